Background: an optimization exercise with open tools, aiming at small area, a short achievable clock period and few clock cycles. Do not read the settings as production practice.
Where RTL was checked, it was by simulation tests only, not by an equivalence proof against the original.
Runs are listed by start time; runs that overlapped did not see each other's results, and the first one shown may already differ from the original design.
The series may have gaps, and a smaller design here may also do less where the tests do not look.
Only the layout flow was run in runs 2 to 4 and 7; the RTL was not checked for function there.

`design/flow/run.sh`:
```
#!/bin/bash
# synth_recipe.tcl (not shown) runs the flow's synth.tcl, then flattens the netlist and writes it again
# the make line also repeats each setting of config.mk as NAME=value (left out here)
make -C /OpenROAD-flow-scripts/flow DESIGN_CONFIG=/design/flow/config.mk WORK_HOME=/design/flow/orfs CLKGATE_MAP_FILE= SYNTH_SCRIPT=/design/flow/synth_recipe.tcl finish
```
`design/flow/constraint.sdc`:
```
create_clock -name core_clock -period 11.0 [get_ports {clk}]
set_input_delay 2.2000 -clock core_clock [delete_from_list [all_inputs] [get_ports {clk}]]
set_output_delay 2.2000 -clock core_clock [all_outputs]
set_load 0.01 [all_outputs]
```
`design/flow/config.mk`:
```
export PLATFORM = sky130hd
export DESIGN_NAME = vwac
export DESIGN_NICKNAME = vwac
export VERILOG_FILES = /design/flow/design.v
export SDC_FILE = /design/flow/constraint.sdc
export NUM_CORES = 8
export LEC_CHECK = 0
export CAP_MARGIN = 20
export CORE_MARGIN = 2
export CORE_UTILIZATION = 30
export PLACE_DENSITY = 0.35
export SLEW_MARGIN = 20
```
`design/flow/design.v`:
```
module vwac (
  input  wire        clk,
  input  wire        rst,         
  input  wire        bus_valid,   
  input  wire        bus_write,   
  input  wire [11:0] bus_addr,    
  input  wire [31:0] bus_wdata,
  output reg  [31:0] bus_rdata    
);
  localparam integer P    = 112;             
  localparam integer NW   = (P + 31) / 32;   
  localparam integer MAXB = P / 8;           
  localparam integer MAXL = P / 4;           
  localparam [3:0] S_IDLE      = 4'd0,
                   S_ENC_GATE  = 4'd1,
                   S_ENC_LAT1  = 4'd2,
                   S_ENC_UTF8  = 4'd3,
                   S_ENC_CLS   = 4'd4,
                   S_ENC_TRY   = 4'd5,
                   S_ENC_PACK  = 4'd6,
                   S_DEC_CHECK = 4'd7,
                   S_DEC_UNPK  = 4'd8,
                   S_DEC_UTF8  = 4'd9,
                   S_BADCMD    = 4'd10,
                   S_COMMIT    = 4'd11,
                   S_FAULT     = 4'd12;
  localparam [3:0] R_SUCCESS  = 4'h0,
                   R_NOFIT    = 4'h1,
                   R_FOREIGN  = 4'h2,
                   R_CONTRACT = 4'h8,
                   R_BAD_ID   = 4'h9,
                   R_BAD_U16  = 4'hA,
                   R_BAD_U8   = 4'hB,
                   R_BAD_CODE = 4'hC,
                   R_BAD_LEN  = 4'hD,
                   R_BAD_CMD  = 4'hE;
  localparam [2:0] K_PUNCT = 3'd0,
                   K_UPPER = 3'd1,
                   K_LOWER = 3'd2,
                   K_DIGIT = 3'd3,
                   K_ACCNT = 3'd4,
                   K_OTHER = 3'd5;
  localparam [1:0] E_OK = 2'd0, E_UNRES = 2'd1, E_MISS = 2'd2;
  function [3:0] step_of;
    input [3:0] id;
    case (id)
      4'd1, 4'd2:       step_of = 4'd4;
      4'd3, 4'd4, 4'd5: step_of = 4'd5;
      4'd6, 4'd7, 4'd8: step_of = 4'd6;
      4'd9:             step_of = 4'd7;
      default:          step_of = 4'd8;
    endcase
  endfunction
  localparam integer CAP4 = (P / 4 > 63) ? 63 : P / 4;
  localparam integer CAP5 = (P / 5 > 63) ? 63 : P / 5;
  localparam integer CAP6 = (P / 6 > 63) ? 63 : P / 6;
  localparam integer CAP7 = (P / 7 > 63) ? 63 : P / 7;
  localparam integer CAP8 = (P / 8 > 63) ? 63 : P / 8;
  function [6:0] cap_of;
    input [3:0] id;
    case (id)
      4'd1, 4'd2:       cap_of = CAP4;
      4'd3, 4'd4, 4'd5: cap_of = CAP5;
      4'd6, 4'd7, 4'd8: cap_of = CAP6;
      4'd9:             cap_of = CAP7;
      default:          cap_of = CAP8;
    endcase
  endfunction
  function [3:0] punct_idx;
    input [15:0] u;
    case (u)
      16'h0020: punct_idx = 4'd0;
      16'h005F: punct_idx = 4'd1;
      16'h002E: punct_idx = 4'd2;
      16'h002D: punct_idx = 4'd3;
      16'h003A: punct_idx = 4'd4;
      16'h002F: punct_idx = 4'd5;
      16'h002B: punct_idx = 4'd6;
      16'h002C: punct_idx = 4'd7;
      16'h0027: punct_idx = 4'd8;
      16'h0040: punct_idx = 4'd9;
      default:  punct_idx = 4'hF;
    endcase
  endfunction
  function [7:0] mark_of;
    input [3:0] idx;
    case (idx)
      4'd0: mark_of = 8'h20;
      4'd1: mark_of = 8'h5F;
      4'd2: mark_of = 8'h2E;
      4'd3: mark_of = 8'h2D;
      4'd4: mark_of = 8'h3A;
      4'd5: mark_of = 8'h2F;
      4'd6: mark_of = 8'h2B;
      4'd7: mark_of = 8'h2C;
      4'd8: mark_of = 8'h27;
      default: mark_of = 8'h40;
    endcase
  endfunction
  function [10:0] classify;
    input [15:0] u;
    reg [3:0] pi;
    begin
      pi = punct_idx(u);
      if (pi != 4'hF)                                    classify = {K_PUNCT, 4'd0, pi};
      else if (u >= 16'h41 && u <= 16'h5A)               classify = {K_UPPER, u[7:0]};
      else if (u >= 16'h61 && u <= 16'h7A)               classify = {K_LOWER, u[7:0]};
      else if (u >= 16'h30 && u <= 16'h39)               classify = {K_DIGIT, u[7:0]};
      else if (u >= 16'hC0 && u <= 16'hFF && u != 16'hD7 && u != 16'hF7)
                                                         classify = {K_ACCNT, u[7:0]};
      else                                               classify = {K_OTHER, 8'd0};
    end
  endfunction
  function [8:0] keep_of;
    input [10:0] c;
    case (c[10:8])
      K_PUNCT:
        case (c[3:0])
          4'd0:       keep_of = 9'h1EF;
          4'd1:       keep_of = 9'h1FC;
          4'd2, 4'd3: keep_of = 9'h1BF;
          4'd4:       keep_of = 9'h0AE;
          4'd5:       keep_of = 9'h0AC;
          4'd6, 4'd7: keep_of = 9'h0B3;
          4'd8:       keep_of = 9'h0A1;
          default:    keep_of = 9'h0B0;
        endcase
      K_UPPER: keep_of = 9'h1C4;
      K_LOWER: keep_of = 9'h1F8;
      K_DIGIT: keep_of = 9'h163;
      K_ACCNT: keep_of = 9'h100;
      default: keep_of = 9'h000;
    endcase
  endfunction
  function [8:0] lut_enc;
    input [3:0]  id;
    input [10:0] c;
    reg [2:0] k;
    reg [7:0] v;
    reg [3:0] pi;
    reg [1:0] r;
    reg [7:0] code;
    begin
      k = c[10:8]; v = c[7:0]; pi = c[3:0];
      r = E_MISS; code = 8'd0;
      case (id)
        4'd1: begin  
          if (k == K_DIGIT) begin r = E_OK; code = v - 8'h30; end
          else if (k == K_PUNCT)
            case (pi)
              4'd0: begin r = E_OK; code = 8'h0A; end
              4'd2: begin r = E_OK; code = 8'h0B; end
              4'd3: begin r = E_OK; code = 8'h0C; end
              4'd6: begin r = E_OK; code = 8'h0D; end
              4'd7: begin r = E_OK; code = 8'h0E; end
              4'd8: begin r = E_OK; code = 8'h0F; end
              default: ;
            endcase
        end
        4'd2: begin  
          if (k == K_DIGIT) begin r = E_OK; code = v - 8'h30; end
          else if (k == K_PUNCT)
            case (pi)
              4'd0: begin r = E_OK; code = 8'h0A; end
              4'd2: r = E_UNRES;
              4'd3: begin r = E_OK; code = 8'h0C; end
              4'd4: begin r = E_OK; code = 8'h0D; end
              4'd6: begin r = E_OK; code = 8'h0E; end
              4'd7: begin r = E_OK; code = 8'h0F; end
              default: ;
            endcase
        end
        4'd3: begin  
          if (k == K_UPPER) begin r = E_OK; code = v - 8'h40; end
          else if (k == K_PUNCT && pi == 4'd0) begin r = E_OK; code = 8'h00; end
          else if (k == K_PUNCT && pi <= 4'd5) begin r = E_OK; code = 8'h1A + pi; end
        end
        4'd4: begin  
          if (k == K_LOWER) begin r = E_OK; code = v - 8'h60; end
          else if (k == K_PUNCT && pi == 4'd0) begin r = E_OK; code = 8'h00; end
          else if (k == K_PUNCT && pi <= 4'd5) begin r = E_OK; code = 8'h1A + pi; end
        end
        4'd5: begin  
          if (k == K_LOWER) begin r = E_OK; code = v - 8'h60; end
          else if (k == K_PUNCT)
            case (pi)
              4'd7: begin r = E_OK; code = 8'h00; end
              4'd1: begin r = E_OK; code = 8'h1B; end
              4'd2: begin r = E_OK; code = 8'h1C; end
              4'd3: begin r = E_OK; code = 8'h1D; end
              4'd6: begin r = E_OK; code = 8'h1E; end
              4'd9: begin r = E_OK; code = 8'h1F; end
              default: ;
            endcase
        end
        4'd6: begin  
          if (k == K_DIGIT) begin r = E_OK; code = v - 8'h2F; end
          else if (k == K_LOWER) begin r = E_OK; code = v - 8'h56; end
          else if (k == K_PUNCT && pi == 4'd0) begin r = E_OK; code = 8'h00; end
          else if (k == K_PUNCT) begin r = E_OK; code = 8'h24 + pi; end
        end
        4'd7: begin  
          if (k == K_DIGIT) begin r = E_OK; code = v - 8'h2F; end
          else if (k == K_UPPER) begin r = E_OK; code = v - 8'h36; end
          else if (k == K_LOWER) begin r = E_OK; code = v - 8'h3C; end
          else if (k == K_PUNCT && pi == 4'd0) begin r = E_OK; code = 8'h00; end
          else if (k == K_PUNCT && pi == 4'd1) begin r = E_OK; code = 8'h3F; end
        end
        4'd8: begin  
          if (k == K_UPPER) begin r = E_OK; code = v - 8'h40; end
          else if (k == K_LOWER) begin r = E_OK; code = v - 8'h46; end
          else if (k == K_PUNCT && pi == 4'd0) begin r = E_OK; code = 8'h00; end
          else if (k == K_PUNCT && pi <= 4'd5) begin r = E_OK; code = 8'h34 + pi; end
          else if (k == K_PUNCT) r = E_UNRES;
        end
        4'd9: begin  
          if (k == K_DIGIT) begin r = E_OK; code = v - 8'h2F; end
          else if (k == K_UPPER) begin r = E_OK; code = v - 8'h36; end
          else if (k == K_LOWER) begin r = E_OK; code = v - 8'h3C; end
          else if (k == K_ACCNT) begin
            r = E_OK;
            if (v <= 8'hD6)      code = v - 8'h81;
            else if (v <= 8'hF6) code = v - 8'h82;
            else                 code = v - 8'h83;
          end
          else if (k == K_PUNCT)
            case (pi)
              4'd0: begin r = E_OK; code = 8'h00; end
              4'd1: r = E_UNRES;
              4'd2: begin r = E_OK; code = 8'h7E; end
              4'd3: begin r = E_OK; code = 8'h7F; end
              default: ;
            endcase
        end
        default: ;
      endcase
      lut_enc = {r, code[6:0]};
    end
  endfunction
  function [16:0] lut_dec;
    input [3:0] id;
    input [7:0] g;
    reg       none;
    reg [7:0] ch;
    begin
      none = 1'b0; ch = 8'h00;
      case (id)
        4'd1, 4'd2: begin
          if (g <= 8'h09) ch = 8'h30 + g;
          else if (id == 4'd1)
            case (g)
              8'h0A: ch = 8'h20; 8'h0B: ch = 8'h2E; 8'h0C: ch = 8'h2D;
              8'h0D: ch = 8'h2B; 8'h0E: ch = 8'h2C; default: ch = 8'h27;
            endcase
          else
            case (g)
              8'h0A: ch = 8'h20; 8'h0B: none = 1'b1; 8'h0C: ch = 8'h2D;
              8'h0D: ch = 8'h3A; 8'h0E: ch = 8'h2B; default: ch = 8'h2C;
            endcase
        end
        4'd3, 4'd4: begin
          if (g == 8'h00)      ch = 8'h20;
          else if (g <= 8'h1A) ch = g + ((id == 4'd3) ? 8'h40 : 8'h60);
          else                 ch = mark_of(g[3:0] - 4'hA);    
        end
        4'd5: begin
          if (g == 8'h00)      ch = 8'h2C;
          else if (g <= 8'h1A) ch = g + 8'h60;
          else
            case (g)
              8'h1B: ch = 8'h5F; 8'h1C: ch = 8'h2E; 8'h1D: ch = 8'h2D;
              8'h1E: ch = 8'h2B; default: ch = 8'h40;
            endcase
        end
        4'd6: begin
          if (g == 8'h00)      ch = 8'h20;
          else if (g <= 8'h0A) ch = g + 8'h2F;
          else if (g <= 8'h24) ch = g + 8'h56;
          else if (g <= 8'h2D) ch = mark_of(g - 8'h24);
          else                 none = 1'b1;
        end
        4'd7: begin
          if (g == 8'h00)      ch = 8'h20;
          else if (g <= 8'h0A) ch = g + 8'h2F;
          else if (g <= 8'h24) ch = g + 8'h36;
          else if (g <= 8'h3E) ch = g + 8'h3C;
          else                 ch = 8'h5F;
        end
        4'd8: begin
          if (g == 8'h00)      ch = 8'h20;
          else if (g <= 8'h1A) ch = g + 8'h40;
          else if (g <= 8'h34) ch = g + 8'h46;
          else if (g <= 8'h39) ch = mark_of(g - 8'h34);
          else                 none = 1'b1;
        end
        4'd9: begin
          if (g == 8'h00)      ch = 8'h20;
          else if (g <= 8'h0A) ch = g + 8'h2F;
          else if (g <= 8'h24) ch = g + 8'h36;
          else if (g <= 8'h3E) ch = g + 8'h3C;
          else if (g <= 8'h55) ch = g + 8'h81;
          else if (g <= 8'h74) ch = g + 8'h82;
          else if (g <= 8'h7C) ch = g + 8'h83;
          else if (g == 8'h7D) none = 1'b1;
          else if (g == 8'h7E) ch = 8'h2E;
          else                 ch = 8'h2D;
        end
        default: none = 1'b1;
      endcase
      lut_dec = {none, 8'h00, ch};
    end
  endfunction
  reg [15:0]  in_len;
  reg [11:0]  hdr;
  reg [6:0]   out_len;
  reg [P-1:0] payload;
  reg [15:0]  char_in  [0:63];
  reg [15:0]  char_out [0:MAXL-1];    
  reg         st_done, st_ok, st_ovr;
  reg [3:0]   st_result;
  reg [3:0]   fsm;
  reg [1:0]   op;
  reg [P-1:0] acc;
  reg [8:0]   cand;
  reg [10:0]  cls   [0:MAXL-1];
  reg [7:0]   bytes [0:MAXB-1];    
  reg [15:0]  dout  [0:MAXL-1];    
  reg [7:0]   nbytes;
  reg [6:0]   i;               
  reg [3:0]   tryid;
  reg [3:0]   res_id;          
  reg [5:0]   res_len;
  reg [6:0]   nout;            
  wire busy  = (fsm != S_IDLE) && (fsm != S_FAULT);
  wire fault = (fsm == S_FAULT);
  wire [15:0] L = in_len;
  reg [31:0] rd_val;
  always @* begin
    rd_val = 32'd0;
    case (bus_addr[11:8])
      4'h0: begin
        if (bus_addr[7:6] == 2'b01) begin
          if (bus_addr[5:2] < NW) rd_val = payload >> (32 * bus_addr[5:2]);
        end else if (bus_addr[7:6] == 2'b00) begin
          case (bus_addr[5:2])
            4'd1: rd_val = {23'd0, st_ovr, st_result, fault, st_ok, st_done, busy};
            4'd2: rd_val = P;
            4'd3: rd_val = {16'd0, in_len};
            4'd4: rd_val = {20'd0, hdr};
            4'd5: rd_val = {25'd0, out_len};
            default: rd_val = 32'd0;
          endcase
        end
      end
      4'h1: rd_val = {16'd0, char_in[bus_addr[7:2]]};
      4'h2: if (bus_addr[7:2] < MAXL) rd_val = {16'd0, char_out[bus_addr[7:2]]};
      default: rd_val = 32'd0;
    endcase
  end
  always @(posedge clk) begin
    if (rst)                         bus_rdata <= 32'd0;
    else if (bus_valid && !bus_write) bus_rdata <= rd_val;
  end
  wire [15:0] cur_u  = char_in[i[5:0]];
  wire [15:0] next_u = char_in[i[5:0] + 6'd1];
  wire [10:0] cur_cls_new = classify(cur_u);
  wire [8:0]  enc_r  = lut_enc(tryid, cls[i[5:0]]);
  wire [3:0]  step   = step_of(tryid);
  reg [8:0] cand_init;
  integer ci;
  always @* begin
    cand_init = 9'd0;
    for (ci = 1; ci <= 9; ci = ci + 1)
      if (cap_of(ci) >= L) cand_init[ci-1] = 1'b1;
  end
  reg        u8_bad;
  reg [2:0]  u8_nb;
  reg [1:0]  u8_used;
  reg [31:0] u8_b;       
  reg [20:0] u8_cp;
  always @* begin
    u8_bad = 1'b0; u8_nb = 3'd1; u8_used = 2'd1; u8_b = 32'd0; u8_cp = {5'd0, cur_u};
    if (cur_u >= 16'hD800 && cur_u <= 16'hDBFF) begin
      if ({9'd0, i} + 16'd1 < L && next_u >= 16'hDC00 && next_u <= 16'hDFFF) begin
        u8_cp   = 21'h10000 + {1'b0, cur_u[9:0], next_u[9:0]};
        u8_used = 2'd2;
      end else
        u8_bad = 1'b1;
    end else if (cur_u >= 16'hDC00 && cur_u <= 16'hDFFF)
      u8_bad = 1'b1;
    if (u8_cp < 21'h80) begin
      u8_nb = 3'd1; u8_b = {u8_cp[7:0], 24'd0};
    end else if (u8_cp < 21'h800) begin
      u8_nb = 3'd2; u8_b = {3'b110, u8_cp[10:6], 2'b10, u8_cp[5:0], 16'd0};
    end else if (u8_cp < 21'h10000) begin
      u8_nb = 3'd3; u8_b = {4'b1110, u8_cp[15:12], 2'b10, u8_cp[11:6], 2'b10, u8_cp[5:0], 8'd0};
    end else begin
      u8_nb = 3'd4; u8_b = {5'b11110, u8_cp[20:18], 2'b10, u8_cp[17:12], 2'b10, u8_cp[11:6], 2'b10, u8_cp[5:0]};
    end
  end
  reg [P-1:0] bytes_cat;
  integer bi;
  always @* begin
    for (bi = 0; bi < MAXB; bi = bi + 1)
      bytes_cat[8*(MAXB-1-bi) +: 8] = bytes[bi];
  end
  function [7:0] byte_at;
    input [7:0] idx;
    byte_at = (idx < MAXB) ? bytes[idx] : 8'd0;
  endfunction
  wire [7:0] d0 = byte_at({1'b0, i});
  wire [7:0] d1 = byte_at({1'b0, i} + 8'd1);
  wire [7:0] d2 = byte_at({1'b0, i} + 8'd2);
  wire [7:0] d3 = byte_at({1'b0, i} + 8'd3);
  reg        d_bad;
  reg [2:0]  d_n;
  reg [20:0] d_cp;
  reg [1:0]  d_units;
  reg [15:0] d_u0, d_u1;
  reg [20:0] d_cpm;
  always @* begin
    d_bad = 1'b0; d_n = 3'd1; d_cp = 21'd0;
    if (d0 < 8'h80) begin
      d_n = 3'd1; d_cp = {13'd0, d0};
    end else if (d0 >= 8'hC2 && d0 <= 8'hDF) begin
      d_n = 3'd2; d_cp = {10'd0, d0[4:0], d1[5:0]};
      if (d1[7:6] != 2'b10) d_bad = 1'b1;
    end else if (d0[7:4] == 4'hE) begin
      d_n = 3'd3; d_cp = {5'd0, d0[3:0], d1[5:0], d2[5:0]};
      if (d0 == 8'hE0) begin
        if (d1 < 8'hA0 || d1 > 8'hBF) d_bad = 1'b1;
      end else if (d0 == 8'hED) begin
        if (d1 < 8'h80 || d1 > 8'h9F) d_bad = 1'b1;
      end else if (d1[7:6] != 2'b10) d_bad = 1'b1;
      if (d2[7:6] != 2'b10) d_bad = 1'b1;
    end else if (d0 >= 8'hF0 && d0 <= 8'hF4) begin
      d_n = 3'd4; d_cp = {d0[2:0], d1[5:0], d2[5:0], d3[5:0]};
      if (d0 == 8'hF0) begin
        if (d1 < 8'h90 || d1 > 8'hBF) d_bad = 1'b1;
      end else if (d0 == 8'hF4) begin
        if (d1 < 8'h80 || d1 > 8'h8F) d_bad = 1'b1;
      end else if (d1[7:6] != 2'b10) d_bad = 1'b1;
      if (d2[7:6] != 2'b10 || d3[7:6] != 2'b10) d_bad = 1'b1;
    end else
      d_bad = 1'b1;
    if ({1'b0, i} + {5'd0, d_n} > {2'd0, hdr[5:0]}) d_bad = 1'b1;    
    d_cpm = d_cp - 21'h10000;
    if (d_cp <= 21'hFFFF) begin
      d_units = 2'd1; d_u0 = d_cp[15:0]; d_u1 = 16'd0;
    end else begin
      d_units = 2'd2; d_u0 = 16'hD800 + {6'd0, d_cpm[19:10]}; d_u1 = 16'hDC00 + {6'd0, d_cpm[9:0]};
    end
  end
  wire [1:0] h_tag = hdr[11:10];
  wire [3:0] h_id  = hdr[9:6];
  wire [5:0] h_len = hdr[5:0];
  wire [3:0] h_step = step_of(h_id);
  wire [7:0] h_mask = (8'd1 << h_step) - 8'd1;
  wire [7:0] grp    = acc[7:0] & h_mask;
  wire [16:0] dec_r = lut_dec(h_id, grp);
  wire host_wr = bus_valid && bus_write;
  integer k;
  always @(posedge clk) begin
    if (rst) begin
      in_len <= 16'd0; hdr <= 12'd0; out_len <= 7'd0; payload <= {P{1'b0}};
      st_done <= 1'b0; st_ok <= 1'b0; st_ovr <= 1'b0; st_result <= 4'd0;
      fsm <= S_IDLE; op <= 2'd0; acc <= {P{1'b0}}; cand <= 9'd0;
      nbytes <= 8'd0; i <= 7'd0; tryid <= 4'd0; res_id <= 4'd0; res_len <= 6'd0; nout <= 7'd0;
      for (k = 0; k < 64; k = k + 1) char_in[k] <= 16'd0;
      for (k = 0; k < MAXL; k = k + 1) begin
        char_out[k] <= 16'd0; cls[k] <= 11'd0; dout[k] <= 16'd0;
      end
      for (k = 0; k < MAXB; k = k + 1) bytes[k] <= 8'd0;
    end else begin
      if (host_wr) begin
        if (busy)
          st_ovr <= 1'b1;
        else begin
          case (bus_addr[11:8])
            4'h0: begin
              if (bus_addr[7:6] == 2'b01) begin
                if (bus_addr[5:2] < NW)
                  payload <= (payload & ~({{(P-32){1'b0}}, 32'hFFFF_FFFF} << (32 * bus_addr[5:2])))
                           | ({{(P-32){1'b0}}, bus_wdata} << (32 * bus_addr[5:2]));
              end else if (bus_addr[7:6] == 2'b00) begin
                case (bus_addr[5:2])
                  4'd0: if (!fault && bus_wdata[1:0] != 2'd0) begin
                    op <= bus_wdata[1:0];
                    st_done <= 1'b0; st_ok <= 1'b0; st_result <= 4'd0; st_ovr <= 1'b0;
                    case (bus_wdata[1:0])
                      2'd1:    fsm <= S_ENC_GATE;
                      2'd2:    fsm <= S_DEC_CHECK;
                      default: fsm <= S_BADCMD;
                    endcase
                  end
                  4'd3: in_len <= bus_wdata[15:0];
                  4'd4: hdr    <= bus_wdata[11:0];
                  default: ;
                endcase
              end
            end
            4'h1: char_in[bus_addr[7:2]] <= bus_wdata[15:0];
            default: ;
          endcase
        end
      end
      case (fsm)
        S_ENC_GATE: begin
          if (L > 16'd63 || L > P / 4) begin
            st_done <= 1'b1; st_ok <= 1'b0; st_result <= R_NOFIT; fsm <= S_IDLE;
          end else if (L == 16'd0) begin
            acc <= {P{1'b0}}; res_id <= 4'd0; res_len <= 6'd0; fsm <= S_COMMIT;
          end else if (L <= MAXB) begin
            i <= 7'd0; acc <= {P{1'b0}}; fsm <= S_ENC_LAT1;
          end else begin
            i <= 7'd0; cand <= cand_init; fsm <= S_ENC_CLS;
          end
        end
        S_ENC_LAT1: begin
          if ({9'd0, i} == L) begin
            res_id <= 4'd10; res_len <= L[5:0]; fsm <= S_COMMIT;
          end else if (cur_u > 16'h00FF) begin
            cand <= 9'd0; i <= 7'd0; nbytes <= 8'd0; fsm <= S_ENC_UTF8;
          end else begin
            acc <= {acc[P-9:0], cur_u[7:0]};
            i <= i + 7'd1;
          end
        end
        S_ENC_UTF8: begin
          if ({9'd0, i} >= L) begin
            if (nbytes <= MAXB) begin
              acc <= bytes_cat >> (8 * (MAXB - nbytes));
              res_id <= 4'd0; res_len <= nbytes[5:0]; fsm <= S_COMMIT;
            end else begin
              st_done <= 1'b1; st_ok <= 1'b0; st_result <= R_NOFIT; fsm <= S_IDLE;
            end
          end else if (u8_bad) begin
            st_done <= 1'b1; st_ok <= 1'b0; st_result <= R_BAD_U16; fsm <= S_FAULT;
          end else begin
            for (k = 0; k < MAXB; k = k + 1)
              if (k >= nbytes && k < nbytes + u8_nb)
                bytes[k] <= u8_b[31 - 8*(k - nbytes) -: 8];
            nbytes <= nbytes + {5'd0, u8_nb};
            i <= i + {5'd0, u8_used};
          end
        end
        S_ENC_CLS: begin
          if ({9'd0, i} == L || cand == 9'd0) begin
            tryid <= 4'd1; fsm <= S_ENC_TRY;
          end else begin
            cls[i[5:0]] <= cur_cls_new;
            cand <= cand & keep_of(cur_cls_new);
            i <= i + 7'd1;
          end
        end
        S_ENC_TRY: begin
          if (tryid == 4'd10) begin
            st_done <= 1'b1; st_ok <= 1'b0; st_result <= R_NOFIT; fsm <= S_IDLE;
          end else if (cand[tryid-4'd1] && {9'd0, cap_of(tryid)} >= L) begin
            i <= 7'd0; acc <= {P{1'b0}}; fsm <= S_ENC_PACK;
          end else
            tryid <= tryid + 4'd1;
        end
        S_ENC_PACK: begin
          if ({9'd0, i} == L) begin
            res_id <= tryid; res_len <= L[5:0]; fsm <= S_COMMIT;
          end else if (enc_r[8:7] == E_UNRES) begin
            tryid <= tryid + 4'd1; fsm <= S_ENC_TRY;
          end else if (enc_r[8:7] == E_MISS) begin
            st_done <= 1'b1; st_ok <= 1'b0; st_result <= R_CONTRACT; fsm <= S_FAULT;
          end else begin
            acc <= (acc << step) | {{(P-7){1'b0}}, enc_r[6:0]};
            i <= i + 7'd1;
          end
        end
        S_DEC_CHECK: begin
          if (h_tag != 2'b10) begin
            st_done <= 1'b1; st_ok <= 1'b0; st_result <= R_FOREIGN; fsm <= S_IDLE;
          end else if (payload == {P{1'b0}}) begin
            nout <= 7'd0; fsm <= S_COMMIT;
          end else if (h_id > 4'd10) begin
            st_done <= 1'b1; st_ok <= 1'b0; st_result <= R_BAD_ID; fsm <= S_FAULT;
          end else if ({1'b0, h_len} > cap_of(h_id)) begin
            st_done <= 1'b1; st_ok <= 1'b0; st_result <= R_BAD_LEN; fsm <= S_FAULT;
          end else begin
            acc <= payload; i <= {1'b0, h_len}; fsm <= S_DEC_UNPK;
          end
        end
        S_DEC_UNPK: begin
          if (i == 7'd0) begin
            if (h_id == 4'd0) begin
              nout <= 7'd0; fsm <= S_DEC_UTF8;
            end else begin
              nout <= {1'b0, h_len}; fsm <= S_COMMIT;
            end
          end else if (h_id >= 4'd1 && h_id <= 4'd9 && dec_r[16]) begin
            st_done <= 1'b1; st_ok <= 1'b0; st_result <= R_BAD_CODE; fsm <= S_FAULT;
          end else begin
            if (h_id == 4'd0)       bytes[i[5:0] - 6'd1] <= grp;
            else if (h_id == 4'd10) dout[i[5:0] - 6'd1]  <= {8'd0, grp};
            else                    dout[i[5:0] - 6'd1]  <= dec_r[15:0];
            acc <= acc >> h_step;
            i <= i - 7'd1;
          end
        end
        S_DEC_UTF8: begin
          if (i[5:0] == h_len) begin
            fsm <= S_COMMIT;
          end else if (d_bad) begin
            st_done <= 1'b1; st_ok <= 1'b0; st_result <= R_BAD_U8; fsm <= S_FAULT;
          end else begin
            dout[nout[5:0]] <= d_u0;
            if (d_units == 2'd2) dout[nout[5:0] + 6'd1] <= d_u1;
            nout <= nout + {5'd0, d_units};
            i <= i + {4'd0, d_n};
          end
        end
        S_BADCMD: begin
          st_done <= 1'b1; st_ok <= 1'b0; st_result <= R_BAD_CMD; fsm <= S_FAULT;
        end
        S_COMMIT: begin
          if (op == 2'd1) begin
            hdr <= {2'b10, res_id, res_len};
            payload <= acc;
          end else begin
            out_len <= nout;
            for (k = 0; k < MAXL; k = k + 1)
              char_out[k] <= (k < nout) ? dout[k] : 16'd0;
          end
          st_done <= 1'b1; st_ok <= 1'b1; st_result <= R_SUCCESS; fsm <= S_IDLE;
        end
        default: ;
      endcase
    end
  end
endmodule
```
==> results of run 1 <==
==> cell type report <==
cell class / instances / area [µm²] / area share (%)
clock buffer: 488 / 9997 / 5.272
multi-input combinational: 10869 / 86380 / 45.55
sequential: 2769 / 74750 / 39.42
antenna: 66 / 165.2 / 0.08709
inverter: 189 / 732.0 / 0.3860
tap: 7452 / 9324 / 4.917
timing repair buffer: 803 / 6507 / 3.432
clock inverter: 176 / 1779 / 0.9382
==> worst register-to-register path: cells and delay by family, from the launching register on <==
kind | cells | cell delay, ps
AOI/OAI and AO/OA | 9 | 3690
xor gates and xnor gates | 1 | 90
adders and majority gates | 2 | 450
buffers and inverters | 3 | 830
DFF | 1 | 750
and+or+nand+nor | 14 | 4630
==> state kept, by name (all words and copies together) (netlist names), 4 cells and up, named ones only <==
register and cells:
char_in 1024, char_out 448, dout 448, cls 352
bytes 128, acc 112, payload 112, bus_rdata 32
in_len 16, hdr 12, cand 9, nbytes 8
i 7, nout 7, out_len 7, res_len 6
fsm 4, h_step 4, res_id 4, st_result 4
step 4, tryid 4
==> layer usage <==
| metal | part of all wire (%) | vias to the layer above | global-route usage [%] | routed length, µm |
|---|---|---|---|---|
| met4 | 6.8 | 50 | 19.31 | 68190 |
| met5 | 0.033 | - | 0 | 334 |
| met2 | 44 | 9399 | 53.09 | 445500 |
| met1 | 40 | 77497 | 45.02 | 401800 |
| met3 | 9.0 | 1969 | 7.350 | 90690 |
| li1 | - | 59463 | - | - |
==> cells by family after synthesis <==
| logic type | share of synthesized area, % |
|---|---|
| flip-flops | 44.59 |
| adder cells (fa/ha/maj) | 1.180 |
| AND/OR/NAND/NOR | 14.67 |
| XOR/XNOR | 0.6222 |
| buffers and inverters | 4.530 |
| AO/OA/AOI/OAI | 15.24 |
| multiplexers | 19.16 |
==> path summary, 6_finish.rpt <==
path | end | slack (ps) | cells past startpoint
worst max-delay path | bytes[2][5]$_DFFE_PP_ | 250 | 29
worst min-delay path | char_out[23][15]$_SDFFE_PP0P_ | 450 | 2
worst max register to register | bytes[2][5]$_DFFE_PP_ | 250 | 29
worst min register to register | char_out[23][15]$_SDFFE_PP0P_ | 450 | 2
==> timing repair <==
action,in CTS,in global routing
hold endpoints to repair,0,0
hold buffers,0,0
setup endpoints to repair,0,12
gates resized for setup,0,1
==> through the flow <==
stage | hold WS [ps] | area (µm²) | setup slack, ps | util, % | std cells
2_1_floorplan | 431.5 | 167500 | 1846 | - | 15507
3_3_place_gp | 441.1 | 177400 | 558.5 | 31.89 | 22071
3_5_place_dp | 449.2 | 177600 | 456.0 | 31.91 | 22077
4_1_cts | 453.8 | 189400 | 400.3 | 34.03 | 22741
5_1_grt | 475.6 | 189500 | 64.26 | 34.06 | 22754
6_report | 452.7 | 189600 | 250.9 | 34.08 | 22812
==> synth_stat cells, types with 50 or more instances <==
cell type  instances  area, µm²
a221oi_1         127       1112
buf_1            154      578.1
a22o_1           132       1156
ha_1             150       1877
mux2_2           112       1261
and2_1           277       1733
a31oi_1          114      713.2
clkbuf_1        1302       4887
nand2b_1          50      312.8
mux2i_1          436       4364
and3_1           890       5568
o21ai_0          621       3108
nand2_1         1375       5161
inv_1            169      634.4
o221ai_1         105      919.6
buf_4             68      510.5
buf_2            138      690.7
a21oi_1          621       3108
nor4_1            70      437.9
a311oi_1         113      989.7
nor3_1           213       1066
a211oi_1         185       1389
dfxtp_1          845      16920
nand3_1          270       1351
nor2_1          1550       5818
a22oi_1          681       5112
nand4_1          167       1045
nor2b_1          115      719.4
mux4_2          1173      26420
a222oi_1          91      910.9
xnor2_1           93      814.5
o22ai_1          397       2484
o211ai_1         101      758.2
edfxtp_1        1924      57780
==> flow_summary_export.csv, run 1 <==
group,metric,value,unit
timing,setup_viol,0,
logic_synthesis,yosys_register_bits,2769,
timing,max_slew_margin,11.94,%
worst_setup_path,worst-path-buf-inv,3,
floorplan,die_y,751.2,µm
logic_synthesis,synth-edff-count,1924,
worst_setup_path,crit_arrival,11460,ps
min_path,hold_path_startpoint,"char_out[23][15]$_SDFFE_PP0P_",
placement,gp_congestion,1.018,
run,cap_violations,0,
floorplan,num_rows,274,
logic_synthesis,synth_ff_type,"edfxtp_1",
routing,wirelength,1007,mm
timing,slew_viol_final,0,
clock_network,clk_pin_slew,60,ps
clock_network,h-tree-depth,5,
clock_network,cts_root_buf,"clkbuf_16",
floorplan,die_x,751.2,µm
logic_synthesis,ys_seq_area_share,44.59,%
finish,areaGrowthSynthToFinish,13.21,%
worst_setup_path,critPathMaxFanout,27,
finish,nets,15192,
clock_network,postCtsSetupBuffers,0,
floorplan,start_util,30.10,%
logic_synthesis,netlist_instances,15507,
finish,final_cell_mix,"edfxtp_1, nor2_1, nand2_1, mux4_2, and3_1",
routing,dr.pass1.iters,7,
floorplan,die-area,0.5643,mm²
clock_network,tritoncts,"built",
timing,setup-tns-final,0,ps
worst_setup_path,cpMostUsedCell,"a21oi_1",
routing,drt_iter0_drc,21975,
worst_setup_path,path_class,"reg2reg",
routing,drt.antenna.violating_nets,0,
floorplan,coreArea,0.5564,mm²
clock_network,cts_buffer_depth,4,
global_route,first_global_vias,141084,
global_route,grt_max_degree,165,
finish,final_common_cell,"edfxtp_1",
worst_setup_path,crit_family,"simple AND/OR/NAND/NOR gates",
routing,route.detailed.drc,0,
timing,rsz0062_at_grt,"false",
logic_synthesis,netlist_area,0.1675,mm²
logic_synthesis,ys_types,110,
floorplan,boundaryPins,80,
timing,fin_crit_sh,97.72,%
run_status,status,"timing/DRC/antenna clean",
global_route,track_usage,34.46,%
routing,num_vias,148378,
logic_synthesis,async_flop_share,0,%
global_route,overflow,0,
timing,hold_viol_final,0,
placement,post-dp-hpwl,704.1,mm
clock_network,cts_buffers,358,
timing,finClkSkew,75.71,ps
placement,io_buffers,77,
finish,num-fill-cells,55562,
logic_synthesis,synthesis.nets,15709,
timing,layout_min_cycle_time,10750,ps
min_path,hp-class,"reg2reg",
routing,vias_per_cell,6.504,
global_route,grt_pass1_wl,1331,mm
worst_setup_path,crit_path_top_delay_cell,"nor2b_1",
worst_setup_path,slowest_delay,1010,ps
timing,max_freq,93.03,MHz
worst_setup_path,critPathLaunchType,"flip-flop",
worst_setup_path,cp_data_required_time,11710,ps
clock_network,cts.sinks,2769,
logic_synthesis,syn_area_per_cell,10.80,µm²
clock_network,insertion_delay,1030,ps
logic_synthesis,yosysWarnings,2,
worst_setup_path,crit_path_end_kind,"flip-flop",
timing,tightest_slew,1321,ps
finish,drive_gt1_share,18.86,%
routing,wl_per_cell,44.12,µm
global_route,antenna_found_initial,117,
Testbench counts, summed over its fixed seeds: cycles 59,142.
Power of run 1 is not shown: the default activity estimate is doubtful for this run.
==> run 2, diff against run 1 <==
==> design/flow/design.v (replaced) <==
module vwac (
  input  wire        clk,
  input  wire        rst,         
  input  wire        bus_valid,   
  input  wire        bus_write,   
  input  wire [11:0] bus_addr,    
  input  wire [31:0] bus_wdata,
  output reg  [31:0] bus_rdata    
);
  localparam [3:0] S_IDLE    = 4'd0,
                   S_FAULT   = 4'd1,
                   S_BADCMD  = 4'd2,
                   S_ESTART  = 4'd3,
                   S_ESCAN   = 4'd4,
                   S_EPACK   = 4'd5,
                   S_ECOMMIT = 4'd6,
                   S_DSTART  = 4'd7,
                   S_DGEN    = 4'd8,
                   S_DCOMMIT = 4'd9;
  localparam [3:0] R_SUCCESS  = 4'h0,
                   R_NOFIT    = 4'h1,
                   R_FOREIGN  = 4'h2,
                   R_BAD_ID   = 4'h9,
                   R_BAD_U16  = 4'hA,
                   R_BAD_U8   = 4'hB,
                   R_BAD_CODE = 4'hC,
                   R_BAD_LEN  = 4'hD,
                   R_BAD_CMD  = 4'hE;
  localparam [2:0] K_PUNCT = 3'd0,
                   K_UPPER = 3'd1,
                   K_LOWER = 3'd2,
                   K_DIGIT = 3'd3,
                   K_ACCNT = 3'd4,
                   K_OTHER = 3'd5;
  localparam [1:0] M_ALPHA = 2'd0, M_LATIN = 2'd1, M_UTF = 2'd2;
  function [3:0] step_of;
    input [3:0] id;
    case (id)
      4'd1, 4'd2:       step_of = 4'd4;
      4'd3, 4'd4, 4'd5: step_of = 4'd5;
      4'd6, 4'd7, 4'd8: step_of = 4'd6;
      4'd9:             step_of = 4'd7;
      default:          step_of = 4'd8;
    endcase
  endfunction
  function [5:0] cap_of;
    input [3:0] id;
    case (id)
      4'd1, 4'd2:       cap_of = 6'd28;
      4'd3, 4'd4, 4'd5: cap_of = 6'd22;
      4'd6, 4'd7, 4'd8: cap_of = 6'd18;
      4'd9:             cap_of = 6'd16;
      default:          cap_of = 6'd14;
    endcase
  endfunction
  function [3:0] punct_idx;
    input [15:0] u;
    case (u)
      16'h0020: punct_idx = 4'd0;
      16'h005F: punct_idx = 4'd1;
      16'h002E: punct_idx = 4'd2;
      16'h002D: punct_idx = 4'd3;
      16'h003A: punct_idx = 4'd4;
      16'h002F: punct_idx = 4'd5;
      16'h002B: punct_idx = 4'd6;
      16'h002C: punct_idx = 4'd7;
      16'h0027: punct_idx = 4'd8;
      16'h0040: punct_idx = 4'd9;
      default:  punct_idx = 4'hF;
    endcase
  endfunction
  function [7:0] mark_of;
    input [3:0] idx;
    case (idx)
      4'd0: mark_of = 8'h20;
      4'd1: mark_of = 8'h5F;
      4'd2: mark_of = 8'h2E;
      4'd3: mark_of = 8'h2D;
      4'd4: mark_of = 8'h3A;
      4'd5: mark_of = 8'h2F;
      4'd6: mark_of = 8'h2B;
      4'd7: mark_of = 8'h2C;
      4'd8: mark_of = 8'h27;
      default: mark_of = 8'h40;
    endcase
  endfunction
  function [10:0] classify;
    input [15:0] u;
    reg [3:0] pi;
    begin
      pi = punct_idx(u);
      if (pi != 4'hF)                                    classify = {K_PUNCT, 4'd0, pi};
      else if (u >= 16'h41 && u <= 16'h5A)               classify = {K_UPPER, u[7:0]};
      else if (u >= 16'h61 && u <= 16'h7A)               classify = {K_LOWER, u[7:0]};
      else if (u >= 16'h30 && u <= 16'h39)               classify = {K_DIGIT, u[7:0]};
      else if (u >= 16'hC0 && u <= 16'hFF && u != 16'hD7 && u != 16'hF7)
                                                         classify = {K_ACCNT, u[7:0]};
      else                                               classify = {K_OTHER, 8'd0};
    end
  endfunction
  function [8:0] keep_of;
    input [10:0] c;
    case (c[10:8])
      K_PUNCT:
        case (c[3:0])
          4'd0:       keep_of = 9'h1EF;
          4'd1:       keep_of = 9'h1FC;
          4'd2, 4'd3: keep_of = 9'h1BF;
          4'd4:       keep_of = 9'h0AE;
          4'd5:       keep_of = 9'h0AC;
          4'd6, 4'd7: keep_of = 9'h0B3;
          4'd8:       keep_of = 9'h0A1;
          default:    keep_of = 9'h0B0;
        endcase
      K_UPPER: keep_of = 9'h1C4;
      K_LOWER: keep_of = 9'h1F8;
      K_DIGIT: keep_of = 9'h163;
      K_ACCNT: keep_of = 9'h100;
      default: keep_of = 9'h000;
    endcase
  endfunction
  function [6:0] enc_code;
    input [3:0]  id;
    input [10:0] c;
    reg [2:0] k;
    reg [7:0] v;
    reg [3:0] pi;
    reg [7:0] code;
    begin
      k = c[10:8]; v = c[7:0]; pi = c[3:0];
      code = 8'd0;
      case (id)
        4'd1: begin  
          if (k == K_DIGIT) code = v - 8'h30;
          else
            case (pi)
              4'd0: code = 8'h0A;
              4'd2: code = 8'h0B;
              4'd3: code = 8'h0C;
              4'd6: code = 8'h0D;
              4'd7: code = 8'h0E;
              default: code = 8'h0F;
            endcase
        end
        4'd2: begin  
          if (k == K_DIGIT) code = v - 8'h30;
          else
            case (pi)
              4'd0: code = 8'h0A;
              4'd3: code = 8'h0C;
              4'd4: code = 8'h0D;
              4'd6: code = 8'h0E;
              default: code = 8'h0F;
            endcase
        end
        4'd3: begin  
          if (k == K_UPPER) code = v - 8'h40;
          else if (pi == 4'd0) code = 8'h00;
          else code = 8'h1A + {4'd0, pi};
        end
        4'd4: begin  
          if (k == K_LOWER) code = v - 8'h60;
          else if (pi == 4'd0) code = 8'h00;
          else code = 8'h1A + {4'd0, pi};
        end
        4'd5: begin  
          if (k == K_LOWER) code = v - 8'h60;
          else
            case (pi)
              4'd7: code = 8'h00;
              4'd1: code = 8'h1B;
              4'd2: code = 8'h1C;
              4'd3: code = 8'h1D;
              4'd6: code = 8'h1E;
              default: code = 8'h1F;
            endcase
        end
        4'd6: begin  
          if (k == K_DIGIT) code = v - 8'h2F;
          else if (k == K_LOWER) code = v - 8'h56;
          else if (pi == 4'd0) code = 8'h00;
          else code = 8'h24 + {4'd0, pi};
        end
        4'd7: begin  
          if (k == K_DIGIT) code = v - 8'h2F;
          else if (k == K_UPPER) code = v - 8'h36;
          else if (k == K_LOWER) code = v - 8'h3C;
          else if (pi == 4'd0) code = 8'h00;
          else code = 8'h3F;
        end
        4'd8: begin  
          if (k == K_UPPER) code = v - 8'h40;
          else if (k == K_LOWER) code = v - 8'h46;
          else if (pi == 4'd0) code = 8'h00;
          else code = 8'h34 + {4'd0, pi};
        end
        default: begin  
          if (k == K_DIGIT) code = v - 8'h2F;
          else if (k == K_UPPER) code = v - 8'h36;
          else if (k == K_LOWER) code = v - 8'h3C;
          else if (k == K_ACCNT) begin
            if (v <= 8'hD6)      code = v - 8'h81;
            else if (v <= 8'hF6) code = v - 8'h82;
            else                 code = v - 8'h83;
          end
          else if (pi == 4'd0) code = 8'h00;
          else if (pi == 4'd2) code = 8'h7E;
          else code = 8'h7F;
        end
      endcase
      enc_code = code[6:0];
    end
  endfunction
  function [8:0] lut_dec;
    input [3:0] id;
    input [7:0] g;
    reg       none;
    reg [7:0] ch;
    begin
      none = 1'b0; ch = 8'h00;
      case (id)
        4'd1, 4'd2: begin
          if (g <= 8'h09) ch = 8'h30 + g;
          else if (id == 4'd1)
            case (g)
              8'h0A: ch = 8'h20; 8'h0B: ch = 8'h2E; 8'h0C: ch = 8'h2D;
              8'h0D: ch = 8'h2B; 8'h0E: ch = 8'h2C; default: ch = 8'h27;
            endcase
          else
            case (g)
              8'h0A: ch = 8'h20; 8'h0B: none = 1'b1; 8'h0C: ch = 8'h2D;
              8'h0D: ch = 8'h3A; 8'h0E: ch = 8'h2B; default: ch = 8'h2C;
            endcase
        end
        4'd3, 4'd4: begin
          if (g == 8'h00)      ch = 8'h20;
          else if (g <= 8'h1A) ch = g + ((id == 4'd3) ? 8'h40 : 8'h60);
          else                 ch = mark_of(g[3:0] - 4'hA);
        end
        4'd5: begin
          if (g == 8'h00)      ch = 8'h2C;
          else if (g <= 8'h1A) ch = g + 8'h60;
          else
            case (g)
              8'h1B: ch = 8'h5F; 8'h1C: ch = 8'h2E; 8'h1D: ch = 8'h2D;
              8'h1E: ch = 8'h2B; default: ch = 8'h40;
            endcase
        end
        4'd6: begin
          if (g == 8'h00)      ch = 8'h20;
          else if (g <= 8'h0A) ch = g + 8'h2F;
          else if (g <= 8'h24) ch = g + 8'h56;
          else if (g <= 8'h2D) ch = mark_of(g[3:0] - 4'h4);
          else                 none = 1'b1;
        end
        4'd7: begin
          if (g == 8'h00)      ch = 8'h20;
          else if (g <= 8'h0A) ch = g + 8'h2F;
          else if (g <= 8'h24) ch = g + 8'h36;
          else if (g <= 8'h3E) ch = g + 8'h3C;
          else                 ch = 8'h5F;
        end
        4'd8: begin
          if (g == 8'h00)      ch = 8'h20;
          else if (g <= 8'h1A) ch = g + 8'h40;
          else if (g <= 8'h34) ch = g + 8'h46;
          else if (g <= 8'h39) ch = mark_of(g[3:0] - 4'h4);
          else                 none = 1'b1;
        end
        4'd9: begin
          if (g == 8'h00)      ch = 8'h20;
          else if (g <= 8'h0A) ch = g + 8'h2F;
          else if (g <= 8'h24) ch = g + 8'h36;
          else if (g <= 8'h3E) ch = g + 8'h3C;
          else if (g <= 8'h55) ch = g + 8'h81;
          else if (g <= 8'h74) ch = g + 8'h82;
          else if (g <= 8'h7C) ch = g + 8'h83;
          else if (g == 8'h7D) none = 1'b1;
          else if (g == 8'h7E) ch = 8'h2E;
          else                 ch = 8'h2D;
        end
        default: ch = g;    
      endcase
      lut_dec = {none, ch};
    end
  endfunction
  reg [15:0]  char_in [0:63];
  reg [15:0]  in_len;
  reg [11:0]  hdr;
  reg [111:0] payload;
  reg [4:0]   out_len;
  reg         out_wide;
  reg [223:0] co;             
  reg [3:0]   st;
  reg         st_done, st_ok, st_ovr;
  reg [3:0]   st_res;
  wire busy  = (st != S_IDLE) && (st != S_FAULT);
  wire fault = (st == S_FAULT);
  reg [111:0] acc;            
  reg [111:0] stg;            
  reg         rec_ok;         
  reg         rec_wide;
  reg [4:0]   rec_n;
  reg [5:0]   r;              
  reg         pend;           
  reg         v;              
  reg [15:0]  u_r;
  reg         a_lat;          
  reg [8:0]   a_keep;
  reg [2:0]   a_unres;        
  reg         a_ubad, a_upend;
  reg [3:0]   a_ub;           
  reg [1:0]   pk_mode;
  reg [3:0]   pk_id;
  reg [3:0]   pk_s;
  reg [5:0]   pk_len;
  reg [1:0]   bi;
  reg [1:0]   carry;
  reg [1:0]   ph;             
  reg [6:0]   bp;
  reg [2:0]   gc;
  reg [7:0]   gg;
  reg [5:0]   gn;
  reg [4:0]   nout;
  reg [1:0]   cc;
  reg [17:0]  cacc;
  reg [1:0]   lc;
  reg [9:0]   hsp;
  wire rd_req  = bus_valid & ~bus_write;
  wire wr_req  = bus_valid & bus_write;
  wire a_lo    = (bus_addr[11:8] == 4'h0);
  wire a_cin   = (bus_addr[11:8] == 4'h1);
  wire a_cout  = (bus_addr[11:8] == 4'h2);
  wire [5:0] a_k = bus_addr[7:2];
  wire host_cin_rd = rd_req & a_cin;
  wire port_free   = ~host_cin_rd;
  wire wr_ok   = wr_req & ~busy;
  wire wr_cin  = wr_ok & a_cin;
  wire wr_reg  = wr_ok & a_lo & (bus_addr[7:6] == 2'b00);
  wire wr_pay  = wr_ok & a_lo & (bus_addr[7:6] == 2'b01) & (bus_addr[5:4] == 2'b00);
  wire wr_cmd  = wr_reg & (bus_addr[5:2] == 4'd0) & ~fault & (bus_wdata[1:0] != 2'd0);
  wire wr_inl  = wr_reg & (bus_addr[5:2] == 4'd3);
  wire wr_hdr  = wr_reg & (bus_addr[5:2] == 4'd4);
  wire [5:0]  port_idx = host_cin_rd ? a_k : r;
  wire [15:0] port_q   = char_in[port_idx];
  reg  [7:0]  co_lo, co_hi;
  integer j;
  always @* begin
    co_lo = 8'd0;
    for (j = 0; j < 28; j = j + 1)
      if (a_k[4:0] == j) co_lo = co[8*j +: 8];
    co_hi = 8'd0;
    for (j = 0; j < 14; j = j + 1)
      if (a_k[3:0] == j) co_hi = co[8*(14+j) +: 8];
  end
  wire co_valid = ({1'b0, a_k} < {2'b00, out_len});
  wire [15:0] co_unit = co_valid ? {out_wide ? co_hi : 8'h00, co_lo} : 16'd0;
  reg [31:0] rd_val;
  always @* begin
    rd_val = 32'd0;
    if (a_lo) begin
      if (bus_addr[7:6] == 2'b00) begin
        case (bus_addr[5:2])
          4'd1: rd_val = {23'd0, st_ovr, st_res, fault, st_ok, st_done, busy};
          4'd2: rd_val = 32'd112;
          4'd3: rd_val = {16'd0, in_len};
          4'd4: rd_val = {20'd0, hdr};
          4'd5: rd_val = {27'd0, out_len};
          default: rd_val = 32'd0;
        endcase
      end else if (bus_addr[7:6] == 2'b01) begin
        case (bus_addr[5:2])
          4'd0: rd_val = payload[31:0];
          4'd1: rd_val = payload[63:32];
          4'd2: rd_val = payload[95:64];
          4'd3: rd_val = {16'd0, payload[111:96]};
          default: rd_val = 32'd0;
        endcase
      end
    end else if (a_cin)
      rd_val = {16'd0, port_q};
    else if (a_cout)
      rd_val = {16'd0, co_unit};
  end
  always @(posedge clk)
    bus_rdata <= rd_val;
  wire [15:0] cin_d = bus_wdata[15:0] & {16{~rst}};
  genvar gi;
  generate
    for (gi = 0; gi < 64; gi = gi + 1) begin : g_cin
      always @(posedge clk)
        if (rst | (wr_cin & (a_k == gi)))
          char_in[gi] <= cin_d;
    end
  endgenerate
  wire [10:0] ucls   = classify(u_r);
  wire [8:0]  ukeep  = keep_of(ucls);
  wire        u_pun  = (ucls[10:8] == K_PUNCT);
  wire [2:0]  uunres = {u_pun & (ucls[3:0] == 4'd1),
                        u_pun & (ucls[3:0] >= 4'd6),
                        u_pun & (ucls[3:0] == 4'd2)};
  wire        u_hs   = (u_r[15:10] == 6'b110110);
  wire        u_ls   = (u_r[15:10] == 6'b110111);
  wire [1:0]  u_nb   = (u_r[15:7] == 9'd0) ? 2'd1 : (u_r[15:11] == 5'd0) ? 2'd2 : 2'd3;
  wire        f_lat   = a_lat & (u_r[15:8] == 8'd0);
  wire [8:0]  f_keep  = a_keep & ukeep;
  wire [2:0]  f_unres = a_unres | uunres;
  reg         f_ubad, f_upend;
  reg  [4:0]  f_ubs;
  always @* begin
    f_ubad = a_ubad; f_upend = a_upend; f_ubs = {1'b0, a_ub};
    if (a_upend) begin
      if (u_ls) begin f_upend = 1'b0; f_ubs = f_ubs + 5'd4; end
      else f_ubad = 1'b1;
    end else if (u_hs) f_upend = 1'b1;
    else if (u_ls)     f_ubad = 1'b1;
    else               f_ubs = f_ubs + {3'd0, u_nb};
  end
  wire [3:0] f_ub = f_ubs[4] ? 4'hF : f_ubs[3:0];
  wire        L_big   = (in_len > 16'd28);
  wire        L_zero  = (in_len == 16'd0);
  wire        L_short = (in_len <= 16'd14);
  wire [4:0]  L5      = in_len[4:0];
  wire [8:0]  capm = {(L5 <= 5'd16), {3{L5 <= 5'd18}}, {3{L5 <= 5'd22}}, 2'b11};
  wire [8:0]  okm  = a_keep & capm & ~{a_unres[2], a_unres[1], 5'b00000, a_unres[0], 1'b0};
  reg  [3:0]  win;
  integer wi;
  always @* begin
    win = 4'd0;
    for (wi = 9; wi >= 1; wi = wi - 1)
      if (okm[wi-1]) win = wi;
  end
  wire [6:0]  pk_code = enc_code(pk_id, ucls);
  wire [10:0] hs_w    = {1'b0, u_r[9:0]} + 11'h040;
  reg  [7:0]  ubyte;
  reg  [1:0]  unb;
  always @* begin
    unb = u_nb; ubyte = u_r[7:0];
    if (u_hs) begin
      unb = 2'd2;
      ubyte = (bi == 2'd0) ? {5'b11110, hs_w[10:8]} : {2'b10, hs_w[7:2]};
    end else if (u_ls) begin
      unb = 2'd2;
      ubyte = (bi == 2'd0) ? {2'b10, carry, u_r[9:6]} : {2'b10, u_r[5:0]};
    end else if (u_nb == 2'd2)
      ubyte = (bi == 2'd0) ? {3'b110, u_r[10:6]} : {2'b10, u_r[5:0]};
    else if (u_nb == 2'd3)
      ubyte = (bi == 2'd0) ? {4'b1110, u_r[15:12]} :
              (bi == 2'd1) ? {2'b10, u_r[11:6]} : {2'b10, u_r[5:0]};
  end
  wire pk_last = (pk_mode != M_UTF) | (bi == unb - 2'd1);
  wire [1:0] h_tag = hdr[11:10];
  wire [3:0] h_id  = hdr[9:6];
  wire [5:0] h_len = hdr[5:0];
  wire [3:0] h_step = step_of(h_id);
  wire       pay_zero = (payload == 112'd0);
  wire       pbit  = payload[bp];
  wire [8:0] gdec  = lut_dec(h_id, gg);
  wire       g_cont = (gg[7:6] == 2'b10);
  reg        g_bad;
  reg [20:0] g_cp;
  always @* begin
    g_bad = 1'b0; g_cp = 21'd0;
    if (gg[7] == 1'b0) begin
      g_cp = {14'd0, gg[6:0]};
      if (cc != 2'd0) g_bad = 1'b1;
    end else if (gg >= 8'hC2 && gg <= 8'hDF) begin
      g_cp = {10'd0, gg[4:0], cacc[17:12]};
      if (cc != 2'd1) g_bad = 1'b1;
    end else if (gg[7:4] == 4'hE) begin
      g_cp = {5'd0, gg[3:0], cacc[17:6]};
      if (cc != 2'd2) g_bad = 1'b1;
      if (gg == 8'hE0 && lc[1] == 1'b0) g_bad = 1'b1;
      if (gg == 8'hED && lc[1] == 1'b1) g_bad = 1'b1;
    end else if (gg >= 8'hF0 && gg <= 8'hF4) begin
      g_cp = {gg[2:0], cacc};
      if (cc != 2'd3) g_bad = 1'b1;
      if (gg == 8'hF0 && lc == 2'b00) g_bad = 1'b1;
      if (gg == 8'hF4 && lc != 2'b00) g_bad = 1'b1;
    end else
      g_bad = 1'b1;
  end
  wire [20:0] g_cpm = g_cp - 21'h10000;
  wire        g_sup = (g_cp[20:16] != 5'd0);
  wire fold_st = (st == S_IDLE) | (st == S_FAULT) | (st == S_ESCAN) | (st == S_ESTART);
  wire consume = v & pk_last & (st == S_EPACK);
  reg  rd_now;
  always @* begin
    case (st)
      S_IDLE, S_FAULT: rd_now = pend & port_free;
      S_ESCAN:         rd_now = ({10'd0, r} < in_len) & port_free;
      S_EPACK:         rd_now = ({10'd0, r} < in_len) & (~v | consume) & port_free;
      default:         rd_now = 1'b0;
    endcase
  end
  wire fold_now = v & fold_st;
  wire [5:0] r_eff = r + {5'd0, rd_now};
  always @(posedge clk) begin
    if (rst) begin
      st <= S_IDLE;
      st_done <= 1'b0; st_ok <= 1'b0; st_ovr <= 1'b0; st_res <= 4'd0;
      in_len <= 16'd0; hdr <= 12'd0; payload <= 112'd0;
      out_len <= 5'd0; out_wide <= 1'b0;
      rec_ok <= 1'b0; rec_wide <= 1'b0; rec_n <= 5'd0;
      r <= 6'd0; pend <= 1'b0; v <= 1'b0;
      a_lat <= 1'b1; a_keep <= 9'h1FF; a_unres <= 3'd0;
      a_ubad <= 1'b0; a_upend <= 1'b0; a_ub <= 4'd0;
    end else begin
      if (rd_now) begin
        u_r <= port_q;
        r <= r + 6'd1;
        pend <= 1'b0;
      end
      if (rd_now) v <= 1'b1;
      else if (fold_now | consume) v <= 1'b0;
      if (fold_now) begin
        a_lat <= f_lat; a_keep <= f_keep; a_unres <= f_unres;
        a_ubad <= f_ubad; a_upend <= f_upend; a_ub <= f_ub;
      end
      if (wr_req & busy) st_ovr <= 1'b1;
      if (wr_inl) in_len <= bus_wdata[15:0];
      if (wr_hdr) begin hdr <= bus_wdata[11:0]; rec_ok <= 1'b0; end
      if (wr_pay) begin
        rec_ok <= 1'b0;
        case (bus_addr[3:2])
          2'd0: payload[31:0]   <= bus_wdata;
          2'd1: payload[63:32]  <= bus_wdata;
          2'd2: payload[95:64]  <= bus_wdata;
          default: payload[111:96] <= bus_wdata[15:0];
        endcase
      end
      if (wr_cin) begin
        if (a_k == 6'd0) begin
          r <= 6'd0; pend <= 1'b1; v <= 1'b0;
          a_lat <= 1'b1; a_keep <= 9'h1FF; a_unres <= 3'd0;
          a_ubad <= 1'b0; a_upend <= 1'b0; a_ub <= 4'd0;
        end else if (a_k < r_eff) begin
          r <= 6'd0; pend <= 1'b0; v <= 1'b0;
          a_lat <= 1'b1; a_keep <= 9'h1FF; a_unres <= 3'd0;
          a_ubad <= 1'b0; a_upend <= 1'b0; a_ub <= 4'd0;
        end else if (a_k == r_eff && r_eff <= 6'd28)
          pend <= 1'b1;
      end
      if (wr_cmd) begin
        st_done <= 1'b0; st_ok <= 1'b0; st_res <= 4'd0; st_ovr <= 1'b0;
        pend <= 1'b0;
        case (bus_wdata[1:0])
          2'd1:    st <= S_ESTART;
          2'd2:    st <= S_DSTART;
          default: st <= S_BADCMD;
        endcase
      end
      case (st)
        S_BADCMD: begin
          st_done <= 1'b1; st_res <= R_BAD_CMD; st <= S_FAULT;
        end
        S_ESTART: begin
          if (L_big) begin
            st_done <= 1'b1; st_res <= R_NOFIT; st <= S_IDLE;
          end else if (L_zero) begin
            acc <= 112'd0; pk_id <= 4'd0; pk_len <= 6'd0; pk_mode <= M_LATIN;
            st <= S_ECOMMIT;
          end else if (v) begin
          end else if (r != in_len[5:0]) begin
            if (r > in_len[5:0]) begin
              r <= 6'd0;
              a_lat <= 1'b1; a_keep <= 9'h1FF; a_unres <= 3'd0;
              a_ubad <= 1'b0; a_upend <= 1'b0; a_ub <= 4'd0;
            end
            st <= S_ESCAN;
          end else if (L_short) begin
            if (a_lat) begin
              pk_mode <= M_LATIN; pk_id <= 4'd10; pk_s <= 4'd8; pk_len <= in_len[5:0];
              r <= 6'd0; acc <= 112'd0; bi <= 2'd0;
              st <= S_EPACK;
            end else if (a_ubad | a_upend) begin
              st_done <= 1'b1; st_res <= R_BAD_U16; st <= S_FAULT;
            end else if (a_ub > 4'd14) begin
              st_done <= 1'b1; st_res <= R_NOFIT; st <= S_IDLE;
            end else begin
              pk_mode <= M_UTF; pk_id <= 4'd0; pk_s <= 4'd8; pk_len <= {2'b00, a_ub};
              r <= 6'd0; acc <= 112'd0; bi <= 2'd0;
              st <= S_EPACK;
            end
          end else if (win == 4'd0) begin
            st_done <= 1'b1; st_res <= R_NOFIT; st <= S_IDLE;
          end else begin
            pk_mode <= M_ALPHA; pk_id <= win; pk_s <= step_of(win); pk_len <= in_len[5:0];
            r <= 6'd0; acc <= 112'd0; bi <= 2'd0;
            st <= S_EPACK;
          end
        end
        S_ESCAN: begin
          if (({10'd0, r} == in_len) && !v) st <= S_ESTART;
        end
        S_EPACK: begin
          if (v) begin
            if (pk_mode == M_UTF) begin
              bi <= pk_last ? 2'd0 : bi + 2'd1;
              if (u_hs && bi == 2'd1) carry <= hs_w[1:0];
            end
            case (pk_mode == M_ALPHA ? pk_s : 4'd8)
              4'd4:    acc <= {acc[107:0], pk_code[3:0]};
              4'd5:    acc <= {acc[106:0], pk_code[4:0]};
              4'd6:    acc <= {acc[105:0], pk_code[5:0]};
              4'd7:    acc <= {acc[104:0], pk_code[6:0]};
              default: acc <= {acc[103:0], (pk_mode == M_UTF) ? ubyte : u_r[7:0]};
            endcase
          end
          if (({10'd0, r} == in_len) && (!v || consume)) st <= S_ECOMMIT;
        end
        S_ECOMMIT: begin
          hdr <= {2'b10, pk_id, pk_len};
          payload <= acc;
          for (j = 0; j < 14; j = j + 1) begin
            acc[8*j +: 8] <= char_in[j][7:0];
            stg[8*j +: 8] <= (pk_mode == M_UTF) ? char_in[j][15:8] : char_in[14+j][7:0];
          end
          rec_ok <= 1'b1; rec_n <= L5; rec_wide <= (pk_mode == M_UTF);
          st_done <= 1'b1; st_ok <= 1'b1; st_res <= R_SUCCESS; st <= S_IDLE;
        end
        S_DSTART: begin
          if (h_tag != 2'b10) begin
            st_done <= 1'b1; st_res <= R_FOREIGN; st <= S_IDLE;
          end else if (pay_zero) begin
            out_len <= 5'd0;
            st_done <= 1'b1; st_ok <= 1'b1; st_res <= R_SUCCESS; st <= S_IDLE;
          end else if (rec_ok) begin
            co <= {stg, acc}; out_len <= rec_n; out_wide <= rec_wide;
            st_done <= 1'b1; st_ok <= 1'b1; st_res <= R_SUCCESS; st <= S_IDLE;
          end else if (h_id > 4'd10) begin
            st_done <= 1'b1; st_res <= R_BAD_ID; st <= S_FAULT;
          end else if (h_len > cap_of(h_id)) begin
            st_done <= 1'b1; st_res <= R_BAD_LEN; st <= S_FAULT;
          end else begin
            ph <= 2'd0; bp <= 7'd0; gc <= 3'd0; gg <= 8'd0; gn <= h_len; nout <= 5'd0;
            cc <= 2'd0; cacc <= 18'd0;
            if (h_len == 6'd0) begin
              rec_ok <= 1'b1; rec_n <= 5'd0; rec_wide <= (h_id == 4'd0);
              st <= S_DCOMMIT;
            end else
              st <= S_DGEN;
          end
        end
        S_DGEN: begin
          case (ph)
            2'd0: begin
              gg[gc] <= pbit;
              bp <= bp + 7'd1;
              if ({1'b0, gc} == h_step - 4'd1) ph <= 2'd1;
              else gc <= gc + 3'd1;
            end
            2'd1: begin
              gg <= 8'd0; gc <= 3'd0;
              if (h_id != 4'd0) begin
                if (gdec[8]) begin
                  st_done <= 1'b1; st_res <= R_BAD_CODE; st <= S_FAULT;
                end else begin
                  acc <= {acc[103:0], gdec[7:0]};
                  stg <= {stg[103:0], acc[111:104]};
                  nout <= nout + 5'd1;
                  gn <= gn - 6'd1;
                  if (gn == 6'd1) begin
                    rec_ok <= 1'b1; rec_n <= nout + 5'd1; rec_wide <= 1'b0;
                    st <= S_DCOMMIT;
                  end else
                    ph <= 2'd0;
                end
              end else if (g_cont) begin
                gn <= gn - 6'd1;
                if (cc == 2'd3 || gn == 6'd1) begin
                  st_done <= 1'b1; st_res <= R_BAD_U8; st <= S_FAULT;
                end else begin
                  cacc <= {gg[5:0], cacc[17:6]};
                  cc <= cc + 2'd1;
                  lc <= gg[5:4];
                  ph <= 2'd0;
                end
              end else if (g_bad) begin
                st_done <= 1'b1; st_res <= R_BAD_U8; st <= S_FAULT;
              end else begin
                gn <= gn - 6'd1;
                cc <= 2'd0; cacc <= 18'd0;
                nout <= nout + 5'd1;
                if (g_sup) begin
                  acc <= {acc[103:0], g_cpm[7:0]};
                  stg <= {stg[103:0], 6'b110111, g_cpm[9:8]};
                  hsp <= g_cpm[19:10];
                  ph <= 2'd2;
                end else begin
                  acc <= {acc[103:0], g_cp[7:0]};
                  stg <= {stg[103:0], g_cp[15:8]};
                  if (gn == 6'd1) begin
                    rec_ok <= 1'b1; rec_n <= nout + 5'd1; rec_wide <= 1'b1;
                    st <= S_DCOMMIT;
                  end else
                    ph <= 2'd0;
                end
              end
            end
            default: begin
              acc <= {acc[103:0], hsp[7:0]};
              stg <= {stg[103:0], 6'b110110, hsp[9:8]};
              nout <= nout + 5'd1;
              if (gn == 6'd0) begin
                rec_ok <= 1'b1; rec_n <= nout + 5'd1; rec_wide <= 1'b1;
                st <= S_DCOMMIT;
              end else
                ph <= 2'd0;
            end
          endcase
        end
        S_DCOMMIT: begin
          co <= {stg, acc}; out_len <= rec_n; out_wide <= rec_wide;
          st_done <= 1'b1; st_ok <= 1'b1; st_res <= R_SUCCESS; st <= S_IDLE;
        end
        default: ;
      endcase
    end
  end
endmodule
==> run 2 against run 1 <==
Clock skew decreased by 12 ps. Design area decreased by 46%. Critical path type is now in2reg. First-iteration DRC count decreased by 48%. Register-to-register slack improved by 3300 ps. Final cell count decreased by 49%. Still clean on timing, DRC and antenna.
==> flow_summary_export.csv, run 2 <==
group,metric,value,unit
logic_synthesis,yosysTopAreaCell,"edfxtp_1",
logic_synthesis,synth_top_area_share,53.99,%
routing,wl_per_cell,45.21,µm
finish,areaGrowthSynthToFinish,16.37,%
routing,wl_met3,45.26,mm
floorplan,die-area,0.2956,mm²
logic_synthesis,synth-edff-count,1571,
finish,utilization,35.02,%
placement,gp_congestion,0.9607,
routing,drt.antenna.violating_nets,0,
timing,setup-tns-final,0,ps
run,cap_violations,0,
floorplan,die_y,543.7,µm
worst_setup_path,critPathLaunchType,"input pin",
timing,slew_viol_final,0,
clock_network,cts.sinks,1801,
logic_synthesis,netlist_instances,7627,
worst_setup_path,path_class,"in2reg",
routing,top_layer,"met5",
clock_network,postCtsSetupBuffers,0,
timing,rsz0062_at_grt,"false",
placement,io_buffers,77,
worst_setup_path,critPathMaxFanout,74,
routing,route.detailed.drc,0,
routing,vias_per_cell,6.387,
logic_synthesis,synthTopCellsByArea,"edfxtp_1, dfxtp_1, a22oi_1",
clock_network,cts_resized,0,
logic_synthesis,synthesis.nets,7783,
clock_network,cts_hold_buf,0,
routing,wirelength,530.9,mm
run_status,status,"timing/DRC/antenna clean",
routing,num_vias,74999,
floorplan,coreArea,0.2903,mm²
floorplan,num_rows,198,
clock_network,insertion_delay,920,ps
finish,num-fill-cells,29100,
global_route,antenna_found_initial,62,
logic_synthesis,synth.top_cells.by_count,"edfxtp_1, nand2_1, nor2_1",
routing,wl_met1,227.0,mm
min_path,hp-class,"reg2reg",
clock_network,clk_pin_slew,60,ps
timing,layout_min_cycle_time,7851,ps
finish,final_cell_mix,"edfxtp_1, nand2_1, nor2_1, a21oi_1, a22oi_1",
logic_synthesis,syn_area_per_cell,11.46,µm²
timing,max_slew_margin,14.74,%
logic_synthesis,yosysWarnings,2,
global_route,grt_max_degree,190,
worst_setup_path,crit_arrival,8640,ps
logic_synthesis,synth_ff_type,"edfxtp_1",
timing,setup_viol,0,
global_route,overflow,0,
clock_network,cts_buffers,217,
logic_synthesis,ys_seq_area_share,59.26,%
logic_synthesis,yosys_register_bits,1801,
clock_network,cts_root_buf,"clkbuf_16",
clock_network,tritoncts,"built",
routing,drt_iter0_drc,11354,
logic_synthesis,synth.most_common_cell,"edfxtp_1",
logic_synthesis,async_flop_share,0,%
global_route,grt_pass1_wl,692.1,mm
floorplan,boundaryPins,80,
timing,finClkSkew,63.31,ps
timing,fin_crit_sh,71.38,%
clock_network,cts_buffer_depth,4,
finish,nets,7800,
logic_synthesis,netlist_area,0.08737,mm²
worst_setup_path,cp_data_required_time,11790,ps
finish,drive_gt1_share,12.24,%
timing,hold_viol_final,0,
finish,final_common_cell,"edfxtp_1",
floorplan,start_util,30.09,%
routing,wl_met2,231.2,mm
logic_synthesis,ys_types,98,
timing,tightest_slew,1279,ps
finish,reg_top3,"char_in: 1024 flops, co: 224 flops",
routing,dr.pass1.iters,8,
global_route,first_global_vias,69452,
finish,largest_reg_flops,1024,
timing,max_freq,127.4,MHz
finish,largest-register,"char_in",
clock_network,h-tree-depth,4,
global_route,track_usage,34.95,%
worst_setup_path,crit_path_end_kind,"flip-flop",
floorplan,die_x,543.7,µm
placement,post-dp-hpwl,364.3,mm
## run 2: final cells by class
cell class | instances | area, µm² | area share, %
Antenna cell | 21 | 52.55 | 0.05169
Multi-Input combinational cell | 5096 | 34110 | 33.54
Inverter | 104 | 395.4 | 0.3889
Clock buffer | 280 | 5809 | 5.714
Sequential cell | 1801 | 51780 | 50.93
Clock inverter | 116 | 1166 | 1.147
Tap cell | 3900 | 4880 | 4.799
Timing Repair Buffer | 424 | 3485 | 3.427
## run 2: through the flow
step / setup WS (ps) / instance area (µm²) / hold WS, ps / cells
floorplan: 2715 / 87380 / 400.3 / 7627
finish: 3149 / 101700 / 416.9 / 11742
CTS: 3547 / 101600 / 418.0 / 11717
detailed placement: 2707 / 94600 / 404.5 / 11321
global route: 3048 / 101600 / 430.1 / 11723
global placement: 2511 / 94540 / 402.7 / 11319
## run 2: cell families after synthesis
logic type,count (synthesis),share of synthesized area (%)
AND/OR/NAND/NOR,2160,11.44
XOR/XNOR,62,0.6215
flip-flops,1801,59.26
multiplexers,227,3.123
buffers and inverters,730,3.188
adder cells (fa/ha/maj),109,1.567
AO/OA/AOI/OAI,2538,20.80
## run 2: critical path, cell delays in order
cell and delay, ps:
clkdlybuf4s50_1 810, nand3b_1 660, nor2_4 840, buf_12 390, or3_1 220, o31ai_4 70, buf_4 330, nor4_1 410
nand3_1 720, buf_4 490, nor3b_1 160, a21oi_1 840, mux2i_1 160, o32ai_1 150
## run 2: final timing paths
path	start	to	slack, ps	cells past startpoint
worst max-delay path	bus_addr[8]	bus_rdata[9]$_DFF_P_	3150	14
worst min register to register	stg[106]$_DFFE_PP_	co[218]$_DFFE_PP_	420	0
worst max register to register	u_r[6]$_DFFE_PP_	acc[3]$_DFFE_PP_	3510	22
worst min-delay path	stg[106]$_DFFE_PP_	co[218]$_DFFE_PP_	420	0
## run 2: per-layer routing
layer | vias to the layer above | GRT usage (%)
met5 | - | 0
met2 | 4242 | 52.85
met1 | 39499 | 48.25
met3 | 798 | 7.016
li1 | 30446 | -
met4 | 14 | 15.26
Power of run 2 is not shown: the default activity estimate is doubtful for this run.
==> run 3, diff against run 2 <==
--- a/design/flow/design.v
+++ b/design/flow/design.v
@@ -317,4 +317,6 @@
   reg [1:0]   bi;
   reg [1:0]   carry;
+  reg         v2;             
+  reg [7:0]   ins_r;
   reg [1:0]   ph;             
   reg [6:0]   bp;
@@ -495,5 +497,5 @@
   end
   wire fold_now = v & fold_st;
-  wire [5:0] r_eff = r + {5'd0, rd_now};
+  wire [5:0] r_eff = r + {5'd0, pend};
   always @(posedge clk) begin
     if (rst) begin
@@ -572,5 +574,5 @@
             if (a_lat) begin
               pk_mode <= M_LATIN; pk_id <= 4'd10; pk_s <= 4'd8; pk_len <= in_len[5:0];
-              r <= 6'd0; acc <= 112'd0; bi <= 2'd0;
+              r <= 6'd0; acc <= 112'd0; bi <= 2'd0; v2 <= 1'b0;
               st <= S_EPACK;
             end else if (a_ubad | a_upend) begin
@@ -580,5 +582,5 @@
             end else begin
               pk_mode <= M_UTF; pk_id <= 4'd0; pk_s <= 4'd8; pk_len <= {2'b00, a_ub};
-              r <= 6'd0; acc <= 112'd0; bi <= 2'd0;
+              r <= 6'd0; acc <= 112'd0; bi <= 2'd0; v2 <= 1'b0;
               st <= S_EPACK;
             end
@@ -587,5 +589,5 @@
           end else begin
             pk_mode <= M_ALPHA; pk_id <= win; pk_s <= step_of(win); pk_len <= in_len[5:0];
-            r <= 6'd0; acc <= 112'd0; bi <= 2'd0;
+            r <= 6'd0; acc <= 112'd0; bi <= 2'd0; v2 <= 1'b0;
             st <= S_EPACK;
           end
@@ -600,13 +602,17 @@
               if (u_hs && bi == 2'd1) carry <= hs_w[1:0];
             end
-            case (pk_mode == M_ALPHA ? pk_s : 4'd8)
-              4'd4:    acc <= {acc[107:0], pk_code[3:0]};
-              4'd5:    acc <= {acc[106:0], pk_code[4:0]};
-              4'd6:    acc <= {acc[105:0], pk_code[5:0]};
-              4'd7:    acc <= {acc[104:0], pk_code[6:0]};
-              default: acc <= {acc[103:0], (pk_mode == M_UTF) ? ubyte : u_r[7:0]};
-            endcase
+            ins_r <= (pk_mode == M_ALPHA) ? {1'b0, pk_code} :
+                     (pk_mode == M_UTF)   ? ubyte : u_r[7:0];
           end
-          if (({10'd0, r} == in_len) && (!v || consume)) st <= S_ECOMMIT;
+          v2 <= v;
+          if (v2)
+            case (pk_s)
+              4'd4:    acc <= {acc[107:0], ins_r[3:0]};
+              4'd5:    acc <= {acc[106:0], ins_r[4:0]};
+              4'd6:    acc <= {acc[105:0], ins_r[5:0]};
+              4'd7:    acc <= {acc[104:0], ins_r[6:0]};
+              default: acc <= {acc[103:0], ins_r[7:0]};
+            endcase
+          if (({10'd0, r} == in_len) && !v) st <= S_ECOMMIT;
         end
         S_ECOMMIT: begin
--- a/design/flow/config.mk
+++ b/design/flow/config.mk
@@ -10,3 +10,4 @@
 export CORE_UTILIZATION = 30
 export PLACE_DENSITY = 0.35
+export SETUP_SLACK_MARGIN = 5
 export SLEW_MARGIN = 20
==> run 3 against run 2 <==
Still clean. Hold slack improved by 4.2 ps. Flip-flop and latch count is 9 higher. Maximum frequency increased by 28%. Critical path type unchanged. Count of clock-buffer cells in the layout down 12. Sequential share of layout area is 0.86 points higher.
==> flow_summary_export.csv, run 3 <==
group,metric,value,unit
min_path,hold_path_depth,0,
logic_synthesis,netlist_instances,7203,
timing,setup-tns-final,0,ps
finish,largest_reg_flops,1024,
min_path,hp-class,"reg2reg",
logic_synthesis,yosys_register_bits,1810,
run_status,status,"timing/DRC/antenna clean",
timing,layout_min_cycle_time,6124,ps
worst_setup_path,startpoint,"bus_addr[4]",
routing,route.detailed.drc,0,
routing,num_vias,70426,
logic_synthesis,synth_ff_type,"edfxtp_1",
routing,wl_met1,213.8,mm
timing,setup_slack,4876,ps
logic_synthesis,synthesis.nets,7359,
timing,setup_viol,0,
timing,finClkSkew,132.8,ps
finish,final_common_cell,"edfxtp_1",
placement,place_inst,10787,
routing,wl_met3,38.12,mm
worst_setup_path,crit_path_end_kind,"flip-flop",
logic_synthesis,syn_area_per_cell,12.02,µm²
global_route,grt_max_degree,149,
logic_synthesis,synth-edff-count,1580,
finish,nets,7394,
placement,io_buffers,77,
run,cap_violations,0,
finish,largest-register,"char_in",
worst_setup_path,rr_startpoint,"u_r[0]$_DFFE_PP_",
routing,drt.antenna.violating_nets,0,
clock_network,cts.sinks,1810,
floorplan,num_rows,197,
finish,final_cell_mix,"edfxtp_1, nand2_1, nor2_1, a22oi_1, a21oi_1",
timing,fin_crit_sh,55.67,%
logic_synthesis,ys_seq_area_share,60.13,%
routing,drt_iter0_drc,10327,
global_route,antenna_found_initial,45,
logic_synthesis,netlist_area,0.08656,mm²
worst_setup_path,cp_data_required_time,11750,ps
timing,hold_viol_final,0,
routing,wl_met2,221.5,mm
clock_network,clk_pin_slew,60,ps
worst_setup_path,critPathLaunchType,"input pin",
floorplan,coreArea,0.2877,mm²
finish,reg_top3,"char_in: 1024 flops, co: 224 flops",
clock_network,cts_buffers,218,
min_path,hold_path_startpoint,"stg[110]$_DFFE_PP_",
finish,ff_latch_area,0.05205,mm²
placement,place_ws,2886,ps
timing,max_slew_margin,15.66,%
routing,wl_per_cell,44.47,µm
worst_setup_path,critPathMaxFanout,21,
logic_synthesis,async_flop_share,0,%
logic_synthesis,yosysTopAreaCell,"edfxtp_1",
timing,whs,421.1,ps
global_route,first_global_vias,66152,
timing,slew_viol_final,0,
timing,rsz0062_at_grt,"false",
routing,wirelength,498.7,mm
logic_synthesis,yosysWarnings,2,
floorplan,die_x,541.1,µm
clock_network,cts_buffer_depth,4,
worst_setup_path,path_class,"in2reg",
placement,gp_congestion,0.9411,
floorplan,die-area,0.2928,mm²
logic_synthesis,synth.most_common_cell,"edfxtp_1",
finish,fin_cells,11216,
routing,top_layer,"met5",
worst_setup_path,reg2regPathDepth,18,
global_route,grt_pass1_wl,652.2,mm
floorplan,start_util,30.09,%
finish,multi_input_area,0.03313,mm²
clock_network,h-tree-depth,4,
logic_synthesis,synthTopCellsByArea,"edfxtp_1, dfxtp_1, mux4_2",
routing,dr.pass1.iters,8,
placement,post-dp-hpwl,340.3,mm
clock_network,tritoncts,"built",
finish,drive_gt1_share,13.67,%
floorplan,die_y,541.1,µm
floorplan,boundaryPins,80,
timing,max_freq,163.3,MHz
clock_network,insertion_delay,960,ps
routing,vias_per_cell,6.279,
finish,num-fill-cells,28381,
worst_setup_path,crit_arrival,6870,ps
logic_synthesis,synth_top_area_share,54.81,%
logic_synthesis,ys_types,104,
global_route,track_usage,33.07,%
clock_network,cts_root_buf,"clkbuf_16",
logic_synthesis,synth.top_cells.by_count,"edfxtp_1, nand2_1, nor2_1",
finish,areaGrowthSynthToFinish,16.11,%
global_route,overflow,0,
timing,tightest_slew,1233,ps
==> run 3: final cells by class <==
type,instances,area share (%)
clock inverter,134,1.373
antenna,15,0.03735
multi-input combinational,4751,32.97
sequential,1810,51.79
inverter,100,0.3735
clock buffer,268,5.706
tap,3781,4.707
timing repair buffer,357,3.042
==> run 3: kinds of logic (layout without fill, tap and decap cells) <==
logic type                 after synthesis  after routing  share of synthesized area, %
other                                    0             15                             0
muxes                                  337            337                         5.808
AOI/OAI and AO/OA                     2157           2157                         17.90
DFF                                   1810           1810                         60.13
adders and majority gates              108            108                         1.570
buffers and inverters                  642            859                         2.846
xor gates and xnor gates                62             62                        0.6274
and+or+nand+nor                       2087           2087                         11.11
==> run 3: layer usage <==
layer,vias up,global-route usage (%)
met5,-,0
li1,28648,-
met2,3779,51.02
met4,4,14.45
met3,750,4.989
met1,37245,45.94
==> run 3: per-stage QoR <==
step / cell area (µm²) / util [%]
after floorplan: 86650 / -
after global placement: 92770 / 32.25
after detailed placement: 92810 / 32.27
after CTS: 100300 / 34.85
after global routing: 100500 / 34.93
final: 100500 / 34.94
==> run 3: critical path: stages <==
cell and delay, ps:
buf_2 550, nand2b_1 430, buf_4 290, nor2_4 130, a41o_2 590, a22o_1 350, a221oi_1 370, nand4_1 370
nor4_4 850, a31oi_2 280, a211oi_1 290, a21oi_1 70
==> run 3: what timing repair did <==
item                       CTS  global route
setup buffers                9             2
gates resized for setup     58            38
cloned                       0             1
setup endpoints to repair   55            18
pin swaps                   15            14
hold buffers                 0             0
==> run 3: path summary, 6_finish.rpt <==
check	to	slack [ps]
max	bus_rdata[14]$_DFF_P_	4880
min	co[222]$_DFFE_PP_	420
min reg2reg	co[222]$_DFFE_PP_	420
max reg2reg	ins_r[6]$_DFFE_PP_	5310
Power of run 3 is not shown: the default activity estimate is doubtful for this run.
==> run 4, diff against run 3 <==
--- a/design/flow/design.v
+++ b/design/flow/design.v
@@ -344,6 +344,14 @@
   wire wr_inl  = wr_reg & (bus_addr[5:2] == 4'd3);
   wire wr_hdr  = wr_reg & (bus_addr[5:2] == 4'd4);
-  wire [5:0]  port_idx = host_cin_rd ? a_k : r;
-  wire [15:0] port_q   = char_in[port_idx];
+  reg  [63:0] psel;
+  reg  [15:0] port_q;
+  integer e;
+  always @* begin
+    port_q = 16'd0;
+    for (e = 0; e < 64; e = e + 1) begin
+      psel[e] = host_cin_rd ? (a_k == e) : (r == e);
+      port_q  = port_q | ({16{psel[e]}} & char_in[e]);
+    end
+  end
   reg  [7:0]  co_lo, co_hi;
   integer j;
@@ -351,38 +359,29 @@
     co_lo = 8'd0;
     for (j = 0; j < 28; j = j + 1)
-      if (a_k[4:0] == j) co_lo = co[8*j +: 8];
+      co_lo = co_lo | ({8{a_k[4:0] == j}} & co[8*j +: 8]);
     co_hi = 8'd0;
     for (j = 0; j < 14; j = j + 1)
-      if (a_k[3:0] == j) co_hi = co[8*(14+j) +: 8];
+      co_hi = co_hi | ({8{a_k[3:0] == j}} & co[8*(14+j) +: 8]);
   end
   wire co_valid = ({1'b0, a_k} < {2'b00, out_len});
-  wire [15:0] co_unit = co_valid ? {out_wide ? co_hi : 8'h00, co_lo} : 16'd0;
-  reg [31:0] rd_val;
-  always @* begin
-    rd_val = 32'd0;
-    if (a_lo) begin
-      if (bus_addr[7:6] == 2'b00) begin
-        case (bus_addr[5:2])
-          4'd1: rd_val = {23'd0, st_ovr, st_res, fault, st_ok, st_done, busy};
-          4'd2: rd_val = 32'd112;
-          4'd3: rd_val = {16'd0, in_len};
-          4'd4: rd_val = {20'd0, hdr};
-          4'd5: rd_val = {27'd0, out_len};
-          default: rd_val = 32'd0;
-        endcase
-      end else if (bus_addr[7:6] == 2'b01) begin
-        case (bus_addr[5:2])
-          4'd0: rd_val = payload[31:0];
-          4'd1: rd_val = payload[63:32];
-          4'd2: rd_val = payload[95:64];
-          4'd3: rd_val = {16'd0, payload[111:96]};
-          default: rd_val = 32'd0;
-        endcase
-      end
-    end else if (a_cin)
-      rd_val = {16'd0, port_q};
-    else if (a_cout)
-      rd_val = {16'd0, co_unit};
-  end
+  wire [15:0] co_unit = {16{co_valid}} & {out_wide ? co_hi : 8'h00, co_lo};
+  wire a_reg = a_lo & (bus_addr[7:6] == 2'b00);
+  wire a_pay = a_lo & (bus_addr[7:6] == 2'b01) & (bus_addr[5:4] == 2'b00);
+  wire [31:0] rd_reg =
+      ({32{bus_addr[5:2] == 4'd1}} & {23'd0, st_ovr, st_res, fault, st_ok, st_done, busy})
+    | ({32{bus_addr[5:2] == 4'd2}} & 32'd112)
+    | ({32{bus_addr[5:2] == 4'd3}} & {16'd0, in_len})
+    | ({32{bus_addr[5:2] == 4'd4}} & {20'd0, hdr})
+    | ({32{bus_addr[5:2] == 4'd5}} & {27'd0, out_len});
+  wire [31:0] rd_pay =
+      ({32{bus_addr[3:2] == 2'd0}} & payload[31:0])
+    | ({32{bus_addr[3:2] == 2'd1}} & payload[63:32])
+    | ({32{bus_addr[3:2] == 2'd2}} & payload[95:64])
+    | ({32{bus_addr[3:2] == 2'd3}} & {16'd0, payload[111:96]});
+  wire [31:0] rd_val =
+      ({32{a_reg}} & rd_reg)
+    | ({32{a_pay}} & rd_pay)
+    | ({32{a_cin}} & {16'd0, port_q})
+    | ({32{a_cout}} & {16'd0, co_unit});
   always @(posedge clk)
     bus_rdata <= rd_val;
--- a/design/flow/config.mk
+++ b/design/flow/config.mk
@@ -8,6 +8,6 @@
 export CAP_MARGIN = 20
 export CORE_MARGIN = 2
-export CORE_UTILIZATION = 30
-export PLACE_DENSITY = 0.35
+export CORE_UTILIZATION = 55
+export PLACE_DENSITY = 0.65
 export SETUP_SLACK_MARGIN = 5
 export SLEW_MARGIN = 20
==> run 4 against run 3 <==
Still clean. Non-clock buffer count rose by 20. Maximum frequency fell by 0.67%. Design area fell by 4.0%. Count of clock-buffer cells in the layout fell by 26. Hold slack got worse by 0.88 ps. Register-to-register slack got worse by 200 ps. Wire length fell by 20%. Utilization rose by 28 points. Critical endpoint is now bus_rdata[8]$_DFF_P_.
==> flow_summary_export.csv, run 4 <==
group,metric,value,unit
timing,max_freq,162.2,MHz
routing,drt_iter0_drc,14112,
timing,hold_viol_final,0,
min_path,hold_path_startpoint,"stg[109]$_DFFE_PP_",
finish,reg_top3,"char_in: 1024 flops, co: 224 flops",
logic_synthesis,netlist_area,0.08486,mm²
logic_synthesis,synthTopCellsByArea,"edfxtp_1, dfxtp_1, a22oi_1",
timing,setup-tns-final,0,ps
run,cap_violations,0,
clock_network,insertion_delay,880,ps
floorplan,boundaryPins,80,
finish,largest-register,"char_in",
routing,vias_per_cell,7.669,
floorplan,die-area,0.1574,mm²
placement,gp_congestion,1.032,
logic_synthesis,ys_types,93,
worst_setup_path,crit_arrival,6880,ps
finish,final_cell_mix,"edfxtp_1, nand2_1, a22oi_1, nor2_1, o21ai_0",
logic_synthesis,async_flop_share,0,%
logic_synthesis,synthesis.nets,7020,
routing,route.detailed.drc,0,
floorplan,num_rows,144,
finish,num-fill-cells,12000,
timing,layout_min_cycle_time,6165,ps
logic_synthesis,yosysWarnings,2,
routing,drt.antenna.violating_nets,0,
logic_synthesis,ys_seq_area_share,61.34,%
clock_network,tritoncts,"built",
logic_synthesis,synth_ff_type,"edfxtp_1",
worst_setup_path,critPathMaxFanout,16,
global_route,top_usage_layer,"met2",
placement,io_buffers,77,
clock_network,h-tree-depth,4,
finish,areaGrowthSynthToFinish,13.67,%
clock_network,cts.sinks,1810,
timing,tightest_slew,1338,ps
worst_setup_path,startpoint,"bus_addr[8]",
floorplan,die_x,396.8,µm
timing,rsz0062_at_grt,"true",
worst_setup_path,cp_data_required_time,11720,ps
timing,max_slew_margin,10.31,%
timing,setup_viol,0,
floorplan,coreArea,0.1537,mm²
global_route,grt_use_met3,22.60,%
clock_network,cts_buffers,183,
floorplan,start_util,55.21,%
timing,slew_viol_final,0,
floorplan,die_y,396.8,µm
logic_synthesis,netlist_instances,6861,
logic_synthesis,yosysTopAreaCell,"edfxtp_1",
run_status,status,"timing/DRC/antenna clean",
placement,post-dp-hpwl,265.5,mm
worst_setup_path,rr_startpoint,"gg[7]$_SDFFCE_PN0P_",
logic_synthesis,synth.most_common_cell,"edfxtp_1",
worst_setup_path,critPathLaunchType,"input pin",
finish,drive_gt1_share,13.09,%
finish,final_common_cell,"edfxtp_1",
timing,fin_crit_sh,56.05,%
logic_synthesis,synth_top_area_share,55.91,%
global_route,track_usage,49.75,%
clock_network,cts_hold_buf,0,
logic_synthesis,yosys_register_bits,1810,
worst_setup_path,cpMostUsedCell,"buf_4",
routing,wirelength,397.2,mm
routing,dr.pass1.iters,18,
routing,wl_per_cell,43.26,µm
finish,nets,7116,
timing,finClkSkew,53.52,ps
clock_network,cts_buffer_depth,3,
clock_network,clk_pin_slew,60,ps
min_path,hp-class,"reg2reg",
global_route,antenna_found_initial,34,
logic_synthesis,synth.top_cells.by_count,"edfxtp_1, nand2_1, nor2_1",
finish,multi_input_area,0.03217,mm²
finish,largest_reg_flops,1024,
worst_setup_path,crit_chain,"clkdlybuf4s50_1 -> or4b_4 -> nor3b_4 -> buf_12 -> buf_4 -> buf_16 -> o31ai_4 -> buf_4 -> a22o_1 -> a221oi_1 -> nand4_1 -> nor4_1 -> nand2_1 -> a211o_1",
global_route,grt_pass1_wl,534.6,mm
logic_synthesis,syn_area_per_cell,12.37,µm²
global_route,overflow,0,
global_route,grt_max_degree,167,
global_route,first_global_vias,63665,
global_route,met1_usage,62.74,%
global_route,globalRouteMet2Util,68.10,%
routing,num_vias,70413,
clock_network,cts_root_buf,"clkbuf_16",
worst_setup_path,path_class,"in2reg",
worst_setup_path,crit_path_end_kind,"flip-flop",
finish,ff_latch_area,0.05205,mm²
worst_setup_path,crit_path_top_delay_cell,"a221oi_1",
logic_synthesis,synth-edff-count,1580,
worst_setup_path,slowest_delay,730,ps
run 4: changes by cell type after synthesis, moves of 52 or more:
cell	previous run	this run
nor2_1	600	470
nand3_1	127	191
a22oi_1	388	458
o21ai_0	227	296
mux2i_1	185	271
a21o_1	85	33
a31oi_1	160	59
a211oi_1	211	152
run 4: layout make-up:
type / instances / area share, %
flip-flops and latches: 1810 / 53.96
multi-input cells: 4489 / 33.35
clock buffers: 242 / 5.072
repair buffers: 377 / 3.452
well taps: 2044 / 2.651
clock inverters: 97 / 1.052
inverters: 96 / 0.3930
diodes: 27 / 0.07005
run 4: routing by layer:
| metal | share of wire [%] | vias to the layer above |
|---|---|---|
| met2 | 40 | 6962 |
| met3 | 17 | 1712 |
| li1 | - | 27394 |
| met5 | 0.16 | - |
| met4 | 9.0 | 38 |
| met1 | 34 | 34307 |
run 4: cells by family after synthesis:
group	synth area share [%]
AOI/OAI and AO/OA	16.28
and+or+nand+nor	10.49
DFF	61.34
buffers and inverters	2.510
muxes	7.032
adders and majority gates	1.646
xor gates and xnor gates	0.7019
run 4: worst paths after layout:
kind | end | slack [ps] | cells past startpoint
setup / recovery | bus_rdata[8]$_DFF_P_ | 4830 | 14
hold / removal | co[221]$_DFFE_PP_ | 420 | 0
setup reg to reg | acc[43]$_DFFE_PP_ | 5110 | 13
hold reg to reg | co[221]$_DFFE_PP_ | 420 | 0
run 4: critical path: cells and delay by family:
family	cells	cell delay (ps)
AO/OA/AOI/OAI	4	1510
buffers and inverters	5	1340
AND/OR/NAND/NOR	5	1760
run 4: timing repair:
action / in CTS / in global routing
setup endpoints to repair: 113 / 159
gates cloned: 3 / 2
resized for setup: 23 / 47
pin swaps: 8 / 12
setup buffers: 16 / 29
run 4: stage by stage:
stage | area [µm²] | instances | util (%) | hold WS [ps] | setup WS (ps)
2_1_floorplan | 84990 | 6861 | - | 400.3 | 4394
3_3_place_gp | 89540 | 8762 | 58.26 | 401.8 | 3102
3_5_place_dp | 89550 | 8762 | 58.27 | 405.6 | 3056
4_1_cts | 95800 | 9120 | 62.33 | 419.1 | 4912
5_1_grt | 96400 | 9158 | 62.72 | 428.2 | 4986
6_report | 96460 | 9182 | 62.76 | 420.2 | 4835
Power of run 4 is not shown: the default activity estimate is doubtful for this run.
==> run 5, diff against run 4 <==
--- a/design/flow/design.v
+++ b/design/flow/design.v
@@ -319,4 +319,6 @@
   reg         v2;             
   reg [7:0]   ins_r;
+  reg [2:0]   wc;             
+  reg [6:0]   wb;
   reg [1:0]   ph;             
   reg [6:0]   bp;
@@ -484,4 +486,19 @@
   wire [20:0] g_cpm = g_cp - 21'h10000;
   wire        g_sup = (g_cp[20:16] != 5'd0);
+  reg  [14:0] comb;
+  always @* begin
+    case (pk_s)
+      4'd4:    comb = {4'd0, wb, ins_r[3:0]};
+      4'd5:    comb = {3'd0, wb, ins_r[4:0]};
+      4'd6:    comb = {2'd0, wb, ins_r[5:0]};
+      4'd7:    comb = {1'd0, wb, ins_r[6:0]};
+      default: comb = {wb, ins_r[7:0]};
+    endcase
+  end
+  wire [3:0]  tot   = {1'b0, wc} + pk_s;
+  wire [7:0]  wbyte = comb >> (tot[2:0]);
+  wire [3:0]  wstep = step_of(win);
+  wire [2:0]  lsm   = in_len[2:0] * wstep[2:0];
+  wire [2:0]  wpad  = 3'd0 - lsm;
   wire fold_st = (st == S_IDLE) | (st == S_FAULT) | (st == S_ESCAN) | (st == S_ESTART);
   wire consume = v & pk_last & (st == S_EPACK);
@@ -573,5 +590,5 @@
             if (a_lat) begin
               pk_mode <= M_LATIN; pk_id <= 4'd10; pk_s <= 4'd8; pk_len <= in_len[5:0];
-              r <= 6'd0; acc <= 112'd0; bi <= 2'd0; v2 <= 1'b0;
+              r <= 6'd0; acc <= 112'd0; bi <= 2'd0; v2 <= 1'b0; wc <= 3'd0;
               st <= S_EPACK;
             end else if (a_ubad | a_upend) begin
@@ -581,5 +598,5 @@
             end else begin
               pk_mode <= M_UTF; pk_id <= 4'd0; pk_s <= 4'd8; pk_len <= {2'b00, a_ub};
-              r <= 6'd0; acc <= 112'd0; bi <= 2'd0; v2 <= 1'b0;
+              r <= 6'd0; acc <= 112'd0; bi <= 2'd0; v2 <= 1'b0; wc <= 3'd0;
               st <= S_EPACK;
             end
@@ -587,6 +604,6 @@
             st_done <= 1'b1; st_res <= R_NOFIT; st <= S_IDLE;
           end else begin
-            pk_mode <= M_ALPHA; pk_id <= win; pk_s <= step_of(win); pk_len <= in_len[5:0];
-            r <= 6'd0; acc <= 112'd0; bi <= 2'd0; v2 <= 1'b0;
+            pk_mode <= M_ALPHA; pk_id <= win; pk_s <= wstep; pk_len <= in_len[5:0];
+            r <= 6'd0; acc <= 112'd0; bi <= 2'd0; v2 <= 1'b0; wc <= wpad; wb <= 7'd0;
             st <= S_EPACK;
           end
@@ -605,12 +622,12 @@
           end
           v2 <= v;
-          if (v2)
-            case (pk_s)
-              4'd4:    acc <= {acc[107:0], ins_r[3:0]};
-              4'd5:    acc <= {acc[106:0], ins_r[4:0]};
-              4'd6:    acc <= {acc[105:0], ins_r[5:0]};
-              4'd7:    acc <= {acc[104:0], ins_r[6:0]};
-              default: acc <= {acc[103:0], ins_r[7:0]};
-            endcase
+          if (v2) begin
+            if (tot[3]) begin
+              acc <= {acc[103:0], wbyte};
+              wc <= tot[2:0];
+            end else
+              wc <= tot[2:0];
+            wb <= comb[6:0];
+          end
           if (({10'd0, r} == in_len) && !v) st <= S_ECOMMIT;
         end
==> run 5 against run 4 <==
Hold slack improved by 4.7 ps. First-iteration DRC count down 8.5%. Design area shrank 2.5%. Via count fell by 4.1%. Critical path type unchanged. Largest cell class unchanged.
==> flow_summary_export.csv, run 5 <==
group,metric,value,unit
run_status,status,"timing/DRC/antenna clean",
logic_synthesis,ys_seq_area_share,63.04,%
timing,hold_viol_final,0,
finish,nets,6829,
worst_setup_path,reg2regPathDepth,18,
clock_network,cts.sinks,1820,
logic_synthesis,synth-edff-count,1590,
placement,gp_congestion,1.009,
logic_synthesis,synth.top_cells.by_count,"edfxtp_1, nand2_1, nor2_1",
routing,wirelength,383.2,mm
routing,num_vias,67498,
clock_network,tritoncts,"built",
finish,num-fill-cells,11699,
clock_network,insertion_delay,890,ps
logic_synthesis,netlist_instances,6642,
logic_synthesis,synthAdderAreaFrac,1.781,%
logic_synthesis,yosysTopAreaCell,"edfxtp_1",
global_route,overflow,0,
logic_synthesis,synth-simple-area-share,10.19,%
global_route,grt_pass1_wl,514.2,mm
routing,dr.pass1.iters,9,
run,cap_violations,0,
timing,tightest_slew,1376,ps
min_path,hp-class,"reg2reg",
timing,rsz0062_at_grt,"true",
floorplan,start_util,55.38,%
floorplan,die-area,0.1541,mm²
timing,finClkSkew,94.90,ps
timing,setup-tns-final,0,ps
logic_synthesis,async_flop_share,0,%
finish,final_cell_mix,"edfxtp_1, nand2_1, nor2_1, a22o_1, a221oi_1",
worst_setup_path,critPathLaunchType,"input pin",
min_path,worstHoldEndpoint,"co[223]$_DFFE_PP_",
clock_network,cts_buffers,184,
clock_network,cts_root_buf,"clkbuf_16",
finish,final_common_cell,"edfxtp_1",
worst_setup_path,rr_endpoint,"ins_r[3]$_DFFE_PP_",
clock_network,h-tree-depth,4,
routing,vias_per_cell,7.629,
finish,largest_reg_flops,1024,
logic_synthesis,syn_area_per_cell,12.50,µm²
global_route,first_global_vias,61345,
floorplan,boundaryPins,80,
floorplan,num_rows,142,
finish,reg_top3,"char_in: 1024 flops, co: 224 flops",
logic_synthesis,synthMuxAreaShare,3.746,%
clock_network,cts_hold_buf,0,
routing,route.detailed.drc,0,
worst_setup_path,crit_path_end_kind,"flip-flop",
logic_synthesis,ys_types,96,
worst_setup_path,path_class,"in2reg",
logic_synthesis,synth_comb_area_leader,"compound AO/OA/AOI/OAI gates",
floorplan,die_x,392.6,µm
finish,drive_gt1_share,11.74,%
worst_setup_path,critPathMaxFanout,16,
min_path,hold_path_startpoint,"stg[111]$_DFFE_PP_",
logic_synthesis,netlist_area,0.08304,mm²
logic_synthesis,synth_ff_type,"edfxtp_1",
min_path,hold_path_depth,0,
worst_setup_path,cp_data_required_time,11430,ps
floorplan,die_y,392.6,µm
floorplan,coreArea,0.1500,mm²
timing,max_slew_margin,8.255,%
logic_synthesis,synthTopCellsByArea,"edfxtp_1, dfxtp_1, a22o_1",
logic_synthesis,yosysWarnings,2,
worst_setup_path,rr_startpoint,"u_r[7]$_DFFE_PP_",
global_route,antenna_found_initial,22,
clock_network,clk_pin_slew,60,ps
placement,io_buffers,77,
logic_synthesis,synth_compound_area_share,17.98,%
finish,areaGrowthSynthToFinish,13.23,%
routing,drt.antenna.violating_nets,0,
global_route,grt_max_degree,162,
logic_synthesis,synth.most_common_cell,"edfxtp_1",
worst_setup_path,crit_arrival,6690,ps
routing,wl_per_cell,43.31,µm
logic_synthesis,synth-xor-area-share,0.7278,%
timing,setup_viol,0,
logic_synthesis,synth_top_area_share,57.50,%
timing,slew_viol_final,0,
timing,max_freq,159.8,MHz
logic_synthesis,synthesis.nets,6807,
global_route,track_usage,49.13,%
placement,post-dp-hpwl,249.1,mm
timing,layout_min_cycle_time,6259,ps
routing,drt_iter0_drc,12917,
timing,fin_crit_sh,56.90,%
clock_network,cts_buffer_depth,3,
finish,largest-register,"char_in",
logic_synthesis,yosys_register_bits,1820,
worst_setup_path,r2r_slack,5160,ps
==> run 5: cell count changes after synthesis, sizes merged, moves of 16 or more <==
| cell | before | now |
|---|---|---|
| a31oi | 61 | 161 |
| o21ai | 303 | 183 |
| nand2 | 764 | 586 |
| nor3 | 82 | 101 |
| nor2 | 470 | 544 |
| a221oi | 175 | 330 |
| a21o | 33 | 82 |
| mux4 | 140 | 40 |
| a22o | 151 | 402 |
| nand3 | 191 | 121 |
| mux2i | 271 | 205 |
| a22oi | 458 | 84 |
| o211ai | 30 | 46 |
| a222oi | 42 | 8 |
==> run 5: logic make-up (layout without fill, tap and decap cells) <==
family / after synthesis / in the layout
AO/OA/AOI/OAI: 2010 / 2010
XOR/XNOR: 69 / 69
AND/OR/NAND/NOR: 1817 / 1819
buffers and inverters: 550 / 726
adder cells (fa/ha/maj): 117 / 117
multiplexers: 259 / 259
other: 0 / 11
flip-flops: 1820 / 1820
==> run 5: timing repair <==
action / 4_1_cts / 5_1_grt
endpoints found under the setup margin: 114 / 168
setup buffers: 8 / 4
gates resized for setup: 29 / 30
pin swaps: 2 / 4
cloned: 3 / 0
==> run 5: layout make-up <==
| cell class | count | area [µm²] | area share, % |
|---|---|---|---|
| multi-input combinational | 4274 | 30150 | 32.07 |
| clock inverter | 112 | 1217 | 1.295 |
| tap | 2016 | 2522 | 2.683 |
| inverter | 86 | 334.1 | 0.3553 |
| clock buffer | 230 | 4827 | 5.134 |
| timing repair buffer | 298 | 2592 | 2.757 |
| antenna | 11 | 27.53 | 0.02928 |
| sequential | 1820 | 52350 | 55.68 |
==> run 5: worst max-delay path by stage <==
stage	start	endpoint	slack, ps	cells after the start
2_1_floorplan	gg[0]$_SDFFCE_PN0P_	acc[0]$_DFFE_PP_	4410	15
3_3_place_gp	bus_addr[9]	bus_rdata[2]$_DFF_P_	3110	14
3_5_place_dp	bus_addr[9]	bus_rdata[2]$_DFF_P_	3100	14
4_1_cts	bus_addr[9]	bus_rdata[13]$_DFF_P_	4960	16
5_1_grt	bus_addr[10]	bus_rdata[11]$_DFF_P_	4940	13
6_report	bus_addr[4]	u_r[6]$_DFFE_PP_	4740	14
==> run 5: critical path, cell delays in order <==
cell and delay (ps):
clkdlybuf4s50_1 460, buf_4 310, nand2b_2 330, nor2_1 80, buf_4 270, and2_1 200
buf_4 210, nand3b_1 160, o31ai_4 90, buf_4 330, a22o_1 310, a221oi_1 490
nand4_1 270, or4_1 900
==> run 5: layer usage <==
layer	up-vias	part of all wire, %	global-route usage [%]	routed length [µm]
met4	29	9.5	35.81	36520
met1	32951	34	61.11	128700
met2	6352	41	68.71	156300
met3	1664	16	20.20	61150
met5	-	0.13	1.467	494
li1	26502	-	-	-
==> run 5: metrics by stage <==
step / area [µm²] / hold slack [ps] / instances / util, % / worst slack, ps
floorplan: 83220 / 400.3 / 6642 / - / 4406
global placement: 87470 / 402.5 / 8477 / 58.33 / 3107
detailed placement: 87470 / 409.9 / 8477 / 58.33 / 3096
CTS: 93760 / 424.6 / 8830 / 62.53 / 4956
global route: 94000 / 428.2 / 8838 / 62.68 / 4944
finish: 94020 / 424.9 / 8847 / 62.70 / 4741
Testbench counts for the RTL of run 5, summed over its fixed seeds: cycles 51,516.
Power of run 5 is not shown: the default activity estimate is doubtful for this run.
==> run 6, diff against run 5 <==
==> design/flow/flow/run.sh (new file) <==
#!/bin/bash
set -euo pipefail
MARGIN=7
make() { command make "$@" SETUP_SLACK_MARGIN=$MARGIN; }
export -f make
export MARGIN
bash standard.sh finish > run_flow.log 2>&1
==> design/flow/standard.sh (new file) <==
#!/bin/bash
# synth_recipe.tcl (not shown) runs the flow's synth.tcl, then flattens the netlist and writes it again
# the make line also repeats each setting of config.mk as NAME=value (left out here)
make -C /OpenROAD-flow-scripts/flow DESIGN_CONFIG=/design/flow/config.mk WORK_HOME=/design/flow/orfs CLKGATE_MAP_FILE= SYNTH_SCRIPT=/design/flow/synth_recipe.tcl "${@:-finish}"
--- a/design/flow/config.mk
+++ b/design/flow/config.mk
@@ -10,4 +10,3 @@
 export CORE_UTILIZATION = 55
 export PLACE_DENSITY = 0.65
-export SETUP_SLACK_MARGIN = 5
 export SLEW_MARGIN = 20
removed: design/flow/run.sh
==> run 6 against run 5 <==
Critical path type unchanged. Still clean. Synthesized cell count unchanged. Utilization up 6.4 points. Wire length up 7.9%. Worst setup slack better by 1200 ps. Non-clock buffer count up 472. Clock skew down 2.3 ps. Area after synthesis unchanged.
==> flow_summary_export.csv, run 6 <==
group,metric,value,unit
routing,wirelength,413.5,mm
clock_network,tritoncts,"built",
global_route,overflow,0,
floorplan,die_x,392.6,µm
timing,fin_crit_sh,46.26,%
timing,max_freq,196.5,MHz
floorplan,die-area,0.1541,mm²
logic_synthesis,netlist_instances,6642,
placement,place_inst,8478,
clock_network,cts_buffers,183,
worst_setup_path,startpoint,"bus_addr[9]",
timing,slew_viol_final,0,
placement,post-dp-hpwl,248.9,mm
routing,num_vias,72438,
worst_setup_path,crit_path_end_kind,"flip-flop",
placement,io_buffers,77,
logic_synthesis,yosysTopAreaCell,"edfxtp_1",
logic_synthesis,synth_top_area_share,57.50,%
timing,max_slew_margin,16.24,%
logic_synthesis,synth.most_common_cell,"edfxtp_1",
finish,final_cell_mix,"edfxtp_1, nand2_1, nor2_1, buf_4, a22o_1",
routing,dr.pass1.iters,17,
logic_synthesis,synth-edff-count,1590,
global_route,antenna_found_initial,31,
routing,vias_per_cell,7.756,
clock_network,cts_root_buf,"clkbuf_16",
timing,setup_viol,0,
logic_synthesis,netlist_area,0.08304,mm²
finish,reg_top3,"char_in: 1024 flops, co: 224 flops",
floorplan,boundaryPins,80,
finish,drive_gt1_share,22.79,%
logic_synthesis,synth.top_cells.by_count,"edfxtp_1, nand2_1, nor2_1",
timing,setup_slack,5912,ps
logic_synthesis,yosysWarnings,2,
logic_synthesis,syn_area_per_cell,12.50,µm²
clock_network,clk_pin_slew,60,ps
timing,setup-tns-final,0,ps
run_status,status,"timing/DRC/antenna clean",
timing,finClkSkew,92.59,ps
clock_network,cts.sinks,1820,
clock_network,h-tree-depth,4,
timing,rsz0062_at_grt,"true",
finish,fin_cells,9340,
worst_setup_path,cp_data_required_time,11720,ps
floorplan,start_util,55.38,%
finish,largest_reg_flops,1024,
placement,gp_congestion,1.032,
finish,final_common_cell,"edfxtp_1",
timing,tightest_slew,1247,ps
worst_setup_path,critPathLaunchType,"input pin",
timing,hold_viol_final,0,
logic_synthesis,synthTopCellsByArea,"edfxtp_1, dfxtp_1, a22o_1",
min_path,hp-class,"reg2reg",
worst_setup_path,reg2regPathDepth,16,
finish,nets,7303,
routing,drt_iter0_drc,14868,
finish,areaGrowthSynthToFinish,24.80,%
routing,wl_per_cell,44.27,µm
run,cap_violations,0,
worst_setup_path,r2r_slack,6330,ps
global_route,first_global_vias,64409,
placement,place_ws,3251,ps
logic_synthesis,synth_ff_type,"edfxtp_1",
global_route,track_usage,52.33,%
logic_synthesis,ys_seq_area_share,63.04,%
global_route,grt_max_degree,166,
logic_synthesis,synthesis.nets,6807,
worst_setup_path,rr_startpoint,"u_r[12]$_DFFE_PP_",
clock_network,insertion_delay,890,ps
routing,route.detailed.drc,0,
global_route,grt_pass1_wl,544.8,mm
routing,drt.antenna.violating_nets,0,
worst_setup_path,rr_endpoint,"ins_r[3]$_DFFE_PP_",
worst_setup_path,critPathMaxFanout,5,
clock_network,cts_buffer_depth,3,
logic_synthesis,yosys_register_bits,1820,
worst_setup_path,crit_path_end,"bus_rdata[11]$_DFF_P_",
finish,largest-register,"char_in",
floorplan,num_rows,142,
worst_setup_path,path_class,"in2reg",
logic_synthesis,async_flop_share,0,%
finish,utilization,69.11,%
timing,layout_min_cycle_time,5088,ps
worst_setup_path,crit_arrival,5800,ps
floorplan,die_y,392.6,µm
logic_synthesis,ys_types,96,
floorplan,coreArea,0.1500,mm²
==> run 6: cell count changes in the layout (fill, tap and decap cells not counted), sizes merged, moves of 2 or more <==
cell           previous run  this run
bufinv                   15        17
clkinvlp                  7        11
and3b                     7         5
clkinv                   93        83
diode                    11        31
buf                     224       692
clkbuf                  231       237
bufbuf                    1         7
dlygate4sd2               0        11
and2                     29        32
clkdlybuf4s50            72        52
==> run 6: area by class of cell <==
cell class | count | area [µm²]
Sequential cell | 1820 | 52370
Fill cell | 10454 | 46320
Multi-Input combinational cell | 4277 | 33050
Timing Repair Buffer | 770 | 9198
Clock buffer | 231 | 4811
Tap cell | 2016 | 2522
Clock inverter | 109 | 1205
Inverter | 86 | 400.4
Antenna cell | 31 | 77.57
==> run 6: routing by layer <==
layer  routed length (µm)  global-route usage, %  vias to the layer above
met5                  725                  4.051                        -
met4                43750                  39.74                       29
met3                71720                  26.40                     2377
met2               164000                  71.51                     7721
met1               133300                  62.38                    34780
li1                     -                      -                    27531
==> run 6: cells by family (layout without fill, tap and decap cells) <==
group,count (synthesis),in the layout,share of synthesized area (%)
other,0,31,0
AOI/OAI and AO/OA,2010,2011,17.98
DFF,1820,1820,63.04
muxes,259,259,3.746
adders and majority gates,117,117,1.781
xor gates and xnor gates,69,69,0.7278
buffers and inverters,550,1196,2.528
and+or+nand+nor,1817,1821,10.19
==> run 6: critical path: stages <==
cell and delay, ps:
buf_8 100, nor3_4 260, and2_4 210, and3b_4 210, buf_12 110, buf_12 150
buf_8 150, buf_16 140, o31ai_4 150, buf_6 210, buf_8 150, a22o_1 200
a221oi_2 200, nand4_1 330, or4_4 690, a211o_1 310
==> run 6: through the flow <==
stage / instance area [µm²] / hold WS [ps]
after floorplan: 85150 / 400.3
after global placement: 88040 / 401.3
after detailed placement: 88060 / 405.4
after CTS: 101700 / 423.2
after global routing: 103600 / 425.6
final: 103600 / 418.4
==> run 6: repair_timing <==
action,4_1_cts,5_1_grt
pin swaps,179,108
resized for setup,692,188
hold buffers,0,0
setup endpoints to repair,1707,734
gates cloned,34,5
setup buffers,356,96
==> run 6: how the worst min path moves through the flow <==
stage	slack (ps)	from	endpoint	cells after the start
CTS	420	stg[108]$_DFFE_PP_	co[220]$_DFFE_PP_	0
global route	430	stg[109]$_DFFE_PP_	co[221]$_DFFE_PP_	0
global placement	400	stg[107]$_DFFE_PP_	co[219]$_DFFE_PP_	0
detailed placement	410	stg[104]$_DFFE_PP_	co[216]$_DFFE_PP_	0
finish	420	stg[109]$_DFFE_PP_	co[221]$_DFFE_PP_	0
floorplan	400	stg[104]$_DFFE_PP_	co[216]$_DFFE_PP_	0
Power of run 6 is not shown: the default activity estimate is doubtful for this run.
==> run 7, diff against run 6 <==
--- a/design/flow/design.v
+++ b/design/flow/design.v
@@ -6,5 +6,5 @@
   input  wire [11:0] bus_addr,    
   input  wire [31:0] bus_wdata,
-  output reg  [31:0] bus_rdata    
+  output wire [31:0] bus_rdata    
 );
   localparam [3:0] S_IDLE    = 4'd0,
@@ -121,93 +121,50 @@
   endfunction
   function [6:0] enc_code;
-    input [3:0]  id;
-    input [10:0] c;
-    reg [2:0] k;
-    reg [7:0] v;
+    input [3:0] id;
+    input [7:0] b;
     reg [3:0] pi;
-    reg [7:0] code;
+    reg       isd, isu, isl, isp;
+    reg [6:0] base, add, pc;
     begin
-      k = c[10:8]; v = c[7:0]; pi = c[3:0];
-      code = 8'd0;
+      pi  = punct_idx({8'd0, b});
+      isp = (pi != 4'hF);
+      isd = (b[7:4] == 4'h3);              
+      isu = (b[7:5] == 3'b010);            
+      isl = (b[7:5] == 3'b011);            
+      base = isd ? {3'd0, b[3:0]} : (isu | isl) ? {2'd0, b[4:0]} : b[6:0];
+      add = 7'd0; pc = 7'd0;
       case (id)
-        4'd1: begin  
-          if (k == K_DIGIT) code = v - 8'h30;
-          else
-            case (pi)
-              4'd0: code = 8'h0A;
-              4'd2: code = 8'h0B;
-              4'd3: code = 8'h0C;
-              4'd6: code = 8'h0D;
-              4'd7: code = 8'h0E;
-              default: code = 8'h0F;
-            endcase
-        end
-        4'd2: begin  
-          if (k == K_DIGIT) code = v - 8'h30;
-          else
-            case (pi)
-              4'd0: code = 8'h0A;
-              4'd3: code = 8'h0C;
-              4'd4: code = 8'h0D;
-              4'd6: code = 8'h0E;
-              default: code = 8'h0F;
-            endcase
-        end
-        4'd3: begin  
-          if (k == K_UPPER) code = v - 8'h40;
-          else if (pi == 4'd0) code = 8'h00;
-          else code = 8'h1A + {4'd0, pi};
-        end
-        4'd4: begin  
-          if (k == K_LOWER) code = v - 8'h60;
-          else if (pi == 4'd0) code = 8'h00;
-          else code = 8'h1A + {4'd0, pi};
-        end
-        4'd5: begin  
-          if (k == K_LOWER) code = v - 8'h60;
-          else
-            case (pi)
-              4'd7: code = 8'h00;
-              4'd1: code = 8'h1B;
-              4'd2: code = 8'h1C;
-              4'd3: code = 8'h1D;
-              4'd6: code = 8'h1E;
-              default: code = 8'h1F;
-            endcase
-        end
-        4'd6: begin  
-          if (k == K_DIGIT) code = v - 8'h2F;
-          else if (k == K_LOWER) code = v - 8'h56;
-          else if (pi == 4'd0) code = 8'h00;
-          else code = 8'h24 + {4'd0, pi};
-        end
-        4'd7: begin  
-          if (k == K_DIGIT) code = v - 8'h2F;
-          else if (k == K_UPPER) code = v - 8'h36;
-          else if (k == K_LOWER) code = v - 8'h3C;
-          else if (pi == 4'd0) code = 8'h00;
-          else code = 8'h3F;
-        end
-        4'd8: begin  
-          if (k == K_UPPER) code = v - 8'h40;
-          else if (k == K_LOWER) code = v - 8'h46;
-          else if (pi == 4'd0) code = 8'h00;
-          else code = 8'h34 + {4'd0, pi};
-        end
-        default: begin  
-          if (k == K_DIGIT) code = v - 8'h2F;
-          else if (k == K_UPPER) code = v - 8'h36;
-          else if (k == K_LOWER) code = v - 8'h3C;
-          else if (k == K_ACCNT) begin
-            if (v <= 8'hD6)      code = v - 8'h81;
-            else if (v <= 8'hF6) code = v - 8'h82;
-            else                 code = v - 8'h83;
-          end
-          else if (pi == 4'd0) code = 8'h00;
-          else if (pi == 4'd2) code = 8'h7E;
-          else code = 8'h7F;
-        end
+        4'd1: case (pi)
+                4'd0: pc = 7'h0A; 4'd2: pc = 7'h0B; 4'd3: pc = 7'h0C;
+                4'd6: pc = 7'h0D; 4'd7: pc = 7'h0E; default: pc = 7'h0F;
+              endcase
+        4'd2: case (pi)
+                4'd0: pc = 7'h0A; 4'd3: pc = 7'h0C; 4'd4: pc = 7'h0D;
+                4'd6: pc = 7'h0E; default: pc = 7'h0F;
+              endcase
+        4'd3, 4'd4: pc = (pi == 4'd0) ? 7'h00 : 7'h1A + {3'd0, pi};
+        4'd5: case (pi)
+                4'd7: pc = 7'h00; 4'd1: pc = 7'h1B; 4'd2: pc = 7'h1C;
+                4'd3: pc = 7'h1D; 4'd6: pc = 7'h1E; default: pc = 7'h1F;
+              endcase
+        4'd6: begin
+                add = isd ? 7'd1 : 7'd10;
+                pc = (pi == 4'd0) ? 7'h00 : 7'h24 + {3'd0, pi};
+              end
+        4'd7: begin
+                add = isd ? 7'd1 : isu ? 7'd10 : 7'd36;
+                pc = (pi == 4'd0) ? 7'h00 : 7'h3F;
+              end
+        4'd8: begin
+                add = isu ? 7'd0 : 7'd26;
+                pc = (pi == 4'd0) ? 7'h00 : 7'h34 + {3'd0, pi};
+              end
+        default: begin
+                add = isd ? 7'd1 : isu ? 7'd10 : isl ? 7'd36 :
+                      (b <= 8'hD6) ? 7'h7F : (b <= 8'hF6) ? 7'h7E : 7'h7D;
+                pc = (pi == 4'd0) ? 7'h00 : (pi == 4'd2) ? 7'h7E : 7'h7F;
+              end
       endcase
-      enc_code = code[6:0];
+      enc_code = isp ? pc : base + add;
     end
   endfunction
@@ -215,72 +172,53 @@
     input [3:0] id;
     input [7:0] g;
-    reg       none;
-    reg [7:0] ch;
+    reg [7:0] off; reg none; reg mark; reg [3:0] mi;
     begin
-      none = 1'b0; ch = 8'h00;
+      none = 1'b0; mark = 1'b0; mi = 4'd0; off = 8'd0;
       case (id)
-        4'd1, 4'd2: begin
-          if (g <= 8'h09) ch = 8'h30 + g;
-          else if (id == 4'd1)
-            case (g)
-              8'h0A: ch = 8'h20; 8'h0B: ch = 8'h2E; 8'h0C: ch = 8'h2D;
-              8'h0D: ch = 8'h2B; 8'h0E: ch = 8'h2C; default: ch = 8'h27;
-            endcase
-          else
-            case (g)
-              8'h0A: ch = 8'h20; 8'h0B: none = 1'b1; 8'h0C: ch = 8'h2D;
-              8'h0D: ch = 8'h3A; 8'h0E: ch = 8'h2B; default: ch = 8'h2C;
-            endcase
-        end
-        4'd3, 4'd4: begin
-          if (g == 8'h00)      ch = 8'h20;
-          else if (g <= 8'h1A) ch = g + ((id == 4'd3) ? 8'h40 : 8'h60);
-          else                 ch = mark_of(g[3:0] - 4'hA);
-        end
-        4'd5: begin
-          if (g == 8'h00)      ch = 8'h2C;
-          else if (g <= 8'h1A) ch = g + 8'h60;
-          else
-            case (g)
-              8'h1B: ch = 8'h5F; 8'h1C: ch = 8'h2E; 8'h1D: ch = 8'h2D;
-              8'h1E: ch = 8'h2B; default: ch = 8'h40;
-            endcase
-        end
-        4'd6: begin
-          if (g == 8'h00)      ch = 8'h20;
-          else if (g <= 8'h0A) ch = g + 8'h2F;
-          else if (g <= 8'h24) ch = g + 8'h56;
-          else if (g <= 8'h2D) ch = mark_of(g[3:0] - 4'h4);
-          else                 none = 1'b1;
-        end
-        4'd7: begin
-          if (g == 8'h00)      ch = 8'h20;
-          else if (g <= 8'h0A) ch = g + 8'h2F;
-          else if (g <= 8'h24) ch = g + 8'h36;
-          else if (g <= 8'h3E) ch = g + 8'h3C;
-          else                 ch = 8'h5F;
-        end
-        4'd8: begin
-          if (g == 8'h00)      ch = 8'h20;
-          else if (g <= 8'h1A) ch = g + 8'h40;
-          else if (g <= 8'h34) ch = g + 8'h46;
-          else if (g <= 8'h39) ch = mark_of(g[3:0] - 4'h4);
-          else                 none = 1'b1;
-        end
-        4'd9: begin
-          if (g == 8'h00)      ch = 8'h20;
-          else if (g <= 8'h0A) ch = g + 8'h2F;
-          else if (g <= 8'h24) ch = g + 8'h36;
-          else if (g <= 8'h3E) ch = g + 8'h3C;
-          else if (g <= 8'h55) ch = g + 8'h81;
-          else if (g <= 8'h74) ch = g + 8'h82;
-          else if (g <= 8'h7C) ch = g + 8'h83;
-          else if (g == 8'h7D) none = 1'b1;
-          else if (g == 8'h7E) ch = 8'h2E;
-          else                 ch = 8'h2D;
-        end
-        default: ch = g;    
+        4'd1: if (g <= 8'd9) off = 8'h30;
+              else begin mark = 1'b1;
+                case (g[2:0]) 3'd2: mi = 4'd0; 3'd3: mi = 4'd2; 3'd4: mi = 4'd3; 3'd5: mi = 4'd6; 3'd6: mi = 4'd7; default: mi = 4'd8; endcase
+              end
+        4'd2: if (g <= 8'd9) off = 8'h30;
+              else if (g == 8'd11) none = 1'b1;
+              else begin mark = 1'b1;
+                case (g[2:0]) 3'd2: mi = 4'd0; 3'd4: mi = 4'd3; 3'd5: mi = 4'd4; 3'd6: mi = 4'd6; default: mi = 4'd7; endcase
+              end
+        4'd3, 4'd4:
+              if (g == 8'd0) mark = 1'b1;
+              else if (g <= 8'd26) off = (id == 4'd3) ? 8'h40 : 8'h60;
+              else begin mark = 1'b1; mi = g[3:0] - 4'hA; end
+        4'd5: if (g == 8'd0) begin mark = 1'b1; mi = 4'd7; end
+              else if (g <= 8'd26) off = 8'h60;
+              else begin mark = 1'b1;
+                case (g[2:0]) 3'd3: mi = 4'd1; 3'd4: mi = 4'd2; 3'd5: mi = 4'd3; 3'd6: mi = 4'd6; default: mi = 4'd9; endcase
+              end
+        4'd6: if (g == 8'd0) mark = 1'b1;
+              else if (g <= 8'd10) off = 8'h2F;
+              else if (g <= 8'd36) off = 8'h56;
+              else if (g <= 8'd45) begin mark = 1'b1; mi = g[3:0] - 4'h4; end
+              else none = 1'b1;
+        4'd7: if (g == 8'd0) mark = 1'b1;
+              else if (g <= 8'd10) off = 8'h2F;
+              else if (g <= 8'd36) off = 8'h36;
+              else if (g <= 8'd62) off = 8'h3C;
+              else begin mark = 1'b1; mi = 4'd1; end
+        4'd8: if (g == 8'd0) mark = 1'b1;
+              else if (g <= 8'd26) off = 8'h40;
+              else if (g <= 8'd52) off = 8'h46;
+              else if (g <= 8'd57) begin mark = 1'b1; mi = g[3:0] - 4'h4; end
+              else none = 1'b1;
+        4'd9: if (g == 8'd0) mark = 1'b1;
+              else if (g <= 8'd10) off = 8'h2F;
+              else if (g <= 8'd36) off = 8'h36;
+              else if (g <= 8'd62) off = 8'h3C;
+              else if (g <= 8'd85) off = 8'h81;
+              else if (g <= 8'd116) off = 8'h82;
+              else if (g <= 8'd124) off = 8'h83;
+              else if (g == 8'd125) none = 1'b1;
+              else begin mark = 1'b1; mi = (g == 8'd126) ? 4'd2 : 4'd3; end
+        default: off = 8'd0;    
       endcase
-      lut_dec = {none, ch};
+      lut_dec = {none, mark ? mark_of(mi) : g + off};
     end
   endfunction
@@ -303,5 +241,7 @@
   reg [4:0]   rec_n;
   reg [5:0]   r;              
-  reg         pend;           
+  reg         wq_v;           
+  reg [5:0]   wq_k;
+  reg [4:0]   pi;             
   reg         v;              
   reg [15:0]  u_r;
@@ -337,6 +277,4 @@
   wire a_cout  = (bus_addr[11:8] == 4'h2);
   wire [5:0] a_k = bus_addr[7:2];
-  wire host_cin_rd = rd_req & a_cin;
-  wire port_free   = ~host_cin_rd;
   wire wr_ok   = wr_req & ~busy;
   wire wr_cin  = wr_ok & a_cin;
@@ -346,13 +284,22 @@
   wire wr_inl  = wr_reg & (bus_addr[5:2] == 4'd3);
   wire wr_hdr  = wr_reg & (bus_addr[5:2] == 4'd4);
-  reg  [63:0] psel;
-  reg  [15:0] port_q;
+  wire        eng_pk  = (st == S_EPACK) | (st == S_ESTART);
+  wire [4:0]  eng_idx = eng_pk ? pi : wq_v ? wq_k[4:0] : r[4:0];
+  reg  [15:0] cin_q0, cin_q1, cin_q2, cin_q3, eng_q;
   integer e;
   always @* begin
-    port_q = 16'd0;
-    for (e = 0; e < 64; e = e + 1) begin
-      psel[e] = host_cin_rd ? (a_k == e) : (r == e);
-      port_q  = port_q | ({16{psel[e]}} & char_in[e]);
+    cin_q0 = 16'd0;
+    cin_q1 = 16'd0;
+    cin_q2 = 16'd0;
+    cin_q3 = 16'd0;
+    for (e = 0; e < 16; e = e + 1) begin
+      cin_q0 = cin_q0 | ({16{a_k[3:0] == e}} & char_in[e]);
+      cin_q1 = cin_q1 | ({16{a_k[3:0] == e}} & char_in[16+e]);
+      cin_q2 = cin_q2 | ({16{a_k[3:0] == e}} & char_in[32+e]);
+      cin_q3 = cin_q3 | ({16{a_k[3:0] == e}} & char_in[48+e]);
     end
+    eng_q = 16'd0;
+    for (e = 0; e < 28; e = e + 1)
+      eng_q = eng_q | ({16{eng_idx == e}} & char_in[e]);
   end
   reg  [7:0]  co_lo, co_hi;
@@ -381,11 +328,28 @@
     | ({32{bus_addr[3:2] == 2'd2}} & payload[95:64])
     | ({32{bus_addr[3:2] == 2'd3}} & {16'd0, payload[111:96]});
-  wire [31:0] rd_val =
+  wire [31:0] rd_oth =
       ({32{a_reg}} & rd_reg)
     | ({32{a_pay}} & rd_pay)
-    | ({32{a_cin}} & {16'd0, port_q})
     | ({32{a_cout}} & {16'd0, co_unit});
-  always @(posedge clk)
-    bus_rdata <= rd_val;
+  reg  [15:0] rq_0, rq_1, rq_2, rq_3;
+  reg  [31:0] rq_oth;
+  reg  [2:0]  rq_sel;
+  always @(posedge clk) begin
+    rq_0   <= cin_q0;
+    rq_1   <= cin_q1;
+    rq_2   <= cin_q2;
+    rq_3   <= cin_q3;
+    rq_oth <= rd_oth;
+    rq_sel <= {a_cin, a_k[5:4]};
+  end
+  reg [15:0] rq_cin;
+  always @*
+    case (rq_sel[1:0])
+      2'd0:    rq_cin = rq_0;
+      2'd1:    rq_cin = rq_1;
+      2'd2:    rq_cin = rq_2;
+      default: rq_cin = rq_3;
+    endcase
+  assign bus_rdata = rq_sel[2] ? {16'd0, rq_cin} : rq_oth;
   wire [15:0] cin_d = bus_wdata[15:0] & {16{~rst}};
   genvar gi;
@@ -397,7 +361,8 @@
     end
   endgenerate
-  wire [10:0] ucls   = classify(u_r);
-  wire [8:0]  ukeep  = keep_of(ucls);
-  wire        u_pun  = (ucls[10:8] == K_PUNCT);
+  wire        u_byte = (u_r[15:8] == 8'd0);
+  wire [10:0] ucls   = classify({8'd0, u_r[7:0]});
+  wire [8:0]  ukeep  = {9{u_byte}} & keep_of(ucls);
+  wire        u_pun  = u_byte & (ucls[10:8] == K_PUNCT);
   wire [2:0]  uunres = {u_pun & (ucls[3:0] == 4'd1),
                         u_pun & (ucls[3:0] >= 4'd6),
@@ -406,5 +371,5 @@
   wire        u_ls   = (u_r[15:10] == 6'b110111);
   wire [1:0]  u_nb   = (u_r[15:7] == 9'd0) ? 2'd1 : (u_r[15:11] == 5'd0) ? 2'd2 : 2'd3;
-  wire        f_lat   = a_lat & (u_r[15:8] == 8'd0);
+  wire        f_lat   = a_lat & u_byte;
   wire [8:0]  f_keep  = a_keep & ukeep;
   wire [2:0]  f_unres = a_unres | uunres;
@@ -434,5 +399,10 @@
       if (okm[wi-1]) win = wi;
   end
-  wire [6:0]  pk_code = enc_code(pk_id, ucls);
+  wire        scanned = (r == in_len[5:0]) & ~v;
+  wire [3:0]  wstep = step_of(win);
+  wire [2:0]  lsm   = in_len[2:0] * wstep[2:0];
+  wire [2:0]  wpad  = 3'd0 - lsm;
+  wire [6:0]  pk_code = enc_code(pk_id, ins_r);
+  wire [7:0]  ins_b   = (pk_mode == M_ALPHA) ? {1'b0, pk_code} : ins_r[7:0];
   wire [10:0] hs_w    = {1'b0, u_r[9:0]} + 11'h040;
   reg  [7:0]  ubyte;
@@ -453,4 +423,17 @@
   end
   wire pk_last = (pk_mode != M_UTF) | (bi == unb - 2'd1);
+  reg  [14:0] comb;
+  always @* begin
+    case (pk_s)
+      4'd4:    comb = {4'd0, wb, ins_b[3:0]};
+      4'd5:    comb = {3'd0, wb, ins_b[4:0]};
+      4'd6:    comb = {2'd0, wb, ins_b[5:0]};
+      4'd7:    comb = {1'd0, wb, ins_b[6:0]};
+      default: comb = {wb, ins_b[7:0]};
+    endcase
+  end
+  wire [3:0]  tot     = {1'b0, wc} + pk_s;
+  wire [7:0]  wbyte   = comb >> (tot[2:0]);
+  wire [111:0] acc_sh = {acc[103:0], wbyte};
   wire [1:0] h_tag = hdr[11:10];
   wire [3:0] h_id  = hdr[9:6];
@@ -486,19 +469,4 @@
   wire [20:0] g_cpm = g_cp - 21'h10000;
   wire        g_sup = (g_cp[20:16] != 5'd0);
-  reg  [14:0] comb;
-  always @* begin
-    case (pk_s)
-      4'd4:    comb = {4'd0, wb, ins_r[3:0]};
-      4'd5:    comb = {3'd0, wb, ins_r[4:0]};
-      4'd6:    comb = {2'd0, wb, ins_r[5:0]};
-      4'd7:    comb = {1'd0, wb, ins_r[6:0]};
-      default: comb = {wb, ins_r[7:0]};
-    endcase
-  end
-  wire [3:0]  tot   = {1'b0, wc} + pk_s;
-  wire [7:0]  wbyte = comb >> (tot[2:0]);
-  wire [3:0]  wstep = step_of(win);
-  wire [2:0]  lsm   = in_len[2:0] * wstep[2:0];
-  wire [2:0]  wpad  = 3'd0 - lsm;
   wire fold_st = (st == S_IDLE) | (st == S_FAULT) | (st == S_ESCAN) | (st == S_ESTART);
   wire consume = v & pk_last & (st == S_EPACK);
@@ -506,12 +474,16 @@
   always @* begin
     case (st)
-      S_IDLE, S_FAULT: rd_now = pend & port_free;
-      S_ESCAN:         rd_now = ({10'd0, r} < in_len) & port_free;
-      S_EPACK:         rd_now = ({10'd0, r} < in_len) & (~v | consume) & port_free;
+      S_IDLE, S_FAULT: rd_now = sc_rd;
+      S_ESCAN:         rd_now = ({10'd0, r} < in_len);
+      S_ESTART:        rd_now = scanned;
+      S_EPACK:         rd_now = ({11'd0, pi} < in_len) & (~v | consume);
       default:         rd_now = 1'b0;
     endcase
   end
-  wire fold_now = v & fold_st;
-  wire [5:0] r_eff = r + {5'd0, pend};
+  wire sc_restart = wq_v & (wq_k == 6'd0);
+  wire sc_drop    = wq_v & (wq_k != 6'd0) & (wq_k < r);
+  wire sc_rd      = wq_v & ((wq_k == 6'd0) | ((wq_k == r) & (r <= 6'd27)));
+  wire fold_now = v & fold_st & ~sc_restart & ~sc_drop;
+  wire pk_end = v2 & ~v & ({11'd0, pi} == in_len);
   always @(posedge clk) begin
     if (rst) begin
@@ -521,12 +493,12 @@
       out_len <= 5'd0; out_wide <= 1'b0;
       rec_ok <= 1'b0; rec_wide <= 1'b0; rec_n <= 5'd0;
-      r <= 6'd0; pend <= 1'b0; v <= 1'b0;
+      r <= 6'd0; wq_v <= 1'b0; v <= 1'b0;
       a_lat <= 1'b1; a_keep <= 9'h1FF; a_unres <= 3'd0;
       a_ubad <= 1'b0; a_upend <= 1'b0; a_ub <= 4'd0;
     end else begin
       if (rd_now) begin
-        u_r <= port_q;
-        r <= r + 6'd1;
-        pend <= 1'b0;
+        u_r <= eng_q;
+        if (eng_pk) pi <= pi + 5'd1;
+        else r <= {1'b0, eng_idx} + 6'd1;
       end
       if (rd_now) v <= 1'b1;
@@ -548,19 +520,16 @@
         endcase
       end
-      if (wr_cin) begin
-        if (a_k == 6'd0) begin
-          r <= 6'd0; pend <= 1'b1; v <= 1'b0;
-          a_lat <= 1'b1; a_keep <= 9'h1FF; a_unres <= 3'd0;
-          a_ubad <= 1'b0; a_upend <= 1'b0; a_ub <= 4'd0;
-        end else if (a_k < r_eff) begin
-          r <= 6'd0; pend <= 1'b0; v <= 1'b0;
-          a_lat <= 1'b1; a_keep <= 9'h1FF; a_unres <= 3'd0;
-          a_ubad <= 1'b0; a_upend <= 1'b0; a_ub <= 4'd0;
-        end else if (a_k == r_eff && r_eff <= 6'd28)
-          pend <= 1'b1;
+      wq_v <= wr_cin;
+      wq_k <= a_k;
+      if (sc_restart | sc_drop) begin
+        a_lat <= 1'b1; a_keep <= 9'h1FF; a_unres <= 3'd0;
+        a_ubad <= 1'b0; a_upend <= 1'b0; a_ub <= 4'd0;
+      end
+      if (sc_drop) begin
+        r <= 6'd0; v <= 1'b0;
       end
       if (wr_cmd) begin
         st_done <= 1'b0; st_ok <= 1'b0; st_res <= 4'd0; st_ovr <= 1'b0;
-        pend <= 1'b0;
+        pi <= 5'd0;
         case (bus_wdata[1:0])
           2'd1:    st <= S_ESTART;
@@ -575,40 +544,47 @@
         S_ESTART: begin
           if (L_big) begin
+            v <= 1'b0;
             st_done <= 1'b1; st_res <= R_NOFIT; st <= S_IDLE;
           end else if (L_zero) begin
-            acc <= 112'd0; pk_id <= 4'd0; pk_len <= 6'd0; pk_mode <= M_LATIN;
+            v <= 1'b0;
+            acc <= 112'd0; wb <= 7'd0; ins_r <= 8'd0; wc <= 3'd0; pk_s <= 4'd8;
+            pk_id <= 4'd0; pk_len <= 6'd0; pk_mode <= M_LATIN;
             st <= S_ECOMMIT;
-          end else if (v) begin
-          end else if (r != in_len[5:0]) begin
-            if (r > in_len[5:0]) begin
-              r <= 6'd0;
-              a_lat <= 1'b1; a_keep <= 9'h1FF; a_unres <= 3'd0;
-              a_ubad <= 1'b0; a_upend <= 1'b0; a_ub <= 4'd0;
+          end else if (!scanned) begin
+            if (!v) begin
+              if (r > in_len[5:0]) begin
+                r <= 6'd0;
+                a_lat <= 1'b1; a_keep <= 9'h1FF; a_unres <= 3'd0;
+                a_ubad <= 1'b0; a_upend <= 1'b0; a_ub <= 4'd0;
+              end
+              st <= S_ESCAN;
             end
-            st <= S_ESCAN;
           end else if (L_short) begin
             if (a_lat) begin
               pk_mode <= M_LATIN; pk_id <= 4'd10; pk_s <= 4'd8; pk_len <= in_len[5:0];
-              r <= 6'd0; acc <= 112'd0; bi <= 2'd0; v2 <= 1'b0; wc <= 3'd0;
+              acc <= 112'd0; bi <= 2'd0; v2 <= 1'b0; wc <= 3'd0; wb <= 7'd0;
               st <= S_EPACK;
             end else if (a_ubad | a_upend) begin
+              v <= 1'b0;
               st_done <= 1'b1; st_res <= R_BAD_U16; st <= S_FAULT;
             end else if (a_ub > 4'd14) begin
+              v <= 1'b0;
               st_done <= 1'b1; st_res <= R_NOFIT; st <= S_IDLE;
             end else begin
               pk_mode <= M_UTF; pk_id <= 4'd0; pk_s <= 4'd8; pk_len <= {2'b00, a_ub};
-              r <= 6'd0; acc <= 112'd0; bi <= 2'd0; v2 <= 1'b0; wc <= 3'd0;
+              acc <= 112'd0; bi <= 2'd0; v2 <= 1'b0; wc <= 3'd0; wb <= 7'd0;
               st <= S_EPACK;
             end
           end else if (win == 4'd0) begin
+            v <= 1'b0;
             st_done <= 1'b1; st_res <= R_NOFIT; st <= S_IDLE;
           end else begin
             pk_mode <= M_ALPHA; pk_id <= win; pk_s <= wstep; pk_len <= in_len[5:0];
-            r <= 6'd0; acc <= 112'd0; bi <= 2'd0; v2 <= 1'b0; wc <= wpad; wb <= 7'd0;
+            acc <= 112'd0; bi <= 2'd0; v2 <= 1'b0; wc <= wpad; wb <= 7'd0;
             st <= S_EPACK;
           end
         end
         S_ESCAN: begin
-          if (({10'd0, r} == in_len) && !v) st <= S_ESTART;
+          if (scanned) st <= S_ESTART;
         end
         S_EPACK: begin
@@ -618,28 +594,27 @@
               if (u_hs && bi == 2'd1) carry <= hs_w[1:0];
             end
-            ins_r <= (pk_mode == M_ALPHA) ? {1'b0, pk_code} :
-                     (pk_mode == M_UTF)   ? ubyte : u_r[7:0];
+            ins_r <= (pk_mode == M_UTF) ? ubyte : u_r[7:0];
           end
           v2 <= v;
           if (v2) begin
-            if (tot[3]) begin
-              acc <= {acc[103:0], wbyte};
-              wc <= tot[2:0];
-            end else
-              wc <= tot[2:0];
+            if (tot[3]) acc <= acc_sh;
+            wc <= tot[2:0];
             wb <= comb[6:0];
           end
-          if (({10'd0, r} == in_len) && !v) st <= S_ECOMMIT;
+          if (pk_end) st <= S_ECOMMIT;
         end
-        S_ECOMMIT: begin
-          hdr <= {2'b10, pk_id, pk_len};
-          payload <= acc;
-          for (j = 0; j < 14; j = j + 1) begin
-            acc[8*j +: 8] <= char_in[j][7:0];
-            stg[8*j +: 8] <= (pk_mode == M_UTF) ? char_in[j][15:8] : char_in[14+j][7:0];
-          end
-          rec_ok <= 1'b1; rec_n <= L5; rec_wide <= (pk_mode == M_UTF);
-          st_done <= 1'b1; st_ok <= 1'b1; st_res <= R_SUCCESS; st <= S_IDLE;
+        default: ;
+      endcase
+      if ((st == S_EPACK && pk_end) || st == S_ECOMMIT) begin
+        hdr <= {2'b10, pk_id, pk_len};
+        payload <= acc_sh;
+        for (j = 0; j < 14; j = j + 1) begin
+          acc[8*j +: 8] <= char_in[j][7:0];
+          stg[8*j +: 8] <= (pk_mode == M_UTF) ? char_in[j][15:8] : char_in[14+j][7:0];
         end
+        rec_ok <= 1'b1; rec_n <= L5; rec_wide <= (pk_mode == M_UTF);
+        st_done <= 1'b1; st_ok <= 1'b1; st_res <= R_SUCCESS; st <= S_IDLE;
+      end
+      case (st)
         S_DSTART: begin
           if (h_tag != 2'b10) begin
--- a/design/flow/config.mk
+++ b/design/flow/config.mk
@@ -8,5 +8,5 @@
 export CAP_MARGIN = 20
 export CORE_MARGIN = 2
-export CORE_UTILIZATION = 55
-export PLACE_DENSITY = 0.65
+export CORE_UTILIZATION = 50
+export PLACE_DENSITY = 0.6
 export SLEW_MARGIN = 20
==> run 7 against run 6 <==
Synthesized cell count is 11% higher. Final cell count is 9.4% higher. Critical path depth is 10 lower. Hold slack better by 17 ps. Still clean on timing, DRC and antenna. Utilization is 8.2 points lower. Critical path type is now reg2out. Register-to-register slack better by 100 ps. Via count is 4.6% higher. First-iteration DRC count is 6.9% lower.
==> flow_summary_export.csv, run 7 <==
group,metric,value,unit
timing,finClkSkew,43.34,ps
worst_setup_path,slowest_delay,690,ps
floorplan,boundaryPins,80,
global_route,track_usage,44.23,%
finish,drive_gt1_share,19.44,%
floorplan,start_util,50.34,%
worst_setup_path,cpMostUsedCell,"buf_12",
finish,largest_reg_flops,1024,
routing,dr.pass1.iters,10,
routing,wirelength,412.9,mm
placement,gp_congestion,1.001,
worst_setup_path,crit_cells,6,
timing,rsz0062_at_grt,"true",
floorplan,num_rows,153,
logic_synthesis,netlist_area,0.08760,mm²
worst_setup_path,crit_path_end_kind,"output port",
clock_network,cts_buffers,197,
min_path,hp-class,"reg2reg",
run,cap_violations,0,
clock_network,h-tree-depth,4,
routing,vias_per_cell,7.418,
timing,hold_viol_final,0,
logic_synthesis,ys_types,108,
finish,areaGrowthSynthToFinish,20.95,%
clock_network,cts_hold_buf,0,
logic_synthesis,synth.most_common_cell,"edfxtp_1",
worst_setup_path,reg2regPathDepth,18,
finish,ff_latch_area,0.05405,mm²
global_route,first_global_vias,68498,
timing,max_freq,198.6,MHz
logic_synthesis,synth_ff_type,"edfxtp_1",
timing,max_slew_margin,16.05,%
timing,setup-tns-final,0,ps
logic_synthesis,synthTopCellsByArea,"edfxtp_1, dfxtp_1, nand2_1",
finish,nets,7847,
clock_network,insertion_delay,900,ps
global_route,overflow,0,
worst_setup_path,critPathMaxFanout,6,
min_path,hold_path_depth,0,
worst_setup_path,critPathLaunchType,"flip-flop",
global_route,antenna_found_initial,39,
logic_synthesis,synth.top_cells.by_count,"edfxtp_1, nand2_1, a21oi_1",
finish,reg_top3,"char_in: 1024 flops, co: 224 flops",
worst_setup_path,cp_data_required_time,8800,ps
clock_network,cts_root_buf,"clkbuf_16",
clock_network,tritoncts,"built",
routing,num_vias,75792,
logic_synthesis,yosysWarnings,2,
logic_synthesis,synth_top_area_share,54.88,%
worst_setup_path,crit_chain,"buf_12 -> buf_12 -> buf_4 -> mux4_2 -> mux2_4 -> buf_6",
logic_synthesis,async_flop_share,0,%
placement,io_buffers,77,
finish,final_common_cell,"edfxtp_1",
timing,slew_viol_final,0,
finish,stdcell_area,0.1060,mm²
worst_setup_path,crit_family,"multiplexers",
placement,post-dp-hpwl,239.0,mm
finish,num-fill-cells,13609,
logic_synthesis,synthesis.nets,7546,
finish,final_cell_mix,"edfxtp_1, nand2_1, a21oi_1, nor2_1, buf_4",
clock_network,clk_pin_slew,60,ps
floorplan,die-area,0.1786,mm²
global_route,grt_pass1_wl,552.6,mm
logic_synthesis,netlist_instances,7398,
floorplan,die_x,422.6,µm
routing,wl_per_cell,40.41,µm
worst_setup_path,crit_path_top_delay_cell,"mux4_2",
logic_synthesis,synth-edff-count,1601,
clock_network,cts.sinks,1898,
finish,multi_input_area,0.03416,mm²
timing,setup_viol,0,
worst_setup_path,worst-path-buf-inv,4,
routing,drt_iter0_drc,13847,
logic_synthesis,yosysTopAreaCell,"edfxtp_1",
logic_synthesis,yosys_register_bits,1898,
finish,largest-register,"char_in",
worst_setup_path,crit_arrival,2840,ps
run_status,status,"timing/DRC/antenna clean",
floorplan,coreArea,0.1740,mm²
floorplan,die_y,422.6,µm
logic_synthesis,syn_area_per_cell,11.84,µm²
logic_synthesis,ys_seq_area_share,61.67,%
routing,drt.antenna.violating_nets,0,
timing,layout_min_cycle_time,5036,ps
timing,fin_crit_sh,45.78,%
timing,tightest_slew,1259,ps
worst_setup_path,path_class,"reg2out",
clock_network,cts_buffer_depth,3,
global_route,grt_max_degree,153,
placement,place_area,0.09141,mm²
routing,route.detailed.drc,0,
==> run 7: changes by cell type in the layout (fill, tap and decap cells not counted), sizes merged, moves of 107 or more <==
cell / change
nand2: +321
a211oi: -117
a22oi: +187
a21oi: +231
a31oi: -107
o21ai: +239
mux2i: -136
==> run 7: per-layer routing <==
metal  global-route usage [%]  share of wire [%]
met2                    63.20                 42
met1                    54.93                 34
met4                    32.44                9.8
met5                   0.5376              0.065
met3                    16.26                 15
==> run 7: per-stage QoR <==
| step | util (%) | cells | worst slack [ps] | hold slack [ps] |
|---|---|---|---|---|
| 6_report | 60.89 | 10217 | 5964 | 435.1 |
| 5_1_grt | 60.86 | 10197 | 5985 | 461.0 |
| 4_1_cts | 59.57 | 10065 | 6019 | 444.8 |
| 3_5_place_dp | 52.53 | 9387 | 4247 | 434.8 |
| 3_3_place_gp | 52.49 | 9385 | 4288 | 434.1 |
| 2_1_floorplan | - | 7398 | 4667 | 425.5 |
==> run 7: cells by family after synthesis <==
family                     Yosys count  synth area share, %
AOI/OAI and AO/OA                 2419                19.66
xor gates and xnor gates            43               0.4299
adders and majority gates          100                1.463
buffers and inverters              696                3.061
DFF                               1898                61.67
muxes                              164                2.896
and+or+nand+nor                   2078                10.82
==> run 7: final timing paths <==
check | endpoint | from | slack (ps)
max | bus_rdata[13] | rq_sel[0]$_DFF_P_ | 5960
min | co[220]$_DFFE_PP_ | stg[108]$_DFFE_PN_ | 440
max reg2reg | acc[1]$_DFFE_PN_ | pk_id[1]$_SDFFCE_PP0P_ | 6430
min reg2reg | co[220]$_DFFE_PP_ | stg[108]$_DFFE_PN_ | 440
==> run 7: timing repair <==
| item | CTS | global route |
|---|---|---|
| pin swaps | 122 | 135 |
| setup buffers | 269 | 119 |
| gates resized for setup | 666 | 253 |
| cloned | 38 | 12 |
| setup endpoints to repair | 1711 | 618 |
==> run 7: layout make-up <==
class	instances	area share (%)
multi-input cells	4812	32.24
inverters	102	0.3897
well taps	2325	2.746
clock inverters	102	0.9022
flip-flops and latches	1898	51.02
repair buffers	688	7.420
diodes	21	0.04960
clock buffers	269	5.235
Power of run 7 is not shown: the default activity estimate is doubtful for this run.
==> run 8, diff against run 7 <==
--- a/design/flow/design.v
+++ b/design/flow/design.v
@@ -259,4 +259,6 @@
   reg         v2;             
   reg [7:0]   ins_r;
+  reg         v3;             
+  reg [7:0]   cd_r;
   reg [2:0]   wc;             
   reg [6:0]   wb;
@@ -294,8 +296,8 @@
     cin_q3 = 16'd0;
     for (e = 0; e < 16; e = e + 1) begin
-      cin_q0 = cin_q0 | ({16{a_k[3:0] == e}} & char_in[e]);
-      cin_q1 = cin_q1 | ({16{a_k[3:0] == e}} & char_in[16+e]);
-      cin_q2 = cin_q2 | ({16{a_k[3:0] == e}} & char_in[32+e]);
-      cin_q3 = cin_q3 | ({16{a_k[3:0] == e}} & char_in[48+e]);
+      cin_q0 = cin_q0 | ({16{a_cin & (a_k == e)}}      & char_in[e]);
+      cin_q1 = cin_q1 | ({16{a_cin & (a_k == 16 + e)}} & char_in[16+e]);
+      cin_q2 = cin_q2 | ({16{a_cin & (a_k == 32 + e)}} & char_in[32+e]);
+      cin_q3 = cin_q3 | ({16{a_cin & (a_k == 48 + e)}} & char_in[48+e]);
     end
     eng_q = 16'd0;
@@ -303,16 +305,18 @@
       eng_q = eng_q | ({16{eng_idx == e}} & char_in[e]);
   end
+  reg  [27:0] co_live;
   reg  [7:0]  co_lo, co_hi;
   integer j;
   always @* begin
+    for (j = 0; j < 28; j = j + 1)
+      co_live[j] = (j < out_len);
     co_lo = 8'd0;
     for (j = 0; j < 28; j = j + 1)
-      co_lo = co_lo | ({8{a_k[4:0] == j}} & co[8*j +: 8]);
+      co_lo = co_lo | ({8{(a_k[4:0] == j) & co_live[j]}} & co[8*j +: 8]);
     co_hi = 8'd0;
     for (j = 0; j < 14; j = j + 1)
-      co_hi = co_hi | ({8{a_k[3:0] == j}} & co[8*(14+j) +: 8]);
+      co_hi = co_hi | ({8{(a_k[4:0] == j) & co_live[j] & out_wide}} & co[8*(14+j) +: 8]);
   end
-  wire co_valid = ({1'b0, a_k} < {2'b00, out_len});
-  wire [15:0] co_unit = {16{co_valid}} & {out_wide ? co_hi : 8'h00, co_lo};
+  wire [15:0] co_unit = {co_hi, co_lo} & {16{~a_k[5]}};
   wire a_reg = a_lo & (bus_addr[7:6] == 2'b00);
   wire a_pay = a_lo & (bus_addr[7:6] == 2'b01) & (bus_addr[5:4] == 2'b00);
@@ -334,5 +338,4 @@
   reg  [15:0] rq_0, rq_1, rq_2, rq_3;
   reg  [31:0] rq_oth;
-  reg  [2:0]  rq_sel;
   always @(posedge clk) begin
     rq_0   <= cin_q0;
@@ -341,15 +344,6 @@
     rq_3   <= cin_q3;
     rq_oth <= rd_oth;
-    rq_sel <= {a_cin, a_k[5:4]};
   end
-  reg [15:0] rq_cin;
-  always @*
-    case (rq_sel[1:0])
-      2'd0:    rq_cin = rq_0;
-      2'd1:    rq_cin = rq_1;
-      2'd2:    rq_cin = rq_2;
-      default: rq_cin = rq_3;
-    endcase
-  assign bus_rdata = rq_sel[2] ? {16'd0, rq_cin} : rq_oth;
+  assign bus_rdata = rq_oth | {16'd0, rq_0 | rq_1 | rq_2 | rq_3};
   wire [15:0] cin_d = bus_wdata[15:0] & {16{~rst}};
   genvar gi;
@@ -426,9 +420,9 @@
   always @* begin
     case (pk_s)
-      4'd4:    comb = {4'd0, wb, ins_b[3:0]};
-      4'd5:    comb = {3'd0, wb, ins_b[4:0]};
-      4'd6:    comb = {2'd0, wb, ins_b[5:0]};
-      4'd7:    comb = {1'd0, wb, ins_b[6:0]};
-      default: comb = {wb, ins_b[7:0]};
+      4'd4:    comb = {4'd0, wb, cd_r[3:0]};
+      4'd5:    comb = {3'd0, wb, cd_r[4:0]};
+      4'd6:    comb = {2'd0, wb, cd_r[5:0]};
+      4'd7:    comb = {1'd0, wb, cd_r[6:0]};
+      default: comb = {wb, cd_r[7:0]};
     endcase
   end
@@ -469,4 +463,7 @@
   wire [20:0] g_cpm = g_cp - 21'h10000;
   wire        g_sup = (g_cp[20:16] != 5'd0);
+  wire sc_restart = wq_v & (wq_k == 6'd0);
+  wire sc_drop    = wq_v & (wq_k != 6'd0) & (wq_k < r);
+  wire sc_rd      = wq_v & ((wq_k == 6'd0) | ((wq_k == r) & (r <= 6'd27)));
   wire fold_st = (st == S_IDLE) | (st == S_FAULT) | (st == S_ESCAN) | (st == S_ESTART);
   wire consume = v & pk_last & (st == S_EPACK);
@@ -481,9 +478,6 @@
     endcase
   end
-  wire sc_restart = wq_v & (wq_k == 6'd0);
-  wire sc_drop    = wq_v & (wq_k != 6'd0) & (wq_k < r);
-  wire sc_rd      = wq_v & ((wq_k == 6'd0) | ((wq_k == r) & (r <= 6'd27)));
   wire fold_now = v & fold_st & ~sc_restart & ~sc_drop;
-  wire pk_end = v2 & ~v & ({11'd0, pi} == in_len);
+  wire pk_end = v3 & ~v2 & ~v & ({11'd0, pi} == in_len);
   always @(posedge clk) begin
     if (rst) begin
@@ -548,5 +542,5 @@
           end else if (L_zero) begin
             v <= 1'b0;
-            acc <= 112'd0; wb <= 7'd0; ins_r <= 8'd0; wc <= 3'd0; pk_s <= 4'd8;
+            acc <= 112'd0; wb <= 7'd0; cd_r <= 8'd0; wc <= 3'd0; pk_s <= 4'd8;
             pk_id <= 4'd0; pk_len <= 6'd0; pk_mode <= M_LATIN;
             st <= S_ECOMMIT;
@@ -563,5 +557,5 @@
             if (a_lat) begin
               pk_mode <= M_LATIN; pk_id <= 4'd10; pk_s <= 4'd8; pk_len <= in_len[5:0];
-              acc <= 112'd0; bi <= 2'd0; v2 <= 1'b0; wc <= 3'd0; wb <= 7'd0;
+              acc <= 112'd0; bi <= 2'd0; v2 <= 1'b0; v3 <= 1'b0; wc <= 3'd0; wb <= 7'd0;
               st <= S_EPACK;
             end else if (a_ubad | a_upend) begin
@@ -573,5 +567,5 @@
             end else begin
               pk_mode <= M_UTF; pk_id <= 4'd0; pk_s <= 4'd8; pk_len <= {2'b00, a_ub};
-              acc <= 112'd0; bi <= 2'd0; v2 <= 1'b0; wc <= 3'd0; wb <= 7'd0;
+              acc <= 112'd0; bi <= 2'd0; v2 <= 1'b0; v3 <= 1'b0; wc <= 3'd0; wb <= 7'd0;
               st <= S_EPACK;
             end
@@ -581,5 +575,5 @@
           end else begin
             pk_mode <= M_ALPHA; pk_id <= win; pk_s <= wstep; pk_len <= in_len[5:0];
-            acc <= 112'd0; bi <= 2'd0; v2 <= 1'b0; wc <= wpad; wb <= 7'd0;
+            acc <= 112'd0; bi <= 2'd0; v2 <= 1'b0; v3 <= 1'b0; wc <= wpad; wb <= 7'd0;
             st <= S_EPACK;
           end
@@ -597,5 +591,7 @@
           end
           v2 <= v;
-          if (v2) begin
+          if (v2) cd_r <= ins_b;
+          v3 <= v2;
+          if (v3) begin
             if (tot[3]) acc <= acc_sh;
             wc <= tot[2:0];
==> run 8 against run 7 <==
Synthesized cell count is 0.38% lower. Count of clock-buffer cells in the layout is 2 higher. Still clean on timing, DRC and antenna. Highest routed layer unchanged. Critical endpoint is now rq_oth[9]$_DFF_P_. Area after synthesis is 1.2% higher.
==> flow_summary_export.csv, run 8 <==
group,metric,value,unit
finish,num-fill-cells,14390,
logic_synthesis,syn_area_per_cell,12.02,µm²
logic_synthesis,yosysWarnings,2,
finish,areaGrowthSynthToFinish,16.15,%
timing,rsz0062_at_grt,"true",
timing,slew_viol_final,0,
logic_synthesis,synth_ff_type,"edfxtp_1",
finish,final_cell_mix,"edfxtp_1, nand2_1, a21oi_1, nor2_1, a221oi_1",
clock_network,h-tree-depth,4,
run_status,status,"timing/DRC/antenna clean",
worst_setup_path,crit_chain,"buf_2 -> nor2b_4 -> buf_4 -> nand2_4 -> a211oi_2 -> buf_6 -> a22oi_1 -> nand4_1 -> nor2_1 -> o21ai_0",
clock_network,clk_pin_slew,60,ps
routing,dr.pass1.iters,10,
logic_synthesis,yosysTopAreaCell,"edfxtp_1",
logic_synthesis,synth_top_area_share,54.55,%
worst_setup_path,crit_family,"simple AND/OR/NAND/NOR gates",
routing,vias_per_cell,7.366,
clock_network,insertion_delay,890,ps
logic_synthesis,synth_comb_area_leader,"compound AO/OA/AOI/OAI gates",
logic_synthesis,synth-simple-area-share,10.90,%
finish,reg_top3,"char_in: 1024 flops, co: 224 flops",
logic_synthesis,synth_compound_area_share,20.76,%
floorplan,die_x,425,µm
clock_network,cts_hold_buf,0,
logic_synthesis,synth.most_common_cell,"edfxtp_1",
finish,drive_gt1_share,15.92,%
worst_setup_path,crit_arrival,4840,ps
clock_network,cts.sinks,1904,
logic_synthesis,async_flop_share,0,%
global_route,antenna_found_initial,40,
placement,io_buffers,77,
logic_synthesis,yosys_register_bits,1904,
timing,max_slew_margin,26.87,%
logic_synthesis,synth.top_cells.by_count,"edfxtp_1, nand2_1, a21oi_1",
timing,setup_viol,0,
finish,largest_reg_flops,1024,
timing,layout_min_cycle_time,4228,ps
clock_network,cts_buffers,198,
logic_synthesis,synth-xor-area-share,0.5238,%
run,cap_violations,0,
logic_synthesis,ys_seq_area_share,61.20,%
clock_network,cts_buffer_depth,3,
timing,tightest_slew,1090,ps
floorplan,num_rows,154,
finish,multi_input_area,0.03392,mm²
floorplan,start_util,50.32,%
routing,wl_per_cell,38.53,µm
worst_setup_path,slowest_delay,670,ps
logic_synthesis,synthesis.nets,7513,
placement,post-dp-hpwl,253.5,mm
worst_setup_path,path_class,"in2reg",
routing,drt.antenna.violating_nets,0,
logic_synthesis,synthMuxAreaShare,2.296,%
routing,num_vias,74038,
clock_network,cts_root_buf,"clkbuf_16",
worst_setup_path,critPathMaxFanout,16,
worst_setup_path,worst-path-buf-inv,3,
finish,final_common_cell,"edfxtp_1",
global_route,overflow,0,
finish,nets,7662,
global_route,first_global_vias,66824,
global_route,grt_pass1_wl,531.8,mm
timing,hold_viol_final,0,
worst_setup_path,crit_path_top_delay_cell,"nor2_1",
finish,ff_latch_area,0.05427,mm²
worst_setup_path,crit_path_end_kind,"flip-flop",
global_route,grt_max_degree,135,
logic_synthesis,netlist_instances,7370,
routing,wirelength,387.2,mm
global_route,track_usage,41.70,%
min_path,hp-class,"reg2reg",
floorplan,boundaryPins,80,
clock_network,tritoncts,"built",
floorplan,die_y,425,µm
worst_setup_path,cp_data_required_time,11610,ps
finish,largest-register,"char_in",
logic_synthesis,synth-edff-count,1610,
routing,route.detailed.drc,0,
worst_setup_path,critPathLaunchType,"input pin",
timing,finClkSkew,56.28,ps
timing,fin_crit_sh,38.43,%
routing,drt_iter0_drc,14280,
logic_synthesis,synthTopCellsByArea,"edfxtp_1, dfxtp_1, a221oi_1",
floorplan,coreArea,0.1761,mm²
timing,max_freq,236.5,MHz
logic_synthesis,netlist_area,0.08862,mm²
timing,setup-tns-final,0,ps
floorplan,die-area,0.1806,mm²
logic_synthesis,synthAdderAreaFrac,1.375,%
placement,gp_congestion,0.9992,
logic_synthesis,ys_types,111,
==> run 8: cell count changes in the layout (fill, tap and decap cells not counted), sizes merged, moves of 50 or more <==
cell,previous run,this run
a22oi,271,184
o21ai,422,362
nand2,907,774
a222oi,24,84
o2bb2ai,2,62
buf,604,424
or3,17,67
==> run 8: path summary, 6_finish.rpt <==
kind	slack, ps	depth (start not counted)	start	endpoint
min	460	2	char_in[37][4]$_DFFE_PP_	rq_2[4]$_DFF_P_
min reg2reg	460	2	char_in[37][4]$_DFFE_PP_	rq_2[4]$_DFF_P_
max reg2reg	6890	12	st[1]$_SDFF_PP0_	u_r[12]$_DFFE_PP_
max	6770	10	bus_addr[5]	rq_oth[9]$_DFF_P_
==> run 8: layout make-up <==
class,count,area share (%)
flip-flops and latches,1904,52.73
multi-input cells,4831,32.95
clock buffers,271,5.277
repair buffers,487,4.761
well taps,2340,2.844
clock inverters,103,1.014
inverters,97,0.3817
diodes,18,0.04376
==> run 8: worst register-to-register path, delay by kind of cell, from the launching register on <==
kind            cells  cell delay, ps
flops               1             320
xor+xnor            1             220
fa+ha+maj           1             290
buf+inv             3             750
simple gates        5            1280
compound gates      2             780
==> run 8: metrics by stage <==
stage / instances / utilization, % / cell area (µm²) / hold slack (ps) / setup WS (ps)
final: 10051 / 58.45 / 102900 / 459.5 / 6772
after floorplan: 7370 / - / 88980 / 426.7 / 4673
after global routing: 10039 / 58.43 / 102900 / 479.9 / 6886
after detailed placement: 9518 / 52.91 / 93180 / 448.9 / 4397
after CTS: 9995 / 57.99 / 102100 / 463.1 / 6825
after global placement: 9516 / 52.89 / 93140 / 439.8 / 4541
==> run 8: cells by family after synthesis <==
group           Yosys count
compound gates         2495
xor+xnor                 53
fa+ha+maj                95
buf+inv                 639
flops                  1904
mux                     133
simple gates           2051
==> run 8: repair_timing <==
| item | 4_1_cts | 5_1_grt |
|---|---|---|
| setup endpoints to repair | 1598 | 671 |
| gates resized for setup | 343 | 114 |
| cloned | 5 | 3 |
| pin swaps | 88 | 28 |
| setup buffers | 98 | 33 |
==> run 8: layer usage <==
metal	global-route usage, %	vias to the layer above	wire [µm]
li1	-	29912	-
met1	55.20	36345	142200
met2	58.55	6292	159300
met3	15.34	1463	55360
met4	24.63	26	30050
met5	0	-	272
Testbench counts for the RTL of run 8, summed over its fixed seeds: cycles 51,289.
Power of run 8 is not shown: the default activity estimate is doubtful for this run.
==> run 9, diff against run 8 <==
--- a/design/flow/design.v
+++ b/design/flow/design.v
@@ -36,21 +36,13 @@
   function [3:0] step_of;
     input [3:0] id;
-    case (id)
-      4'd1, 4'd2:       step_of = 4'd4;
-      4'd3, 4'd4, 4'd5: step_of = 4'd5;
-      4'd6, 4'd7, 4'd8: step_of = 4'd6;
-      4'd9:             step_of = 4'd7;
-      default:          step_of = 4'd8;
-    endcase
+    step_of = (id == 4'd0 || id >= 4'd10) ? 4'd8 :
+              (id >= 4'd9) ? 4'd7 : (id >= 4'd6) ? 4'd6 :
+              (id >= 4'd3) ? 4'd5 : 4'd4;
   endfunction
   function [5:0] cap_of;
     input [3:0] id;
-    case (id)
-      4'd1, 4'd2:       cap_of = 6'd28;
-      4'd3, 4'd4, 4'd5: cap_of = 6'd22;
-      4'd6, 4'd7, 4'd8: cap_of = 6'd18;
-      4'd9:             cap_of = 6'd16;
-      default:          cap_of = 6'd14;
-    endcase
+    cap_of = (id == 4'd0 || id >= 4'd10) ? 6'd14 :
+             (id >= 4'd9) ? 6'd16 : (id >= 4'd6) ? 6'd18 :
+             (id >= 4'd3) ? 6'd22 : 6'd28;
   endfunction
   function [3:0] punct_idx;
@@ -257,6 +249,4 @@
   reg [1:0]   bi;
   reg [1:0]   carry;
-  reg         v2;             
-  reg [7:0]   ins_r;
   reg         v3;             
   reg [7:0]   cd_r;
@@ -313,10 +303,10 @@
     co_lo = 8'd0;
     for (j = 0; j < 28; j = j + 1)
-      co_lo = co_lo | ({8{(a_k[4:0] == j) & co_live[j]}} & co[8*j +: 8]);
+      co_lo = co_lo | ({8{a_cout & (a_k == j) & co_live[j]}} & co[8*j +: 8]);
     co_hi = 8'd0;
     for (j = 0; j < 14; j = j + 1)
-      co_hi = co_hi | ({8{(a_k[4:0] == j) & co_live[j] & out_wide}} & co[8*(14+j) +: 8]);
+      co_hi = co_hi | ({8{a_cout & (a_k == j) & co_live[j] & out_wide}} & co[8*(14+j) +: 8]);
   end
-  wire [15:0] co_unit = {co_hi, co_lo} & {16{~a_k[5]}};
+  wire [15:0] co_unit = {co_hi, co_lo};    
   wire a_reg = a_lo & (bus_addr[7:6] == 2'b00);
   wire a_pay = a_lo & (bus_addr[7:6] == 2'b01) & (bus_addr[5:4] == 2'b00);
@@ -334,9 +324,10 @@
   wire [31:0] rd_oth =
       ({32{a_reg}} & rd_reg)
-    | ({32{a_pay}} & rd_pay)
-    | ({32{a_cout}} & {16'd0, co_unit});
+    | ({32{a_pay}} & rd_pay);
   reg  [15:0] rq_0, rq_1, rq_2, rq_3;
   reg  [31:0] rq_oth;
+  reg  [15:0] rq_co;
   always @(posedge clk) begin
+    rq_co  <= co_unit;
     rq_0   <= cin_q0;
     rq_1   <= cin_q1;
@@ -345,5 +336,5 @@
     rq_oth <= rd_oth;
   end
-  assign bus_rdata = rq_oth | {16'd0, rq_0 | rq_1 | rq_2 | rq_3};
+  assign bus_rdata = rq_oth | {16'd0, rq_co | rq_0 | rq_1 | rq_2 | rq_3};
   wire [15:0] cin_d = bus_wdata[15:0] & {16{~rst}};
   genvar gi;
@@ -397,6 +388,5 @@
   wire [2:0]  lsm   = in_len[2:0] * wstep[2:0];
   wire [2:0]  wpad  = 3'd0 - lsm;
-  wire [6:0]  pk_code = enc_code(pk_id, ins_r);
-  wire [7:0]  ins_b   = (pk_mode == M_ALPHA) ? {1'b0, pk_code} : ins_r[7:0];
+  wire [6:0]  pk_code = enc_code(pk_id, u_r[7:0]);
   wire [10:0] hs_w    = {1'b0, u_r[9:0]} + 11'h040;
   reg  [7:0]  ubyte;
@@ -479,5 +469,5 @@
   end
   wire fold_now = v & fold_st & ~sc_restart & ~sc_drop;
-  wire pk_end = v3 & ~v2 & ~v & ({11'd0, pi} == in_len);
+  wire pk_end = v3 & ~v & ({11'd0, pi} == in_len);
   always @(posedge clk) begin
     if (rst) begin
@@ -557,5 +547,5 @@
             if (a_lat) begin
               pk_mode <= M_LATIN; pk_id <= 4'd10; pk_s <= 4'd8; pk_len <= in_len[5:0];
-              acc <= 112'd0; bi <= 2'd0; v2 <= 1'b0; v3 <= 1'b0; wc <= 3'd0; wb <= 7'd0;
+              acc <= 112'd0; bi <= 2'd0; v3 <= 1'b0; wc <= 3'd0; wb <= 7'd0;
               st <= S_EPACK;
             end else if (a_ubad | a_upend) begin
@@ -567,5 +557,5 @@
             end else begin
               pk_mode <= M_UTF; pk_id <= 4'd0; pk_s <= 4'd8; pk_len <= {2'b00, a_ub};
-              acc <= 112'd0; bi <= 2'd0; v2 <= 1'b0; v3 <= 1'b0; wc <= 3'd0; wb <= 7'd0;
+              acc <= 112'd0; bi <= 2'd0; v3 <= 1'b0; wc <= 3'd0; wb <= 7'd0;
               st <= S_EPACK;
             end
@@ -575,5 +565,5 @@
           end else begin
             pk_mode <= M_ALPHA; pk_id <= win; pk_s <= wstep; pk_len <= in_len[5:0];
-            acc <= 112'd0; bi <= 2'd0; v2 <= 1'b0; v3 <= 1'b0; wc <= wpad; wb <= 7'd0;
+            acc <= 112'd0; bi <= 2'd0; v3 <= 1'b0; wc <= wpad; wb <= 7'd0;
             st <= S_EPACK;
           end
@@ -588,9 +578,8 @@
               if (u_hs && bi == 2'd1) carry <= hs_w[1:0];
             end
-            ins_r <= (pk_mode == M_UTF) ? ubyte : u_r[7:0];
+            cd_r <= (pk_mode == M_ALPHA) ? {1'b0, pk_code} :
+                    (pk_mode == M_UTF)   ? ubyte : u_r[7:0];
           end
-          v2 <= v;
-          if (v2) cd_r <= ins_b;
-          v3 <= v2;
+          v3 <= v;
           if (v3) begin
             if (tot[3]) acc <= acc_sh;
==> run 9 against run 8 <==
Area after synthesis about the same. Critical path depth decreased by 7. Count of clock-buffer cells in the layout fell by 7. First-iteration DRC count down 1.5%. Die area about the same. Hold slack worse by 11 ps. Maximum frequency up 1.8%. Clock skew decreased by 0.55 ps. Wire length rose by 3.8%. Sequential share of layout area decreased by 1.3 points. Register-to-register slack about the same. Final cell count rose by 3.3%. Critical path type is now reg2out.
==> flow_summary_export.csv, run 9 <==
group,metric,value,unit
floorplan,num_rows,154,
min_path,worstHoldEndpoint,"a_keep[1]$_SDFF_PP1_",
worst_setup_path,crit_chain,"nor4_4 -> nand2_2 -> buf_6",
finish,final_cell_mix,"edfxtp_1, nand2_1, a21oi_1, nor2_1, buf_4",
timing,setup_slack,6848,ps
timing,tightest_slew,1289,ps
logic_synthesis,netlist_area,0.08856,mm²
placement,gp_congestion,1.036,
routing,drt_iter0_drc,14072,
floorplan,die_x,424.8,µm
timing,hold_viol_final,0,
routing,vias_per_cell,7.257,
floorplan,die-area,0.1805,mm²
global_route,overflow,0,
worst_setup_path,cp_data_required_time,8800,ps
clock_network,cts_buffers,196,
finish,final_common_cell,"edfxtp_1",
logic_synthesis,async_flop_share,0,%
logic_synthesis,synthesis.nets,7750,
timing,setup_viol,0,
timing,setup-tns-final,0,ps
floorplan,die_y,424.8,µm
logic_synthesis,synth.top_cells.by_count,"edfxtp_1, nand2_1, a21oi_1",
global_route,track_usage,43.05,%
finish,reg_top3,"char_in: 1024 flops, co: 224 flops",
timing,fin_crit_sh,37.75,%
run,cap_violations,0,
logic_synthesis,yosysWarnings,2,
routing,route.detailed.drc,0,
logic_synthesis,synth.most_common_cell,"edfxtp_1",
finish,largest_reg_flops,1024,
clock_network,cts_root_buf,"clkbuf_16",
logic_synthesis,syn_area_per_cell,11.64,µm²
run_status,status,"timing/DRC/antenna clean",
global_route,antenna_found_initial,26,
floorplan,coreArea,0.1761,mm²
global_route,first_global_vias,67551,
floorplan,start_util,50.28,%
logic_synthesis,synthTopCellsByArea,"edfxtp_1, dfxtp_1, nand2_1",
worst_setup_path,r2r_slack,6880,ps
routing,wirelength,401.9,mm
worst_setup_path,crit_path_top_delay_cell,"nor4_4",
clock_network,cts_buffer_depth,3,
logic_synthesis,yosys_register_bits,1904,
finish,areaGrowthSynthToFinish,19.18,%
logic_synthesis,synth-edff-count,1601,
clock_network,h-tree-depth,4,
routing,dr.pass1.iters,10,
placement,io_buffers,77,
worst_setup_path,rr_startpoint,"gg[3]$_SDFFCE_PN0P_",
clock_network,cts.sinks,1904,
placement,place_inst,9747,
logic_synthesis,ys_types,92,
clock_network,clk_pin_slew,60,ps
min_path,hold_path_startpoint,"a_keep[1]$_SDFF_PP1_",
worst_setup_path,path_class,"reg2out",
logic_synthesis,synth_top_area_share,54.29,%
clock_network,tritoncts,"built",
worst_setup_path,crit_arrival,1950,ps
worst_setup_path,reg2regPathDepth,20,
routing,drt.antenna.violating_nets,0,
clock_network,cts_hold_buf,0,
finish,nets,7997,
timing,slew_viol_final,0,
finish,fin_cells,10380,
worst_setup_path,slowest_delay,430,ps
routing,num_vias,75325,
timing,layout_min_cycle_time,4152,ps
timing,rsz0062_at_grt,"true",
placement,place_area,0.09324,mm²
logic_synthesis,ys_seq_area_share,61.14,%
placement,post-dp-hpwl,269.2,mm
global_route,grt_pass1_wl,545.4,mm
global_route,grt_max_degree,163,
worst_setup_path,rr_endpoint,"acc[5]$_DFFE_PN_",
floorplan,boundaryPins,80,
timing,max_freq,240.8,MHz
logic_synthesis,netlist_instances,7610,
clock_network,insertion_delay,870,ps
min_path,hp-class,"reg2reg",
logic_synthesis,synth_ff_type,"edfxtp_1",
worst_setup_path,critPathLaunchType,"flip-flop",
placement,place_ws,4022,ps
min_path,hold_path_depth,1,
logic_synthesis,yosysTopAreaCell,"edfxtp_1",
finish,drive_gt1_share,17.55,%
timing,max_slew_margin,14.07,%
worst_setup_path,crit_path_end_kind,"output port",
timing,finClkSkew,55.73,ps
worst_setup_path,critPathMaxFanout,1,
finish,largest-register,"char_in",
finish,stdcell_area,0.1055,mm²
routing,wl_per_cell,38.72,µm
run 9: cell count changes after synthesis, moves of 43 or more:
cell       previous run  this run
o2bb2ai_1            62         4
nand2_1             773       856
nor2_1              436       543
a21o_1               23        66
a21oi_1             462       592
a211o_1              53         8
o21ai_0             322       371
inv_1                91       142
mux2i_1              63       108
a22oi_1             184       244
a31o_2               53         6
a22o_1              327       266
a32o_1               49         4
o211ai_1             70        22
run 9: timing repair:
item,CTS,global route
resized for setup,507,194
cloned,13,8
setup endpoints to repair,1806,746
hold endpoints to repair,0,0
pin swaps,106,66
setup buffers,134,96
run 9: kinds of logic after synthesis:
logic type | Yosys count | synth area share [%]
compound gates | 2473 | 19.59
mux | 180 | 2.874
flops | 1904 | 61.14
fa+ha+maj | 92 | 1.334
buf+inv | 686 | 3.079
xor+xnor | 53 | 0.5242
simple gates | 2222 | 11.46
run 9: worst max-delay path by stage:
stage | startpoint | to | slack, ps | cells past startpoint
2_1_floorplan | rst | co[0]$_DFFE_PP_ | 4650 | 4
3_3_place_gp | bus_addr[7] | payload[51]$_SDFFE_PP0P_ | 4000 | 9
3_5_place_dp | bus_addr[7] | payload[60]$_SDFFE_PP0P_ | 4020 | 10
4_1_cts | bus_addr[8] | rq_co[0]$_DFF_P_ | 6800 | 10
5_1_grt | in_len[4]$_SDFFE_PP0P_ | rec_n[4]$_SDFF_PP0_ | 6790 | 13
6_report | rq_1[11]$_DFF_P_ | bus_rdata[11] | 6850 | 3
run 9: critical path, delay by kind of cell (launching register included):
| kind | cells | cell delay (ps) |
|---|---|---|
| simple gates | 2 | 590 |
| flops | 1 | 330 |
| buf+inv | 1 | 150 |
run 9: layout make-up:
| cell class | count | area (µm²) |
|---|---|---|
| Clock inverter | 109 | 1204 |
| Inverter | 145 | 575.6 |
| Tap cell | 2340 | 2928 |
| Fill cell | 14170 | 70570 |
| Timing Repair Buffer | 589 | 6456 |
| Sequential cell | 1904 | 54240 |
| Multi-Input combinational cell | 5021 | 34690 |
| Clock buffer | 264 | 5425 |
| Antenna cell | 8 | 20.02 |
run 9: metrics by stage:
stage | util (%) | hold slack, ps
2_1_floorplan | - | 418.6
3_3_place_gp | 52.91 | 428.6
3_5_place_dp | 52.94 | 437.7
4_1_cts | 58.93 | 451.1
5_1_grt | 59.93 | 468.2
6_report | 59.93 | 448.7
run 9: per-layer routing:
metal	GRT usage, %	share of wire [%]	vias up
met2	60.38	41	6057
met4	27.43	8.2	16
met3	13.24	13	1277
met5	0	0.027	-
li1	-	-	30529
met1	58.00	37	37446
Testbench counts for the RTL of run 9, summed over its fixed seeds: cycles 51,062.
Power of run 9 is not shown: the default activity estimate is doubtful for this run.
==> run 10, diff against run 9 <==
==> design/flow/flow/run.sh (replaced) <==
#!/bin/bash
set -euo pipefail
MARGIN=7
export BUFFER_PORTS_ARGS="-buffer_cell sky130_fd_sc_hd__buf_4"
make() { command make "$@" SETUP_SLACK_MARGIN=$MARGIN; }
export -f make
export MARGIN
bash standard.sh finish > run_flow.log 2>&1
--- a/design/flow/config.mk
+++ b/design/flow/config.mk
@@ -9,4 +9,5 @@
 export CORE_MARGIN = 2
 export CORE_UTILIZATION = 50
+export CTS_BUF_LIST = sky130_fd_sc_hd__clkbuf_8
 export PLACE_DENSITY = 0.6
 export SLEW_MARGIN = 20
==> run 10 against run 9 <==
Still clean on timing, DRC and antenna. Wire length down 0.39%. Area after synthesis unchanged. Sequential share of layout area up 1.4 points. Maximum frequency fell by 5.8%. Global-route usage hardly changed. Worst setup slack lost 260 ps. Die area stayed put. Count of clock-buffer cells in the layout grew 112. Critical path depth did not move. Clock skew increased by 24 ps. Non-clock buffer count is 103 lower.
==> flow_summary_export.csv, run 10 <==
group,metric,value,unit
clock_network,tritoncts,"built",
worst_setup_path,path_class,"reg2out",
global_route,grt_max_degree,173,
logic_synthesis,async_flop_share,0,%
global_route,antenna_found_initial,34,
routing,route.detailed.drc,0,
timing,fin_crit_sh,40.08,%
placement,post-dp-hpwl,263.6,mm
placement,place_ws,4731,ps
routing,vias_per_cell,7.158,
placement,io_buffers,77,
timing,hold_viol_final,0,
timing,slew_viol_final,0,
global_route,overflow,0,
floorplan,boundaryPins,80,
floorplan,die_x,424.8,µm
logic_synthesis,yosysTopAreaCell,"edfxtp_1",
finish,largest_reg_flops,1024,
clock_network,cts_buffers,338,
logic_synthesis,netlist_area,0.08856,mm²
floorplan,start_util,50.28,%
worst_setup_path,crit_arrival,2210,ps
worst_setup_path,crit_path_end_kind,"output port",
timing,setup-tns-final,0,ps
placement,gp_congestion,1.045,
routing,wl_per_cell,38.07,µm
routing,num_vias,75258,
worst_setup_path,r2r_slack,6840,ps
timing,finClkSkew,79.91,ps
routing,wirelength,400.3,mm
logic_synthesis,syn_area_per_cell,11.64,µm²
logic_synthesis,synth.top_cells.by_count,"edfxtp_1, nand2_1, a21oi_1",
logic_synthesis,synth_top_area_share,54.29,%
clock_network,clk_pin_slew,60,ps
timing,max_slew_margin,20.05,%
timing,max_freq,226.8,MHz
min_path,hp-class,"reg2reg",
placement,place_area,0.09284,mm²
finish,largest-register,"char_in",
routing,dr.pass1.iters,19,
floorplan,num_rows,154,
timing,tightest_slew,1195,ps
logic_synthesis,yosysWarnings,2,
global_route,first_global_vias,68746,
timing,setup_viol,0,
logic_synthesis,synth-edff-count,1601,
timing,rsz0062_at_grt,"true",
finish,areaGrowthSynthToFinish,16.14,%
logic_synthesis,synth.most_common_cell,"edfxtp_1",
worst_setup_path,critPathMaxFanout,1,
run,cap_violations,0,
clock_network,cts_root_buf,"clkbuf_8",
floorplan,coreArea,0.1761,mm²
finish,final_common_cell,"edfxtp_1",
logic_synthesis,ys_types,92,
routing,drt_iter0_drc,13735,
global_route,grt_pass1_wl,546.1,mm
logic_synthesis,yosys_register_bits,1904,
finish,reg_top3,"char_in: 1024 flops, co: 224 flops",
timing,layout_min_cycle_time,4408,ps
floorplan,die-area,0.1805,mm²
run_status,status,"timing/DRC/antenna clean",
logic_synthesis,ys_seq_area_share,61.14,%
clock_network,cts.sinks,1904,
worst_setup_path,critPathLaunchType,"flip-flop",
clock_network,insertion_delay,1100,ps
floorplan,die_y,424.8,µm
global_route,track_usage,43.06,%
logic_synthesis,synthTopCellsByArea,"edfxtp_1, dfxtp_1, nand2_1",
timing,setup_slack,6592,ps
finish,stdcell_area,0.1028,mm²
worst_setup_path,cp_data_required_time,8800,ps
finish,final_cell_mix,"edfxtp_1, nand2_1, a21oi_1, nor2_1, buf_4",
logic_synthesis,synthesis.nets,7750,
clock_network,h-tree-depth,5,
clock_network,cts_hold_buf,0,
logic_synthesis,netlist_instances,7610,
clock_network,cts_buffer_depth,4,
finish,drive_gt1_share,17.45,%
logic_synthesis,synth_ff_type,"edfxtp_1",
routing,drt.antenna.violating_nets,0,
finish,nets,8037,
-- run 10: changes by cell type in the layout (fill, tap and decap cells not counted), sizes merged --
cell / before / now
buf: 513 / 475
bufbuf: 10 / 7
bufinv: 16 / 10
clkbuf: 274 / 380
clkdlybuf4s50: 50 / 0
clkinv: 73 / 81
clkinvlp: 14 / 10
diode: 8 / 17
dlymetal6s2s: 6 / 0
inv: 151 / 268
o32a: 4 / 5
-- run 10: logic make-up after synthesis --
group,Yosys count,share of synthesized area [%]
buffers and inverters,686,3.079
DFF,1904,61.14
xor gates and xnor gates,53,0.5242
adders and majority gates,92,1.334
AOI/OAI and AO/OA,2473,19.59
and+or+nand+nor,2222,11.46
muxes,180,2.874
-- run 10: timing repair --
action | CTS | global route
setup endpoints to repair | 1198 | 751
setup buffers | 100 | 61
pin swaps | 65 | 47
cloned | 10 | 4
resized for setup | 297 | 125
-- run 10: layout make-up --
cell class | instances | area (µm²)
well taps | 2340 | 2928
clock inverters | 224 | 1190
diodes | 17 | 42.54
fillers | 14693 | 73270
clock buffers | 376 | 5175
flip-flops and latches | 1904 | 54260
multi-input cells | 5022 | 34060
inverters | 145 | 568.0
repair buffers | 486 | 4622
-- run 10: per-stage QoR --
step | util (%) | hold slack [ps] | cells
final | 58.40 | 454.2 | 10514
after CTS | 57.74 | 451.5 | 10431
after floorplan | - | 418.6 | 7610
after global placement | 52.69 | 427.6 | 9720
after detailed placement | 52.71 | 437.9 | 9721
after global routing | 58.39 | 476.1 | 10505
-- run 10: layer usage --
layer	GRT usage (%)	vias to the layer above	part of all wire, %
met2	61.16	6203	42
met5	0.02646	-	0.045
met1	56.52	37036	37
met3	14.81	1342	14
li1	-	30651	-
met4	26.86	26	7.8
-- run 10: worst max-delay path: stages, from the launching register on --
cell     delay (ps)
dfxtp_4         370
nor2_4          430
nand2_4         160
buf_6           160
-- run 10: path summary, 6_finish.rpt --
kind / start / endpoint / cells after the start
hold / removal: char_in[31][11]$_DFFE_PP_ / rq_1[11]$_DFF_P_ / 2
hold reg to reg: char_in[31][11]$_DFFE_PP_ / rq_1[11]$_DFF_P_ / 2
setup / recovery: rq_co[9]$_DFF_P_ / bus_rdata[9] / 3
setup reg to reg: gg[2]$_SDFFCE_PN0P_ / acc[7]$_DFFE_PN_ / 19
Power of run 10 is not shown: the default activity estimate is doubtful for this run.
==> run 11, diff against run 10 <==
--- a/design/flow/design.v
+++ b/design/flow/design.v
@@ -470,9 +470,54 @@
   wire fold_now = v & fold_st & ~sc_restart & ~sc_drop;
   wire pk_end = v3 & ~v & ({11'd0, pi} == in_len);
+  wire est_go   = (st == S_ESTART) & ~L_big;
+  wire est_pack = scanned & (L_short ? (a_lat | (~(a_ubad | a_upend) & (a_ub <= 4'd14)))
+                                     : (win != 4'd0));
+  wire enc_commit = (st == S_EPACK && pk_end) || st == S_ECOMMIT;
+  wire acc_clr  = est_go & (L_zero | est_pack);
+  wire dg_ins_a = (st == S_DGEN) & (ph == 2'd1) & (h_id != 4'd0) & ~gdec[8];
+  wire dg_ins_u = (st == S_DGEN) & (ph == 2'd1) & (h_id == 4'd0) & ~g_cont & ~g_bad;
+  wire dg_ins_h = (st == S_DGEN) & (ph == 2'd2);
+  wire dg_ins   = dg_ins_a | dg_ins_u | dg_ins_h;
+  reg  [7:0] dg_lo, dg_hi;
+  always @* begin
+    if (dg_ins_a)      begin dg_lo = gdec[7:0]; dg_hi = acc[111:104]; end
+    else if (dg_ins_h) begin dg_lo = hsp[7:0];  dg_hi = {6'b110110, hsp[9:8]}; end
+    else if (g_sup)    begin dg_lo = g_cpm[7:0]; dg_hi = {6'b110111, g_cpm[9:8]}; end
+    else               begin dg_lo = g_cp[7:0];  dg_hi = g_cp[15:8]; end
+  end
+  wire acc_shift = ((st == S_EPACK) & v3 & tot[3]) | dg_ins;
+  wire [7:0] acc_in = (st == S_EPACK) ? wbyte : dg_lo;
+  reg [111:0] dc_lo, dc_hi;
+  always @* begin
+    for (j = 0; j < 14; j = j + 1) begin
+      dc_lo[8*j +: 8] = char_in[j][7:0];
+      dc_hi[8*j +: 8] = (pk_mode == M_UTF) ? char_in[j][15:8] : char_in[14+j][7:0];
+    end
+  end
+  always @(posedge clk)
+    if (enc_commit | acc_shift | acc_clr)
+      acc <= enc_commit ? dc_lo : acc_shift ? {acc[103:0], acc_in} : 112'd0;
+  always @(posedge clk)
+    if (enc_commit | dg_ins)
+      stg <= enc_commit ? dc_hi : {stg[103:0], dg_hi};
+  wire co_load = ((st == S_DSTART) & (h_tag == 2'b10) & ~pay_zero & rec_ok) | (st == S_DCOMMIT);
+  always @(posedge clk)
+    if (co_load) co <= {stg, acc};
+  wire [3:0] pay_wr = {4{wr_pay}} & {bus_addr[3:2] == 2'd3, bus_addr[3:2] == 2'd2,
+                                     bus_addr[3:2] == 2'd1, bus_addr[3:2] == 2'd0};
+  genvar gw;
+  generate
+    for (gw = 0; gw < 4; gw = gw + 1) begin : g_pay
+      localparam integer W = (gw == 3) ? 16 : 32;
+      always @(posedge clk)
+        if (rst | pay_wr[gw] | enc_commit)
+          payload[32*gw +: W] <= {W{~rst}} & (pay_wr[gw] ? bus_wdata[W-1:0] : acc_sh[32*gw +: W]);
+    end
+  endgenerate
   always @(posedge clk) begin
     if (rst) begin
       st <= S_IDLE;
       st_done <= 1'b0; st_ok <= 1'b0; st_ovr <= 1'b0; st_res <= 4'd0;
-      in_len <= 16'd0; hdr <= 12'd0; payload <= 112'd0;
+      in_len <= 16'd0; hdr <= 12'd0;
       out_len <= 5'd0; out_wide <= 1'b0;
       rec_ok <= 1'b0; rec_wide <= 1'b0; rec_n <= 5'd0;
@@ -495,13 +540,5 @@
       if (wr_inl) in_len <= bus_wdata[15:0];
       if (wr_hdr) begin hdr <= bus_wdata[11:0]; rec_ok <= 1'b0; end
-      if (wr_pay) begin
-        rec_ok <= 1'b0;
-        case (bus_addr[3:2])
-          2'd0: payload[31:0]   <= bus_wdata;
-          2'd1: payload[63:32]  <= bus_wdata;
-          2'd2: payload[95:64]  <= bus_wdata;
-          default: payload[111:96] <= bus_wdata[15:0];
-        endcase
-      end
+      if (wr_pay) rec_ok <= 1'b0;
       wq_v <= wr_cin;
       wq_k <= a_k;
@@ -532,5 +569,5 @@
           end else if (L_zero) begin
             v <= 1'b0;
-            acc <= 112'd0; wb <= 7'd0; cd_r <= 8'd0; wc <= 3'd0; pk_s <= 4'd8;
+            wb <= 7'd0; cd_r <= 8'd0; wc <= 3'd0; pk_s <= 4'd8;
             pk_id <= 4'd0; pk_len <= 6'd0; pk_mode <= M_LATIN;
             st <= S_ECOMMIT;
@@ -547,5 +584,5 @@
             if (a_lat) begin
               pk_mode <= M_LATIN; pk_id <= 4'd10; pk_s <= 4'd8; pk_len <= in_len[5:0];
-              acc <= 112'd0; bi <= 2'd0; v3 <= 1'b0; wc <= 3'd0; wb <= 7'd0;
+              bi <= 2'd0; v3 <= 1'b0; wc <= 3'd0; wb <= 7'd0;
               st <= S_EPACK;
             end else if (a_ubad | a_upend) begin
@@ -557,5 +594,5 @@
             end else begin
               pk_mode <= M_UTF; pk_id <= 4'd0; pk_s <= 4'd8; pk_len <= {2'b00, a_ub};
-              acc <= 112'd0; bi <= 2'd0; v3 <= 1'b0; wc <= 3'd0; wb <= 7'd0;
+              bi <= 2'd0; v3 <= 1'b0; wc <= 3'd0; wb <= 7'd0;
               st <= S_EPACK;
             end
@@ -565,5 +602,5 @@
           end else begin
             pk_mode <= M_ALPHA; pk_id <= win; pk_s <= wstep; pk_len <= in_len[5:0];
-            acc <= 112'd0; bi <= 2'd0; v3 <= 1'b0; wc <= wpad; wb <= 7'd0;
+            bi <= 2'd0; v3 <= 1'b0; wc <= wpad; wb <= 7'd0;
             st <= S_EPACK;
           end
@@ -583,5 +620,4 @@
           v3 <= v;
           if (v3) begin
-            if (tot[3]) acc <= acc_sh;
             wc <= tot[2:0];
             wb <= comb[6:0];
@@ -593,9 +629,4 @@
       if ((st == S_EPACK && pk_end) || st == S_ECOMMIT) begin
         hdr <= {2'b10, pk_id, pk_len};
-        payload <= acc_sh;
-        for (j = 0; j < 14; j = j + 1) begin
-          acc[8*j +: 8] <= char_in[j][7:0];
-          stg[8*j +: 8] <= (pk_mode == M_UTF) ? char_in[j][15:8] : char_in[14+j][7:0];
-        end
         rec_ok <= 1'b1; rec_n <= L5; rec_wide <= (pk_mode == M_UTF);
         st_done <= 1'b1; st_ok <= 1'b1; st_res <= R_SUCCESS; st <= S_IDLE;
@@ -609,5 +640,5 @@
             st_done <= 1'b1; st_ok <= 1'b1; st_res <= R_SUCCESS; st <= S_IDLE;
           end else if (rec_ok) begin
-            co <= {stg, acc}; out_len <= rec_n; out_wide <= rec_wide;
+            out_len <= rec_n; out_wide <= rec_wide;
             st_done <= 1'b1; st_ok <= 1'b1; st_res <= R_SUCCESS; st <= S_IDLE;
           end else if (h_id > 4'd10) begin
@@ -639,6 +670,4 @@
                   st_done <= 1'b1; st_res <= R_BAD_CODE; st <= S_FAULT;
                 end else begin
-                  acc <= {acc[103:0], gdec[7:0]};
-                  stg <= {stg[103:0], acc[111:104]};
                   nout <= nout + 5'd1;
                   gn <= gn - 6'd1;
@@ -666,11 +695,7 @@
                 nout <= nout + 5'd1;
                 if (g_sup) begin
-                  acc <= {acc[103:0], g_cpm[7:0]};
-                  stg <= {stg[103:0], 6'b110111, g_cpm[9:8]};
                   hsp <= g_cpm[19:10];
                   ph <= 2'd2;
                 end else begin
-                  acc <= {acc[103:0], g_cp[7:0]};
-                  stg <= {stg[103:0], g_cp[15:8]};
                   if (gn == 6'd1) begin
                     rec_ok <= 1'b1; rec_n <= nout + 5'd1; rec_wide <= 1'b1;
@@ -682,6 +707,4 @@
             end
             default: begin
-              acc <= {acc[103:0], hsp[7:0]};
-              stg <= {stg[103:0], 6'b110110, hsp[9:8]};
               nout <= nout + 5'd1;
               if (gn == 6'd0) begin
@@ -694,5 +717,5 @@
         end
         S_DCOMMIT: begin
-          co <= {stg, acc}; out_len <= rec_n; out_wide <= rec_wide;
+          out_len <= rec_n; out_wide <= rec_wide;
           st_done <= 1'b1; st_ok <= 1'b1; st_res <= R_SUCCESS; st <= S_IDLE;
         end
==> design/flow/flow/run.sh (replaced) <==
#!/bin/bash
set -euo pipefail
MARGIN=7
make() { command make "$@" SETUP_SLACK_MARGIN=$MARGIN; }
export -f make
export MARGIN
bash standard.sh finish > run_flow.log 2>&1
--- a/design/flow/config.mk
+++ b/design/flow/config.mk
@@ -9,5 +9,4 @@
 export CORE_MARGIN = 2
 export CORE_UTILIZATION = 50
-export CTS_BUF_LIST = sky130_fd_sc_hd__clkbuf_8
 export PLACE_DENSITY = 0.6
 export SLEW_MARGIN = 20
==> run 11 against run 10 <==
Clock skew decreased by 23 ps. Design area decreased by 2.3%. Count of clock-buffer cells in the layout shrank 107. Maximum frequency rose by 1.3%. Via count fell by 12%. Die area decreased by 4.4%. Highest routed layer unchanged.
==> flow_summary_export.csv, run 11 <==
group,metric,value,unit
routing,drt_iter0_drc,12521,
clock_network,cts_buffers,193,
worst_setup_path,crit_chain,"nor4_4 -> nand2_4 -> buf_6",
worst_setup_path,crit_family,"simple AND/OR/NAND/NOR gates",
clock_network,clk_pin_slew,70,ps
floorplan,start_util,50.17,%
logic_synthesis,yosysWarnings,2,
worst_setup_path,crit_arrival,2150,ps
worst_setup_path,path_class,"reg2out",
global_route,first_global_vias,60495,
timing,max_slew_margin,22.87,%
finish,largest_reg_flops,1024,
routing,num_vias,66388,
floorplan,die_x,415.5,µm
logic_synthesis,yosys_register_bits,1904,
floorplan,num_rows,151,
logic_synthesis,synthTopCellsByArea,"edfxtp_1, dfxtp_1, a22o_1",
timing,finClkSkew,56.88,ps
logic_synthesis,yosysTopAreaCell,"edfxtp_1",
placement,gp_congestion,1.059,
floorplan,boundaryPins,80,
logic_synthesis,async_flop_share,0,%
timing,slew_viol_final,0,
logic_synthesis,ys_seq_area_share,65.29,%
worst_setup_path,cp_data_required_time,8800,ps
timing,setup_viol,0,
finish,num-fill-cells,13342,
finish,nets,6864,
finish,drive_gt1_share,18.00,%
routing,route.detailed.drc,0,
timing,fin_crit_sh,39.55,%
routing,drt.antenna.violating_nets,0,
clock_network,insertion_delay,880,ps
routing,wl_per_cell,40.00,µm
global_route,grt_pass1_wl,493.5,mm
floorplan,die-area,0.1726,mm²
logic_synthesis,synth_ff_type,"edfxtp_1",
logic_synthesis,synthesis.nets,6558,
timing,layout_min_cycle_time,4351,ps
logic_synthesis,ys_types,94,
clock_network,tritoncts,"built",
timing,max_freq,229.8,MHz
worst_setup_path,critPathLaunchType,"flip-flop",
worst_setup_path,crit_path_top_delay_cell,"nor4_4",
floorplan,coreArea,0.1687,mm²
timing,setup-tns-final,0,ps
routing,vias_per_cell,7.271,
timing,rsz0062_at_grt,"true",
run_status,status,"timing/DRC/antenna clean",
finish,reg_top3,"char_in: 1024 flops, co: 224 flops",
placement,io_buffers,77,
logic_synthesis,netlist_instances,6419,
timing,setup_slack,6649,ps
global_route,track_usage,41.10,%
worst_setup_path,slowest_delay,530,ps
timing,tightest_slew,1125,ps
logic_synthesis,syn_area_per_cell,13.19,µm²
placement,post-dp-hpwl,246.5,mm
routing,wirelength,365.2,mm
finish,areaGrowthSynthToFinish,18.65,%
timing,whs,420.8,ps
logic_synthesis,netlist_area,0.08465,mm²
worst_setup_path,worst-path-buf-inv,1,
finish,final_cell_mix,"edfxtp_1, nand2_1, a22o_1, a221oi_1, buf_4",
global_route,antenna_found_initial,26,
logic_synthesis,synth-edff-count,1713,
run,cap_violations,0,
finish,ff_latch_area,0.05534,mm²
logic_synthesis,synth.most_common_cell,"edfxtp_1",
global_route,overflow,0,
clock_network,cts.sinks,1904,
routing,dr.pass1.iters,11,
clock_network,h-tree-depth,4,
placement,place_ws,4729,ps
finish,final_common_cell,"edfxtp_1",
logic_synthesis,synth.top_cells.by_count,"edfxtp_1, nand2_1, a22o_1",
global_route,grt_max_degree,199,
worst_setup_path,critPathMaxFanout,1,
finish,largest-register,"char_in",
clock_network,cts_root_buf,"clkbuf_16",
logic_synthesis,synth_top_area_share,60.77,%
clock_network,cts_buffer_depth,3,
min_path,hp-class,"reg2reg",
timing,hold_viol_final,0,
floorplan,die_y,415.5,µm
finish,multi_input_area,0.03016,mm²
worst_setup_path,crit_path_end_kind,"output port",
-- run 11: cell families (layout without fill, tap and decap cells) --
group                      count (synthesis)  in the layout  share of synthesized area (%)
AOI/OAI and AO/OA                       1920           1920                          16.95
xor gates and xnor gates                  51             51                         0.5277
adders and majority gates                 91             91                          1.381
buffers and inverters                    510            975                          2.400
DFF                                     1904           1904                          65.29
muxes                                    256            256                          3.921
other                                      0             19                              0
and+or+nand+nor                         1687           1696                          9.534
-- run 11: stage by stage --
stage	util (%)	cells	instance area, µm²
2_1_floorplan	-	6419	86190
3_3_place_gp	53.10	8494	89590
3_5_place_dp	53.13	8496	89640
4_1_cts	58.82	9046	99240
5_1_grt	59.50	9111	100400
6_report	59.53	9130	100400
-- run 11: final cells by class --
cell class | instances | share of cell area [%]
multi-input cells | 4014 | 30.03
inverters | 91 | 0.3650
well taps | 2218 | 2.763
clock buffers | 269 | 5.313
clock inverters | 94 | 0.9505
repair buffers | 521 | 5.426
diodes | 19 | 0.04734
flip-flops and latches | 1904 | 55.10
-- run 11: timing repair --
action,CTS,global route
setup buffers,176,61
endpoints found under the setup margin,1831,710
pin swaps,123,55
hold buffers,0,0
gates resized for setup,365,94
gates cloned,11,4
-- run 11: path summary, 6_finish.rpt --
kind                                         start                    end  slack [ps]  cells after the start
worst max register to register    u_r[0]$_DFFE_PP_  cd_r[2]$_SDFFCE_PN0P_        6950                     12
worst min-delay path            stg[104]$_DFFE_PP_      co[216]$_DFFE_PP_         420                      0
worst min register to register  stg[104]$_DFFE_PP_      co[216]$_DFFE_PP_         420                      0
worst max-delay path             rq_oth[1]$_DFF_P_           bus_rdata[1]        6650                      3
-- run 11: routing by layer --
layer  global-route usage [%]  part of all wire, %  vias to the layer above
met5                   0.3056                0.048                        -
met1                    55.22                   37                    33161
met4                    21.85                  6.7                       16
met2                    59.59                   42                     5437
met3                    13.06                   13                     1192
li1                         -                    -                    26582
Testbench counts for the RTL of run 11, summed over its fixed seeds: cycles 51,062.
Power of run 11 is not shown: the default activity estimate is doubtful for this run.
==> run 12, diff against run 11 <==
==> design/flow/flow/run.sh (replaced) <==
#!/bin/bash
set -euo pipefail
MARGIN=6.7
make() { command make "$@" SETUP_SLACK_MARGIN=$MARGIN; }
export -f make
export MARGIN
bash standard.sh finish > run_flow.log 2>&1
==> run 12 against run 11 <==
Critical path type is now in2reg. Still clean. Register-to-register slack worse by 220 ps. Via count down 1.3%. Final cell count down 1.2%.
==> flow_summary_export.csv, run 12 <==
group,metric,value,unit
run_status,status,"timing/DRC/antenna clean",
worst_setup_path,crit_family,"buffers and inverters",
clock_network,tritoncts,"built",
timing,setup-tns-final,0,ps
floorplan,die_y,415.5,µm
min_path,hp-class,"reg2reg",
logic_synthesis,synthAdderAreaFrac,1.381,%
worst_setup_path,rr_startpoint,"st[2]$_SDFF_PP0_",
placement,gp_congestion,1.058,
logic_synthesis,netlist_area,0.08465,mm²
floorplan,boundaryPins,80,
routing,drt_iter0_drc,12567,
timing,slew_viol_final,0,
worst_setup_path,crit_path_end_kind,"flip-flop",
floorplan,start_util,50.17,%
logic_synthesis,yosys_register_bits,1904,
finish,largest_reg_flops,1024,
clock_network,cts_buffer_depth,3,
logic_synthesis,yosysTopAreaCell,"edfxtp_1",
run,cap_violations,0,
global_route,first_global_vias,59990,
clock_network,h-tree-depth,4,
worst_setup_path,path_class,"in2reg",
placement,post-dp-hpwl,253.2,mm
logic_synthesis,yosysWarnings,2,
routing,wirelength,363.9,mm
worst_setup_path,startpoint,"bus_write",
logic_synthesis,ys_types,94,
floorplan,coreArea,0.1687,mm²
logic_synthesis,synthMuxAreaShare,3.921,%
routing,dr.pass1.iters,13,
timing,setup_viol,0,
global_route,grt_max_degree,113,
finish,areaGrowthSynthToFinish,15.91,%
logic_synthesis,netlist_instances,6419,
timing,rsz0062_at_grt,"true",
finish,nets,6761,
worst_setup_path,crit_arrival,4920,ps
logic_synthesis,synth-edff-count,1713,
finish,drive_gt1_share,15.32,%
timing,fin_crit_sh,40.00,%
timing,hold_viol_final,0,
worst_setup_path,critPathMaxFanout,14,
routing,vias_per_cell,7.262,
logic_synthesis,synth-simple-area-share,9.534,%
worst_setup_path,crit_path_top_delay_cell,"clkdlybuf4s50_1",
timing,layout_min_cycle_time,4401,ps
finish,reg_top3,"char_in: 1024 flops, co: 224 flops",
routing,drt.antenna.violating_nets,0,
worst_setup_path,critPathLaunchType,"input pin",
clock_network,cts.sinks,1904,
global_route,overflow,0,
worst_setup_path,worst-path-buf-inv,2,
global_route,track_usage,41.27,%
clock_network,cts_root_buf,"clkbuf_16",
finish,largest-register,"char_in",
timing,tightest_slew,1223,ps
worst_setup_path,cp_data_required_time,11520,ps
floorplan,num_rows,151,
logic_synthesis,async_flop_share,0,%
placement,io_buffers,77,
clock_network,cts_buffers,196,
floorplan,die-area,0.1726,mm²
logic_synthesis,synthesis.nets,6558,
logic_synthesis,synth_compound_area_share,16.95,%
finish,final_common_cell,"edfxtp_1",
floorplan,die_x,415.5,µm
logic_synthesis,synth.most_common_cell,"edfxtp_1",
logic_synthesis,ys_seq_area_share,65.29,%
finish,final_cell_mix,"edfxtp_1, nand2_1, a22o_1, a221oi_1, nor2_1",
routing,wl_per_cell,40.33,µm
worst_setup_path,crit_chain,"clkdlybuf4s50_1 -> nand3_2 -> nor2_4 -> nand2_4 -> o21ai_4 -> buf_6",
clock_network,insertion_delay,900,ps
routing,route.detailed.drc,0,
logic_synthesis,synth-xor-area-share,0.5277,%
global_route,grt_pass1_wl,496.0,mm
clock_network,clk_pin_slew,60,ps
logic_synthesis,synth.top_cells.by_count,"edfxtp_1, nand2_1, a22o_1",
routing,num_vias,65514,
logic_synthesis,synth_ff_type,"edfxtp_1",
logic_synthesis,synth_top_area_share,60.77,%
timing,max_freq,227.2,MHz
timing,max_slew_margin,18.50,%
timing,finClkSkew,72.89,ps
logic_synthesis,synthTopCellsByArea,"edfxtp_1, dfxtp_1, a22o_1",
logic_synthesis,synth_comb_area_leader,"compound AO/OA/AOI/OAI gates",
global_route,antenna_found_initial,24,
worst_setup_path,slowest_delay,860,ps
min_path,hold_path_startpoint,"stg[108]$_DFFE_PP_",
logic_synthesis,syn_area_per_cell,13.19,µm²
## run 12: cell counts after synthesis
No cell type changed its count.
## run 12: cell families (layout without fill, tap and decap cells)
group	count (synthesis)	after routing
adder cells (fa/ha/maj)	91	91
AO/OA/AOI/OAI	1920	1921
flip-flops	1904	1904
AND/OR/NAND/NOR	1687	1687
other	0	10
XOR/XNOR	51	51
buffers and inverters	510	884
multiplexers	256	256
## run 12: repair_timing
item	CTS	global route
setup buffers	59	33
pin swaps	49	11
endpoints found under the setup margin	1829	905
gates resized for setup	223	70
hold buffers	0	0
cloned	3	1
## run 12: through the flow
stage | hold WS [ps] | setup slack (ps) | instances | util [%] | instance area (µm²)
finish | 418.5 | 6599 | 9022 | 58.16 | 98120
global route | 427.4 | 6676 | 9012 | 58.14 | 98090
CTS | 417.7 | 6623 | 8976 | 57.81 | 97530
detailed placement | 406.2 | 4169 | 8544 | 52.95 | 89340
global placement | 402.2 | 4018 | 8542 | 52.91 | 89260
floorplan | 400.3 | 934.6 | 6419 | - | 85060
## run 12: area by class of cell
cell class / instances / area [µm²]
Fill cell: 13465 / 70600
Sequential cell: 1904 / 55300
Multi-Input combinational cell: 4006 / 29050
Clock buffer: 262 / 5294
Timing Repair Buffer: 423 / 3890
Tap cell: 2218 / 2775
Clock inverter: 108 / 1426
Inverter: 91 / 352.8
Antenna cell: 10 / 25.02
## run 12: worst paths after layout
check                            end  slack, ps  cells past startpoint
max          char_in[9][7]$_DFFE_PP_       6600                      6
min                co[220]$_DFFE_PP_        420                      0
min reg2reg        co[220]$_DFFE_PP_        420                      0
max reg2reg         u_r[4]$_DFFE_PP_       6730                     11
## run 12: layer usage
layer	global-route usage, %	wire, µm	vias to the layer above
li1	-	-	26359
met1	54.72	134700	32793
met2	60.46	155600	5151
met3	12.32	47020	1189
met4	23.54	26250	22
met5	1.000	361	-
Power of run 12 is not shown: the default activity estimate is doubtful for this run.
==> run 13, diff against run 12 <==
--- a/design/flow/design.v
+++ b/design/flow/design.v
@@ -218,5 +218,6 @@
   reg [15:0]  in_len;
   reg [11:0]  hdr;
-  reg [111:0] payload;
+  reg [111:0] payload;        
+  reg [3:0]   pv;
   reg [4:0]   out_len;
   reg         out_wide;
@@ -318,8 +319,8 @@
     | ({32{bus_addr[5:2] == 4'd5}} & {27'd0, out_len});
   wire [31:0] rd_pay =
-      ({32{bus_addr[3:2] == 2'd0}} & payload[31:0])
-    | ({32{bus_addr[3:2] == 2'd1}} & payload[63:32])
-    | ({32{bus_addr[3:2] == 2'd2}} & payload[95:64])
-    | ({32{bus_addr[3:2] == 2'd3}} & {16'd0, payload[111:96]});
+      ({32{(bus_addr[3:2] == 2'd0) & pv[0]}} & payload[31:0])
+    | ({32{(bus_addr[3:2] == 2'd1) & pv[1]}} & payload[63:32])
+    | ({32{(bus_addr[3:2] == 2'd2) & pv[2]}} & payload[95:64])
+    | ({32{(bus_addr[3:2] == 2'd3) & pv[3]}} & {16'd0, payload[111:96]});
   wire [31:0] rd_oth =
       ({32{a_reg}} & rd_reg)
@@ -424,6 +425,7 @@
   wire [5:0] h_len = hdr[5:0];
   wire [3:0] h_step = step_of(h_id);
-  wire       pay_zero = (payload == 112'd0);
-  wire       pbit  = payload[bp];
+  wire       pay_zero = ((payload[31:0] == 32'd0)   | ~pv[0]) & ((payload[63:32] == 32'd0)   | ~pv[1])
+                      & ((payload[95:64] == 32'd0)  | ~pv[2]) & ((payload[111:96] == 16'd0) | ~pv[3]);
+  wire       pbit  = payload[bp] & pv[bp[6:5]];
   wire [8:0] gdec  = lut_dec(h_id, gg);
   wire       g_cont = (gg[7:6] == 2'b10);
@@ -511,8 +513,12 @@
       localparam integer W = (gw == 3) ? 16 : 32;
       always @(posedge clk)
-        if (rst | pay_wr[gw] | enc_commit)
-          payload[32*gw +: W] <= {W{~rst}} & (pay_wr[gw] ? bus_wdata[W-1:0] : acc_sh[32*gw +: W]);
+        if (pay_wr[gw] | enc_commit)
+          payload[32*gw +: W] <= pay_wr[gw] ? bus_wdata[W-1:0] : acc_sh[32*gw +: W];
     end
   endgenerate
+  always @(posedge clk)
+    if (rst) pv <= 4'd0;
+    else if (enc_commit) pv <= 4'hF;
+    else pv <= pv | pay_wr;
   always @(posedge clk) begin
     if (rst) begin
==> design/flow/flow/run.sh (replaced) <==
#!/bin/bash
set -euo pipefail
MARGIN=7
make() { command make "$@" SETUP_SLACK_MARGIN=$MARGIN; }
export -f make
export MARGIN
bash standard.sh finish > run_flow.log 2>&1
==> run 13 against run 12 <==
First-iteration DRC count shrank 1.6%. Register-to-register slack better by 40 ps. Die area is 0.44% higher. Final cell count increased by 3.0%. Flip-flop and latch count increased by 4. Non-clock buffer count grew 90. Clock skew shrank 24 ps. Count of clock-buffer cells in the layout is 3 higher. Wire length increased by 1.1%. Maximum frequency up 4.1%.
==> flow_summary_export.csv, run 13 <==
group,metric,value,unit
run_status,status,"timing/DRC/antenna clean",
logic_synthesis,syn_area_per_cell,12.85,µm²
run,cap_violations,0,
logic_synthesis,netlist_instances,6616,
worst_setup_path,startpoint,"st[3]$_SDFF_PP0_",
worst_setup_path,cp_data_required_time,11580,ps
worst_setup_path,r2r_slack,6770,ps
routing,drt.antenna.violating_nets,0,
finish,reg_top3,"char_in: 1024 flops, co: 224 flops",
finish,fin_cells,9291,
logic_synthesis,synthesis.nets,6756,
worst_setup_path,crit_cells,10,
finish,drive_gt1_share,19.09,%
clock_network,clk_pin_slew,70,ps
placement,place_ws,4426,ps
worst_setup_path,cpMostUsedCell,"buf_4",
logic_synthesis,yosysTopAreaCell,"edfxtp_1",
worst_setup_path,slowest_delay,630,ps
logic_synthesis,synth_top_area_share,60.50,%
routing,wl_per_cell,39.60,µm
clock_network,tritoncts,"built",
routing,route.detailed.drc,0,
placement,io_buffers,77,
worst_setup_path,critPathMaxFanout,13,
finish,final_common_cell,"edfxtp_1",
floorplan,start_util,50.28,%
timing,finClkSkew,48.65,ps
floorplan,boundaryPins,80,
logic_synthesis,synthTopCellsByArea,"edfxtp_1, dfxtp_1, a221oi_1",
global_route,met1_usage,55.93,%
logic_synthesis,ys_seq_area_share,65.09,%
worst_setup_path,rr_startpoint,"st[3]$_SDFF_PP0_",
min_path,hp-class,"reg2reg",
logic_synthesis,synth_ff_type,"edfxtp_1",
finish,largest_reg_flops,1024,
floorplan,num_rows,151,
worst_setup_path,crit_arrival,4800,ps
worst_setup_path,reg2regPathDepth,10,
placement,gp_congestion,1.008,
floorplan,die_y,416.4,µm
global_route,antenna_found_initial,22,
timing,fin_crit_sh,38.43,%
clock_network,cts.sinks,1908,
clock_network,cts_root_buf,"clkbuf_16",
worst_setup_path,crit_family,"simple AND/OR/NAND/NOR gates",
floorplan,die_x,416.4,µm
timing,rsz0062_at_grt,"true",
timing,max_slew_margin,19.42,%
placement,place_inst,8695,
finish,num-fill-cells,13281,
global_route,grt_pass1_wl,498.3,mm
routing,wirelength,367.9,mm
timing,tightest_slew,1209,ps
finish,nets,7023,
timing,setup-tns-final,0,ps
logic_synthesis,synth-edff-count,1713,
clock_network,cts_hold_buf,0,
global_route,globalRouteMet2Util,59.39,%
logic_synthesis,synth.most_common_cell,"edfxtp_1",
global_route,first_global_vias,60551,
logic_synthesis,netlist_area,0.08503,mm²
worst_setup_path,critPathLaunchType,"flip-flop",
worst_setup_path,crit_path_top_delay_cell,"and2_1",
floorplan,coreArea,0.1691,mm²
logic_synthesis,yosys_register_bits,1908,
routing,num_vias,67467,
finish,largest-register,"char_in",
logic_synthesis,async_flop_share,0,%
logic_synthesis,ys_types,94,
routing,vias_per_cell,7.262,
timing,layout_min_cycle_time,4227,ps
timing,slew_viol_final,0,
worst_setup_path,worst-path-buf-inv,4,
clock_network,cts_buffers,196,
global_route,grt_max_degree,217,
worst_setup_path,path_class,"reg2reg",
global_route,overflow,0,
worst_setup_path,crit_chain,"clkinvlp_4 -> buf_4 -> buf_4 -> and3_2 -> o31ai_2 -> and2_1 -> buf_4 -> a221oi_1 -> and4_1 -> nand4_1",
finish,areaGrowthSynthToFinish,18.63,%
clock_network,insertion_delay,880,ps
timing,max_freq,236.6,MHz
routing,dr.pass1.iters,12,
timing,setup_slack,6773,ps
logic_synthesis,yosysWarnings,2,
global_route,top_usage_layer,"met2",
placement,post-dp-hpwl,242.4,mm
worst_setup_path,crit_path_end,"u_r[0]$_DFFE_PP_",
timing,hold_viol_final,0,
timing,setup_viol,0,
global_route,grt_use_met3,13.19,%
logic_synthesis,synth.top_cells.by_count,"edfxtp_1, nand2_1, nor2_1",
clock_network,cts_buffer_depth,3,
global_route,track_usage,41.43,%
routing,drt_iter0_drc,12363,
finish,final_cell_mix,"edfxtp_1, nand2_1, a22o_1, nor2_1, a221oi_1",
clock_network,h-tree-depth,4,
worst_setup_path,rr_endpoint,"u_r[0]$_DFFE_PP_",
floorplan,die-area,0.1734,mm²
worst_setup_path,crit_path_end_kind,"flip-flop",
==> run 13: cell types whose count changed in the layout (fill, tap and decap cells not counted), sizes merged, moves of 58 or more <==
cell,before,now
mux2,25,93
nand3,156,87
a21oi,278,152
nand2,621,794
mux2i,173,45
buf,352,451
a31oi,37,145
a222oi,103,45
nor2,328,417
==> run 13: per-layer routing <==
metal	part of all wire, %	wire length [µm]
met5	0.090	332
met4	6.7	24690
met1	37	137800
met2	42	156000
met3	13	49130
==> run 13: how the worst min path moves through the flow <==
stage	startpoint	to	slack (ps)	cells after the start
4_1_cts	stg[104]$_DFFE_PP_	co[216]$_DFFE_PP_	420	0
2_1_floorplan	stg[104]$_DFFE_PP_	co[216]$_DFFE_PP_	400	0
5_1_grt	stg[104]$_DFFE_PP_	co[216]$_DFFE_PP_	420	0
3_3_place_gp	stg[104]$_DFFE_PP_	co[216]$_DFFE_PP_	410	0
3_5_place_dp	stg[104]$_DFFE_PP_	co[216]$_DFFE_PP_	410	0
6_report	stg[109]$_DFFE_PP_	co[221]$_DFFE_PP_	420	0
==> run 13: area by class of cell <==
cell class              instances  area (µm²)  share of cell area, %
repair buffers                513        5134                  5.089
diodes                         16       40.04                0.03969
well taps                    2218        2775                  2.751
clock inverters               107        1446                  1.434
clock buffers                 265        5398                  5.351
multi-input cells            4172       30290                  30.03
flip-flops and latches       1908       55420                  54.94
inverters                      92       364.1                 0.3610
==> run 13: logic make-up (layout without fill, tap and decap cells) <==
kind of cell | Yosys count | after routing | synth area share (%)
DFF | 1908 | 1908 | 65.09
buffers and inverters | 543 | 977 | 2.537
and+or+nand+nor | 1925 | 1930 | 10.64
AOI/OAI and AO/OA | 1914 | 1916 | 16.84
other | 0 | 16 | 0
adders and majority gates | 92 | 92 | 1.389
muxes | 183 | 183 | 2.953
xor gates and xnor gates | 51 | 51 | 0.5504
==> run 13: repair_timing <==
item / in CTS / in global routing
pin swaps: 100 / 41
cloned: 7 / 5
endpoints found under the hold margin: 0 / 0
endpoints found under the setup margin: 1919 / 589
setup buffers: 139 / 56
resized for setup: 370 / 127
==> run 13: through the flow <==
stage / util, % / cell area (µm²) / hold WS, ps
finish: 59.65 / 100900 / 420.9
floorplan: - / 86160 / 400.3
CTS: 59.00 / 99770 / 418.6
global route: 59.63 / 100800 / 421.0
detailed placement: 53.13 / 89850 / 407.1
global placement: 53.13 / 89840 / 406.8
Testbench counts for the RTL of run 13, summed over its fixed seeds: cycles 51,062.
Power of run 13 is not shown: the default activity estimate is doubtful for this run.
==> run 14, diff against run 13 <==
--- a/design/flow/config.mk
+++ b/design/flow/config.mk
@@ -9,4 +9,6 @@
 export CORE_MARGIN = 2
 export CORE_UTILIZATION = 50
+export CTS_CLUSTER_DIAMETER = 90
+export CTS_CLUSTER_SIZE = 20
 export PLACE_DENSITY = 0.6
 export SLEW_MARGIN = 20
==> run 14 against run 13 <==
First-iteration DRC count is 0.73% higher. Utilization fell by 2.0 points. Count of clock-buffer cells in the layout is 82 lower. Worst setup slack improved by 71 ps. Die area stayed put. Sequential share of layout area grew 1.9 points. Global-route usage shrank 0.36 points. Critical path depth decreased by 7. Flip-flop and latch count stayed put.
==> flow_summary_export.csv, run 14 <==
group,metric,value,unit
run_status,status,"timing/DRC/antenna clean",
timing,slew_viol_final,0,
logic_synthesis,synth_top_area_share,60.50,%
routing,drt_iter0_drc,12453,
timing,rsz0062_at_grt,"true",
floorplan,start_util,50.28,%
worst_setup_path,crit_arrival,1960,ps
global_route,overflow,0,
logic_synthesis,synth_ff_type,"edfxtp_1",
timing,setup_viol,0,
worst_setup_path,critPathMaxFanout,1,
floorplan,die_y,416.4,µm
logic_synthesis,yosys_register_bits,1908,
timing,setup_slack,6844,ps
logic_synthesis,yosysWarnings,2,
timing,max_slew_margin,20.78,%
logic_synthesis,synth-xor-area-share,0.5504,%
run,cap_violations,0,
timing,finClkSkew,55.33,ps
worst_setup_path,critPathLaunchType,"flip-flop",
clock_network,cts_buffer_depth,3,
min_path,hp-class,"reg2reg",
routing,dr.pass1.iters,13,
floorplan,die-area,0.1734,mm²
finish,fin_cells,9117,
logic_synthesis,async_flop_share,0,%
worst_setup_path,cp_data_required_time,8800,ps
floorplan,num_rows,151,
finish,largest_reg_flops,1024,
worst_setup_path,crit_chain,"nor2_1 -> nand2_2 -> buf_6",
routing,num_vias,66548,
clock_network,h-tree-depth,3,
timing,setup-tns-final,0,ps
finish,utilization,57.62,%
logic_synthesis,yosysTopAreaCell,"edfxtp_1",
logic_synthesis,ys_types,94,
timing,hold_viol_final,0,
clock_network,clk_pin_slew,80,ps
routing,route.detailed.drc,0,
worst_setup_path,crit_path_end_kind,"output port",
finish,areaGrowthSynthToFinish,14.59,%
worst_setup_path,crit_family,"simple AND/OR/NAND/NOR gates",
worst_setup_path,path_class,"reg2out",
floorplan,coreArea,0.1691,mm²
routing,wirelength,365.2,mm
global_route,track_usage,41.07,%
worst_setup_path,crit_path_top_delay_cell,"nor2_1",
logic_synthesis,synth-edff-count,1713,
placement,post-dp-hpwl,242.4,mm
routing,drt.antenna.violating_nets,0,
logic_synthesis,synthAdderAreaFrac,1.389,%
logic_synthesis,synth_comb_area_leader,"compound AO/OA/AOI/OAI gates",
worst_setup_path,rr_startpoint,"st[1]$_SDFF_PP0_",
placement,place_ws,4426,ps
logic_synthesis,synthesis.nets,6756,
clock_network,tritoncts,"built",
finish,reg_top3,"char_in: 1024 flops, co: 224 flops",
clock_network,cts.sinks,1908,
global_route,grt_max_degree,217,
routing,vias_per_cell,7.299,
placement,gp_congestion,1.008,
global_route,first_global_vias,59781,
global_route,antenna_found_initial,14,
worst_setup_path,slowest_delay,360,ps
logic_synthesis,synth.top_cells.by_count,"edfxtp_1, nand2_1, nor2_1",
logic_synthesis,syn_area_per_cell,12.85,µm²
logic_synthesis,ys_seq_area_share,65.09,%
worst_setup_path,worst-path-buf-inv,1,
logic_synthesis,netlist_area,0.08503,mm²
logic_synthesis,synthMuxAreaShare,2.953,%
logic_synthesis,netlist_instances,6616,
logic_synthesis,synth-simple-area-share,10.64,%
logic_synthesis,synth_compound_area_share,16.84,%
worst_setup_path,crit_path_end,"bus_rdata[4]",
worst_setup_path,rr_endpoint,"u_r[0]$_DFFE_PP_",
finish,nets,6934,
timing,fin_crit_sh,37.79,%
clock_network,cts_hold_buf,0,
placement,io_buffers,77,
floorplan,die_x,416.4,µm
clock_network,insertion_delay,830,ps
worst_setup_path,crit_cells,3,
timing,max_freq,240.6,MHz
clock_network,cts_root_buf,"clkbuf_16",
placement,place_inst,8695,
logic_synthesis,synth.most_common_cell,"edfxtp_1",
finish,largest-register,"char_in",
global_route,grt_pass1_wl,494.5,mm
worst_setup_path,reg2regPathDepth,12,
worst_setup_path,startpoint,"rq_co[4]$_DFF_P_",
timing,layout_min_cycle_time,4156,ps
floorplan,boundaryPins,80,
timing,tightest_slew,1188,ps
clock_network,cts_buffers,111,
logic_synthesis,synthTopCellsByArea,"edfxtp_1, dfxtp_1, a221oi_1",
finish,final_cell_mix,"edfxtp_1, nand2_1, a22o_1, nor2_1, a221oi_1",
routing,wl_per_cell,40.06,µm
finish,drive_gt1_share,17.03,%
worst_setup_path,r2r_slack,6900,ps
finish,final_common_cell,"edfxtp_1",
-- run 14: cell counts after synthesis --
Identical to the previous run, type by type.
-- run 14: what timing repair did --
item | in CTS | in global routing
setup endpoints to repair | 1926 | 626
pin swaps | 95 | 31
setup buffers | 130 | 61
gates cloned | 7 | 5
resized for setup | 399 | 95
-- run 14: cell families (layout without fill, tap and decap cells) --
logic type / Yosys count / count (layout)
AO/OA/AOI/OAI: 1914 / 1916
XOR/XNOR: 51 / 51
adder cells (fa/ha/maj): 92 / 92
buffers and inverters: 543 / 806
flip-flops: 1908 / 1908
multiplexers: 183 / 183
other: 0 / 12
AND/OR/NAND/NOR: 1925 / 1931
-- run 14: how the worst min path moves through the flow --
| stage | cells after the start | from | end |
|---|---|---|---|
| final | 0 | stg[109]$_DFFE_PP_ | co[221]$_DFFE_PP_ |
| after global routing | 0 | stg[104]$_DFFE_PP_ | co[216]$_DFFE_PP_ |
| after CTS | 0 | stg[109]$_DFFE_PP_ | co[221]$_DFFE_PP_ |
| after detailed placement | 0 | stg[104]$_DFFE_PP_ | co[216]$_DFFE_PP_ |
| after global placement | 0 | stg[104]$_DFFE_PP_ | co[216]$_DFFE_PP_ |
| after floorplan | 0 | stg[104]$_DFFE_PP_ | co[216]$_DFFE_PP_ |
-- run 14: metal layers --
metal	global-route usage (%)	share of wire [%]
met1	56.33	38
met5	0.6669	0.079
met3	12.44	14
met2	59.20	42
met4	20.71	6.6
-- run 14: area by class of cell --
cell class	count	area, µm²
Fill cell	13645	71660
Clock inverter	23	367.9
Antenna cell	12	30.03
Timing Repair Buffer	508	5160
Multi-Input combinational cell	4173	30230
Inverter	92	367.9
Sequential cell	1908	55410
Clock buffer	183	3089
Tap cell	2218	2775
-- run 14: metrics by stage --
step | hold slack [ps] | instance area (µm²)
6_report | 427.7 | 97430
5_1_grt | 434.6 | 97410
4_1_cts | 426.7 | 96380
3_5_place_dp | 407.1 | 89850
3_3_place_gp | 406.8 | 89840
2_1_floorplan | 400.3 | 86160
-- run 14: worst register-to-register path, cell delays in order (launching register included) --
cell and delay, ps:
dfxtp_1 320, buf_4 290, xor2_4 240, nand3_4 240, nor2_1 220, a21oi_2 60, ha_1 210, buf_4 230
and2_2 360, buf_4 270, a221oi_1 320, and4_1 260, nand4_1 600
Power of run 14 is not shown: the default activity estimate is doubtful for this run.
==> run 15, diff against run 14 <==
--- a/design/flow/config.mk
+++ b/design/flow/config.mk
@@ -8,7 +8,7 @@
 export CAP_MARGIN = 20
 export CORE_MARGIN = 2
-export CORE_UTILIZATION = 50
+export CORE_UTILIZATION = 55
 export CTS_CLUSTER_DIAMETER = 90
 export CTS_CLUSTER_SIZE = 20
-export PLACE_DENSITY = 0.6
+export PLACE_DENSITY = 0.65
 export SLEW_MARGIN = 20
==> run 15 against run 14 <==
Still clean. Area after synthesis did not move. Clock skew grew 4.6 ps. Hold slack lost 4.9 ps. Sequential share of layout area increased by 0.39 points. First-iteration DRC count is 0.18% higher. Largest cell class unchanged.
==> flow_summary_export.csv, run 15 <==
group,metric,value,unit
clock_network,cts_root_buf,"clkbuf_16",
global_route,overflow,0,
worst_setup_path,crit_path_end_kind,"output port",
routing,drt.antenna.violating_nets,0,
timing,max_slew_margin,24.65,%
run_status,status,"timing/DRC/antenna clean",
logic_synthesis,synth-simple-area-share,10.64,%
timing,whs,422.8,ps
timing,tightest_slew,1118,ps
logic_synthesis,synthMuxAreaShare,2.953,%
global_route,grt_max_degree,107,
timing,finClkSkew,59.89,ps
logic_synthesis,synthTopCellsByArea,"edfxtp_1, dfxtp_1, a221oi_1",
run,cap_violations,0,
worst_setup_path,slowest_delay,380,ps
routing,wirelength,350.1,mm
finish,final_common_cell,"edfxtp_1",
routing,vias_per_cell,7.482,
placement,post-dp-hpwl,237.1,mm
worst_setup_path,critPathMaxFanout,1,
routing,drt_iter0_drc,12476,
routing,wl_per_cell,39.28,µm
logic_synthesis,synth-edff-count,1713,
logic_synthesis,ys_seq_area_share,65.09,%
finish,utilization,62.92,%
timing,slew_viol_final,0,
timing,hold_viol_final,0,
floorplan,die_y,397.2,µm
worst_setup_path,critPathLaunchType,"flip-flop",
worst_setup_path,crit_path_top_delay_cell,"nor4_4",
floorplan,start_util,55.26,%
global_route,first_global_vias,59673,
clock_network,tritoncts,"built",
timing,rsz0062_at_grt,"true",
logic_synthesis,synth.top_cells.by_count,"edfxtp_1, nand2_1, nor2_1",
clock_network,insertion_delay,810,ps
finish,nets,6906,
logic_synthesis,netlist_area,0.08503,mm²
finish,areaGrowthSynthToFinish,13.87,%
worst_setup_path,crit_chain,"nor4_4 -> nand2_4 -> buf_6",
timing,setup-tns-final,0,ps
routing,dr.pass1.iters,8,
global_route,antenna_found_initial,20,
clock_network,clk_pin_slew,80,ps
routing,num_vias,66699,
logic_synthesis,netlist_instances,6616,
logic_synthesis,yosysWarnings,2,
logic_synthesis,synth_top_area_share,60.50,%
logic_synthesis,syn_area_per_cell,12.85,µm²
global_route,grt_pass1_wl,479.2,mm
logic_synthesis,ys_types,94,
placement,gp_congestion,1.047,
global_route,track_usage,43.49,%
timing,setup_viol,0,
logic_synthesis,yosysTopAreaCell,"edfxtp_1",
timing,max_freq,243.9,MHz
logic_synthesis,synth-xor-area-share,0.5504,%
finish,largest_reg_flops,1024,
clock_network,cts_buffer_depth,3,
logic_synthesis,synth_ff_type,"edfxtp_1",
worst_setup_path,crit_arrival,1900,ps
finish,final_cell_mix,"edfxtp_1, nand2_1, a22o_1, nor2_1, a221oi_1",
floorplan,coreArea,0.1539,mm²
logic_synthesis,synth_comb_area_leader,"compound AO/OA/AOI/OAI gates",
floorplan,die-area,0.1578,mm²
floorplan,num_rows,144,
logic_synthesis,yosys_register_bits,1908,
min_path,hp-class,"reg2reg",
clock_network,h-tree-depth,3,
timing,layout_min_cycle_time,4100,ps
logic_synthesis,async_flop_share,0,%
worst_setup_path,cp_data_required_time,8800,ps
clock_network,cts_buffers,108,
clock_network,cts.sinks,1908,
logic_synthesis,synthesis.nets,6756,
floorplan,boundaryPins,80,
finish,largest-register,"char_in",
finish,drive_gt1_share,16.51,%
finish,reg_top3,"char_in: 1024 flops, co: 224 flops",
logic_synthesis,synth.most_common_cell,"edfxtp_1",
timing,fin_crit_sh,37.27,%
worst_setup_path,path_class,"reg2out",
logic_synthesis,synth_compound_area_share,16.84,%
logic_synthesis,synthAdderAreaFrac,1.389,%
floorplan,die_x,397.2,µm
routing,route.detailed.drc,0,
placement,io_buffers,77,
run 15: cell count changes in the layout (fill, tap and decap cells not counted), moves of 7 or more:
cell      delta
a21oi_1      +7
dfxtp_1     -12
buf_4       -22
nor2_4       +8
clkbuf_1    +11
nor2_1      -13
buf_6        +7
run 15: stage by stage:
step	cells	setup WS, ps	instance area (µm²)
2_1_floorplan	6616	3566	86160
3_3_place_gp	8513	4567	89490
3_5_place_dp	8514	4470	89510
4_1_cts	8873	6832	95990
5_1_grt	8906	6906	96800
6_report	8914	6900	96820
run 15: cells by family (layout without fill, tap and decap cells):
family                     after synthesis  after routing
DFF                                   1908           1908
buffers and inverters                  543            781
muxes                                  183            183
xor gates and xnor gates                51             51
other                                    0              9
and+or+nand+nor                       1925           1930
adders and majority gates               92             92
AOI/OAI and AO/OA                     1914           1916
run 15: metal layers:
metal  GRT usage, %  share of wire, %  wire, µm  vias up
met5         0.6356              0.11       390        -
met4          22.36               6.7     23600       14
met3          14.14                14     49740     1134
met2          62.66                42    148800     5878
met1          59.06                36    127600    32982
li1               -                 -         -    26691
run 15: what timing repair did:
item / in CTS / in global routing
gates cloned: 8 / 2
setup buffers: 146 / 30
gates resized for setup: 375 / 139
setup endpoints to repair: 1924 / 526
hold buffers: 0 / 0
pin swaps: 97 / 42
run 15: path summary, 6_finish.rpt:
| kind | from | endpoint | slack (ps) | cells past startpoint |
|---|---|---|---|---|
| hold reg to reg | stg[104]$_DFFE_PP_ | co[216]$_DFFE_PP_ | 420 | 0 |
| setup reg to reg | st[1]$_SDFF_PP0_ | u_r[7]$_DFFE_PP_ | 6950 | 14 |
| hold / removal | stg[104]$_DFFE_PP_ | co[216]$_DFFE_PP_ | 420 | 0 |
| setup / recovery | rq_2[12]$_DFF_P_ | bus_rdata[12] | 6900 | 3 |
run 15: layout make-up:
cell class	instances	area, µm²
repair buffers	484	4915
flip-flops and latches	1908	55440
fillers	11720	57050
clock inverters	16	311.5
diodes	9	22.52
well taps	2044	2557
clock buffers	189	3028
inverters	92	364.1
multi-input cells	4172	30180
run 15: worst max-delay path, delay by kind of cell (launching register included):
family                 cells  cell delay (ps)
buffers and inverters      1              160
flip-flops                 1              360
AND/OR/NAND/NOR            2              560
Power of run 15 is not shown: the default activity estimate is doubtful for this run.
==> run 16, diff against run 15 <==
--- a/design/flow/config.mk
+++ b/design/flow/config.mk
@@ -8,7 +8,7 @@
 export CAP_MARGIN = 20
 export CORE_MARGIN = 2
-export CORE_UTILIZATION = 55
+export CORE_UTILIZATION = 60
 export CTS_CLUSTER_DIAMETER = 90
 export CTS_CLUSTER_SIZE = 20
-export PLACE_DENSITY = 0.65
+export PLACE_DENSITY = 0.7
 export SLEW_MARGIN = 20
==> run 16 against run 15 <==
Count of clock-buffer cells in the layout is 2 higher. Sequential share of layout area is 0.16 points lower. Maximum frequency is 1.4% lower. Flip-flop and latch count stayed put. Hold slack better by 0.71 ps. Non-clock buffer count is 22 higher.
==> flow_summary_export.csv, run 16 <==
group,metric,value,unit
worst_setup_path,path_class,"reg2reg",
logic_synthesis,synth_ff_type,"edfxtp_1",
logic_synthesis,netlist_instances,6616,
logic_synthesis,ys_types,94,
clock_network,cts.sinks,1908,
clock_network,h-tree-depth,3,
timing,max_freq,240.5,MHz
logic_synthesis,synthTopCellsByArea,"edfxtp_1, dfxtp_1, a221oi_1",
floorplan,die_x,380.4,µm
logic_synthesis,netlist_area,0.08503,mm²
timing,hold_viol_final,0,
global_route,antenna_found_initial,23,
placement,io_buffers,77,
timing,layout_min_cycle_time,4159,ps
clock_network,tritoncts,"built",
logic_synthesis,synth.top_cells.by_count,"edfxtp_1, nand2_1, nor2_1",
worst_setup_path,crit_arrival,4780,ps
min_path,hold_path_depth,0,
clock_network,cts_root_buf,"clkbuf_16",
global_route,grt_pass1_wl,490.5,mm
routing,wirelength,361.1,mm
worst_setup_path,crit_chain,"clkinvlp_4 -> buf_4 -> ha_2 -> nand3b_1 -> buf_4 -> a2111oi_2 -> a211oi_2 -> and2_1 -> clkbuf_8 -> a311oi_1 -> a211oi_1 -> a31oi_1",
timing,slew_viol_final,0,
global_route,grt_max_degree,140,
logic_synthesis,syn_area_per_cell,12.85,µm²
routing,drt.antenna.violating_nets,0,
worst_setup_path,reg2regPathDepth,12,
finish,drive_gt1_share,16.99,%
logic_synthesis,synthesis.nets,6756,
logic_synthesis,synth.most_common_cell,"edfxtp_1",
routing,drt_iter0_drc,13744,
timing,max_slew_margin,24.51,%
timing,fin_crit_sh,37.81,%
worst_setup_path,crit_path_top_delay_cell,"a311oi_1",
global_route,first_global_vias,61815,
finish,nets,6932,
worst_setup_path,critPathMaxFanout,26,
placement,post-dp-hpwl,238.3,mm
timing,rsz0062_at_grt,"true",
floorplan,coreArea,0.1411,mm²
run_status,status,"timing/DRC/antenna clean",
clock_network,cts_buffers,107,
routing,num_vias,68596,
clock_network,insertion_delay,830,ps
placement,gp_congestion,1.066,
floorplan,start_util,60.27,%
global_route,overflow,0,
run,cap_violations,0,
finish,largest-register,"char_in",
routing,wl_per_cell,41.07,µm
timing,setup_viol,0,
logic_synthesis,synth_top_area_share,60.50,%
worst_setup_path,cp_data_required_time,11620,ps
logic_synthesis,yosysWarnings,2,
finish,final_cell_mix,"edfxtp_1, nand2_1, a22o_1, a221oi_1, nor2_1",
worst_setup_path,cpMostUsedCell,"buf_4",
timing,tightest_slew,1125,ps
logic_synthesis,ys_seq_area_share,65.09,%
timing,finClkSkew,103.5,ps
finish,final_common_cell,"edfxtp_1",
clock_network,cts_buffer_depth,3,
finish,largest_reg_flops,1024,
routing,dr.pass1.iters,13,
worst_setup_path,crit_path_end_kind,"flip-flop",
clock_network,cts_hold_buf,0,
logic_synthesis,synth-edff-count,1713,
clock_network,clk_pin_slew,90,ps
worst_setup_path,critPathLaunchType,"flip-flop",
floorplan,num_rows,138,
routing,route.detailed.drc,0,
global_route,track_usage,48.61,%
floorplan,die_y,380.4,µm
min_path,hp-class,"reg2reg",
routing,vias_per_cell,7.801,
logic_synthesis,yosys_register_bits,1908,
finish,areaGrowthSynthToFinish,14.12,%
floorplan,boundaryPins,80,
logic_synthesis,yosysTopAreaCell,"edfxtp_1",
timing,setup-tns-final,0,ps
floorplan,die-area,0.1447,mm²
worst_setup_path,slowest_delay,910,ps
finish,reg_top3,"char_in: 1024 flops, co: 224 flops",
logic_synthesis,async_flop_share,0,%
run 16: metrics by stage:
step	util (%)	setup WS, ps	cells	hold WS [ps]	area, µm²
CTS	68.18	6673	8735	422.3	96180
floorplan	-	3566	6616	400.3	86160
global placement	63.28	4385	8348	404.4	89270
global route	68.76	6868	8778	434.4	97000
detailed placement	63.37	4396	8352	404.5	89390
finish	68.79	6841	8793	423.5	97030
run 16: critical path: cells and delay by family, from the launching register on:
kind / cells / cell delay (ps)
and+or+nand+nor: 2 / 440
AOI/OAI and AO/OA: 5 / 2070
DFF: 1 / 470
adders and majority gates: 1 / 220
buffers and inverters: 4 / 820
run 16: logic make-up (layout without fill, tap and decap cells):
logic type	count (synthesis)	count (layout)	synth area share (%)
other cells	0	16	0
xor+xnor	51	51	0.5504
simple gates	1925	1935	10.64
flops	1908	1908	65.09
mux	183	183	2.953
compound gates	1914	1916	16.84
fa+ha+maj	92	92	1.389
buf+inv	543	802	2.537
run 16: final timing paths:
path	from	end	slack [ps]
worst max-delay path	gg[3]$_SDFFCE_PN0P_	stg[1]$_DFFE_PP_	6840
worst min register to register	stg[104]$_DFFE_PP_	co[216]$_DFFE_PP_	420
worst min-delay path	stg[104]$_DFFE_PP_	co[216]$_DFFE_PP_	420
worst max register to register	gg[3]$_SDFFCE_PN0P_	stg[1]$_DFFE_PP_	6840
run 16: per-layer routing:
metal  routed length [µm]  global-route usage [%]  vias up
met1               122200                   63.26    33369
met2               148700                   68.00     6840
met4                31350                   31.22       32
met5                  631                   2.183        -
li1                     -                       -    26756
met3                58190                   18.77     1599
run 16: layout make-up:
cell class,count,area [µm²]
flip-flops and latches,1908,55410
fillers,9934,44030
multi-input cells,4177,30300
repair buffers,506,5269
clock buffers,191,3024
well taps,1890,2365
inverters,92,365.4
clock inverters,13,259.0
diodes,16,40.04
run 16: repair_timing:
item,4_1_cts,5_1_grt
setup buffers,168,37
gates resized for setup,400,122
setup endpoints to repair,1932,1261
pin swaps,120,33
cloned,11,5
Power of run 16 is not shown: the default activity estimate is doubtful for this run.
==> run 17, diff against run 16 <==
==> design/flow/flow/run.sh (replaced) <==
#!/bin/bash
set -euo pipefail
MARGIN=7
export BUFFER_PORTS_ARGS="-buffer_cell sky130_fd_sc_hd__buf_2"
make() { command make "$@" SETUP_SLACK_MARGIN=$MARGIN; }
export -f make
export MARGIN
bash standard.sh finish > run_flow.log 2>&1
--- a/design/flow/config.mk
+++ b/design/flow/config.mk
@@ -8,7 +8,7 @@
 export CAP_MARGIN = 20
 export CORE_MARGIN = 2
-export CORE_UTILIZATION = 60
+export CORE_UTILIZATION = 55
 export CTS_CLUSTER_DIAMETER = 90
 export CTS_CLUSTER_SIZE = 20
-export PLACE_DENSITY = 0.7
+export PLACE_DENSITY = 0.65
 export SLEW_MARGIN = 20
==> run 17 against run 16 <==
Largest cell class unchanged. Flip-flop and latch count is the same. Final cell count grew 0.98%. Synthesized cell count is the same. Count of clock-buffer cells in the layout grew 3. First-iteration DRC count shrank 9.2%. Area after synthesis is the same. Still clean. Clock skew shrank 56 ps. Register-to-register slack is essentially flat. Design area shrank 1.6%. Non-clock buffer count shrank 63. Wire length shrank 2.5%.
==> flow_summary_export.csv, run 17 <==
group,metric,value,unit
timing,fin_crit_sh,37.93,%
floorplan,coreArea,0.1539,mm²
worst_setup_path,crit_arrival,4620,ps
min_path,hold_path_depth,0,
finish,final_cell_mix,"edfxtp_1, nand2_1, a22o_1, a221oi_1, nor2_1",
worst_setup_path,rr_endpoint,"u_r[5]$_DFFE_PP_",
logic_synthesis,syn_area_per_cell,12.85,µm²
finish,reg_top3,"char_in: 1024 flops, co: 224 flops",
timing,tightest_slew,1112,ps
logic_synthesis,synthTopCellsByArea,"edfxtp_1, dfxtp_1, a221oi_1",
logic_synthesis,async_flop_share,0,%
logic_synthesis,ys_types,94,
logic_synthesis,synth.top_cells.by_count,"edfxtp_1, nand2_1, nor2_1",
timing,finClkSkew,47.41,ps
global_route,grt_use_met3,15.38,%
timing,max_slew_margin,25.58,%
run,cap_violations,0,
routing,route.detailed.drc,0,
logic_synthesis,ys_seq_area_share,65.09,%
timing,rsz0062_at_grt,"true",
clock_network,clk_pin_slew,90,ps
finish,largest-register,"char_in",
clock_network,h-tree-depth,3,
finish,largest_reg_flops,1024,
timing,setup-tns-final,0,ps
routing,dr.pass1.iters,10,
run_status,status,"timing/DRC/antenna clean",
routing,num_vias,66442,
worst_setup_path,crit_path_end_kind,"flip-flop",
global_route,top_usage_layer,"met2",
global_route,antenna_found_initial,25,
timing,setup_viol,0,
routing,drt_iter0_drc,12483,
clock_network,cts_buffer_depth,3,
min_path,worstHoldEndpoint,"co[219]$_DFFE_PP_",
placement,io_buffers,77,
clock_network,insertion_delay,800,ps
floorplan,die_y,397.2,µm
clock_network,cts_root_buf,"clkbuf_16",
timing,layout_min_cycle_time,4173,ps
global_route,track_usage,43.76,%
logic_synthesis,synth-edff-count,1713,
routing,drt.antenna.violating_nets,0,
clock_network,cts_hold_buf,0,
clock_network,cts_buffers,109,
floorplan,die-area,0.1578,mm²
logic_synthesis,synthesis.nets,6756,
global_route,grt_max_degree,169,
global_route,first_global_vias,59934,
routing,wl_per_cell,39.68,µm
finish,areaGrowthSynthToFinish,12.30,%
timing,max_freq,239.7,MHz
global_route,overflow,0,
finish,final_common_cell,"edfxtp_1",
worst_setup_path,critPathLaunchType,"flip-flop",
worst_setup_path,r2r_slack,6830,ps
timing,slew_viol_final,0,
worst_setup_path,worst-path-buf-inv,3,
worst_setup_path,crit_path_top_delay_cell,"a221oi_2",
min_path,hp-class,"reg2reg",
worst_setup_path,reg2regPathDepth,10,
logic_synthesis,synth_top_area_share,60.50,%
logic_synthesis,netlist_instances,6616,
floorplan,die_x,397.2,µm
global_route,globalRouteMet2Util,62.78,%
clock_network,tritoncts,"built",
global_route,met1_usage,58.79,%
timing,setup_slack,6827,ps
worst_setup_path,cp_data_required_time,11450,ps
finish,drive_gt1_share,16.31,%
placement,gp_congestion,1.060,
global_route,grt_pass1_wl,482.6,mm
floorplan,num_rows,144,
logic_synthesis,netlist_area,0.08503,mm²
clock_network,cts.sinks,1908,
worst_setup_path,path_class,"reg2reg",
worst_setup_path,crit_family,"simple AND/OR/NAND/NOR gates",
worst_setup_path,slowest_delay,620,ps
worst_setup_path,rr_startpoint,"st[1]$_SDFF_PP0_",
logic_synthesis,synth.most_common_cell,"edfxtp_1",
logic_synthesis,yosysTopAreaCell,"edfxtp_1",
logic_synthesis,yosysWarnings,2,
worst_setup_path,critPathMaxFanout,19,
min_path,hold_path_startpoint,"stg[107]$_DFFE_PP_",
finish,nets,6867,
worst_setup_path,cpMostUsedCell,"buf_4",
logic_synthesis,synth_ff_type,"edfxtp_1",
timing,hold_viol_final,0,
worst_setup_path,crit_chain,"buf_4 -> xor2_4 -> buf_4 -> and3_1 -> o21ai_0 -> nor2b_1 -> buf_4 -> a221oi_2 -> nand4_1 -> or3_1",
floorplan,start_util,55.26,%
floorplan,boundaryPins,80,
routing,wirelength,352.3,mm
routing,vias_per_cell,7.483,
placement,post-dp-hpwl,239.1,mm
logic_synthesis,yosys_register_bits,1908,
placement,place_ws,5111,ps
## run 17: cell counts after synthesis
Identical to the previous run, type by type.
## run 17: how the worst max path moves through the flow
stage | from | endpoint | slack (ps) | cells after the start
after floorplan | in_len[2]$_SDFFE_PP0P_ | acc[0]$_DFFE_PP_ | 3570 | 8
after global placement | bus_valid | char_in[6][7]$_DFFE_PP_ | 5070 | 6
after detailed placement | bus_addr[3] | rq_co[9]$_DFF_P_ | 5110 | 9
after CTS | gg[3]$_SDFFCE_PN0P_ | acc[5]$_DFFE_PP_ | 6870 | 21
after global routing | gg[3]$_SDFFCE_PN0P_ | acc[5]$_DFFE_PP_ | 6880 | 21
final | st[1]$_SDFF_PP0_ | u_r[5]$_DFFE_PP_ | 6830 | 10
## run 17: stage by stage
step	instances	hold slack [ps]	area, µm²	util (%)
4_1_cts	8848	424.3	94960	61.71
5_1_grt	8870	435.9	95460	62.04
3_3_place_gp	8505	405.9	89010	57.85
3_5_place_dp	8507	404.5	89040	57.86
2_1_floorplan	6616	400.3	86160	-
6_report	8879	426.5	95480	62.06
## run 17: area by class of cell
class / instances / area [µm²]
inverters: 92 / 364.1
clock buffers: 194 / 3132
multi-input cells: 4173 / 29850
fillers: 12043 / 58380
flip-flops and latches: 1908 / 55410
diodes: 12 / 30.03
clock inverters: 13 / 225.2
repair buffers: 443 / 3919
well taps: 2044 / 2557
## run 17: cells by family (layout without fill, tap and decap cells)
| family | count (synthesis) | in the layout | synth area share [%] |
|---|---|---|---|
| mux | 183 | 183 | 2.953 |
| compound gates | 1914 | 1914 | 16.84 |
| other cells | 0 | 12 | 0 |
| simple gates | 1925 | 1933 | 10.64 |
| xor+xnor | 51 | 51 | 0.5504 |
| fa+ha+maj | 92 | 92 | 1.389 |
| flops | 1908 | 1908 | 65.09 |
| buf+inv | 543 | 742 | 2.537 |
## run 17: layer usage
metal / routed length, µm / share of wire, %
met3: 53060 / 15
met2: 148100 / 42
met4: 23750 / 6.7
met5: 162 / 0.046
met1: 127300 / 36
## run 17: repair_timing
action                     4_1_cts  5_1_grt
pin swaps                       86       30
setup endpoints to repair     1752     1230
gates cloned                     9        1
setup buffers                  125       18
gates resized for setup        241       82
Power of run 17 is not shown: the default activity estimate is doubtful for this run.

-- separate check: timing with driven ports --
How much do the figures lean on ideal ports? The routed layouts below were timed once more, with nothing changed but the port constraints.
Step 1, drivers: a clkbuf_16 drives clk and a buf_2 each remaining input, both assumed.
Step 2 also shifts input and output timing later by t, the mid clock arrival at the registers, as if the neighbouring blocks saw the same clock.
Slacks: ideal ports / drivers / drivers and shift; pairs: ideal ports / drivers.
| run | shift t [ns] | slack for setup (ns) | slew at the worst register clock pin (ns) | worst slew at a driven data input, ns |
|---|---|---|---|---|
| run 1 | 1.134 | 0.251 / 0.251 / 0.251 | 0.07 / 0.07 | 0.19 |
| run 2 | 0.993 | 3.149 / 3.215 / 2.222 | 0.07 / 0.07 | 0.09 |
| run 3 | 0.990 | 4.876 / 4.927 / 3.937 | 0.07 / 0.07 | 0.07 |
| run 4 | 0.944 | 4.835 / 4.807 / 3.863 | 0.08 / 0.08 | 0.16 |
| run 5 | 0.930 | 4.741 / 4.792 / 3.862 | 0.07 / 0.07 | 0.19 |
| run 6 | 0.943 | 5.912 / 5.965 / 5.023 | 0.07 / 0.07 | 0.14 |
| run 7 | 0.968 | 5.964 / 5.877 / 5.812 | 0.07 / 0.07 | 0.10 |
| run 8 | 0.948 | 6.772 / 6.743 / 5.796 | 0.07 / 0.07 | 0.20 |
| run 9 | 0.946 | 6.848 / 6.753 / 6.075 | 0.07 / 0.07 | 0.10 |
| run 10 | 1.148 | 6.592 / 6.501 / 5.829 | 0.07 / 0.07 | 0.14 |
| run 11 | 0.945 | 6.649 / 6.558 / 6.031 | 0.07 / 0.07 | 0.18 |
| run 12 | 0.947 | 6.599 / 6.573 / 5.716 | 0.07 / 0.07 | 0.16 |
| run 13 | 0.949 | 6.773 / 6.720 / 6.047 | 0.07 / 0.07 | 0.11 |
| run 14 | 0.896 | 6.844 / 6.753 / 6.135 | 0.10 / 0.10 | 0.11 |
| run 15 | 0.871 | 6.900 / 6.809 / 6.092 | 0.10 / 0.10 | 0.12 |
| run 16 | 0.864 | 6.841 / 6.818 / 6.087 | 0.10 / 0.10 | 0.12 |
| run 17 | 0.856 | 6.827 / 6.793 / 6.138 | 0.10 / 0.10 | 0.14 |
After both steps every run listed still meets setup and hold. For run 8, which loses most, drivers alone change the setup slack by -0.029 ns; drivers and shift together by -0.976 ns.
